This is an optimization exercise on Yosys and OpenROAD, whose aim is small area, not a production implementation.
Where RTL was checked, it was by simulation tests only, not by an equivalence proof against the original.
The runs stand in the order in which they began. Some may have run side by side, so a run need not build on the results above it, and the first need not be the original design.
The series may have gaps, and a smaller design here may also do less where the tests do not look.
No functional check of the RTL was part of runs 3 to 5, 8 and 11.
The flow treats the clock pin as an ideal source, which a real chip does not have.

`flow/run.sh`:
```
#!/bin/bash
# synth_recipe.tcl (not shown) runs the flow's synth.tcl, then flattens the netlist and writes it again
# the make line also repeats each setting of config.mk as NAME=value (left out here)
make -C /OpenROAD-flow-scripts/flow DESIGN_CONFIG=/design/flow/config.mk WORK_HOME=/design/flow/orfs CLKGATE_MAP_FILE= SYNTH_SCRIPT=/design/flow/synth_recipe.tcl finish
```
`flow/config.mk`:
```
export PLATFORM = sky130hd
export DESIGN_NAME = jtag_pdi_sniffer
export DESIGN_NICKNAME = jtag_pdi_sniffer
export VERILOG_FILES = /design/flow/design.v
export SDC_FILE = /design/flow/constraint.sdc
export NUM_CORES = 4
export LEC_CHECK = 0
export CAP_MARGIN = 20
export CORE_MARGIN = 2
export CORE_UTILIZATION = 40
export SLEW_MARGIN = 20
```
`flow/constraint.sdc`:
```
create_clock -name core_clock -period 10.0 [get_ports {clk}]
set_input_delay 2.0000 -clock core_clock [delete_from_list [all_inputs] [get_ports {clk}]]
set_output_delay 2.0000 -clock core_clock [all_outputs]
set_load 0.01 [all_outputs]
```
`flow/design.v`:
```
module jtag_pdi_sniffer (
    input  wire       clk,
    input  wire       rst,         
    input  wire       smp_valid,   
    input  wire       tms,
    input  wire       tdi,
    input  wire       tdo,
    output wire       out_valid,
    output wire [7:0] out_data,
    output reg        pdi_err
);
    localparam [3:0] IR_IDCODE = 4'h3;
    localparam [3:0] IR_PDICOM = 4'h7;
    localparam [3:0] S_RESET      = 4'd0,
                     S_IDLE       = 4'd1,
                     S_SELECT_DR  = 4'd2,
                     S_CAPTURE_DR = 4'd3,
                     S_SHIFT_DR   = 4'd4,
                     S_EXIT1_DR   = 4'd5,
                     S_PAUSE_DR   = 4'd6,
                     S_EXIT2_DR   = 4'd7,
                     S_UPDATE_DR  = 4'd8,
                     S_SELECT_IR  = 4'd9,
                     S_CAPTURE_IR = 4'd10,
                     S_SHIFT_IR   = 4'd11,
                     S_EXIT1_IR   = 4'd12,
                     S_PAUSE_IR   = 4'd13,
                     S_EXIT2_IR   = 4'd14,
                     S_UPDATE_IR  = 4'd15;
    localparam [3:0] OP_LDS    = 4'h0,
                     OP_LD     = 4'h1,
                     OP_STS    = 4'h2,
                     OP_ST     = 4'h3,
                     OP_LDCS   = 4'h4,
                     OP_REPEAT = 4'h5,
                     OP_STCS   = 4'h6,
                     OP_KEY    = 4'h7,
                     OP_IDLE   = 4'hF;
    reg [3:0]  tap;
    reg [3:0]  ir;
    reg [3:0]  irs;
    reg [31:0] dri;
    reg [31:0] dro;
    reg [31:0] idcode;
    reg        id_evt;
    reg [8:0]  pdi_w;
    reg [8:0]  pdi_r;
    reg        pdi_evt;
    reg [3:0] tap_next;
    always @(*) begin
        case (tap)
            S_RESET:      tap_next = tms ? S_RESET     : S_IDLE;
            S_IDLE:       tap_next = tms ? S_SELECT_DR : S_IDLE;
            S_SELECT_DR:  tap_next = tms ? S_SELECT_IR : S_CAPTURE_DR;
            S_CAPTURE_DR: tap_next = tms ? S_EXIT1_DR  : S_SHIFT_DR;
            S_SHIFT_DR:   tap_next = tms ? S_EXIT1_DR  : S_SHIFT_DR;
            S_EXIT1_DR:   tap_next = tms ? S_UPDATE_DR : S_PAUSE_DR;
            S_PAUSE_DR:   tap_next = tms ? S_EXIT2_DR  : S_PAUSE_DR;
            S_EXIT2_DR:   tap_next = tms ? S_UPDATE_DR : S_SHIFT_DR;
            S_UPDATE_DR:  tap_next = tms ? S_SELECT_DR : S_IDLE;
            S_SELECT_IR:  tap_next = tms ? S_RESET     : S_CAPTURE_IR;
            S_CAPTURE_IR: tap_next = tms ? S_EXIT1_IR  : S_SHIFT_IR;
            S_SHIFT_IR:   tap_next = tms ? S_EXIT1_IR  : S_SHIFT_IR;
            S_EXIT1_IR:   tap_next = tms ? S_UPDATE_IR : S_PAUSE_IR;
            S_PAUSE_IR:   tap_next = tms ? S_EXIT2_IR  : S_PAUSE_IR;
            S_EXIT2_IR:   tap_next = tms ? S_UPDATE_IR : S_SHIFT_IR;
            default:      tap_next = tms ? S_SELECT_DR : S_IDLE;  
        endcase
    end
    always @(posedge clk) begin
        if (rst) begin
            tap     <= S_RESET;
            ir      <= IR_IDCODE;
            irs     <= 4'h0;
            dri     <= 32'h0;
            dro     <= 32'h0;
            idcode  <= 32'h0;
            id_evt  <= 1'b0;
            pdi_w   <= 9'h0;
            pdi_r   <= 9'h0;
            pdi_evt <= 1'b0;
        end else begin
            id_evt  <= 1'b0;
            pdi_evt <= 1'b0;
            if (smp_valid) begin
                case (tap)
                    S_RESET:     ir  <= IR_IDCODE;
                    S_SHIFT_DR: begin
                        dri <= {tdi, dri[31:1]};
                        dro <= {tdo, dro[31:1]};
                    end
                    S_UPDATE_DR: begin
                        if (ir == IR_IDCODE) begin
                            idcode <= dri;
                            id_evt <= 1'b1;
                        end else if (ir == IR_PDICOM) begin
                            pdi_w   <= dri[30:22];
                            pdi_r   <= dro[30:22];
                            pdi_evt <= 1'b1;
                        end
                    end
                    S_SHIFT_IR:  irs <= {tdi, irs[3:1]};
                    S_UPDATE_IR: ir  <= irs;
                    default: ;
                endcase
                tap <= tap_next;
            end
        end
    end
    reg [3:0]  opcode;
    reg [3:0]  arg;
    reg [7:0]  data;
    reg [34:0] wcnt;
    reg [34:0] rcnt;
    reg [31:0] rep;
    reg [31:0] acc;
    reg        cap_rep;    
    reg        byte_rdy;
    wire       wr     = (opcode == OP_IDLE) || (wcnt != 35'd0);
    wire [8:0] frame  = wr ? pdi_w : pdi_r;
    wire       par_bad = ^frame;
    wire [7:0] b      = frame[7:0];
    wire [2:0] size_a = {1'b0, b[3:2]} + 3'd1;
    wire [2:0] size_b = {1'b0, b[1:0]} + 3'd1;
    wire [32:0] rep_p1   = {1'b0, rep} + 33'd1;
    wire [34:0] rep_cnt  = {2'b00, rep_p1} * {32'd0, size_b};
    wire [34:0] wcnt_dec = wcnt - 35'd1;
    wire [34:0] rcnt_dec = (rcnt == 35'd0) ? 35'd0 : rcnt - 35'd1;
    wire [31:0] acc_next = {acc[23:0], b};
    reg [31:0] rep_new;
    always @(*) begin
        case (arg[1:0])
            2'd0:    rep_new = {24'd0, acc_next[7:0]};
            2'd1:    rep_new = {16'd0, acc_next[15:0]};
            2'd2:    rep_new = {8'd0,  acc_next[23:0]};
            default: rep_new = acc_next;
        endcase
    end
    always @(posedge clk) begin
        if (rst) begin
            opcode   <= OP_IDLE;
            arg      <= 4'h0;
            data     <= 8'h0;
            wcnt     <= 35'd0;
            rcnt     <= 35'd0;
            rep      <= 32'd0;
            acc      <= 32'd0;
            cap_rep  <= 1'b0;
            byte_rdy <= 1'b0;
            pdi_err  <= 1'b0;
        end else begin
            byte_rdy <= 1'b0;
            pdi_err  <= 1'b0;
            if (pdi_evt) begin
                if (par_bad) begin
                    pdi_err <= 1'b1;
                    opcode  <= OP_IDLE;
                    wcnt    <= 35'd0;
                    rcnt    <= 35'd0;
                    cap_rep <= 1'b0;
                end else if (wr && opcode == OP_IDLE) begin
                    data   <= b;
                    opcode <= b[7:4];
                    arg    <= b[3:0];
                    case (b[7:4])
                        OP_LDS: begin
                            wcnt <= {32'd0, size_a};
                            rcnt <= {32'd0, size_b};
                        end
                        OP_LD: begin
                            wcnt <= 35'd0;
                            rcnt <= rep_cnt;
                            rep  <= 32'd0;
                        end
                        OP_STS: begin
                            wcnt <= {32'd0, size_a} + {32'd0, size_b};
                            rcnt <= 35'd0;
                        end
                        OP_ST: begin
                            wcnt <= rep_cnt;
                            rcnt <= 35'd0;
                            rep  <= 32'd0;
                        end
                        OP_LDCS: begin
                            wcnt <= 35'd0;
                            rcnt <= 35'd1;
                        end
                        OP_REPEAT: begin
                            wcnt    <= {32'd0, size_b};
                            rcnt    <= 35'd0;
                            cap_rep <= 1'b1;
                        end
                        OP_STCS: begin
                            wcnt <= 35'd1;
                            rcnt <= 35'd0;
                        end
                        OP_KEY: begin
                            wcnt <= 35'd8;
                            rcnt <= 35'd0;
                        end
                        OP_IDLE: ;
                        default: begin
                            wcnt    <= 35'd0;
                            rcnt    <= 35'd0;
                            cap_rep <= 1'b0;
                        end
                    endcase
                end else if (wr) begin
                    data     <= b;
                    wcnt     <= wcnt_dec;
                    byte_rdy <= 1'b1;
                    if (cap_rep) begin
                        acc <= acc_next;
                        if (wcnt_dec == 35'd0) begin
                            rep     <= rep_new;
                            cap_rep <= 1'b0;
                        end
                    end
                    if (wcnt_dec == 35'd0 && rcnt == 35'd0)
                        opcode <= OP_IDLE;
                end else begin
                    data     <= b;
                    rcnt     <= rcnt_dec;
                    byte_rdy <= 1'b1;
                    if (rcnt_dec == 35'd0)
                        opcode <= OP_IDLE;
                end
            end
        end
    end
    reg [39:0] obuf;
    reg [2:0]  ocnt;
    always @(posedge clk) begin
        if (rst) begin
            obuf <= 40'd0;
            ocnt <= 3'd0;
        end else if (id_evt) begin
            obuf <= {8'h10, idcode};
            ocnt <= 3'd5;
        end else if (byte_rdy) begin
            obuf <= {8'h11, data, 24'd0};
            ocnt <= 3'd2;
        end else if (ocnt != 3'd0) begin
            obuf <= {obuf[31:0], 8'd0};
            ocnt <= ocnt - 3'd1;
        end
    end
    assign out_valid = (ocnt != 3'd0);
    assign out_data  = obuf[39:32];
endmodule
```
==> flow_summary.toml, run 1 <==
[run_status]
status = "complete, no violations"

[global_routing]
grt_start_max_net_pins = 90
grt_pass1_wl_um = 86700
grt_overflow_total = 0
antenna_found_initial = 1
grt_use_total_pct = 23.0
grt_pass1_vias = 16100

[routing]
wl_per_cell_um = 18.3
routed-via-count = 16900
drt_iter0_drc = 1565
routed_wl_um = 53900
vias_per_cell = 5.72
drc = 0
drt_pass1_iterations = 6
ant_nets = 0

[clock_network]
cts_buffers = 34
cts_max_level = 2
clk_latency_ns = 0.56
cts_tree = "built"
clockRootBuffer = "clkbuf_16"
post_cts_buffers = 0
ctsResizeCount = 0
numClockSinks = 292
clk_pin_slew_worst_paths_ns = 0.06
cts_buffer_depth = 3
cts.hold.buffers_added = 0

[sta]
worst_pin_slew_ns = 1.06
finalMaxSlewViolations = 0
finClkSkew_ns = 0.0198
rsz0062_at_grt = "no"
hold_violations = 0
finalSetupTns_ns = 0
finalCritPeriodShare_pct = 67.5
relSlewSlack_pct = 29.2
max_freq_mhz = 148
setup_viol = 0
whs_ns = 0.452
worst_slack_ns = 3.25
fin_crit_ns = 6.75

[worst_hold_path]
whs_endpoint = "rep[28]"
worstHoldStart = "rep[28]"
hold_depth = 2
min_path_type = "flip-flop to flip-flop"

[cells_and_area]
synthToLayoutAreaGrowth_pct = 9.62
insertedDiodeCount = 0
final_common_cell = "nand2_1"
final_cell_mix = "nand2_1, dfxtp_1, a21oi_1"
fin_nets = 2425
drive_above_1_share_pct = 5.30

[logic_synthesis]
synth_area_leader_cell = "dfxtp_1"
synth_xor_area_share_pct = 4.72
syn_nets = 2501
synth_edf_count = 0
avgSynthCellArea_um2 = 7.36
async_flop_share_pct = 0
synth_compound_area_share_pct = 20.6
yosys_warnings = 1
synth-seq-cells = 292
synth.mux.area_fraction_pct = 1.67
ys_seq_area_share_pct = 33.0
synth_cells = 2411
synthFlopType = "dfxtp_1"
post_synth_and_or_nand_nor_area_fraction_pct = 26.9
synthAdderAreaFrac_pct = 7.32
synth.area.top_cells = "dfxtp_1, nand2_1, a21oi_1, nor2_1, fa_1"
ys_types = 75
synth_top_area_share_pct = 33.0
netlist_area_um2 = 17700
synth_comb_area_leader = "simple AND/OR/NAND/NOR gates"

[worst_setup_path]
crit_fanout = 36
slowest_delay_ns = 0.71
crit_slowest_cell = "or4_1"
path_class = "flip-flop to flip-flop"
endpoint_kind = "flip-flop"
required_ns = 10.45
cp-start-kind = "flip-flop"
r2r_start = "wcnt[12]"
r2r_slack_ns = 3.25
r2r_cells = 20
cp_cell_sequence = "or3_1, or4_1, or4_1, or3_1, o21ai_2, buf_4, nand2b_1, fa_1, inv_1, ha_1, fa_1, a21oi_1, o21ai_0, o21a_1, a221o_1, a21boi_0, o31ai_1, mux2i_1, o21a_1, o221a_2"
worstPathArrival_ns = 7.19
r2r_end = "rcnt[32]"

[die]
die_w_um = 215
io_pins = 16
dieArea_um2 = 46000
die_y_um = 215
coreArea_um2 = 44000
fp-row-count = 77
start_util_pct = 40.3

[placed_design]
port_buffers = 15
dp_hpwl_um = 39100
gp_congestion = 1.00
place_ws_ns = 3.35

[flow_run]
drv_cap = 0
## kinds of logic (layout without fill, tap and decap cells)
group / Yosys count / after routing
flip-flops: 292 / 292
AND/OR/NAND/NOR: 1057 / 1057
adder cells (fa/ha/maj): 84 / 84
XOR/XNOR: 94 / 94
AO/OA/AOI/OAI: 590 / 590
buffers and inverters: 265 / 213
multiplexers: 29 / 29
## synth_stat cells (10+ instances only)
cell,count
fa_1,33
nor4_1,27
a21o_1,25
a211oi_1,34
o21ai_0,76
xnor2_1,52
dfxtp_1,292
clkbuf_1,139
a31oi_1,14
ha_1,51
or3_1,30
a22oi_1,34
o32ai_1,11
and3_1,12
nor3_1,64
inv_1,106
nor2b_1,13
o22ai_1,23
xor2_1,41
nand4_1,39
nand2b_1,17
or2_0,21
nand3_1,51
and2_1,11
o211ai_1,10
mux2i_1,25
nor2_1,254
nand2_1,463
or2_2,12
a21oi_1,265
## sequential cells by signal, indices dropped and copies added (netlist names), 2 cells and up
signal and cells:
obuf 40, opcode 4, pdi_w 9, ocnt 3, ir 4, data 8
irs 4, acc 24, idcode 32, tap 4, dro 10, arg 2
wcnt 35, rep 32, rcnt 35, pdi_r 9, dri 32
## final cells by class
type,count,area [µm²]
fill,4568,24600
multi-input combinational,1854,10900
sequential,292,5850
clock buffer,46,966
tap,592,741
inverter,107,402
timing repair buffer,46,387
clock inverter,14,180
## worst max path at each step
stage                     startpoint       end  slack (ns)  depth (start not counted)
after global routing         wcnt[9]  rcnt[34]        2.81                         20
after floorplan              wcnt[9]  rcnt[32]        3.88                         21
after detailed placement     wcnt[9]  rcnt[32]        3.35                         20
after global placement       wcnt[9]  rcnt[32]        3.44                         20
final                       wcnt[12]  rcnt[32]        3.25                         20
after CTS                    wcnt[9]  rcnt[32]        3.31                         20
## through the flow
| step | cells | util (%) | instance area (µm²) |
|---|---|---|---|
| after detailed placement | 2891 | 41.5 | 18300 |
| final | 2951 | 44.2 | 19400 |
| after global routing | 2951 | 44.2 | 19400 |
| after global placement | 2891 | 41.5 | 18300 |
| after floorplan | 2411 | - | 17700 |
| after CTS | 2951 | 44.1 | 19400 |
## per-layer routing
layer,up-vias,part of all wire [%],GRT usage [%]
li1,8217,-,-
met1,8007,43,28.9
met2,494,46,38.7
met3,146,5.5,3.43
met4,2,4.7,10.8
met5,-,0.019,0
## worst max-delay path, delay by kind of cell (launching register included)
family,cells,cell delay (ns)
fa+ha+maj,3,1.17
mux,1,0.19
simple gates,5,2.32
compound gates,9,2.20
buf+inv,2,0.38
flops,1,0.36
Power of run 1 is not shown: the default activity estimate is doubtful for this run.
==> run 2, diff against run 1 <==
==> flow/design.v (replaced) <==
module jtag_pdi_sniffer (
    input  wire       clk,
    input  wire       rst,         
    input  wire       smp_valid,   
    input  wire       tms,
    input  wire       tdi,
    input  wire       tdo,
    output wire       out_valid,
    output wire [7:0] out_data,
    output reg        pdi_err
);
    localparam [3:0] S_RESET      = 4'hF,
                     S_IDLE       = 4'hC,
                     S_SELECT_DR  = 4'h7,
                     S_CAPTURE_DR = 4'h6,
                     S_SHIFT_DR   = 4'h2,
                     S_EXIT1_DR   = 4'h1,
                     S_PAUSE_DR   = 4'h3,
                     S_EXIT2_DR   = 4'h0,
                     S_UPDATE_DR  = 4'h5,
                     S_SELECT_IR  = 4'h4,
                     S_CAPTURE_IR = 4'hE,
                     S_SHIFT_IR   = 4'hA,
                     S_EXIT1_IR   = 4'h9,
                     S_PAUSE_IR   = 4'hB,
                     S_EXIT2_IR   = 4'h8,
                     S_UPDATE_IR  = 4'hD;
    localparam [1:0] K_PLAIN = 2'd0,    
                     K_LDS   = 2'd1,    
                     K_REP   = 2'd2,    
                     K_CAP   = 2'd3;    
    reg [3:0] tap;
    reg       ir_rst;      
    reg [3:0] irs;
    reg [31:0] dri;
    reg [9:0]  dro;        
    reg [3:0] tap_next;
    always @(*) begin
        case (tap)
            S_RESET:      tap_next = tms ? S_RESET     : S_IDLE;
            S_IDLE:       tap_next = tms ? S_SELECT_DR : S_IDLE;
            S_SELECT_DR:  tap_next = tms ? S_SELECT_IR : S_CAPTURE_DR;
            S_CAPTURE_DR: tap_next = tms ? S_EXIT1_DR  : S_SHIFT_DR;
            S_SHIFT_DR:   tap_next = tms ? S_EXIT1_DR  : S_SHIFT_DR;
            S_EXIT1_DR:   tap_next = tms ? S_UPDATE_DR : S_PAUSE_DR;
            S_PAUSE_DR:   tap_next = tms ? S_EXIT2_DR  : S_PAUSE_DR;
            S_EXIT2_DR:   tap_next = tms ? S_UPDATE_DR : S_SHIFT_DR;
            S_UPDATE_DR:  tap_next = tms ? S_SELECT_DR : S_IDLE;
            S_SELECT_IR:  tap_next = tms ? S_RESET     : S_CAPTURE_IR;
            S_CAPTURE_IR: tap_next = tms ? S_EXIT1_IR  : S_SHIFT_IR;
            S_SHIFT_IR:   tap_next = tms ? S_EXIT1_IR  : S_SHIFT_IR;
            S_EXIT1_IR:   tap_next = tms ? S_UPDATE_IR : S_PAUSE_IR;
            S_PAUSE_IR:   tap_next = tms ? S_EXIT2_IR  : S_PAUSE_IR;
            S_EXIT2_IR:   tap_next = tms ? S_UPDATE_IR : S_SHIFT_IR;
            default:      tap_next = tms ? S_SELECT_DR : S_IDLE;  
        endcase
    end
    always @(posedge clk) begin
        if (rst) begin
            tap    <= S_RESET;
            ir_rst <= 1'b1;
            irs    <= 4'h0;
            dri    <= 32'h0;
            dro    <= 10'h0;
        end else if (smp_valid) begin
            tap <= tap_next;
            if (tap == S_RESET)     ir_rst <= 1'b1;
            if (tap == S_UPDATE_IR) ir_rst <= 1'b0;
            if (tap == S_SHIFT_IR)  irs <= {tdi, irs[3:1]};
            if (tap == S_SHIFT_DR) begin
                dri <= {tdi, dri[31:1]};
                dro <= {tdo, dro[9:1]};
            end
        end
    end
    wire is_id  = ir_rst | (irs == 4'h3);
    wire is_pdi = !ir_rst && (irs == 4'h7);
    wire commit = smp_valid && (tap == S_UPDATE_DR) && (is_id || is_pdi);
    reg [5:1] e;
    always @(posedge clk) begin
        if (rst) e <= 5'd0;
        else     e <= {e[4:1], commit};
    end
    reg        idle;
    reg        dir;        
    reg [1:0]  kind;
    reg [2:0]  m;          
    reg [1:0]  arg;        
    reg [31:0] rep;
    reg [23:0] acc;
    wire       wr    = idle | dir;
    wire [8:0] frame = wr ? dri[30:22] : dro[8:0];
    wire       bad   = ^frame;
    wire [7:0] b     = frame[7:0];
    wire       upd   = e[2] & is_pdi;
    always @(posedge clk) begin
        if (upd) acc <= idle ? 24'd0 : {acc[15:0], b};
    end
    always @(posedge clk) begin
        if (rst) begin
            idle <= 1'b1;
            rep  <= 32'd0;
        end else if (upd) begin
            if (bad) begin
                idle <= 1'b1;
                if (!idle && kind == K_REP) rep <= 32'd0;
            end else if (idle) begin
                arg <= b[1:0];
                case (b[7:4])
                    4'h0: begin idle <= 1'b0; dir <= 1'b1; kind <= K_LDS;   m <= {1'b0, b[3:2]}; end
                    4'h1: begin idle <= 1'b0; dir <= 1'b0; kind <= K_REP;   m <= {1'b0, b[1:0]}; end
                    4'h2: begin idle <= 1'b0; dir <= 1'b1; kind <= K_PLAIN; m <= {1'b0, b[3:2]} + {1'b0, b[1:0]} + 3'd1; end
                    4'h3: begin idle <= 1'b0; dir <= 1'b1; kind <= K_REP;   m <= {1'b0, b[1:0]}; end
                    4'h5: begin idle <= 1'b0; dir <= 1'b1; kind <= K_CAP;   m <= {1'b0, b[1:0]}; end
                    4'h6: begin idle <= 1'b0; dir <= 1'b1; kind <= K_PLAIN; m <= 3'd0; end
                    4'h7: begin idle <= 1'b0; dir <= 1'b1; kind <= K_PLAIN; m <= 3'd7; end
                    4'hF: ;
                    default: begin idle <= 1'b0; dir <= 1'b0; kind <= K_PLAIN; m <= 3'd0; end
                endcase
            end else if (m != 3'd0) begin
                m <= m - 3'd1;
            end else begin
                case (kind)
                    K_REP: if (rep != 32'd0) begin
                               rep <= rep - 32'd1;
                               m   <= {1'b0, arg};
                           end else begin
                               idle <= 1'b1;
                           end
                    K_LDS: begin dir <= 1'b0; kind <= K_PLAIN; m <= {1'b0, arg}; end
                    K_CAP: begin rep <= {acc, b}; idle <= 1'b1; end
                    default: idle <= 1'b1;
                endcase
            end
        end
    end
    wire pdi_ok = !idle && !bad;    
    assign out_valid = ((e[1] | e[2]) & (is_id | pdi_ok)) | ((e[3] | e[4] | e[5]) & is_id);
    always @(*) pdi_err = e[1] & !is_id & bad;
    assign out_data = e[1] ? {7'b0001000, !is_id} :
                      e[2] ? (is_id ? dri[31:24] : b) :
                      e[3] ? dri[23:16] :
                      e[4] ? dri[15:8] :
                             dri[7:0];
endmodule
--- a/flow/config.mk
+++ b/flow/config.mk
@@ -7,2 +7,3 @@
 export LEC_CHECK = 0
+export ABC_AREA = 1
 export CAP_MARGIN = 20
==> run 2 against run 1 <==
Hold slack better by 0.019 ns. Via count down 64%. Maximum frequency up 25%. Non-clock buffer count down 25. Die area down 62%. Worst setup slack better by 1.3 ns. Critical path type is now flip-flop to output port.
==> flow_summary.toml, run 2 <==
[clock_network]
clk_pin_slew_worst_paths_ns = 0.05
cts.hold.buffers_added = 0
numClockSinks = 121
ctsResizeCount = 0
cts_max_level = 4
cts_tree = "built"
post_cts_buffers = 0
cts_buffer_depth = 2
clk_latency_ns = 0.41
cts_buffers = 17
clockRootBuffer = "clkbuf_16"

[logic_synthesis]
yosysMostFrequentCell = "nand2_1"
netlist_area_um2 = 6590
synth_top_area_share_pct = 27.1
yosys_warnings = 1
syn_nets = 957
yosys-top-cells-count = "nand2_1, nor2_1, dfxtp_1, o21ai_0, inv_1"
synth_cells = 946
async_flop_share_pct = 0
synth_edf_count = 32
synth_comb_area_leader = "simple AND/OR/NAND/NOR gates"
synth-seq-cells = 121
synth_compound_area_share_pct = 16.1
post_synth_and_or_nand_nor_area_fraction_pct = 31.1
synth_area_leader_cell = "dfxtp_1"
synth.area.top_cells = "dfxtp_1, edfxtp_1, nand2_1, nor2_1, o21ai_0"
avgSynthCellArea_um2 = 6.96
ys_seq_area_share_pct = 41.6
synthAdderAreaFrac_pct = 1.06
synth_xor_area_share_pct = 1.86
ys_types = 43
synth.mux.area_fraction_pct = 0
synthFlopType = "dfxtp_1"

[global_routing]
grt_pass1_vias = 5855
grt_start_max_net_pins = 57
grt_pass1_wl_um = 28700
antenna_found_initial = 0
grt_overflow_total = 0
grt_use_total_pct = 20.5

[worst_setup_path]
cp_cell_sequence = "inv_2, nand2_2, o21ai_0, nand2_1, nand2_1, inv_1, nand2_1, nand2_2, nand3_2, nand2_4, inv_1, nand2_1, a22oi_1, clkdlybuf4s50_1"
cp-start-kind = "flip-flop"
r2r_slack_ns = 6.20
crit_slowest_cell = "clkdlybuf4s50_1"
slowest_delay_ns = 0.58
r2r_start = "idle"
required_ns = 8.00
r2r_end = "kind[1]"
endpoint_kind = "output port"
path_class = "flip-flop to output port"
crit_fanout = 27
cp_common_cell = "nand2_1"
r2r_cells = 13
worstPathArrival_ns = 3.41

[cells_and_area]
fillers = 1725
ff_latch_area_um2 = 2740
synthToLayoutAreaGrowth_pct = 12.5
final_common_cell = "nand2_1"
drive_above_1_share_pct = 6.62
final_cell_mix = "nand2_1, nor2_1, o21ai_0, dfxtp_1, inv_1"
multi_input_area_um2 = 3310
top_regs = "dri x32, rep x32, acc x24"
fin_nets = 953
insertedDiodeCount = 0

[worst_hold_path]
min_path_type = "flip-flop to flip-flop"
whs_endpoint = "rep[1]"
hold_depth = 2
worstHoldStart = "rep[1]"

[routing]
drc = 0
drt_iter0_drc = 362
wl_per_cell_um = 14.6
routed_wl_um = 17100
routed-via-count = 5999
ant_nets = 0
vias_per_cell = 5.14
drt_pass1_iterations = 5

[die]
die_y_um = 132
start_util_pct = 41.2
die_w_um = 132
dieArea_um2 = 17500
coreArea_um2 = 16000
fp-row-count = 46
io_pins = 16

[sta]
rsz0062_at_grt = "no"
setup_viol = 0
worst_slack_ns = 4.59
max_freq_mhz = 185
worst_pin_slew_ns = 0.922
finalMaxSlewViolations = 0
finalSetupTns_ns = 0
finClkSkew_ns = 0.00711
relSlewSlack_pct = 38.5
finalCritPeriodShare_pct = 54.1
hold_violations = 0
fin_crit_ns = 5.41

[run_status]
status = "complete, no violations"

[flow_run]
drv_cap = 0

[placed_design]
gp_congestion = 0.915
place_ws_ns = 5.07
dp_hpwl_um = 11800
port_buffers = 15
## run 2: cell count changes after synthesis, moves of 46 or more
cell and change:
a21oi_1 -211, xnor2_1 -47, nor2_1 -69, clkbuf_1 -106, nor3_1 -46, nand2_1 -269
dfxtp_1 -203, ha_1 -47
## run 2: per-stage QoR
step,instances,cell area [µm²],hold slack (ns),util (%)
2_1_floorplan,946,6590,0.446,-
3_3_place_gp,1139,6850,0.459,42.8
3_5_place_dp,1139,6850,0.463,42.8
4_1_cts,1168,7410,0.474,46.3
5_1_grt,1168,7410,0.504,46.3
6_report,1168,7410,0.471,46.3
## run 2: routing by layer
layer  GRT usage, %  vias to the layer above  routed length (µm)
met5              0                        -                   0
met4           9.08                        0                 442
met3           4.19                       23                 690
met2           34.1                      134                8110
met1           25.8                     2750                7840
li1               -                     3092                   -
## run 2: cell families (layout without fill, tap and decap cells)
| family | Yosys count | in the layout |
|---|---|---|
| compound gates | 188 | 188 |
| fa+ha+maj | 5 | 5 |
| flops | 121 | 121 |
| xor+xnor | 14 | 14 |
| simple gates | 485 | 485 |
| buf+inv | 133 | 139 |
## run 2: final cells by class
| cell class | instances | share of cell area, % |
|---|---|---|
| clock inverter | 7 | 0.895 |
| inverter | 89 | 4.51 |
| tap | 216 | 3.65 |
| clock buffer | 22 | 6.67 |
| multi-input combinational | 692 | 44.6 |
| sequential | 121 | 37.0 |
| timing repair buffer | 21 | 2.63 |
## run 2: worst max path at each step
stage	startpoint	end	slack (ns)	cells past startpoint
5_1_grt	dir	out_valid	4.30	14
4_1_cts	dir	out_valid	4.61	14
3_5_place_dp	dir	out_valid	5.07	14
2_1_floorplan	irs[1]	dir	5.68	6
3_3_place_gp	idle	out_valid	5.08	14
6_report	idle	out_valid	4.59	14
## run 2: worst max-delay path, delay by kind of cell, from the launching register on
family | cells | cell delay (ns)
buffers and inverters | 4 | 1.00
and+or+nand+nor | 8 | 0.93
AOI/OAI and AO/OA | 2 | 0.63
DFF | 1 | 0.41
Power of run 2 is not shown: the default activity estimate is doubtful for this run.
==> run 3, diff against run 2 <==
--- a/flow/design.v
+++ b/flow/design.v
@@ -27,6 +27,6 @@
                      S_UPDATE_IR  = 4'hD;
-    localparam [1:0] K_PLAIN = 2'd0,    
-                     K_LDS   = 2'd1,    
-                     K_REP   = 2'd2,    
-                     K_CAP   = 2'd3;    
+    localparam [1:0] K_END  = 2'd0,    
+                     K_NEXT = 2'd1,    
+                     K_REP  = 2'd2,    
+                     K_CAP  = 2'd3;    
     reg [3:0] tap;
@@ -78,6 +78,6 @@
     wire commit = smp_valid && (tap == S_UPDATE_DR) && (is_id || is_pdi);
-    reg [5:1] e;
+    reg [6:1] e;
     always @(posedge clk) begin
-        if (rst) e <= 5'd0;
-        else     e <= {e[4:1], commit};
+        if (rst) e <= 6'd0;
+        else     e <= {e[5:1], commit};
     end
@@ -86,4 +86,5 @@
     reg [1:0]  kind;
-    reg [2:0]  m;          
+    reg [1:0]  m;          
     reg [1:0]  arg;        
+    reg        dir2;       
     reg [31:0] rep;
@@ -95,2 +96,18 @@
     wire       upd   = e[2] & is_pdi;
+    wire       data  = upd & !bad & !idle;
+    wire       last  = (m == 2'd0);
+    reg [32:0] rz;         
+    integer k;
+    always @(*) begin
+        rz[0] = 1'b1;
+        for (k = 0; k < 32; k = k + 1) rz[k+1] = rz[k] & !rep[k];
+    end
+    wire rep_clr = rst | (upd & bad & !idle & (kind == K_REP));
+    wire rep_dec = data & last & (kind == K_REP) & !rz[32];
+    wire rep_ld  = data & last & (kind == K_CAP);
+    always @(posedge clk) begin
+        if (rep_clr)     rep <= 32'd0;
+        else if (rep_ld) rep <= {acc, b};
+        else             rep <= rep ^ ({32{rep_dec}} & rz[31:0]);
+    end
     always @(posedge clk) begin
@@ -101,3 +118,2 @@
             idle <= 1'b1;
-            rep  <= 32'd0;
         end else if (upd) begin
@@ -105,28 +121,22 @@
                 idle <= 1'b1;
-                if (!idle && kind == K_REP) rep <= 32'd0;
             end else if (idle) begin
-                arg <= b[1:0];
+                arg  <= b[1:0];
+                dir2 <= b[5];
                 case (b[7:4])
-                    4'h0: begin idle <= 1'b0; dir <= 1'b1; kind <= K_LDS;   m <= {1'b0, b[3:2]}; end
-                    4'h1: begin idle <= 1'b0; dir <= 1'b0; kind <= K_REP;   m <= {1'b0, b[1:0]}; end
-                    4'h2: begin idle <= 1'b0; dir <= 1'b1; kind <= K_PLAIN; m <= {1'b0, b[3:2]} + {1'b0, b[1:0]} + 3'd1; end
-                    4'h3: begin idle <= 1'b0; dir <= 1'b1; kind <= K_REP;   m <= {1'b0, b[1:0]}; end
-                    4'h5: begin idle <= 1'b0; dir <= 1'b1; kind <= K_CAP;   m <= {1'b0, b[1:0]}; end
-                    4'h6: begin idle <= 1'b0; dir <= 1'b1; kind <= K_PLAIN; m <= 3'd0; end
-                    4'h7: begin idle <= 1'b0; dir <= 1'b1; kind <= K_PLAIN; m <= 3'd7; end
+                    4'h0: begin idle <= 1'b0; dir <= 1'b1; kind <= K_NEXT; m <= b[3:2]; end  
+                    4'h1: begin idle <= 1'b0; dir <= 1'b0; kind <= K_REP;  m <= b[1:0]; end  
+                    4'h2: begin idle <= 1'b0; dir <= 1'b1; kind <= K_NEXT; m <= b[3:2]; end  
+                    4'h3: begin idle <= 1'b0; dir <= 1'b1; kind <= K_REP;  m <= b[1:0]; end  
+                    4'h5: begin idle <= 1'b0; dir <= 1'b1; kind <= K_CAP;  m <= b[1:0]; end  
+                    4'h6: begin idle <= 1'b0; dir <= 1'b1; kind <= K_END;  m <= 2'd0;   end  
+                    4'h7: begin idle <= 1'b0; dir <= 1'b1; kind <= K_NEXT; m <= 2'd3; arg <= 2'd3; end  
                     4'hF: ;
-                    default: begin idle <= 1'b0; dir <= 1'b0; kind <= K_PLAIN; m <= 3'd0; end
+                    default: begin idle <= 1'b0; dir <= 1'b0; kind <= K_END; m <= 2'd0; end
                 endcase
-            end else if (m != 3'd0) begin
-                m <= m - 3'd1;
+            end else if (!last) begin
+                m <= m - 2'd1;
             end else begin
                 case (kind)
-                    K_REP: if (rep != 32'd0) begin
-                               rep <= rep - 32'd1;
-                               m   <= {1'b0, arg};
-                           end else begin
-                               idle <= 1'b1;
-                           end
-                    K_LDS: begin dir <= 1'b0; kind <= K_PLAIN; m <= {1'b0, arg}; end
-                    K_CAP: begin rep <= {acc, b}; idle <= 1'b1; end
+                    K_NEXT: begin kind <= K_END; dir <= dir2; m <= arg; end
+                    K_REP:  if (!rz[32]) m <= arg; else idle <= 1'b1;
                     default: idle <= 1'b1;
@@ -137,9 +147,11 @@
     wire pdi_ok = !idle && !bad;    
-    assign out_valid = ((e[1] | e[2]) & (is_id | pdi_ok)) | ((e[3] | e[4] | e[5]) & is_id);
+    assign out_valid = (e[1] & (is_id | pdi_ok)) | (e[2] & !is_id & pdi_ok) |
+                       ((e[3] | e[4] | e[5] | e[6]) & is_id);
     always @(*) pdi_err = e[1] & !is_id & bad;
-    assign out_data = e[1] ? {7'b0001000, !is_id} :
-                      e[2] ? (is_id ? dri[31:24] : b) :
-                      e[3] ? dri[23:16] :
-                      e[4] ? dri[15:8] :
-                             dri[7:0];
+    assign out_data = ({8{e[1]}} & {7'b0001000, !is_id}) |
+                      ({8{e[2]}} & b) |
+                      ({8{e[3]}} & dri[31:24]) |
+                      ({8{e[4]}} & dri[23:16]) |
+                      ({8{e[5]}} & dri[15:8]) |
+                      ({8{e[6]}} & dri[7:0]);
 endmodule
--- a/flow/config.mk
+++ b/flow/config.mk
@@ -11,2 +11,5 @@
 export CORE_UTILIZATION = 40
+export CTS_BUF_LIST = sky130_fd_sc_hd__clkbuf_4
+export CTS_CLUSTER_DIAMETER = 100
+export CTS_CLUSTER_SIZE = 40
 export SLEW_MARGIN = 20
==> run 3 against run 2 <==
Flip-flop and latch count rose by 1. Cell area decreased by 13%. Critical path type unchanged. Final cell count is 14% lower. Register-to-register slack got worse by 0.32 ns. Wire length down 20%. Largest cell class is now flip-flops and latches. Highest routed layer unchanged. Core utilization fell by 2.1 points. Count of clock-buffer cells in the layout is 3 lower. Synthesized area is 8.2% lower. Clock skew increased by 0.0074 ns.
==> flow_summary.toml, run 3 <==
[placed_design]
place_ws_ns = 4.52
port_buffers = 15
dp_hpwl_um = 9550
gp_congestion = 0.871

[clock_network]
clockRootBuffer = "clkbuf_4"
cts_buffer_depth = 2
ctsResizeCount = 0
cts_max_level = 4
cts_tree = "built"
numClockSinks = 122
clk_latency_ns = 0.52
cts.hold.buffers_added = 0
cts_buffers = 17
post_cts_buffers = 0
clk_pin_slew_worst_paths_ns = 0.10

[worst_setup_path]
crit_family = "buffers and inverters"
cp_common_cell = "nand2_1"
crit_fanout = 27
crit_slowest_cell = "clkdlybuf4s50_1"
slowest_delay_ns = 0.58
cp-start-kind = "flip-flop"
worstPathArrival_ns = 4.07
crit_buf_inv = 4
endpoint_kind = "output port"
cp_cell_sequence = "buf_4, nor2_4, o21ai_0, ha_1, xor2_1, nand3_1, nand2_1, inv_1, nand3_2, nand2_2, inv_4, nand2_1, a32oi_1, clkdlybuf4s50_1"
required_ns = 8.00
path_class = "flip-flop to output port"

[logic_synthesis]
yosys_warnings = 1
synth_area_leader_cell = "dfxtp_1"
yosysMostFrequentCell = "nor2_1"
ys_seq_area_share_pct = 45.7
synth.area.top_cells = "dfxtp_1, edfxtp_1, nor2_1, nand2_1, o21ai_0"
synthFlopType = "dfxtp_1"
synth-seq-cells = 122
yosys-top-cells-count = "nor2_1, nand2_1, inv_1, dfxtp_1, o21ai_0"
synth_edf_count = 32
synth_cells = 814
avgSynthCellArea_um2 = 7.43
syn_nets = 831
synth_top_area_share_pct = 29.8
ys_types = 49
netlist_area_um2 = 6050
async_flop_share_pct = 0

[sta]
setup_viol = 0
finalCritPeriodShare_pct = 60.7
fin_crit_ns = 6.07
worst_pin_slew_ns = 1.00
finalSetupTns_ns = 0
rsz0062_at_grt = "no"
hold_violations = 0
finClkSkew_ns = 0.0145
relSlewSlack_pct = 33.2
worst_slack_ns = 3.93
finalMaxSlewViolations = 0
max_freq_mhz = 165

[cells_and_area]
final_cell_mix = "nor2_1, nand2_1, inv_1"
multi_input_area_um2 = 2680
final_common_cell = "nor2_1"
drive_above_1_share_pct = 6.31
top_regs = "dri x32, rep x32, acc x24"
fin_nets = 829
fillers = 1564
synthToLayoutAreaGrowth_pct = 7.07
ff_latch_area_um2 = 2760

[routing]
wl_per_cell_um = 13.6
vias_per_cell = 5.15
routed-via-count = 5197
routed_wl_um = 13700
drt_iter0_drc = 446
ant_nets = 0
drc = 0
drt_pass1_iterations = 5

[global_routing]
antenna_found_initial = 1
grt_pass1_vias = 4694
grt_overflow_total = 0
grt_pass1_wl_um = 23000
grt_start_max_net_pins = 64
grt_use_total_pct = 17.8

[die]
dieArea_um2 = 16100
die_w_um = 127
die_y_um = 127
start_util_pct = 41.3
io_pins = 16
coreArea_um2 = 14600
fp-row-count = 44

[run_status]
status = "complete, no violations"

[flow_run]
drv_cap = 0

[worst_hold_path]
min_path_type = "flip-flop to flip-flop"
[run 3: changes by cell type in the layout (fill, tap and decap cells not counted), moves of 8 or more]
cell       previous run  this run
nand3_1              54        42
clkbuf_16            17         0
nor2_1              185       144
xor2_1                9         1
a21oi_1              54        43
o21ai_1               6        17
a211oi_1             12         1
nand2_1             194       130
clkbuf_4              0        19
inv_1                84        97
[run 3: worst register-to-register path, delay by kind of cell, from the launching register on]
kind	cells	cell delay, ns
AOI/OAI and AO/OA	2	0.61
xor gates and xnor gates	2	0.30
adders and majority gates	2	0.52
buffers and inverters	3	0.55
DFF	1	0.57
and+or+nand+nor	7	1.43
[run 3: final timing paths]
kind	startpoint	endpoint	slack, ns	cells past startpoint
max	idle	out_valid	3.93	14
min	irs[0]	irs[0]	0.47	2
max reg2reg	idle	rep[1]	5.88	16
min reg2reg	irs[0]	irs[0]	0.47	2
[run 3: cells by family (layout without fill, tap and decap cells)]
| group | Yosys count | count (layout) | share of synthesized area [%] |
|---|---|---|---|
| compound gates | 170 | 170 | 15.6 |
| other cells | 0 | 1 | 0 |
| fa+ha+maj | 11 | 11 | 2.28 |
| xor+xnor | 2 | 2 | 0.290 |
| flops | 122 | 122 | 45.7 |
| simple gates | 367 | 367 | 26.2 |
| buf+inv | 142 | 152 | 9.99 |
[run 3: layer usage]
layer | up-vias | global-route usage [%] | routed length [µm] | share of wire (%)
met2 | 86 | 27.7 | 6300 | 46
met5 | - | 0 | 0 | 0
met1 | 2417 | 24.4 | 6720 | 49
li1 | 2685 | - | - | -
met3 | 9 | 4.60 | 582 | 4.2
met4 | 0 | 5.69 | 142 | 1.0
[run 3: final cells by class]
class	instances	share of cell area, %
Multi-Input combinational cell	550	41.4
Clock inverter	12	1.29
Antenna cell	1	0.0386
Tap cell	184	3.55
Clock buffer	19	2.20
Sequential cell	122	42.7
Timing Repair Buffer	19	2.78
Inverter	102	6.07
[run 3: metrics by stage]
step	utilization (%)	cell area (µm²)	hold WS (ns)	instances
global route	44.2	6480	0.493	1009
global placement	42.7	6250	0.453	977
floorplan	-	6050	0.430	814
detailed placement	42.7	6250	0.456	977
CTS	44.2	6470	0.472	1008
finish	44.2	6480	0.468	1009
Power of run 3 is not shown: the default activity estimate is doubtful for this run.
==> run 4, diff against run 3 <==
--- a/flow/config.mk
+++ b/flow/config.mk
@@ -11,5 +11,2 @@
 export CORE_UTILIZATION = 40
-export CTS_BUF_LIST = sky130_fd_sc_hd__clkbuf_4
-export CTS_CLUSTER_DIAMETER = 100
-export CTS_CLUSTER_SIZE = 40
 export SLEW_MARGIN = 20
==> run 4 against run 3 <==
Wire length grew 1.9%. Register-to-register slack about the same. Synthesized area did not move. Sequential share of layout area down 2.1 points. Still clean.
==> flow_summary.toml, run 4 <==
[run_status]
status = "complete, no violations"

[cells_and_area]
drive_above_1_share_pct = 6.67
fillers = 1511
top_regs = "dri x32, rep x32, acc x24"
synthToLayoutAreaGrowth_pct = 12.6
final_cell_mix = "nor2_1, nand2_1, inv_1"
fin_nets = 829
final_common_cell = "nor2_1"
insertedDiodeCount = 0

[sta]
hold_violations = 0
finClkSkew_ns = 0.0138
relSlewSlack_pct = 34.4
finalSetupTns_ns = 0
finalCritPeriodShare_pct = 59.5
max_freq_mhz = 168
setup_viol = 0
rsz0062_at_grt = "no"
worst_pin_slew_ns = 0.983
finalMaxSlewViolations = 0
fin_crit_ns = 5.95

[worst_hold_path]
worstHoldStart = "irs[0]"
min_path_type = "flip-flop to flip-flop"

[worst_setup_path]
crit_family = "buffers and inverters"
path_class = "flip-flop to output port"
worstPathArrival_ns = 3.95
crit_fanout = 27
required_ns = 8.00
slowest_delay_ns = 0.57
crit_buf_inv = 4
r2r_start = "idle"
cp-startpoint = "idle"
crit_slowest_cell = "clkdlybuf4s50_1"
cp_cell_sequence = "buf_4, nor2_4, o21ai_0, ha_1, xor2_1, nand3_1, nand2_1, inv_1, nand3_2, nand2_2, inv_4, nand2_1, a32oi_1, clkdlybuf4s50_1"
endpoint_kind = "output port"
cp-start-kind = "flip-flop"
cp_common_cell = "nand2_1"

[die]
dieArea_um2 = 16100
fp-row-count = 44
die_w_um = 127
io_pins = 16
die_y_um = 127
start_util_pct = 41.3
coreArea_um2 = 14600

[clock_network]
ctsResizeCount = 0
post_cts_buffers = 0
cts_buffers = 17
numClockSinks = 122
clk_latency_ns = 0.42
cts.hold.buffers_added = 0
cts_max_level = 4
clk_pin_slew_worst_paths_ns = 0.05
cts_buffer_depth = 2
cts_tree = "built"
clockRootBuffer = "clkbuf_16"

[global_routing]
grt_pass1_vias = 4752
grt_start_max_net_pins = 64
grt_overflow_total = 0
grt_pass1_wl_um = 23300
grt_use_total_pct = 18.1
antenna_found_initial = 0

[logic_synthesis]
synth.mux.area_fraction_pct = 0
ys_types = 49
synthFlopType = "dfxtp_1"
synth_xor_area_share_pct = 0.290
synth_cells = 814
syn_nets = 831
synth-seq-cells = 122
yosysMostFrequentCell = "nor2_1"
async_flop_share_pct = 0
synth_edf_count = 32
post_synth_and_or_nand_nor_area_fraction_pct = 26.2
avgSynthCellArea_um2 = 7.43
ys_seq_area_share_pct = 45.7
yosys_warnings = 1
synth_top_area_share_pct = 29.8
netlist_area_um2 = 6050
synth_comb_area_leader = "simple AND/OR/NAND/NOR gates"
synth_area_leader_cell = "dfxtp_1"
synth_compound_area_share_pct = 15.6
yosys-top-cells-count = "nor2_1, nand2_1, inv_1, dfxtp_1, o21ai_0"
synth.area.top_cells = "dfxtp_1, edfxtp_1, nor2_1, nand2_1, o21ai_0"
synthAdderAreaFrac_pct = 2.28

[routing]
routed-wl-met3_um = 588
ant_nets = 0
vias_per_cell = 5.18
wl_met1_um = 6810
wl_met2_um = 6390
drc = 0
highest_layer = "met4"
routed_wl_um = 14000
drt_pass1_iterations = 5
drt_iter0_drc = 396
wl_per_cell_um = 13.9
routed-via-count = 5218

[flow_run]
drv_cap = 0

[placed_design]
port_buffers = 15
dp_hpwl_um = 9550
gp_congestion = 0.871
[run 4: worst paths after layout]
path | endpoint | slack (ns) | depth (start not counted)
min reg2reg | irs[0] | 0.46 | 2
min | irs[0] | 0.46 | 2
max | out_valid | 4.05 | 14
max reg2reg | rep[1] | 5.87 | 16
[run 4: cell type report]
type | count | area (µm²) | area share (%)
timing repair buffer | 19 | 180 | 2.65
inverter | 102 | 393 | 5.77
clock inverter | 6 | 35.0 | 0.515
clock buffer | 25 | 527 | 7.74
sequential | 122 | 2760 | 40.6
multi-input combinational | 550 | 2680 | 39.4
tap | 184 | 230 | 3.38
[run 4: worst reg2reg max path, delay by kind of cell, from the launching register on]
kind	cells	cell delay, ns
simple gates	7	1.43
xor+xnor	2	0.29
fa+ha+maj	2	0.53
flops	1	0.55
compound gates	2	0.63
buf+inv	3	0.55
[run 4: logic make-up after synthesis]
family          after synthesis
compound gates              170
xor+xnor                      2
fa+ha+maj                    11
buf+inv                     142
flops                       122
simple gates                367
[run 4: stage by stage]
| stage | cell area [µm²] | instances | worst slack, ns | util (%) | hold WS, ns |
|---|---|---|---|---|---|
| final | 6810 | 1008 | 4.05 | 46.5 | 0.460 |
| after CTS | 6810 | 1008 | 4.05 | 46.5 | 0.464 |
| after global routing | 6810 | 1008 | 3.71 | 46.5 | 0.485 |
| after floorplan | 6050 | 814 | 5.64 | - | 0.430 |
| after global placement | 6250 | 977 | 4.69 | 42.7 | 0.453 |
| after detailed placement | 6250 | 977 | 4.52 | 42.7 | 0.456 |
[run 4: layer usage]
metal	global-route usage, %	vias to the layer above
met1	24.5	2433
met5	0	-
met2	28.4	98
met4	6.46	0
met3	4.34	15
li1	-	2672
Power of run 4 is not shown: the default activity estimate is doubtful for this run.
==> run 5, diff against run 4 <==
--- a/flow/design.v
+++ b/flow/design.v
@@ -115,21 +115,23 @@
     end
+    wire [3:0] op = b[7:4];
     always @(posedge clk) begin
-        if (rst) begin
+        if (rst)
             idle <= 1'b1;
-        end else if (upd) begin
-            if (bad) begin
-                idle <= 1'b1;
-            end else if (idle) begin
-                arg  <= b[1:0];
+        else if (upd)
+            idle <= bad | (idle ? (op == 4'hF)
+                                : last & (kind != K_NEXT) & ((kind != K_REP) | rz[32]));
+    end
+    always @(posedge clk) begin
+        if (upd) begin
+            if (idle) begin
+                arg  <= (op == 4'h7) ? 2'd3 : b[1:0];
                 dir2 <= b[5];
-                case (b[7:4])
-                    4'h0: begin idle <= 1'b0; dir <= 1'b1; kind <= K_NEXT; m <= b[3:2]; end  
-                    4'h1: begin idle <= 1'b0; dir <= 1'b0; kind <= K_REP;  m <= b[1:0]; end  
-                    4'h2: begin idle <= 1'b0; dir <= 1'b1; kind <= K_NEXT; m <= b[3:2]; end  
-                    4'h3: begin idle <= 1'b0; dir <= 1'b1; kind <= K_REP;  m <= b[1:0]; end  
-                    4'h5: begin idle <= 1'b0; dir <= 1'b1; kind <= K_CAP;  m <= b[1:0]; end  
-                    4'h6: begin idle <= 1'b0; dir <= 1'b1; kind <= K_END;  m <= 2'd0;   end  
-                    4'h7: begin idle <= 1'b0; dir <= 1'b1; kind <= K_NEXT; m <= 2'd3; arg <= 2'd3; end  
-                    4'hF: ;
-                    default: begin idle <= 1'b0; dir <= 1'b0; kind <= K_END; m <= 2'd0; end
+                case (op)
+                    4'h0, 4'h2: begin dir <= 1'b1; kind <= K_NEXT; m <= b[3:2]; end  
+                    4'h7:       begin dir <= 1'b1; kind <= K_NEXT; m <= 2'd3;   end  
+                    4'h1:       begin dir <= 1'b0; kind <= K_REP;  m <= b[1:0]; end  
+                    4'h3:       begin dir <= 1'b1; kind <= K_REP;  m <= b[1:0]; end  
+                    4'h5:       begin dir <= 1'b1; kind <= K_CAP;  m <= b[1:0]; end  
+                    4'h6:       begin dir <= 1'b1; kind <= K_END;  m <= 2'd0;   end  
+                    default:    begin dir <= 1'b0; kind <= K_END;  m <= 2'd0;   end
                 endcase
@@ -137,8 +139,8 @@
                 m <= m - 2'd1;
+            end else if (kind == K_NEXT) begin
+                kind <= K_END;
+                dir  <= dir2;
+                m    <= arg;
             end else begin
-                case (kind)
-                    K_NEXT: begin kind <= K_END; dir <= dir2; m <= arg; end
-                    K_REP:  if (!rz[32]) m <= arg; else idle <= 1'b1;
-                    default: idle <= 1'b1;
-                endcase
+                m <= arg;
             end
--- a/flow/config.mk
+++ b/flow/config.mk
@@ -11,2 +11,5 @@
 export CORE_UTILIZATION = 40
+export CTS_BUF_LIST = sky130_fd_sc_hd__clkbuf_4
+export CTS_CLUSTER_DIAMETER = 100
+export CTS_CLUSTER_SIZE = 40
 export SLEW_MARGIN = 20
==> run 5 against run 4 <==
Still clean. Flip-flop and latch count stayed put. Clock skew is 0.0029 ns higher. Hold slack better by 0.013 ns. Cell area is 5.2% lower. First-iteration DRC count is 29% lower. Wire length is 4.0% lower. Synthesized cell count is 4.7% lower. Register-to-register slack better by 0.29 ns. Count of clock-buffer cells in the layout is 8 lower. Critical path type unchanged. Largest cell class unchanged.
==> flow_summary.toml, run 5 <==
[worst_setup_path]
slowest_delay_ns = 0.69
crit_slowest_cell = "dfxtp_1"
cp_cell_sequence = "buf_4, nor2_4, o21ai_0, ha_1, xnor2_1, nand3_1, nand2_1, inv_1, nand3_2, nand2_2, nor2_4, o211ai_1, o21ai_0, clkdlybuf4s50_1"
endpoint_kind = "output port"
crit_fanout = 18
required_ns = 8.00
cp-start-kind = "flip-flop"
worstPathArrival_ns = 4.18
path_class = "flip-flop to output port"

[logic_synthesis]
synth_compound_area_share_pct = 14.6
synth_edf_count = 32
post_synth_and_or_nand_nor_area_fraction_pct = 27.5
yosys_warnings = 1
synth_comb_area_leader = "simple AND/OR/NAND/NOR gates"
synthFlopType = "dfxtp_1"
synthAdderAreaFrac_pct = 1.69
synth.mux.area_fraction_pct = 0
synth-seq-cells = 122
avgSynthCellArea_um2 = 7.62
syn_nets = 790
synth.area.top_cells = "dfxtp_1, edfxtp_1, nor2_1, nand2_1, o21ai_0"
ys_types = 43
yosys-top-cells-count = "nor2_1, nand2_1, dfxtp_1, inv_1, o21ai_0"
synth_area_leader_cell = "dfxtp_1"
yosysMostFrequentCell = "nor2_1"
async_flop_share_pct = 0
synth_top_area_share_pct = 30.5
synth_xor_area_share_pct = 0.296
ys_seq_area_share_pct = 46.7
synth_cells = 776
netlist_area_um2 = 5910

[routing]
wl_per_cell_um = 13.8
drc = 0
routed-via-count = 5035
drt_pass1_iterations = 5
vias_per_cell = 5.15
ant_nets = 0
drt_iter0_drc = 283
routed_wl_um = 13400

[die]
dieArea_um2 = 15800
io_pins = 16
die_y_um = 126
coreArea_um2 = 14500
die_w_um = 126
start_util_pct = 40.8
fp-row-count = 44

[clock_network]
cts_buffers = 17
clk_latency_ns = 0.54
clockRootBuffer = "clkbuf_4"
clk_pin_slew_worst_paths_ns = 0.11
cts.hold.buffers_added = 0
cts_buffer_depth = 2
cts_tree = "built"
numClockSinks = 122
cts_max_level = 4
post_cts_buffers = 0
ctsResizeCount = 0

[placed_design]
port_buffers = 15
dpl-instance-area_um2 = 6130
dp_hpwl_um = 9290
gp_congestion = 0.879

[cells_and_area]
fillers = 1483
drive_above_1_share_pct = 9.21
multi_input_area_um2 = 2610
synthToLayoutAreaGrowth_pct = 9.12
final_common_cell = "nor2_1"
top_regs = "dri x32, rep x32, acc x24"
fin_nets = 794
final_area_um2 = 6450
final_cell_mix = "nor2_1, nand2_1, dfxtp_1"
ff_latch_area_um2 = 2760
insertedDiodeCount = 0

[global_routing]
antenna_found_initial = 0
grt_use_total_pct = 17.6
grt_overflow_total = 0
grt_start_max_net_pins = 59
grt_pass1_vias = 4795
grt_pass1_wl_um = 22700

[sta]
finalMaxSlewViolations = 0
finalSetupTns_ns = 0
relSlewSlack_pct = 27.3
fin_crit_ns = 6.18
worst_pin_slew_ns = 1.09
setup_viol = 0
finClkSkew_ns = 0.0167
hold_violations = 0
rsz0062_at_grt = "no"
whs_ns = 0.473
max_freq_mhz = 162
finalCritPeriodShare_pct = 61.8

[flow_run]
drv_cap = 0

[worst_hold_path]
min_path_type = "flip-flop to flip-flop"

[run_status]
status = "complete, no violations"
run 5: changes by cell type in the layout (fill, tap and decap cells not counted), moves of 6 or more:
cell,previous run,this run
inv_1,97,83
clkbuf_16,18,0
nand4_1,13,7
nor3_1,13,4
clkbuf_4,0,17
o21ai_1,17,7
run 5: final cells by class:
type	count	area share, %
clock inverters	15	2.77
multi-input cells	530	40.4
clock buffers	17	1.98
repair buffers	21	3.22
flip-flops and latches	122	42.8
inverters	88	5.20
well taps	184	3.57
run 5: path summary, 6_finish.rpt:
kind | startpoint | end | slack [ns] | depth (start not counted)
max | idle | out_valid | 3.82 | 14
min | rep[19] | rep[19] | 0.47 | 2
max reg2reg | idle | rep[15] | 6.16 | 15
min reg2reg | rep[19] | rep[19] | 0.47 | 2
run 5: metal layers:
metal | vias to the layer above | wire [µm] | GRT usage [%] | share of wire, %
met4 | 0 | 252 | 5.69 | 1.9
met1 | 2352 | 6240 | 22.0 | 46
li1 | 2567 | - | - | -
met3 | 22 | 494 | 4.75 | 3.7
met2 | 94 | 6460 | 29.5 | 48
met5 | - | 0 | 0 | 0
run 5: worst max-delay path, delay by kind of cell, from the launching register on:
| kind | cells | cell delay (ns) |
|---|---|---|
| buf+inv | 3 | 1.03 |
| flops | 1 | 0.69 |
| fa+ha+maj | 1 | 0.36 |
| compound gates | 3 | 0.73 |
| simple gates | 6 | 0.63 |
| xor+xnor | 1 | 0.20 |
run 5: kinds of logic after synthesis:
kind of cell               after synthesis
adders and majority gates                8
buffers and inverters                  124
AOI/OAI and AO/OA                      156
and+or+nand+nor                        364
DFF                                    122
xor gates and xnor gates                 2
run 5: through the flow:
stage / cells / setup WS [ns] / util [%]
after floorplan: 776 / 5.65 / -
after global placement: 944 / 4.59 / 42.3
after detailed placement: 944 / 4.44 / 42.3
after CTS: 976 / 3.78 / 44.4
after global routing: 977 / 3.36 / 44.6
final: 977 / 3.82 / 44.6
Power of run 5 is not shown: the default activity estimate is doubtful for this run.
==> run 6, diff against run 5 <==
--- a/flow/design.v
+++ b/flow/design.v
@@ -98,15 +98,19 @@
     wire       last  = (m == 2'd0);
-    reg [32:0] rz;         
+    reg        repz;
+    wire       rep_step = data & last & (kind == K_REP);
+    wire       rep_ld   = data & last & (kind == K_CAP);
+    reg [32:0] rz;
     integer k;
     always @(*) begin
-        rz[0] = 1'b1;
+        rz[0] = rep_step & !repz;
         for (k = 0; k < 32; k = k + 1) rz[k+1] = rz[k] & !rep[k];
     end
-    wire rep_clr = rst | (upd & bad & !idle & (kind == K_REP));
-    wire rep_dec = data & last & (kind == K_REP) & !rz[32];
-    wire rep_ld  = data & last & (kind == K_CAP);
+    wire rep_zero = repz | rz[32];
     always @(posedge clk) begin
-        if (rep_clr)     rep <= 32'd0;
-        else if (rep_ld) rep <= {acc, b};
-        else             rep <= rep ^ ({32{rep_dec}} & rz[31:0]);
+        if (rep_ld) rep <= {acc, b};
+        else        rep <= rep ^ rz[31:0];
+    end
+    always @(posedge clk) begin
+        if (rst | (upd & bad & !idle & (kind == K_REP)) | rz[32]) repz <= 1'b1;
+        else if (rep_ld)                                           repz <= 1'b0;
     end
@@ -121,3 +125,3 @@
             idle <= bad | (idle ? (op == 4'hF)
-                                : last & (kind != K_NEXT) & ((kind != K_REP) | rz[32]));
+                                : last & (kind != K_NEXT) & ((kind != K_REP) | rep_zero));
     end
--- a/flow/config.mk
+++ b/flow/config.mk
@@ -7,3 +7,3 @@
 export LEC_CHECK = 0
-export ABC_AREA = 1
+export ABC_AREA = 0
 export CAP_MARGIN = 20
==> run 6 against run 5 <==
Core utilization grew 0.10 points. Maximum frequency decreased by 33%. Flip-flop and latch count increased by 1. Wire length down 16%. Die area shrank 5.3%. Sequential share of layout area rose by 2.4 points. Hold slack lost 0.014 ns. Count of clock-buffer cells in the layout is 3 higher. Register-to-register slack got worse by 5.4 ns. Synthesized area down 5.5%. Synthesized cell count decreased by 24%. Critical path type is now flip-flop to flip-flop. Non-clock buffer count is 1 higher.
==> flow_summary.toml, run 6 <==
[routing]
routed-wl-met3_um = 506
vias_per_cell = 5.09
drt_iter0_drc = 310
wl_met1_um = 4850
ant_nets = 0
routed_wl_um = 11300
wl_per_cell_um = 14.3
drc = 0
routed-via-count = 4013
highest_layer = "met4"
wl_met2_um = 5740
drt_pass1_iterations = 4

[logic_synthesis]
netlist_area_um2 = 5590
synth_cells = 586
synth_edf_count = 32
synth.area.top_cells = "dfxtp_1, edfxtp_1, ha_1, mux2i_1, nand2_1"
synth_top_area_share_pct = 32.6
synth_area_leader_cell = "dfxtp_1"
avgSynthCellArea_um2 = 9.54
synthFlopType = "dfxtp_1"
synth_comb_area_leader = "simple AND/OR/NAND/NOR gates"
synth_xor_area_share_pct = 1.54
yosys_warnings = 1
async_flop_share_pct = 0
post_synth_and_or_nand_nor_area_fraction_pct = 13.0
yosys-top-cells-count = "nand2_1, dfxtp_1, inv_1, a21oi_1"
syn_nets = 631
synth_compound_area_share_pct = 11.5
yosysMostFrequentCell = "nand2_1"
ys_types = 50
synthAdderAreaFrac_pct = 8.73
ys_seq_area_share_pct = 49.8
synth-seq-cells = 123
synth.mux.area_fraction_pct = 8.35

[clock_network]
ctsResizeCount = 0
cts.hold.buffers_added = 0
cts_buffers = 17
clk_pin_slew_worst_paths_ns = 0.10
cts_max_level = 4
cts_tree = "built"
clk_latency_ns = 0.53
cts_buffer_depth = 2
post_cts_buffers = 0
numClockSinks = 123
clockRootBuffer = "clkbuf_4"

[worst_hold_path]
hold_depth = 2
min_path_type = "flip-flop to flip-flop"

[sta]
finalCritPeriodShare_pct = 92.2
hold_violations = 0
worst_pin_slew_ns = 0.852
finClkSkew_ns = 0.0220
relSlewSlack_pct = 42.6
max_freq_mhz = 108
finalSetupTns_ns = 0
rsz0062_at_grt = "no"
finalMaxSlewViolations = 0
fin_crit_ns = 9.22
setup_viol = 0

[die]
die_w_um = 122
dieArea_um2 = 14900
coreArea_um2 = 13800
die_y_um = 122
start_util_pct = 40.6
fp-row-count = 43
io_pins = 16

[placed_design]
port_buffers = 15
gp_congestion = 0.814
dp_hpwl_um = 7530

[worst_setup_path]
slowest_delay_ns = 0.47
worstPathArrival_ns = 9.64
crit_slowest_cell = "edfxtp_1"
crit_cells = 46
crit_buf_inv = 1
path_class = "flip-flop to flip-flop"
crit_family = "adder cells"
cp_common_cell = "ha_1"
endpoint_kind = "flip-flop"
required_ns = 10.42
r2r_cells = 46
cp-start-kind = "flip-flop"
crit_fanout = 9

[run_status]
status = "complete, no violations"

[global_routing]
grt_use_total_pct = 16.3
antenna_found_initial = 0
grt_pass1_wl_um = 18600
grt_overflow_total = 0
grt_start_max_net_pins = 56
grt_pass1_vias = 3917

[cells_and_area]
multi_input_area_um2 = 2420
top_regs = "dri x32, rep x32, acc x24"
drive_above_1_share_pct = 7.39
synthToLayoutAreaGrowth_pct = 10.0
final_common_cell = "nand2_1"
ff_latch_area_um2 = 2780
fin_nets = 641
fillers = 1385
final_cell_mix = "nand2_1, dfxtp_1, inv_1"
insertedDiodeCount = 0

[flow_run]
drv_cap = 0
## run 6: kinds of logic after synthesis
family          Yosys count
buf+inv                  97
simple gates            168
fa+ha+maj                39
compound gates          105
flops                   123
xor+xnor                  9
mux                      45
## run 6: path summary, 6_finish.rpt
path | start | end | slack, ns
setup / recovery | dir | idle | 0.78
hold / removal | dri[0] | dri[0] | 0.46
setup reg to reg | dir | idle | 0.78
hold reg to reg | dri[0] | dri[0] | 0.46
## run 6: routing by layer
| layer | vias up | global-route usage, % |
|---|---|---|
| met5 | - | 0 |
| met4 | 0 | 6.25 |
| met3 | 21 | 6.18 |
| met2 | 90 | 27.2 |
| met1 | 1906 | 19.2 |
| li1 | 1996 | - |
## run 6: stage by stage
step	cells	hold slack (ns)	util [%]	instance area, µm²	setup slack, ns
after floorplan	586	0.432	-	5590	1.55
after global placement	757	0.442	42.6	5870	1.01
after detailed placement	757	0.445	42.6	5870	0.747
after CTS	789	0.463	44.7	6150	0.697
after global routing	789	0.485	44.7	6150	0.138
final	789	0.458	44.7	6150	0.780
## run 6: layout make-up
type / instances / share of cell area, %
Tap cell: 180 / 3.66
Multi-Input combinational cell: 366 / 39.3
Inverter: 66 / 4.03
Clock inverter: 12 / 2.09
Timing Repair Buffer: 22 / 3.21
Clock buffer: 20 / 2.44
Sequential cell: 123 / 45.2
## run 6: worst register-to-register path: cells and delay by family (launching register included)
| kind | cells | cell delay (ns) |
|---|---|---|
| adder cells (fa/ha/maj) | 33 | 6.16 |
| flip-flops | 1 | 0.47 |
| XOR/XNOR | 3 | 0.70 |
| AO/OA/AOI/OAI | 2 | 0.25 |
| buffers and inverters | 1 | 0.14 |
| multiplexers | 1 | 0.39 |
| AND/OR/NAND/NOR | 6 | 1.03 |
Power of run 6 is not shown: the default activity estimate is doubtful for this run.
==> run 7, diff against run 6 <==
==> flow/flow/run.sh (new file) <==
#!/bin/bash
# Standard layout, with two changes: clock tree synthesis without dummy
# loads (and clkbuf_4 buffers), and plain buf_1 cells as the port buffers.
set -euo pipefail
export CTS_ARGS="-sink_clustering_enable -repair_clock_nets -buf_list sky130_fd_sc_hd__clkbuf_4 -sink_clustering_size 40 -sink_clustering_max_diameter 100 -dont_use_dummy_load"
export BUFFER_PORTS_ARGS="-buffer_cell sky130_fd_sc_hd__buf_1"
bash standard.sh > standard.log 2>&1
==> flow/standard.sh (new file) <==
#!/bin/bash
# synth_recipe.tcl (not shown) runs the flow's synth.tcl, then flattens the netlist and writes it again
# the make line also repeats each setting of config.mk as NAME=value (left out here)
make -C /OpenROAD-flow-scripts/flow DESIGN_CONFIG=/design/flow/config.mk WORK_HOME=/design/flow/orfs CLKGATE_MAP_FILE= SYNTH_SCRIPT=/design/flow/synth_recipe.tcl "${@:-finish}"
--- a/flow/config.mk
+++ b/flow/config.mk
@@ -7,3 +7,3 @@
 export LEC_CHECK = 0
-export ABC_AREA = 0
+export ABC_AREA = 1
 export CAP_MARGIN = 20
removed: flow/run.sh
==> run 7 against run 6 <==
Still clean. Synthesized cell count grew 31%. Register-to-register slack better by 0.41 ns. Final cell count up 21%. Sequential share of layout area is 0.68 points lower.
==> flow_summary.toml, run 7 <==
[run_status]
status = "complete, no violations"

[worst_setup_path]
cp_common_cell = "ha_1"
r2r_cells = 48
r2r_slack_ns = 1.19
endpoint_kind = "flip-flop"
endpoint = "repz"
path_class = "flip-flop to flip-flop"
slowest_delay_ns = 0.64
cp-startpoint = "idle"
r2r_start = "idle"
r2r_end = "repz"
crit_fanout = 17
worstPathArrival_ns = 9.21
cp-start-kind = "flip-flop"
required_ns = 10.40
crit_slowest_cell = "dfxtp_1"

[sta]
finalCritPeriodShare_pct = 88.1
finalSetupTns_ns = 0
max_freq_mhz = 114
finClkSkew_ns = 0.0341
finalMaxSlewViolations = 0
setup_viol = 0
hold_violations = 0
worst_slack_ns = 1.19
fin_crit_ns = 8.81
worst_pin_slew_ns = 1.03
rsz0062_at_grt = "no"
relSlewSlack_pct = 31.4

[cells_and_area]
fillers = 1497
final_common_cell = "nand2_1"
drive_above_1_share_pct = 4.94
multi_input_area_um2 = 2530
final_cell_mix = "nand2_1, inv_1, nor2_1"
synthToLayoutAreaGrowth_pct = 4.83
top_regs = "dri x32, rep x32, acc x24"
fin_nets = 817
ff_latch_area_um2 = 2780

[worst_hold_path]
min_path_type = "flip-flop to flip-flop"

[logic_synthesis]
ys_types = 30
async_flop_share_pct = 0
synth_top_area_share_pct = 30.6
synth-seq-cells = 123
synth_cells = 767
ys_seq_area_share_pct = 46.7
avgSynthCellArea_um2 = 7.77
yosys-top-cells-count = "nand2_1, inv_1, nor2_1, dfxtp_1, o21ai_0"
yosys_warnings = 1
synthFlopType = "dfxtp_1"
netlist_area_um2 = 5960
synth.area.top_cells = "dfxtp_1, edfxtp_1, nand2_1, ha_1, inv_1"
syn_nets = 812
yosysMostFrequentCell = "nand2_1"
synth_edf_count = 32
synth_area_leader_cell = "dfxtp_1"

[clock_network]
ctsResizeCount = 0
numClockSinks = 123
clockRootBuffer = "clkbuf_4"
cts_max_level = 4
cts_buffers = 17
clk_pin_slew_worst_paths_ns = 0.11
cts_tree = "built"
post_cts_buffers = 0
cts.hold.buffers_added = 0
cts_buffer_depth = 2
clk_latency_ns = 0.53

[routing]
drc = 0
drt_pass1_iterations = 5
wl_met1_um = 6030
wl_per_cell_um = 13.1
ant_nets = 0
vias_per_cell = 4.86
wl_met2_um = 5770
routed-via-count = 4642
highest_layer = "met4"
routed-wl-met3_um = 571
routed_wl_um = 12500
drt_iter0_drc = 326

[die]
coreArea_um2 = 14500
dieArea_um2 = 15900
fp-row-count = 44
io_pins = 16
die_w_um = 126
die_y_um = 126
start_util_pct = 41.0

[placed_design]
port_buffers = 15
dp_hpwl_um = 8580
place_ws_ns = 1.23
gp_congestion = 0.893

[global_routing]
grt_start_max_net_pins = 52
grt_pass1_vias = 4427
grt_use_total_pct = 16.7
grt_overflow_total = 0
antenna_found_initial = 1
grt_pass1_wl_um = 21200

[flow_run]
drv_cap = 0
-- run 7: changes by cell type in the layout (fill, tap and decap cells not counted), sizes merged, moves of 42 or more --
cell / change
inv: +63
mux2i: -42
nand2: +64
nand3: +47
nor2: +59
o21ai: +53
-- run 7: final cells by class --
cell class	count	share of cell area, %
Antenna cell	1	0.0401
Inverter	129	7.79
Tap cell	184	3.69
Multi-Input combinational cell	482	40.5
Timing Repair Buffer	19	1.38
Clock buffer	17	2.04
Sequential cell	123	44.6
-- run 7: cell families (layout without fill, tap and decap cells) --
| kind of cell | count (synthesis) | in the layout | synth area share [%] |
|---|---|---|---|
| DFF | 123 | 123 | 46.7 |
| other | 0 | 1 | 0 |
| and+or+nand+nor | 325 | 325 | 23.1 |
| buffers and inverters | 162 | 165 | 10.9 |
| AOI/OAI and AO/OA | 118 | 118 | 11.0 |
| adders and majority gates | 39 | 39 | 8.19 |
-- run 7: per-layer routing --
metal  vias to the layer above  global-route usage [%]
met5                         -                       0
li1                       2442                       -
met3                        11                    4.12
met2                        84                    26.8
met1                      2105                    21.9
met4                         0                    6.33
-- run 7: worst max-delay path, delay by kind of cell (launching register included) --
family,cells,cell delay [ns]
AOI/OAI and AO/OA,2,0.64
and+or+nand+nor,12,1.20
buffers and inverters,1,0.06
DFF,1,0.64
adders and majority gates,33,6.16
-- run 7: how the worst min path moves through the flow --
stage / from / end / slack [ns] / cells past startpoint
CTS: repz / repz / 0.45 / 2
global placement: repz / repz / 0.43 / 2
global route: repz / repz / 0.49 / 2
detailed placement: repz / repz / 0.43 / 2
floorplan: repz / repz / 0.41 / 2
finish: repz / repz / 0.45 / 2
-- run 7: stage by stage --
step / cells / hold WS, ns / instance area (µm²) / utilization (%)
2_1_floorplan: 767 / 0.411 / 5960 / -
3_3_place_gp: 937 / 0.428 / 6120 / 42.1
3_5_place_dp: 937 / 0.432 / 6120 / 42.1
4_1_cts: 954 / 0.451 / 6240 / 43.0
5_1_grt: 955 / 0.491 / 6250 / 43.0
6_report: 955 / 0.452 / 6250 / 43.0
Power of run 7 is not shown: the default activity estimate is doubtful for this run.
==> run 8, diff against run 7 <==
--- a/flow/design.v
+++ b/flow/design.v
@@ -98,19 +98,15 @@
     wire       last  = (m == 2'd0);
-    reg        repz;
-    wire       rep_step = data & last & (kind == K_REP);
-    wire       rep_ld   = data & last & (kind == K_CAP);
-    reg [32:0] rz;
+    reg [32:0] rz;         
     integer k;
     always @(*) begin
-        rz[0] = rep_step & !repz;
+        rz[0] = 1'b1;
         for (k = 0; k < 32; k = k + 1) rz[k+1] = rz[k] & !rep[k];
     end
-    wire rep_zero = repz | rz[32];
+    wire rep_clr = rst | (upd & bad & !idle & (kind == K_REP));
+    wire rep_dec = data & last & (kind == K_REP) & !rz[32];
+    wire rep_ld  = data & last & (kind == K_CAP);
     always @(posedge clk) begin
-        if (rep_ld) rep <= {acc, b};
-        else        rep <= rep ^ rz[31:0];
-    end
-    always @(posedge clk) begin
-        if (rst | (upd & bad & !idle & (kind == K_REP)) | rz[32]) repz <= 1'b1;
-        else if (rep_ld)                                           repz <= 1'b0;
+        if (rep_clr)     rep <= 32'd0;
+        else if (rep_ld) rep <= {acc, b};
+        else             rep <= rep ^ ({32{rep_dec}} & rz[31:0]);
     end
@@ -125,3 +121,3 @@
             idle <= bad | (idle ? (op == 4'hF)
-                                : last & (kind != K_NEXT) & ((kind != K_REP) | rep_zero));
+                                : last & (kind != K_NEXT) & ((kind != K_REP) | rz[32]));
     end
--- a/flow/config.mk
+++ b/flow/config.mk
@@ -7,3 +7,3 @@
 export LEC_CHECK = 0
-export ABC_AREA = 1
+export ABC_AREA = 0
 export CAP_MARGIN = 20
==> run 8 against run 7 <==
Global-route usage rose by 1.2 points. Die area fell by 4.7%. Worst setup slack improved by 3.4 ns. Core utilization rose by 0.26 points.
==> flow_summary.toml, run 8 <==
[run_status]
status = "complete, no violations"

[die]
dieArea_um2 = 15100
die_w_um = 123
start_util_pct = 40.8
io_pins = 16
fp-row-count = 43
coreArea_um2 = 13900
die_y_um = 123

[logic_synthesis]
synth_top_area_share_pct = 31.8
ys_seq_area_share_pct = 48.7
yosys-top-cells-count = "nand2_1, dfxtp_1, a21oi_1, o21ai_0, nor2_1"
ys_types = 61
synth.area.top_cells = "dfxtp_1, edfxtp_1, nand2_1, a21oi_1, o21ai_0"
yosysMostFrequentCell = "nand2_1"
yosys_warnings = 1
synthFlopType = "dfxtp_1"
avgSynthCellArea_um2 = 9.01
synth.mux.area_fraction_pct = 2.52
async_flop_share_pct = 0
synth-seq-cells = 122
synth_area_leader_cell = "dfxtp_1"
synth_cells = 629
netlist_area_um2 = 5670
synthAdderAreaFrac_pct = 1.77
synth_comb_area_leader = "simple AND/OR/NAND/NOR gates"
synth_xor_area_share_pct = 5.25
post_synth_and_or_nand_nor_area_fraction_pct = 21.5
syn_nets = 643
synth_edf_count = 32
synth_compound_area_share_pct = 17.1

[sta]
hold_violations = 0
relSlewSlack_pct = 53.7
rsz0062_at_grt = "no"
max_freq_mhz = 186
finalCritPeriodShare_pct = 53.8
whs_ns = 0.464
fin_crit_ns = 5.38
setup_viol = 0
finalSetupTns_ns = 0
worst_pin_slew_ns = 0.676
finalMaxSlewViolations = 0
finClkSkew_ns = 0.0399

[routing]
drc = 0
drt_pass1_iterations = 6
ant_nets = 0
wl_per_cell_um = 15.9
routed_wl_um = 12900
drt_iter0_drc = 436
routed-via-count = 4519
vias_per_cell = 5.57

[placed_design]
port_buffers = 15
dp_hpwl_um = 8700
place_inst = 795
gp_congestion = 0.844

[clock_network]
cts_max_level = 4
cts_buffers = 17
clockRootBuffer = "clkbuf_4"
clk_latency_ns = 0.51
clk_pin_slew_worst_paths_ns = 0.09
ctsResizeCount = 0
cts_buffer_depth = 2
post_cts_buffers = 0
cts.hold.buffers_added = 0
numClockSinks = 122
cts_tree = "built"

[global_routing]
grt_overflow_total = 0
grt_pass1_vias = 4171
antenna_found_initial = 0
grt_start_max_net_pins = 57
grt_pass1_wl_um = 21000
grt_use_total_pct = 18.0

[cells_and_area]
fin_nets = 648
final_cells = 812
top_regs = "dri x32, rep x32, acc x24"
final_cell_mix = "nand2_1, dfxtp_1, a21oi_1"
synthToLayoutAreaGrowth_pct = 5.89
insertedDiodeCount = 0
drive_above_1_share_pct = 7.12
finalCoreUtilization_pct = 43.2
final_common_cell = "nand2_1"

[worst_setup_path]
worstPathArrival_ns = 3.38
crit_fanout = 19
path_class = "flip-flop to output port"
required_ns = 8.00
endpoint_kind = "output port"
cp-start-kind = "flip-flop"

[worst_hold_path]
min_path_type = "flip-flop to flip-flop"

[flow_run]
drv_cap = 0
==> run 8: cell count changes after synthesis, sizes merged, moves of 11 or more <==
cell | previous run | this run
mux2i | 0 | 13
o21ai | 65 | 45
nor2b | 0 | 26
ha | 39 | 8
nor3 | 9 | 20
inv | 129 | 10
nand3 | 48 | 9
a21oi | 28 | 75
nor2 | 101 | 36
xnor2 | 0 | 24
nand2 | 161 | 114
==> run 8: final timing paths <==
| kind | start | end | slack, ns | depth (start not counted) |
|---|---|---|---|---|
| setup / recovery | dir | out_valid | 4.62 | 9 |
| hold / removal | dro[9] | dro[8] | 0.46 | 2 |
| setup reg to reg | dir | rep[24] | 6.37 | 11 |
| hold reg to reg | dro[9] | dro[8] | 0.46 | 2 |
==> run 8: worst max-delay path, stage by stage, from the launching register on <==
cell	delay (ns)
edfxtp_1	0.46
nor2_8	0.25
mux2i_1	0.46
ha_1	0.33
xor2_1	0.23
xnor2_2	0.13
xnor2_4	0.49
o211ai_1	0.18
a21oi_1	0.18
buf_1	0.16
==> run 8: layout make-up <==
class | count | area, µm²
Inverter | 10 | 37.5
Fill cell | 1366 | 7880
Multi-Input combinational cell | 461 | 2740
Timing Repair Buffer | 22 | 110
Clock buffer | 17 | 128
Tap cell | 180 | 225
Sequential cell | 122 | 2760
==> run 8: logic make-up (layout without fill, tap and decap cells) <==
kind of cell             Yosys count  in the layout
flip-flops                       122            122
XOR/XNOR                          31             31
buffers and inverters             46             49
AO/OA/AOI/OAI                    166            166
adder cells (fa/ha/maj)            8              8
AND/OR/NAND/NOR                  243            243
multiplexers                      13             13
==> run 8: layer usage <==
| layer | part of all wire [%] | wire length, µm | GRT usage [%] |
|---|---|---|---|
| met5 | 0 | 0 | 0 |
| met3 | 3.9 | 500 | 5.03 |
| met4 | 2.1 | 273 | 5.97 |
| met1 | 47 | 6030 | 23.9 |
| met2 | 47 | 6150 | 28.2 |
==> run 8: stage by stage <==
| step | area [µm²] | worst slack, ns |
|---|---|---|
| global route | 6000 | 4.33 |
| detailed placement | 5870 | 5.13 |
| CTS | 6000 | 4.56 |
| finish | 6000 | 4.62 |
| floorplan | 5670 | 5.50 |
| global placement | 5870 | 5.22 |
Power of run 8 is not shown: the default activity estimate is doubtful for this run.
==> run 9, diff against run 8 <==
--- a/flow/design.v
+++ b/flow/design.v
@@ -98,15 +98,19 @@
     wire       last  = (m == 2'd0);
-    reg [32:0] rz;         
+    reg        repz;
+    wire       rep_step = data & last & (kind == K_REP);
+    wire       rep_ld   = data & last & (kind == K_CAP);
+    reg [32:0] rz;
     integer k;
     always @(*) begin
-        rz[0] = 1'b1;
+        rz[0] = rep_step & !repz;
         for (k = 0; k < 32; k = k + 1) rz[k+1] = rz[k] & !rep[k];
     end
-    wire rep_clr = rst | (upd & bad & !idle & (kind == K_REP));
-    wire rep_dec = data & last & (kind == K_REP) & !rz[32];
-    wire rep_ld  = data & last & (kind == K_CAP);
+    wire rep_zero = repz | rz[32];
     always @(posedge clk) begin
-        if (rep_clr)     rep <= 32'd0;
-        else if (rep_ld) rep <= {acc, b};
-        else             rep <= rep ^ ({32{rep_dec}} & rz[31:0]);
+        if (rep_ld) rep <= {acc, b};
+        else        rep <= rep ^ rz[31:0];
+    end
+    always @(posedge clk) begin
+        if (rst | (upd & bad & !idle & (kind == K_REP)) | rz[32]) repz <= 1'b1;
+        else if (rep_ld)                                           repz <= 1'b0;
     end
@@ -121,3 +125,3 @@
             idle <= bad | (idle ? (op == 4'hF)
-                                : last & (kind != K_NEXT) & ((kind != K_REP) | rz[32]));
+                                : last & (kind != K_NEXT) & ((kind != K_REP) | rep_zero));
     end
==> run 9 against run 8 <==
Still clean on timing, DRC and antenna. Flip-flop and latch count up 1. Critical path depth up 37. Cell area down 1.5%.
==> flow_summary.toml, run 9 <==
[global_routing]
grt_use_total_pct = 15.8
grt_pass1_wl_um = 18500
grt_pass1_vias = 3935
grt_overflow_total = 0
grt_start_max_net_pins = 62
antenna_found_initial = 0

[logic_synthesis]
ys_types = 50
synth.mux.area_fraction_pct = 8.35
synthAdderAreaFrac_pct = 8.73
yosys_warnings = 1
netlist_area_um2 = 5590
synth-seq-cells = 123
synth_edf_count = 32
synth_xor_area_share_pct = 1.54
synth_cells = 586
synth_area_leader_cell = "dfxtp_1"
synth_comb_area_leader = "simple AND/OR/NAND/NOR gates"
avgSynthCellArea_um2 = 9.54
synth_top_area_share_pct = 32.6
post_synth_and_or_nand_nor_area_fraction_pct = 13.0
syn_nets = 631
async_flop_share_pct = 0
ys_seq_area_share_pct = 49.8
yosys-top-cells-count = "nand2_1, dfxtp_1, inv_1, a21oi_1"
synth.area.top_cells = "dfxtp_1, edfxtp_1, ha_1, mux2i_1, nand2_1"
synthFlopType = "dfxtp_1"
synth_compound_area_share_pct = 11.5
yosysMostFrequentCell = "nand2_1"

[cells_and_area]
insertedDiodeCount = 0
fillers = 1392
fin_nets = 641
final_cells = 774
top_regs = "dri x32, rep x32, acc x24"
finalCoreUtilization_pct = 42.9
final_cell_mix = "nand2_1, dfxtp_1, inv_1"
final_common_cell = "nand2_1"
final_area_um2 = 5910
drive_above_1_share_pct = 5.89
synthToLayoutAreaGrowth_pct = 5.77

[worst_setup_path]
endpoint_kind = "flip-flop"
crit_slowest_cell = "edfxtp_1"
cp-startpoint = "dir"
path_class = "flip-flop to flip-flop"
required_ns = 10.40
slowest_delay_ns = 0.46
r2r_start = "dir"
cp-start-kind = "flip-flop"
crit_fanout = 9
cp_common_cell = "ha_1"
worstPathArrival_ns = 9.52

[die]
die_w_um = 122
coreArea_um2 = 13800
dieArea_um2 = 14900
die_y_um = 122
start_util_pct = 40.6
io_pins = 16
fp-row-count = 43

[sta]
setup_viol = 0
worst_pin_slew_ns = 0.878
rsz0062_at_grt = "no"
max_freq_mhz = 110
fin_crit_ns = 9.12
finalCritPeriodShare_pct = 91.2
finClkSkew_ns = 0.0299
finalMaxSlewViolations = 0
finalSetupTns_ns = 0
relSlewSlack_pct = 41.0
hold_violations = 0

[clock_network]
clk_pin_slew_worst_paths_ns = 0.10
numClockSinks = 123
cts_buffers = 17
ctsResizeCount = 0
cts_buffer_depth = 2
cts.hold.buffers_added = 0
cts_max_level = 4
post_cts_buffers = 0
clockRootBuffer = "clkbuf_4"
cts_tree = "built"
clk_latency_ns = 0.52

[routing]
routed-via-count = 3931
vias_per_cell = 5.08
routed_wl_um = 10900
wl_per_cell_um = 14.1
drc = 0
drt_iter0_drc = 228
drt_pass1_iterations = 5
ant_nets = 0

[worst_hold_path]
worstHoldStart = "dro[9]"
min_path_type = "flip-flop to flip-flop"

[placed_design]
dp_hpwl_um = 7410
dpl-instance-area_um2 = 5790
place_inst = 757
gp_congestion = 0.813
port_buffers = 15

[flow_run]
drv_cap = 0

[run_status]
status = "complete, no violations"
## run 9: cell type report
type	instances	area, µm²	area share (%)
Inverter	66	248	4.19
Clock buffer	17	128	2.16
Multi-Input combinational cell	366	2420	40.9
Timing Repair Buffer	22	110	1.86
Sequential cell	123	2780	47.1
Tap cell	180	225	3.81
## run 9: critical path: cells and delay by family (launching register included)
family          cells  cell delay, ns
compound gates      2            0.25
xor+xnor            3            0.73
fa+ha+maj          33            6.07
buf+inv             1            0.13
flops               1            0.46
mux                 1            0.38
simple gates        6            1.00
## run 9: cell families (layout without fill, tap and decap cells)
family	Yosys count	after routing
and+or+nand+nor	168	168
DFF	123	123
AOI/OAI and AO/OA	105	105
buffers and inverters	97	105
muxes	45	45
adders and majority gates	39	39
xor gates and xnor gates	9	9
## run 9: through the flow
| stage | hold slack [ns] | setup slack, ns |
|---|---|---|
| floorplan | 0.432 | 1.55 |
| global placement | 0.442 | 0.992 |
| detailed placement | 0.454 | 0.863 |
| CTS | 0.456 | 0.836 |
| global route | 0.489 | 0.297 |
| finish | 0.448 | 0.876 |
## run 9: metal layers
| metal | routed length, µm | GRT usage (%) | vias to the layer above |
|---|---|---|---|
| li1 | - | - | 1975 |
| met2 | 5480 | 26.9 | 69 |
| met1 | 4890 | 18.8 | 1873 |
| met4 | 157 | 5.53 | 0 |
| met3 | 419 | 4.88 | 14 |
| met5 | 0 | 0 | - |
## run 9: final timing paths
path	endpoint	slack, ns	depth (start not counted)
max	idle	0.88	46
max reg2reg	idle	0.88	46
min	dro[8]	0.45	2
min reg2reg	dro[8]	0.45	2
Power of run 9 is not shown: the default activity estimate is doubtful for this run.
==> run 10, diff against run 9 <==
--- a/flow/config.mk
+++ b/flow/config.mk
@@ -10,3 +10,3 @@
 export CORE_MARGIN = 2
-export CORE_UTILIZATION = 40
+export CORE_UTILIZATION = 65
 export CTS_BUF_LIST = sky130_fd_sc_hd__clkbuf_4
==> run 10 against run 9 <==
Still clean. Hold slack got worse by 0.021 ns. First-iteration DRC count decreased by 32%. Wire length decreased by 1.9%. Count of clock-buffer cells in the layout unchanged. Flip-flop and latch count unchanged. Critical endpoint unchanged. Largest cell class unchanged. Highest routed layer unchanged.
==> flow_summary.toml, run 10 <==
[run_status]
status = "complete, no violations"

[logic_synthesis]
synth_cells = 586
synth_comb_area_leader = "simple AND/OR/NAND/NOR gates"
ys_types = 50
synthAdderAreaFrac_pct = 8.73
avgSynthCellArea_um2 = 9.54
synthFlopType = "dfxtp_1"
synth_edf_count = 32
yosys_warnings = 1
yosysMostFrequentCell = "nand2_1"
netlist_area_um2 = 5590
synth.mux.area_fraction_pct = 8.35
synth_xor_area_share_pct = 1.54
async_flop_share_pct = 0
synth_area_leader_cell = "dfxtp_1"
ys_seq_area_share_pct = 49.8
synth_compound_area_share_pct = 11.5
yosys-top-cells-count = "nand2_1, dfxtp_1, inv_1, a21oi_1"
synth.area.top_cells = "dfxtp_1, edfxtp_1, ha_1, mux2i_1, nand2_1"
post_synth_and_or_nand_nor_area_fraction_pct = 13.0
synth-seq-cells = 123
syn_nets = 631
synth_top_area_share_pct = 32.6

[worst_setup_path]
crit_buf_inv = 1
required_ns = 10.38
slowest_delay_ns = 0.46
cp-startpoint = "dir"
r2r_cells = 46
worstPathArrival_ns = 9.66
cp_common_cell = "ha_1"
endpoint = "idle"
crit_slowest_cell = "edfxtp_1"
crit_family = "adder cells"
endpoint_kind = "flip-flop"
path_class = "flip-flop to flip-flop"
cp-start-kind = "flip-flop"
crit_fanout = 9
r2r_slack_ns = 0.72
r2r_end = "idle"
crit_cells = 46
r2r_start = "dir"

[cells_and_area]
final_cell_mix = "nand2_1, dfxtp_1, inv_1"
fin_nets = 641
synthToLayoutAreaGrowth_pct = 4.10
insertedDiodeCount = 0
drive_above_1_share_pct = 5.89
multi_input_area_um2 = 2420
final_common_cell = "nand2_1"
fillers = 686
ff_latch_area_um2 = 2780
top_regs = "dri x32, rep x32, acc x24"

[routing]
drc = 0
vias_per_cell = 5.65
routed_wl_um = 10700
routed-via-count = 3947
drt_iter0_drc = 156
wl_per_cell_um = 15.4
drt_pass1_iterations = 4
ant_nets = 0

[sta]
rsz0062_at_grt = "no"
finalMaxSlewViolations = 0
setup_viol = 0
finalSetupTns_ns = 0
hold_violations = 0
fin_crit_ns = 9.28
finalCritPeriodShare_pct = 92.8
whs_ns = 0.427
worst_pin_slew_ns = 0.914
finClkSkew_ns = 0.0456
max_freq_mhz = 108
relSlewSlack_pct = 38.5

[clock_network]
ctsResizeCount = 0
cts.hold.buffers_added = 0
post_cts_buffers = 0
cts_buffer_depth = 2
clk_pin_slew_worst_paths_ns = 0.12
clk_latency_ns = 0.51
cts_buffers = 17
cts_max_level = 4
numClockSinks = 123
clockRootBuffer = "clkbuf_4"
cts_tree = "built"

[global_routing]
grt_pass1_vias = 3824
antenna_found_initial = 0
grt_overflow_total = 0
grt_use_total_pct = 24.2
grt_start_max_net_pins = 62
grt_pass1_wl_um = 18200

[placed_design]
gp_congestion = 0.838
port_buffers = 15
dp_hpwl_um = 7330

[die]
fp-row-count = 33
die_y_um = 96.7
io_pins = 16
die_w_um = 96.7
start_util_pct = 67.7
dieArea_um2 = 9360
coreArea_um2 = 8260

[flow_run]
drv_cap = 0

[worst_hold_path]
min_path_type = "flip-flop to flip-flop"
## run 10: cell counts in the layout (fill, tap and decap cells not counted)
Identical to the previous run, type by type.
## run 10: cell type report
type	count	share of cell area, %
timing repair buffer	22	1.89
sequential	123	47.8
inverter	66	4.26
clock buffer	17	2.19
tap	105	2.26
multi-input combinational	366	41.6
## run 10: logic make-up (layout without fill, tap and decap cells)
family	Yosys count	after routing
xor+xnor	9	9
flops	123	123
buf+inv	97	105
fa+ha+maj	39	39
mux	45	45
compound gates	105	105
simple gates	168	168
## run 10: per-stage QoR
stage	cell area, µm²	setup slack, ns	instances	utilization, %
final	5820	0.722	699	70.5
after global routing	5820	0.194	699	70.5
after CTS	5820	0.730	699	70.5
after detailed placement	5690	0.771	682	68.9
after global placement	5690	1.03	682	68.9
after floorplan	5590	1.55	586	-
## run 10: worst min path at each step
stage,end,from,depth (start not counted)
after global placement,dro[8],dro[9],2
after global routing,dri[11],dri[12],2
final,dri[11],dri[12],2
after detailed placement,dro[9],dro[9],2
after floorplan,dro[8],dro[9],2
after CTS,dri[11],dri[12],2
## run 10: worst register-to-register path: cells and delay by family (launching register included)
| family | cells | cell delay, ns |
|---|---|---|
| AOI/OAI and AO/OA | 2 | 0.25 |
| xor gates and xnor gates | 3 | 0.76 |
| adders and majority gates | 33 | 6.11 |
| buffers and inverters | 1 | 0.15 |
| DFF | 1 | 0.46 |
| muxes | 1 | 0.39 |
| and+or+nand+nor | 6 | 1.02 |
## run 10: layer usage
layer / vias to the layer above / track usage, % / routed length, µm
met5: - / 0 / 0
met4: 0 / 8.78 / 258
met1: 1838 / 29.1 / 4530
li1: 1986 / - / -
met3: 24 / 6.36 / 524
met2: 99 / 41.6 / 5420
Power of run 10 is not shown: the default activity estimate is doubtful for this run.
==> run 11, diff against run 10 <==
--- a/flow/design.v
+++ b/flow/design.v
@@ -98,22 +98,67 @@
     wire       last  = (m == 2'd0);
-    reg        repz;
-    wire       rep_step = data & last & (kind == K_REP);
-    wire       rep_ld   = data & last & (kind == K_CAP);
-    reg [32:0] rz;
+    reg [1:0] aph;
+    reg       apend;       
+    reg       lpend;       
+    wire      a0     = (aph == 2'd0);
+    wire      app    = a0 & (apend | cap_app);
+    wire      rep_ld = a0 & (lpend | cap_end);
+    wire [7:0] y     = (app | rep_ld) ? dri[29:22] : acc[23:16];
+    always @(posedge clk) acc <= {acc[15:0], y};
+    always @(posedge clk) begin
+        if (rst) begin
+            aph   <= 2'd0;
+            apend <= 1'b0;
+            lpend <= 1'b0;
+        end else begin
+            aph   <= (app | rep_ld | (aph == 2'd2)) ? 2'd0 : aph + 2'd1;
+            apend <= (apend | cap_app) & !a0;
+            lpend <= (lpend | cap_end) & !a0;
+        end
+    end
+    localparam [1:0] M_NONE = 2'd0,
+                     M_STEP = 2'd1,
+                     M_CLR  = 2'd2,
+                     M_LD   = 2'd3;
+    reg [1:0] ph;
+    reg [1:0] md;
+    reg       spend;       
+    wire rep_zero = (rep == 32'd0);
+    wire rep_step = data & last & (kind == K_REP) & !rep_zero;
+    wire cap_app  = data & !last & (kind == K_CAP);   
+    wire cap_end  = data & last & (kind == K_CAP);    
+    wire rep_clr  = rst | (upd & bad & !idle & (kind == K_REP));
+    wire z2 = (rep[23:16] == 8'd0);
+    wire z1 = (rep[15:8]  == 8'd0);
+    wire z0 = (rep[7:0]   == 8'd0);
+    wire bw = (md == M_STEP) &
+              ((ph == 2'd3) | (z2 & ((ph == 2'd2) | (z1 & ((ph == 2'd1) | z0)))));
+    reg [8:0] bc;          
+    reg [7:0] hd;
     integer k;
     always @(*) begin
-        rz[0] = rep_step & !repz;
-        for (k = 0; k < 32; k = k + 1) rz[k+1] = rz[k] & !rep[k];
-    end
-    wire rep_zero = repz | rz[32];
-    always @(posedge clk) begin
-        if (rep_ld) rep <= {acc, b};
-        else        rep <= rep ^ rz[31:0];
-    end
-    always @(posedge clk) begin
-        if (rst | (upd & bad & !idle & (kind == K_REP)) | rz[32]) repz <= 1'b1;
-        else if (rep_ld)                                           repz <= 1'b0;
-    end
-    always @(posedge clk) begin
-        if (upd) acc <= idle ? 24'd0 : {acc[15:0], b};
+        bc[0] = bw;
+        for (k = 0; k < 8; k = k + 1) begin
+            hd[k]   = rep[24+k] ^ bc[k];
+            bc[k+1] = bc[k] & !rep[24+k];
+        end
+    end
+    wire [1:0] ls    = rep_ld ? 2'd0 : ph;
+    wire       lmask = ({1'b0, ls} + {1'b0, arg}) < 3'd3;
+    wire [7:0] x = (rep_clr | (md == M_CLR) | ((rep_ld | (md == M_LD)) & lmask)) ? 8'd0 :
+                   (rep_ld  | (md == M_LD))  ? acc[23:16] : hd;
+    always @(posedge clk) rep <= {rep[23:0], x};
+    always @(posedge clk) begin
+        if (rep_clr | rep_ld) begin
+            ph    <= 2'd1;
+            md    <= rep_clr ? M_CLR : M_LD;
+            spend <= 1'b0;
+        end else begin
+            ph <= ph + 2'd1;
+            if (ph == 2'd3) begin
+                md    <= (spend | rep_step) ? M_STEP : M_NONE;
+                spend <= 1'b0;
+            end else if (rep_step) begin
+                spend <= 1'b1;
+            end
+        end
     end
--- a/flow/config.mk
+++ b/flow/config.mk
@@ -10,3 +10,3 @@
 export CORE_MARGIN = 2
-export CORE_UTILIZATION = 65
+export CORE_UTILIZATION = 40
 export CTS_BUF_LIST = sky130_fd_sc_hd__clkbuf_4
==> run 11 against run 10 <==
Still clean. Synthesized area is 4.3% lower. Sequential share of layout area is 0.24 points higher. Hold slack got worse by 0.14 ns. Global-route usage fell by 7.6 points. Critical path depth is 36 lower. Non-clock buffer count down 3. Core utilization shrank 27 points. Cell area down 2.6%. Die area grew 53%. Flip-flop and latch count rose by 8. Highest routed layer unchanged.
==> flow_summary.toml, run 11 <==
[worst_setup_path]
r2r_slack_ns = 5.95
slowest_delay_ns = 0.52
required_ns = 8.00
endpoint_kind = "output port"
crit_family = "simple AND/OR/NAND/NOR gates"
crit_buf_inv = 2
cp-start-kind = "flip-flop"
path_class = "flip-flop to output port"
cp_cell_sequence = "nor2_4, mux2_2, inv_1, ha_1, xnor2_1, nor3_1, nor2_1, xor2_1, o32ai_1, buf_1"
worstPathArrival_ns = 3.35
crit_slowest_cell = "dfxtp_1"
crit_fanout = 19

[logic_synthesis]
synth.mux.area_fraction_pct = 6.01
synth_edf_count = 10
synth_comb_area_leader = "simple AND/OR/NAND/NOR gates"
avgSynthCellArea_um2 = 9.45
post_synth_and_or_nand_nor_area_fraction_pct = 16.9
yosys-top-cells-count = "dfxtp_1, nand2_1, a21oi_1, clkbuf_1, inv_1"
synth-seq-cells = 131
synth_area_leader_cell = "dfxtp_1"
ys_types = 60
synthFlopType = "dfxtp_1"
synth.area.top_cells = "dfxtp_1, nand2_1, a21oi_1, edfxtp_1, ha_1"
ys_seq_area_share_pct = 50.9
netlist_area_um2 = 5350
synth_cells = 566
syn_nets = 593
yosysMostFrequentCell = "dfxtp_1"
synthAdderAreaFrac_pct = 5.05
synth_compound_area_share_pct = 15.4
synth_xor_area_share_pct = 1.64
synth_top_area_share_pct = 45.3
async_flop_share_pct = 0
yosys_warnings = 1

[die]
coreArea_um2 = 13100
io_pins = 16
die_y_um = 120
fp-row-count = 42
start_util_pct = 40.7
dieArea_um2 = 14300
die_w_um = 120

[clock_network]
clk_latency_ns = 0.50
numClockSinks = 131
cts.hold.buffers_added = 0
cts_tree = "built"
cts_buffers = 17
ctsResizeCount = 0
clk_pin_slew_worst_paths_ns = 0.10
cts_buffer_depth = 2
post_cts_buffers = 0
cts_max_level = 4
clockRootBuffer = "clkbuf_4"

[sta]
rsz0062_at_grt = "no"
max_freq_mhz = 187
hold_violations = 0
finalCritPeriodShare_pct = 53.5
finClkSkew_ns = 0.0497
fin_crit_ns = 5.35
worst_pin_slew_ns = 0.685
finalSetupTns_ns = 0
relSlewSlack_pct = 54.3
setup_viol = 0
whs_ns = 0.290
finalMaxSlewViolations = 0

[routing]
ant_nets = 0
drc = 0
vias_per_cell = 5.25
wl_per_cell_um = 15.0
drt_iter0_drc = 182
routed_wl_um = 11200
routed-via-count = 3913
drt_pass1_iterations = 7

[flow_run]
drv_cap = 0

[cells_and_area]
insertedDiodeCount = 0
drive_above_1_share_pct = 7.54
final_cell_mix = "dfxtp_1, nand2_1, a21oi_1"
top_regs = "dri x32, rep x32, acc x24"
fillers = 1309
finalCoreUtilization_pct = 43.1
fin_nets = 599
final_common_cell = "dfxtp_1"
synthToLayoutAreaGrowth_pct = 5.87
final_cells = 746

[placed_design]
dp_hpwl_um = 7910
gp_congestion = 0.855
place_inst = 729
port_buffers = 15

[global_routing]
antenna_found_initial = 0
grt_pass1_wl_um = 18800
grt_pass1_vias = 3955
grt_start_max_net_pins = 65
grt_use_total_pct = 16.6
grt_overflow_total = 0

[run_status]
status = "complete, no violations"

[worst_hold_path]
min_path_type = "flip-flop to flip-flop"
[run 11: cell types whose count changed after synthesis, moves of 4 or more]
cell and change:
nand3b_1 +5, edfxtp_1 -22, mux2_2 +9, a21oi_1 +12, nand4_1 +11, mux2i_1 -25
inv_1 -42, nor2_1 -22, dfxtp_1 +30, ha_1 -19, and3_1 +4, clkbuf_1 +4
nor4_1 +5, o21ai_0 +4
[run 11: cell type report]
type | count | area, µm² | area share [%]
clock buffers | 17 | 128 | 2.25
inverters | 24 | 90.1 | 1.59
multi-input cells | 379 | 2420 | 42.7
flip-flops and latches | 131 | 2720 | 48.1
well taps | 176 | 220 | 3.89
repair buffers | 19 | 87.6 | 1.55
[run 11: per-stage QoR]
| step | setup WS [ns] | area, µm² |
|---|---|---|
| CTS | 4.62 | 5660 |
| global placement | 5.29 | 5530 |
| floorplan | 5.56 | 5350 |
| global route | 4.40 | 5670 |
| detailed placement | 5.20 | 5530 |
| finish | 4.65 | 5670 |
[run 11: worst paths after layout]
path | cells past startpoint | to | startpoint
worst max-delay path | 10 | out_valid | idle
worst min-delay path | 0 | acc[8] | acc[0]
worst max register to register | 16 | rep[2] | idle
worst min register to register | 0 | acc[8] | acc[0]
[run 11: cells by family after synthesis]
kind of cell,Yosys count
xor+xnor,10
simple gates,188
fa+ha+maj,21
flops,131
compound gates,130
buf+inv,56
mux,30
[run 11: routing by layer]
| layer | vias up | global-route usage (%) | part of all wire (%) |
|---|---|---|---|
| met1 | 1837 | 20.1 | 47 |
| met2 | 66 | 27.6 | 48 |
| li1 | 1994 | - | - |
| met5 | - | 0 | 0 |
| met4 | 0 | 5.96 | 1.6 |
| met3 | 16 | 5.13 | 3.8 |
Power of run 11 is not shown: the default activity estimate is doubtful for this run.
==> run 12, diff against run 11 <==
--- a/flow/design.v
+++ b/flow/design.v
@@ -98,21 +98,2 @@
     wire       last  = (m == 2'd0);
-    reg [1:0] aph;
-    reg       apend;       
-    reg       lpend;       
-    wire      a0     = (aph == 2'd0);
-    wire      app    = a0 & (apend | cap_app);
-    wire      rep_ld = a0 & (lpend | cap_end);
-    wire [7:0] y     = (app | rep_ld) ? dri[29:22] : acc[23:16];
-    always @(posedge clk) acc <= {acc[15:0], y};
-    always @(posedge clk) begin
-        if (rst) begin
-            aph   <= 2'd0;
-            apend <= 1'b0;
-            lpend <= 1'b0;
-        end else begin
-            aph   <= (app | rep_ld | (aph == 2'd2)) ? 2'd0 : aph + 2'd1;
-            apend <= (apend | cap_app) & !a0;
-            lpend <= (lpend | cap_end) & !a0;
-        end
-    end
     localparam [1:0] M_NONE = 2'd0,
@@ -126,4 +107,3 @@
     wire rep_step = data & last & (kind == K_REP) & !rep_zero;
-    wire cap_app  = data & !last & (kind == K_CAP);   
-    wire cap_end  = data & last & (kind == K_CAP);    
+    wire rep_ld   = data & last & (kind == K_CAP);
     wire rep_clr  = rst | (upd & bad & !idle & (kind == K_REP));
@@ -144,5 +124,3 @@
     end
-    wire [1:0] ls    = rep_ld ? 2'd0 : ph;
-    wire       lmask = ({1'b0, ls} + {1'b0, arg}) < 3'd3;
-    wire [7:0] x = (rep_clr | (md == M_CLR) | ((rep_ld | (md == M_LD)) & lmask)) ? 8'd0 :
+    wire [7:0] x = (rep_clr | (md == M_CLR)) ? 8'd0 :
                    (rep_ld  | (md == M_LD))  ? acc[23:16] : hd;
@@ -163,2 +141,5 @@
         end
+    end
+    always @(posedge clk) begin
+        if (upd | (md == M_LD)) acc <= (upd & idle) ? 24'd0 : {acc[15:0], b};
     end
==> run 12 against run 11 <==
Still clean. Cell area fell by 0.22%. Count of clock-buffer cells in the layout did not move. Maximum frequency down 3.7%. Critical path depth is 3 lower. Clock skew fell by 0.0016 ns. Worst setup slack worse by 0.21 ns.
==> flow_summary.toml, run 12 <==
[run_status]
status = "complete, no violations"

[routing]
wl_met2_um = 4900
routed-via-count = 3821
drt_iter0_drc = 310
ant_nets = 0
drc = 0
routed_wl_um = 10700
vias_per_cell = 5.16
wl_per_cell_um = 14.5
highest_layer = "met4"
drt_pass1_iterations = 4
routed-wl-met3_um = 374
wl_met1_um = 5250

[logic_synthesis]
async_flop_share_pct = 0
synth_top_area_share_pct = 34.9
yosysMostFrequentCell = "nand2_1"
synth_area_leader_cell = "dfxtp_1"
yosys_warnings = 1
ys_seq_area_share_pct = 54.0
synth_edf_count = 34
syn_nets = 583
synth.area.top_cells = "dfxtp_1, edfxtp_1, nand2_1, a21oi_1, ha_1"
netlist_area_um2 = 5340
yosys-top-cells-count = "nand2_1, dfxtp_1, a21oi_1, edfxtp_1, nor2_1"
synthFlopType = "dfxtp_1"
ys_types = 56
synth_cells = 560
synth-seq-cells = 127
avgSynthCellArea_um2 = 9.53

[placed_design]
gp_congestion = 0.769
dp_hpwl_um = 7300
port_buffers = 15

[die]
dieArea_um2 = 14300
io_pins = 16
die_y_um = 120
start_util_pct = 40.6
fp-row-count = 42
coreArea_um2 = 13100
die_w_um = 120

[global_routing]
grt_pass1_vias = 3585
grt_use_total_pct = 15.8
grt_overflow_total = 0
grt_pass1_wl_um = 17800
antenna_found_initial = 0
grt_start_max_net_pins = 63

[sta]
finalMaxSlewViolations = 0
finalCritPeriodShare_pct = 55.6
fin_crit_ns = 5.56
finClkSkew_ns = 0.0481
setup_viol = 0
relSlewSlack_pct = 47.7
worst_pin_slew_ns = 0.782
finalSetupTns_ns = 0
whs_ns = 0.329
max_freq_mhz = 180
rsz0062_at_grt = "no"
hold_violations = 0

[worst_hold_path]
min_path_type = "flip-flop to flip-flop"

[worst_setup_path]
path_class = "flip-flop to output port"
slowest_delay_ns = 0.68
crit_family = "XOR/XNOR gates"
required_ns = 8.00
crit_buf_inv = 1
crit_fanout = 16
cp-start-kind = "flip-flop"
cp_common_cell = "xor2_1"
endpoint_kind = "output port"
cp_cell_sequence = "nor2_4, mux2i_1, ha_1, xor2_1, xor2_1, nor2_1, buf_1"
worstPathArrival_ns = 3.56
crit_slowest_cell = "xor2_1"

[clock_network]
ctsResizeCount = 0
cts_max_level = 4
post_cts_buffers = 0
cts_buffer_depth = 2
cts_tree = "built"
clk_pin_slew_worst_paths_ns = 0.11
cts.hold.buffers_added = 0
clk_latency_ns = 0.51
numClockSinks = 127
clockRootBuffer = "clkbuf_4"
cts_buffers = 17

[cells_and_area]
synthToLayoutAreaGrowth_pct = 5.93
final_cell_mix = "nand2_1, dfxtp_1, a21oi_1"
final_common_cell = "nand2_1"
drive_above_1_share_pct = 6.39
fin_nets = 588
top_regs = "dri x32, rep x32, acc x24"
fillers = 1309

[flow_run]
drv_cap = 0
[run 12: area by class of cell]
type / count / area, µm² / share of cell area, %
inverter: 23 / 86.3 / 1.53
antenna: 1 / 2.50 / 0.0443
clock buffer: 17 / 128 / 2.26
timing repair buffer: 19 / 87.6 / 1.55
multi-input combinational: 377 / 2250 / 39.7
sequential: 127 / 2880 / 51.0
tap: 176 / 220 / 3.90
[run 12: worst register-to-register path, stage by stage (launching register included)]
cell,delay [ns]
dfxtp_1,0.47
nor2_4,0.43
mux2i_1,0.51
ha_1,0.33
xor2_1,0.37
xor2_1,0.68
nand3_2,0.30
a221oi_1,0.34
[run 12: routing by layer]
| layer | global-route usage [%] | up-vias |
|---|---|---|
| met5 | 0 | - |
| met4 | 6.99 | 0 |
| met3 | 4.56 | 12 |
| met2 | 23.2 | 78 |
| met1 | 21.7 | 1783 |
| li1 | - | 1948 |
[run 12: logic make-up (layout without fill, tap and decap cells)]
kind of cell | count (synthesis) | in the layout | synth area share, %
AND/OR/NAND/NOR | 211 | 211 | 18.1
flip-flops | 127 | 127 | 54.0
multiplexers | 14 | 14 | 2.88
AO/OA/AOI/OAI | 125 | 125 | 14.4
buffers and inverters | 56 | 59 | 4.03
XOR/XNOR | 10 | 10 | 2.60
adder cells (fa/ha/maj) | 17 | 17 | 3.99
other | 0 | 1 | 0
[run 12: worst paths after layout]
path                from  cells after the start  slack, ns  endpoint
setup / recovery    idle                      7       4.44   pdi_err
hold / removal    rep[6]                      0       0.33   rep[14]
setup reg to reg    idle                      7       6.49    rep[7]
hold reg to reg   rep[6]                      0       0.33   rep[14]
[run 12: per-stage QoR]
step / cell area [µm²] / util, % / setup slack (ns) / cells
2_1_floorplan: 5340 / - / 5.74 / 560
3_3_place_gp: 5520 / 42.0 / 5.08 / 722
3_5_place_dp: 5520 / 42.0 / 4.94 / 722
4_1_cts: 5650 / 43.0 / 4.38 / 739
5_1_grt: 5650 / 43.0 / 4.10 / 739
6_report: 5650 / 43.0 / 4.44 / 740
Power of run 12 is not shown: the default activity estimate is doubtful for this run.
==> run 13, diff against run 12 <==
--- a/flow/design.v
+++ b/flow/design.v
@@ -98,13 +98,10 @@
     wire       last  = (m == 2'd0);
-    localparam [1:0] M_NONE = 2'd0,
-                     M_STEP = 2'd1,
-                     M_CLR  = 2'd2,
-                     M_LD   = 2'd3;
     reg [1:0] ph;
-    reg [1:0] md;
+    reg       mstep;       
+    reg       mld;         
     reg       spend;       
-    wire rep_zero = (rep == 32'd0);
+    reg       repz;
+    wire rep_zero = repz | (rep == 32'd0);
     wire rep_step = data & last & (kind == K_REP) & !rep_zero;
     wire rep_ld   = data & last & (kind == K_CAP);
-    wire rep_clr  = rst | (upd & bad & !idle & (kind == K_REP));
     wire z2 = (rep[23:16] == 8'd0);
@@ -112,3 +109,3 @@
     wire z0 = (rep[7:0]   == 8'd0);
-    wire bw = (md == M_STEP) &
+    wire bw = mstep &
               ((ph == 2'd3) | (z2 & ((ph == 2'd2) | (z1 & ((ph == 2'd1) | z0)))));
@@ -124,10 +121,13 @@
     end
-    wire [7:0] x = (rep_clr | (md == M_CLR)) ? 8'd0 :
-                   (rep_ld  | (md == M_LD))  ? acc[23:16] : hd;
+    wire [7:0] x = (rep_ld | mld) ? acc[23:16] : hd;
     always @(posedge clk) rep <= {rep[23:0], x};
     always @(posedge clk) begin
-        if (rep_clr | rep_ld) begin
-            ph    <= 2'd1;
-            md    <= rep_clr ? M_CLR : M_LD;
+        if (rst) begin
+            ph    <= 2'd0;
+            mstep <= 1'b0;
+            mld   <= 1'b0;
             spend <= 1'b0;
+        end else if (rep_ld) begin
+            ph  <= 2'd1;
+            mld <= 1'b1;
         end else begin
@@ -135,3 +135,4 @@
             if (ph == 2'd3) begin
-                md    <= (spend | rep_step) ? M_STEP : M_NONE;
+                mstep <= spend | rep_step;
+                mld   <= 1'b0;
                 spend <= 1'b0;
@@ -143,3 +144,7 @@
     always @(posedge clk) begin
-        if (upd | (md == M_LD)) acc <= (upd & idle) ? 24'd0 : {acc[15:0], b};
+        if (rst | (upd & bad & !idle & (kind == K_REP))) repz <= 1'b1;
+        else if (rep_ld)                                  repz <= 1'b0;
+    end
+    always @(posedge clk) begin
+        if (upd | mld) acc <= (upd & idle) ? 24'd0 : {acc[15:0], b};
     end
--- a/flow/config.mk
+++ b/flow/config.mk
@@ -8,3 +8,3 @@
 export ABC_AREA = 0
-export CAP_MARGIN = 20
+export CAP_MARGIN = 0
 export CORE_MARGIN = 2
@@ -14,2 +14,2 @@
 export CTS_CLUSTER_SIZE = 40
-export SLEW_MARGIN = 20
+export SLEW_MARGIN = 0
==> run 13 against run 12 <==
Still clean on timing, DRC and antenna. Wire length down 6.9%. Clock skew up 0.015 ns. Register-to-register slack worse by 0.10 ns. First-iteration DRC count down 13%. Flip-flop and latch count up 1. Cell area down 2.1%. Core utilization up 0.46 points. Die area down 1.8%. Hold slack better by 0.0020 ns. Non-clock buffer count down 1. Maximum frequency down 4.8%. Synthesized area down 1.9%. Highest routed layer unchanged.
==> flow_summary.toml, run 13 <==
[logic_synthesis]
async_flop_share_pct = 0
syn_nets = 566
synthFlopType = "dfxtp_1"
synth_cells = 543
yosysMostFrequentCell = "nand2_1"
synth_edf_count = 32
avgSynthCellArea_um2 = 9.64
netlist_area_um2 = 5240
yosys-top-cells-count = "nand2_1, dfxtp_1, a21oi_1, edfxtp_1, inv_1"
yosys_warnings = 1
ys_seq_area_share_pct = 55.1
synth-seq-cells = 128
synth_area_leader_cell = "dfxtp_1"
synth.area.top_cells = "dfxtp_1, edfxtp_1, nand2_1, a21oi_1, ha_1"
synth_top_area_share_pct = 36.7
ys_types = 51

[placed_design]
port_buffers = 15
dp_hpwl_um = 6860
gp_congestion = 0.830

[die]
fp-row-count = 41
coreArea_um2 = 12700
start_util_pct = 41.2
die_y_um = 118
io_pins = 16
dieArea_um2 = 14000
die_w_um = 118

[worst_setup_path]
cp_common_cell = "xnor2_1"
path_class = "flip-flop to output port"
cp-start-kind = "flip-flop"
crit_fanout = 18
worstPathArrival_ns = 3.84
cp_cell_sequence = "nor2_2, mux2i_1, ha_1, xnor2_1, nor3_1, nor2_1, xnor2_1, nand2b_1, a21oi_1, buf_1"
crit_family = "simple AND/OR/NAND/NOR gates"
slowest_delay_ns = 0.60
required_ns = 8.00
crit_slowest_cell = "nor2_2"
crit_buf_inv = 1
endpoint_kind = "output port"

[sta]
worst_pin_slew_ns = 1.16
hold_violations = 0
finalMaxSlewViolations = 0
relSlewSlack_pct = 22.9
setup_viol = 0
fin_crit_ns = 5.84
finClkSkew_ns = 0.0632
whs_ns = 0.331
max_freq_mhz = 171
rsz0062_at_grt = "no"
finalCritPeriodShare_pct = 58.4
finalSetupTns_ns = 0

[cells_and_area]
insertedDiodeCount = 0
drive_above_1_share_pct = 6.02
top_regs = "dri x32, rep x32, acc x24"
synthToLayoutAreaGrowth_pct = 5.66
final_cell_mix = "nand2_1, dfxtp_1, a21oi_1"
final_common_cell = "nand2_1"
fin_nets = 573
fillers = 1274

[clock_network]
clockRootBuffer = "clkbuf_4"
post_cts_buffers = 0
cts.hold.buffers_added = 0
numClockSinks = 128
cts_buffer_depth = 2
clk_pin_slew_worst_paths_ns = 0.12
cts_max_level = 4
clk_latency_ns = 0.53
cts_buffers = 17
cts_tree = "built"
ctsResizeCount = 0

[routing]
routed_wl_um = 9980
drt_pass1_iterations = 5
wl_per_cell_um = 13.9
drc = 0
routed-via-count = 3667
vias_per_cell = 5.09
ant_nets = 0
drt_iter0_drc = 271

[global_routing]
grt_pass1_vias = 3323
grt_start_max_net_pins = 66
grt_overflow_total = 0
grt_use_total_pct = 15.2
antenna_found_initial = 0
grt_pass1_wl_um = 16800

[run_status]
status = "complete, no violations"

[worst_hold_path]
min_path_type = "flip-flop to flip-flop"

[flow_run]
drv_cap = 0
-- run 13: cell count changes after synthesis, moves of 5 or more --
| cell | delta |
|---|---|
| a21oi_1 | +9 |
| a31oi_1 | -6 |
| clkbuf_1 | -7 |
| nand2_1 | -7 |
| nor2_1 | -12 |
| xnor2_1 | +5 |
-- run 13: worst reg2reg max path: cells and delay by family, from the launching register on --
kind          cells  cell delay, ns
flops             1            0.50
simple gates      4            1.34
xor+xnor          1            0.27
fa+ha+maj         1            0.33
mux               3            1.09
-- run 13: layout make-up --
type / count / area (µm²) / share of cell area, %
timing repair buffer: 18 / 80.1 / 1.45
inverter: 27 / 101 / 1.83
multi-input combinational: 358 / 2130 / 38.4
sequential: 128 / 2880 / 52.1
clock buffer: 17 / 128 / 2.31
tap: 172 / 215 / 3.89
-- run 13: final timing paths --
kind	startpoint	endpoint	slack, ns	depth (start not counted)
worst min register to register	rep[5]	rep[13]	0.33	0
worst max register to register	idle	rep[7]	6.39	9
worst max-delay path	idle	out_valid	4.16	10
worst min-delay path	rep[5]	rep[13]	0.33	0
-- run 13: per-stage QoR --
stage,util [%],instance area (µm²),worst slack (ns),instances
after global placement,42.5,5410,4.94,703
final,43.5,5530,4.16,720
after floorplan,-,5240,5.40,543
after CTS,43.5,5530,4.18,720
after detailed placement,42.5,5410,4.78,703
after global routing,43.5,5530,3.64,720
-- run 13: per-layer routing --
metal  track usage [%]  part of all wire (%)  wire [µm]  up-vias
met1              19.9                    48       4790     1708
met2              23.2                    47       4650       60
li1                  -                     -          -     1888
met4              5.58                   1.0        102        0
met3              5.50                   4.4        435       11
met5                 0                     0          0        -
-- run 13: logic make-up after synthesis --
| group | Yosys count | share of synthesized area [%] |
|---|---|---|
| compound gates | 124 | 14.2 |
| simple gates | 191 | 17.2 |
| flops | 128 | 55.1 |
| mux | 17 | 3.46 |
| fa+ha+maj | 17 | 4.06 |
| xor+xnor | 9 | 1.51 |
| buf+inv | 57 | 4.47 |
Power of run 13 is not shown: the default activity estimate is doubtful for this run.
==> run 14, diff against run 13 <==
==> flow/flow/run.sh (replaced) <==
#!/bin/bash
# Standard layout, with these changes: clock tree synthesis without dummy
# loads and with clkbuf_4 buffers, then any clock buffer driving a slow
# clock pin upsized (flow/post_cts.tcl); plain buf_1 cells as the port
# buffers. The make output goes to standard.log, the tools' own logs to
# orfs/logs.
set -euo pipefail
export CTS_ARGS="-sink_clustering_enable -repair_clock_nets -buf_list sky130_fd_sc_hd__clkbuf_4 -sink_clustering_size 40 -sink_clustering_max_diameter 100 -dont_use_dummy_load"
export BUFFER_PORTS_ARGS="-buffer_cell sky130_fd_sc_hd__buf_1"
export POST_CTS_TCL="$(pwd)/flow/post_cts.tcl"
bash standard.sh > standard.log 2>&1
==> flow/flow/post_cts.tcl (new file) <==
estimate_parasitics -placement
set slow {}
foreach pin [all_registers -clock_pins] {
  set s 0
  foreach e {rise fall} {
    set v [get_property $pin slew_max_$e]
    if {$v > $s} { set s $v }
  }
  if {$s > 0.095} {
    foreach d [get_pins -of_objects [get_nets -of_objects $pin] -filter "direction==output"] {
      lappend slow [get_property [get_cells -of_objects $d] full_name]
    }
  }
}
foreach name [lsort -unique $slow] {
  set inst [[ord::get_db_block] findInst $name]
  if {[string match "*clkbuf_4" [[$inst getMaster] getName]]} {
    puts "post_cts: upsizing $name to clkbuf_8"
    replace_cell $inst sky130_fd_sc_hd__clkbuf_8
  }
}
detailed_placement
check_placement -verbose
estimate_parasitics -placement
--- a/flow/config.mk
+++ b/flow/config.mk
@@ -8,3 +8,3 @@
 export ABC_AREA = 0
-export CAP_MARGIN = 0
+export CAP_MARGIN = 20
 export CORE_MARGIN = 2
@@ -14,2 +14,2 @@
 export CTS_CLUSTER_SIZE = 40
-export SLEW_MARGIN = 0
+export SLEW_MARGIN = 20
==> run 14 against run 13 <==
Synthesized area unchanged. The flow now stops in clock tree synthesis (4_1_cts). Synthesized cell count unchanged.
==> flow_summary.toml, run 14 <==
[logic_synthesis]
yosysMostFrequentCell = "nand2_1"
synth-seq-cells = 128
yosys-top-cells-count = "nand2_1, dfxtp_1, a21oi_1, edfxtp_1, inv_1"
synth_edf_count = 32
synthFlopType = "dfxtp_1"
synth.area.top_cells = "dfxtp_1, edfxtp_1, nand2_1, a21oi_1, ha_1"
avgSynthCellArea_um2 = 9.64
ys_types = 51
synth_area_leader_cell = "dfxtp_1"
ys_seq_area_share_pct = 55.1
synth_top_area_share_pct = 36.7
netlist_area_um2 = 5240
yosys_warnings = 1
synth_cells = 543
async_flop_share_pct = 0
syn_nets = 566

[clock_network]
numClockSinks = 128

[run_status]
error = "[ERROR STA-0124] instance type 'odb__dbInst' is not an instance."
stop_stage = "clock tree synthesis (4_1_cts)"
status = "stopped before the end"

[die]
io_pins = 16
start_util_pct = 41.2
die_y_um = 118
die_w_um = 118
fp-row-count = 41

[placed_design]
dp_hpwl_um = 6860
place_inst = 703
port_buffers = 15
place_ws_ns = 4.78
gp_congestion = 0.830
-- run 14: cell counts after synthesis --
No cell type changed its count.
-- run 14: cells by family after synthesis --
kind of cell	after synthesis	synth area share [%]
adders and majority gates	17	4.06
muxes	17	3.46
buffers and inverters	57	4.47
AOI/OAI and AO/OA	124	14.2
and+or+nand+nor	191	17.2
DFF	128	55.1
xor gates and xnor gates	9	1.51
-- run 14: how the worst max path moves through the flow --
stage / depth (start not counted) / to / slack [ns]
2_1_floorplan: 10 / out_valid / 5.40
3_3_place_gp: 10 / out_valid / 4.94
3_5_place_dp: 10 / out_valid / 4.78
-- run 14: metrics by stage --
stage / util [%] / area, µm²
after floorplan: - / 5240
after detailed placement: 42.5 / 5410
after global placement: 42.5 / 5410
==> run 15, diff against run 14 <==
--- a/flow/flow/post_cts.tcl
+++ b/flow/flow/post_cts.tcl
@@ -15,6 +15,6 @@
 foreach name [lsort -unique $slow] {
-  set inst [[ord::get_db_block] findInst $name]
-  if {[string match "*clkbuf_4" [[$inst getMaster] getName]]} {
+  set cell [get_cells $name]
+  if {[get_property [get_lib_cells -of_objects $cell] name] eq "sky130_fd_sc_hd__clkbuf_4"} {
     puts "post_cts: upsizing $name to clkbuf_8"
-    replace_cell $inst sky130_fd_sc_hd__clkbuf_8
+    replace_cell $cell sky130_fd_sc_hd__clkbuf_8
   }
==> run 15 against run 14 <==
The run now finishes clean. Synthesized cell count stayed put. Synthesized area stayed put.
==> flow_summary.toml, run 15 <==
[routing]
drt_pass1_iterations = 4
wl_per_cell_um = 13.9
ant_nets = 0
routed-via-count = 3658
drt_iter0_drc = 279
routed_wl_um = 10000
vias_per_cell = 5.08
drc = 0

[logic_synthesis]
yosys_warnings = 1
synth_top_area_share_pct = 36.7
synth_area_leader_cell = "dfxtp_1"
yosys-top-cells-count = "nand2_1, dfxtp_1, a21oi_1, edfxtp_1, inv_1"
ys_seq_area_share_pct = 55.1
ys_types = 51
synth-seq-cells = 128
avgSynthCellArea_um2 = 9.64
synth_compound_area_share_pct = 14.2
synth_edf_count = 32
synthAdderAreaFrac_pct = 4.06
async_flop_share_pct = 0
yosysMostFrequentCell = "nand2_1"
syn_nets = 566
synth_comb_area_leader = "simple AND/OR/NAND/NOR gates"
synth_cells = 543
synth.mux.area_fraction_pct = 3.46
post_synth_and_or_nand_nor_area_fraction_pct = 17.2
synth_xor_area_share_pct = 1.51
synth.area.top_cells = "dfxtp_1, edfxtp_1, nand2_1, a21oi_1, ha_1"
synthFlopType = "dfxtp_1"
netlist_area_um2 = 5240

[placed_design]
dp_hpwl_um = 6860
gp_congestion = 0.830
port_buffers = 15

[clock_network]
numClockSinks = 128
clk_latency_ns = 0.54
cts_tree = "built"
clk_pin_slew_worst_paths_ns = 0.07

[worst_setup_path]
crit_slowest_cell = "nor2_2"
crit_fanout = 18
cp-start-kind = "flip-flop"
endpoint_kind = "output port"
cp_common_cell = "xnor2_1"
worstPathArrival_ns = 3.84
cp_cell_sequence = "nor2_2, mux2i_1, ha_1, xnor2_1, nor3_1, nor2_1, xnor2_1, nand2b_1, a21oi_1, buf_1"
slowest_delay_ns = 0.61
required_ns = 8.00
path_class = "flip-flop to output port"

[sta]
finalCritPeriodShare_pct = 58.4
hold_violations = 0
finalSetupTns_ns = 0
finalMaxSlewViolations = 0
worst_pin_slew_ns = 0.980
setup_viol = 0
whs_ns = 0.349
rsz0062_at_grt = "no"
fin_crit_ns = 5.84
relSlewSlack_pct = 34.1
max_freq_mhz = 171
finClkSkew_ns = 0.0324

[run_status]
status = "complete, no violations"

[global_routing]
grt_pass1_vias = 3335
grt_use_met2_pct = 23.1
grt_start_max_net_pins = 66
use_met3_pct = 5.79
busiest_layer = "met2"
grt_use_total_pct = 15.3
antenna_found_initial = 0
grt_pass1_wl_um = 16800
grt_use_met1_pct = 19.9
grt_overflow_total = 0

[cells_and_area]
fin_nets = 573
insertedDiodeCount = 0
fillers = 1268
drive_above_1_share_pct = 6.02
synthToLayoutAreaGrowth_pct = 6.52
top_regs = "dri x32, rep x32, acc x24"
final_common_cell = "nand2_1"
final_cell_mix = "nand2_1, dfxtp_1, a21oi_1"

[die]
die_y_um = 118
fp-row-count = 41
dieArea_um2 = 14000
io_pins = 16
die_w_um = 118
coreArea_um2 = 12700
start_util_pct = 41.2

[worst_hold_path]
min_path_type = "flip-flop to flip-flop"

[flow_run]
drv_cap = 0
-- run 15: cell type report --
type	instances	area [µm²]	share of cell area [%]
flip-flops and latches	128	2880	51.7
inverters	27	101	1.82
repair buffers	18	80.1	1.44
well taps	172	215	3.86
multi-input cells	358	2130	38.2
clock buffers	17	165	2.96
-- run 15: critical path: cells and delay by family (launching register included) --
kind	cells	cell delay [ns]
xor gates and xnor gates	2	0.54
muxes	1	0.50
adders and majority gates	1	0.33
and+or+nand+nor	4	1.11
DFF	1	0.49
AOI/OAI and AO/OA	1	0.16
buffers and inverters	1	0.17
-- run 15: cell families (layout without fill, tap and decap cells) --
group	count (synthesis)	after routing
AO/OA/AOI/OAI	124	124
XOR/XNOR	9	9
adder cells (fa/ha/maj)	17	17
buffers and inverters	57	62
flip-flops	128	128
multiplexers	17	17
AND/OR/NAND/NOR	191	191
-- run 15: layer usage --
metal | part of all wire [%] | wire length (µm)
met1 | 48 | 4780
met2 | 46 | 4640
met3 | 4.3 | 434
met4 | 1.4 | 139
met5 | 0 | 0
-- run 15: worst paths after layout --
kind	startpoint	to	slack, ns	cells after the start
max	idle	out_valid	4.16	10
max reg2reg	idle	rep[7]	6.38	9
min reg2reg	rep[3]	rep[11]	0.35	0
min	rep[3]	rep[11]	0.35	0
-- run 15: metrics by stage --
stage | worst slack [ns] | instance area, µm² | instances | util [%]
2_1_floorplan | 5.40 | 5240 | 543 | -
3_3_place_gp | 4.94 | 5410 | 703 | 42.5
3_5_place_dp | 4.78 | 5410 | 703 | 42.5
5_1_grt | 3.65 | 5580 | 720 | 43.8
6_report | 4.16 | 5580 | 720 | 43.8
Power of run 15 is not shown: the default activity estimate is doubtful for this run.
==> run 16, diff against run 15 <==
==> flow/flow/run.sh (replaced) <==
#!/bin/bash
# Standard layout, with two changes: clock tree synthesis without dummy
# loads (and clkbuf_4 buffers), and plain buf_1 cells as the port buffers.
set -euo pipefail
export CTS_ARGS="-sink_clustering_enable -repair_clock_nets -buf_list sky130_fd_sc_hd__clkbuf_4 -sink_clustering_size 40 -sink_clustering_max_diameter 100 -dont_use_dummy_load"
export BUFFER_PORTS_ARGS="-buffer_cell sky130_fd_sc_hd__buf_1"
bash standard.sh > standard.log 2>&1
removed: flow/flow/post_cts.tcl
==> run 16 against run 15 <==
Still clean. Count of clock-buffer cells in the layout unchanged. Cell area decreased by 0.67%. Critical path depth unchanged. Via count decreased by 0.90%. Synthesized cell count unchanged. Maximum frequency increased by 0.12%. Hold slack got worse by 0.016 ns.
==> flow_summary.toml, run 16 <==
[die]
die_y_um = 118
start_util_pct = 41.2
io_pins = 16
die_w_um = 118
fp-row-count = 41
coreArea_um2 = 12700
dieArea_um2 = 14000

[sta]
finalCritPeriodShare_pct = 58.3
hold_violations = 0
max_freq_mhz = 171
relSlewSlack_pct = 34.1
finalMaxSlewViolations = 0
fin_crit_ns = 5.83
finClkSkew_ns = 0.0626
setup_viol = 0
worst_pin_slew_ns = 0.980
whs_ns = 0.333
finalSetupTns_ns = 0
rsz0062_at_grt = "no"

[logic_synthesis]
synth-seq-cells = 128
syn_nets = 566
synth.mux.area_fraction_pct = 3.46
synth_top_area_share_pct = 36.7
netlist_area_um2 = 5240
ys_types = 51
synthAdderAreaFrac_pct = 4.06
synth_edf_count = 32
synth_comb_area_leader = "simple AND/OR/NAND/NOR gates"
yosysMostFrequentCell = "nand2_1"
yosys-top-cells-count = "nand2_1, dfxtp_1, a21oi_1, edfxtp_1, inv_1"
synth_compound_area_share_pct = 14.2
async_flop_share_pct = 0
synth.area.top_cells = "dfxtp_1, edfxtp_1, nand2_1, a21oi_1, ha_1"
synthFlopType = "dfxtp_1"
synth_cells = 543
ys_seq_area_share_pct = 55.1
yosys_warnings = 1
avgSynthCellArea_um2 = 9.64
synth_xor_area_share_pct = 1.51
post_synth_and_or_nand_nor_area_fraction_pct = 17.2
synth_area_leader_cell = "dfxtp_1"

[clock_network]
numClockSinks = 128
post_cts_buffers = 0
clockRootBuffer = "clkbuf_4"
cts_buffers = 17
cts.hold.buffers_added = 0
cts_max_level = 4
cts_buffer_depth = 2
ctsResizeCount = 0
cts_tree = "built"
clk_latency_ns = 0.53
clk_pin_slew_worst_paths_ns = 0.12

[placed_design]
dp_hpwl_um = 6860
dpl-instance-area_um2 = 5410
port_buffers = 15
gp_congestion = 0.830

[run_status]
status = "complete, no violations"

[worst_setup_path]
r2r_start = "idle"
cp_cell_sequence = "nor2_2, mux2i_1, ha_1, xnor2_1, nor3_1, nor2_1, xnor2_1, nand2b_1, a21oi_1, buf_1"
required_ns = 8.00
cp_common_cell = "xnor2_1"
r2r_slack_ns = 6.37
r2r_end = "rep[7]"
endpoint_kind = "output port"
cp-start-kind = "flip-flop"
worstPathArrival_ns = 3.83
crit_family = "simple AND/OR/NAND/NOR gates"
slowest_delay_ns = 0.61
r2r_cells = 9
crit_buf_inv = 1
crit_fanout = 18
crit_slowest_cell = "nor2_2"
path_class = "flip-flop to output port"

[routing]
routed_wl_um = 9950
vias_per_cell = 5.03
ant_nets = 0
drc = 0
drt_pass1_iterations = 5
routed-via-count = 3625
drt_iter0_drc = 277
wl_per_cell_um = 13.8

[global_routing]
grt_start_max_net_pins = 66
grt_pass1_wl_um = 16800
grt_use_total_pct = 15.2
grt_pass1_vias = 3323
antenna_found_initial = 0
grt_overflow_total = 0

[cells_and_area]
synthToLayoutAreaGrowth_pct = 5.81
final_cell_mix = "nand2_1, dfxtp_1, a21oi_1"
fin_nets = 573
final_area_um2 = 5540
finalCoreUtilization_pct = 43.5
top_regs = "dri x32, rep x32, acc x24"
drive_above_1_share_pct = 6.02
insertedDiodeCount = 0
fillers = 1274
final_common_cell = "nand2_1"

[worst_hold_path]
whs_endpoint = "rep[13]"
min_path_type = "flip-flop to flip-flop"
worstHoldStart = "rep[5]"
hold_depth = 0

[flow_run]
drv_cap = 0
==> run 16: cell count changes in the layout (fill, tap and decap cells not counted) <==
cell      delta
clkbuf_4     +6
clkbuf_8     -6
==> run 16: cell families (layout without fill, tap and decap cells) <==
logic type | after synthesis | in the layout
flops | 128 | 128
simple gates | 191 | 191
fa+ha+maj | 17 | 17
mux | 17 | 17
buf+inv | 57 | 62
compound gates | 124 | 124
xor+xnor | 9 | 9
==> run 16: worst max-delay path by stage <==
stage / from / end / slack [ns] / cells after the start
floorplan: idle / out_valid / 5.40 / 10
global placement: idle / out_valid / 4.94 / 10
detailed placement: idle / out_valid / 4.78 / 10
CTS: idle / out_valid / 4.18 / 10
global route: idle / out_valid / 3.64 / 10
finish: idle / out_valid / 4.17 / 10
==> run 16: worst reg2reg max path: stages (launching register included) <==
cell     delay, ns
dfxtp_1       0.50
nor2_2        0.62
mux2i_1       0.49
ha_1          0.33
xnor2_1       0.27
nor3_1        0.13
or3b_1        0.38
mux2_4        0.31
and2_4        0.22
mux2_4        0.30
==> run 16: area by class of cell <==
class / count / area (µm²) / area share, %
sequential: 128 / 2880 / 52.0
clock buffer: 17 / 128 / 2.30
tap: 172 / 215 / 3.88
multi-input combinational: 358 / 2130 / 38.5
timing repair buffer: 18 / 80.1 / 1.45
inverter: 27 / 101 / 1.83
==> run 16: routing by layer <==
layer | wire, µm | vias to the layer above | GRT usage [%]
li1 | - | 1889 | -
met1 | 4720 | 1676 | 19.9
met2 | 4650 | 50 | 23.2
met3 | 474 | 10 | 5.50
met4 | 107 | 0 | 5.58
met5 | 0 | - | 0
==> run 16: metrics by stage <==
stage	std cells	setup slack [ns]
finish	720	4.17
global route	720	3.64
CTS	720	4.18
detailed placement	703	4.78
global placement	703	4.94
floorplan	543	5.40
Power of run 16 is not shown: the default activity estimate is doubtful for this run.
==> run 17, diff against run 16 <==
--- a/flow/design.v
+++ b/flow/design.v
@@ -121,3 +121,5 @@
     end
-    wire [7:0] x = (rep_ld | mld) ? acc[23:16] : hd;
+    wire [1:0] ls    = rep_ld ? 2'd0 : ph;
+    wire       lmask = ({1'b0, ls} + {1'b0, arg}) < 3'd3;
+    wire [7:0] x = (rep_ld | mld) ? (lmask ? 8'd0 : acc[23:16]) : hd;
     always @(posedge clk) rep <= {rep[23:0], x};
@@ -148,3 +150,3 @@
     always @(posedge clk) begin
-        if (upd | mld) acc <= (upd & idle) ? 24'd0 : {acc[15:0], b};
+        if (upd | mld) acc <= {acc[15:0], b};
     end
==> flow/flow/run.sh (replaced) <==
#!/bin/bash
# Standard layout, with these changes: clock tree synthesis without dummy
# loads and with clkbuf_4 buffers, then any clock buffer driving a slow
# clock pin upsized (flow/post_cts.tcl); plain buf_1 cells as the port
# buffers. The make output goes to standard.log, the tools' own logs to
# orfs/logs.
set -euo pipefail
export CTS_ARGS="-sink_clustering_enable -repair_clock_nets -buf_list sky130_fd_sc_hd__clkbuf_4 -sink_clustering_size 40 -sink_clustering_max_diameter 100 -dont_use_dummy_load"
export BUFFER_PORTS_ARGS="-buffer_cell sky130_fd_sc_hd__buf_1"
export POST_CTS_TCL="$(pwd)/flow/post_cts.tcl"
bash standard.sh > standard.log 2>&1
==> flow/flow/post_cts.tcl (new file) <==
estimate_parasitics -placement
set slow {}
foreach pin [all_registers -clock_pins] {
  set s 0
  foreach e {rise fall} {
    set v [get_property $pin slew_max_$e]
    if {$v > $s} { set s $v }
  }
  if {$s > 0.110} {
    foreach d [get_pins -of_objects [get_nets -of_objects $pin] -filter "direction==output"] {
      lappend slow [get_property [get_cells -of_objects $d] full_name]
    }
  }
}
foreach name [lsort -unique $slow] {
  set cell [get_cells $name]
  if {[get_property [get_lib_cells -of_objects $cell] name] eq "sky130_fd_sc_hd__clkbuf_4"} {
    puts "post_cts: upsizing $name to clkbuf_8"
    replace_cell $cell sky130_fd_sc_hd__clkbuf_8
  }
}
detailed_placement
check_placement -verbose
estimate_parasitics -placement
--- a/flow/config.mk
+++ b/flow/config.mk
@@ -8,3 +8,3 @@
 export ABC_AREA = 0
-export CAP_MARGIN = 20
+export CAP_MARGIN = 0
 export CORE_MARGIN = 2
@@ -14,2 +14,2 @@
 export CTS_CLUSTER_SIZE = 40
-export SLEW_MARGIN = 20
+export SLEW_MARGIN = 0
==> run 17 against run 16 <==
Non-clock buffer count is the same. Worst setup slack gained 0.27 ns. Die area down 1.1%. Flip-flop and latch count unchanged. Final cell count decreased by 2.9%. Critical endpoint unchanged. Global-route usage decreased by 0.13 points. Via count is 0.14% lower. Critical path depth grew 1. Cell area down 0.81%.
==> flow_summary.toml, run 17 <==
[run_status]
status = "complete, no violations"

[worst_setup_path]
slowest_delay_ns = 0.49
cp_cell_sequence = "nor2_4, mux2_2, inv_1, ha_1, xnor2_1, nor3_1, nor2_1, xnor2_2, nand2_1, a21oi_1, buf_1"
crit_buf_inv = 2
path_class = "flip-flop to output port"
required_ns = 8.00
endpoint_kind = "output port"
crit_family = "simple AND/OR/NAND/NOR gates"
crit_slowest_cell = "dfxtp_1"
worstPathArrival_ns = 3.57
crit_fanout = 15
cp-start-kind = "flip-flop"

[placed_design]
place_inst = 681
port_buffers = 15
gp_congestion = 0.817
dp_hpwl_um = 6970

[die]
die_w_um = 118
dieArea_um2 = 13900
coreArea_um2 = 12600
io_pins = 16
start_util_pct = 41.0
die_y_um = 118
fp-row-count = 41

[logic_synthesis]
synth_area_leader_cell = "dfxtp_1"
ys_types = 55
synth_cells = 518
synth_edf_count = 32
synth_compound_area_share_pct = 14.4
yosys-top-cells-count = "nand2_1, dfxtp_1, a21oi_1, edfxtp_1, inv_1"
syn_nets = 543
synth_xor_area_share_pct = 1.67
synthFlopType = "dfxtp_1"
yosysMostFrequentCell = "nand2_1"
avgSynthCellArea_um2 = 9.99
synth_comb_area_leader = "simple AND/OR/NAND/NOR gates"
synth.area.top_cells = "dfxtp_1, edfxtp_1, nand2_1, a21oi_1, ha_1"
ys_seq_area_share_pct = 55.7
synth-seq-cells = 128
netlist_area_um2 = 5170
synthAdderAreaFrac_pct = 4.74
yosys_warnings = 1
synth_top_area_share_pct = 37.1
post_synth_and_or_nand_nor_area_fraction_pct = 15.8
async_flop_share_pct = 0
synth.mux.area_fraction_pct = 3.68

[cells_and_area]
fillers = 1229
final_cell_mix = "nand2_1, dfxtp_1, a21oi_1"
fin_nets = 553
final_common_cell = "nand2_1"
multi_input_area_um2 = 2080
synthToLayoutAreaGrowth_pct = 6.19
top_regs = "dri x32, rep x32, acc x24"
finalCoreUtilization_pct = 43.5
final_cells = 699
ff_latch_area_um2 = 2880
drive_above_1_share_pct = 7.03

[sta]
max_freq_mhz = 180
relSlewSlack_pct = 35.7
finalSetupTns_ns = 0
finalMaxSlewViolations = 0
finalCritPeriodShare_pct = 55.7
whs_ns = 0.339
setup_viol = 0
rsz0062_at_grt = "no"
finClkSkew_ns = 0.0290
hold_violations = 0
worst_pin_slew_ns = 0.951
fin_crit_ns = 5.57

[global_routing]
grt_pass1_wl_um = 16500
grt_start_max_net_pins = 66
grt_pass1_vias = 3394
grt_use_total_pct = 15.1
antenna_found_initial = 1
grt_overflow_total = 0

[clock_network]
clk_latency_ns = 0.53
numClockSinks = 128
cts_tree = "built"
clk_pin_slew_worst_paths_ns = 0.10

[routing]
wl_per_cell_um = 14.5
drc = 0
routed-via-count = 3620
routed_wl_um = 10200
drt_iter0_drc = 227
ant_nets = 0
vias_per_cell = 5.18
drt_pass1_iterations = 4

[worst_hold_path]
min_path_type = "flip-flop to flip-flop"

[flow_run]
drv_cap = 0
-- run 17: logic make-up after synthesis --
kind of cell,count (synthesis)
DFF,128
AOI/OAI and AO/OA,119
xor gates and xnor gates,9
and+or+nand+nor,174
buffers and inverters,51
adders and majority gates,19
muxes,18
-- run 17: worst paths after layout --
| check | start | endpoint | slack, ns | cells past startpoint |
|---|---|---|---|---|
| worst max register to register | idle | rep[4] | 5.94 | 14 |
| worst min-delay path | rep[1] | rep[9] | 0.34 | 0 |
| worst max-delay path | idle | out_valid | 4.43 | 11 |
| worst min register to register | rep[1] | rep[9] | 0.34 | 0 |
-- run 17: cell type report --
type,instances,area share [%]
Clock buffer,17,2.55
Antenna cell,1,0.0455
Inverter,24,1.64
Timing Repair Buffer,18,1.46
Sequential cell,128,52.5
Multi-Input combinational cell,339,37.9
Tap cell,172,3.92
-- run 17: per-stage QoR --
| stage | setup WS (ns) | instance area [µm²] |
|---|---|---|
| floorplan | 5.50 | 5170 |
| global placement | 5.08 | 5350 |
| detailed placement | 4.97 | 5350 |
| global route | 4.15 | 5500 |
| finish | 4.43 | 5500 |
-- run 17: worst reg2reg max path: cells and delay by family (launching register included) --
kind	cells	cell delay (ns)
xor+xnor	2	0.59
simple gates	4	0.90
fa+ha+maj	3	0.95
compound gates	2	0.43
flops	1	0.49
buf+inv	1	0.09
mux	2	0.56
-- run 17: routing by layer --
metal	part of all wire (%)	vias to the layer above	global-route usage, %	wire (µm)
li1	-	1825	-	-
met1	46	1721	19.3	4680
met2	48	57	23.1	4880
met3	3.8	17	5.04	385
met4	2.1	0	7.08	210
met5	0	-	0	0
Power of run 17 is not shown: the default activity estimate is doubtful for this run.
==> run 18, diff against run 17 <==
--- a/flow/config.mk
+++ b/flow/config.mk
@@ -8,3 +8,3 @@
 export ABC_AREA = 0
-export CAP_MARGIN = 0
+export CAP_MARGIN = 20
 export CORE_MARGIN = 2
@@ -14,2 +14,2 @@
 export CTS_CLUSTER_SIZE = 40
-export SLEW_MARGIN = 0
+export SLEW_MARGIN = 20
==> run 18 against run 17 <==
Still clean on timing, DRC and antenna. Synthesized cell count unchanged. Register-to-register slack about the same. Core utilization stayed put. Synthesized area unchanged. Final cell count did not move. Count of clock-buffer cells in the layout is the same. Hold slack unchanged. Sequential share of layout area is the same. Maximum frequency unchanged. Critical path depth unchanged. Critical path type unchanged. Largest cell class unchanged. Highest routed layer unchanged.
==> flow_summary.toml, run 18 <==
[worst_setup_path]
crit_fanout = 15
slowest_delay_ns = 0.49
crit_cells = 11
cp_cell_sequence = "nor2_4, mux2_2, inv_1, ha_1, xnor2_1, nor3_1, nor2_1, xnor2_2, nand2_1, a21oi_1, buf_1"
r2r_slack_ns = 5.94
r2r_start = "idle"
path_class = "flip-flop to output port"
crit_family = "simple AND/OR/NAND/NOR gates"
r2r_cells = 14
cp-start-kind = "flip-flop"
crit_buf_inv = 2
r2r_end = "rep[4]"
crit_slowest_cell = "dfxtp_1"
worstPathArrival_ns = 3.57
endpoint_kind = "output port"
required_ns = 8.00

[worst_hold_path]
whs_endpoint = "rep[9]"
hold_depth = 0
min_path_type = "flip-flop to flip-flop"
worstHoldStart = "rep[1]"

[global_routing]
grt_overflow_total = 0
grt_pass1_vias = 3394
grt_start_max_net_pins = 66
grt_pass1_wl_um = 16500
antenna_found_initial = 1
grt_use_total_pct = 15.1

[placed_design]
dpl-instance-area_um2 = 5350
gp_congestion = 0.817
port_buffers = 15
dp_hpwl_um = 6970

[clock_network]
clk_latency_ns = 0.53
clk_pin_slew_worst_paths_ns = 0.10
cts_tree = "built"
numClockSinks = 128

[routing]
routed-via-count = 3620
drt_pass1_iterations = 4
wl_per_cell_um = 14.5
ant_nets = 0
drc = 0
vias_per_cell = 5.18
routed_wl_um = 10200
drt_iter0_drc = 227

[sta]
max_freq_mhz = 180
finalMaxSlewViolations = 0
fin_crit_ns = 5.57
finClkSkew_ns = 0.0290
hold_violations = 0
worst_pin_slew_ns = 0.951
finalSetupTns_ns = 0
setup_viol = 0
finalCritPeriodShare_pct = 55.7
whs_ns = 0.339
rsz0062_at_grt = "no"
relSlewSlack_pct = 35.7

[logic_synthesis]
netlist_area_um2 = 5170
syn_nets = 543
yosys-top-cells-count = "nand2_1, dfxtp_1, a21oi_1, edfxtp_1, inv_1"
async_flop_share_pct = 0
yosysMostFrequentCell = "nand2_1"
ys_types = 55
yosys_warnings = 1
synthFlopType = "dfxtp_1"
synth.area.top_cells = "dfxtp_1, edfxtp_1, nand2_1, a21oi_1, ha_1"
synth_area_leader_cell = "dfxtp_1"
synth-seq-cells = 128
ys_seq_area_share_pct = 55.7
avgSynthCellArea_um2 = 9.99
synth_top_area_share_pct = 37.1
synth_cells = 518
synth_edf_count = 32

[cells_and_area]
fin_nets = 553
final_common_cell = "nand2_1"
synthToLayoutAreaGrowth_pct = 6.19
drive_above_1_share_pct = 7.03
final_cell_mix = "nand2_1, dfxtp_1, a21oi_1"
top_regs = "dri x32, rep x32, acc x24"
final_area_um2 = 5500

[die]
coreArea_um2 = 12600
io_pins = 16
fp-row-count = 41
die_y_um = 118
die_w_um = 118
dieArea_um2 = 13900
start_util_pct = 41.0

[flow_run]
drv_cap = 0

[run_status]
status = "complete, no violations"
-- run 18: cell counts in the layout (fill, tap and decap cells not counted) --
Identical to the previous run, type by type.
-- run 18: how the worst max path moves through the flow --
stage                      endpoint  from  slack (ns)
final                     out_valid  idle        4.43
after detailed placement  out_valid  idle        4.97
after global placement    out_valid  idle        5.08
after floorplan           out_valid   dir        5.50
after global routing      out_valid  idle        4.15
-- run 18: metal layers --
| layer | share of wire, % | up-vias | track usage [%] |
|---|---|---|---|
| met5 | 0 | - | 0 |
| met4 | 2.1 | 0 | 7.08 |
| met3 | 3.8 | 17 | 5.04 |
| met2 | 48 | 57 | 23.1 |
| met1 | 46 | 1721 | 19.3 |
| li1 | - | 1825 | - |
-- run 18: kinds of logic (layout without fill, tap and decap cells) --
group,count (synthesis),in the layout,synth area share (%)
buffers and inverters,51,59,4.06
AND/OR/NAND/NOR,174,174,15.8
flip-flops,128,128,55.7
other,0,1,0
multiplexers,18,18,3.67
adder cells (fa/ha/maj),19,19,4.74
AO/OA/AOI/OAI,119,119,14.4
XOR/XNOR,9,9,1.67
-- run 18: cell type report --
type	instances	area, µm²
inverter	24	90.1
sequential	128	2880
tap	172	215
clock buffer	17	140
antenna	1	2.50
multi-input combinational	339	2080
timing repair buffer	18	80.1
fill	1229	7120
-- run 18: metrics by stage --
stage / instances / setup slack (ns) / util [%]
after floorplan: 518 / 5.50 / -
after global placement: 681 / 5.08 / 42.4
after detailed placement: 681 / 4.97 / 42.4
after global routing: 699 / 4.15 / 43.5
final: 699 / 4.43 / 43.5
-- run 18: worst reg2reg max path, cell delays in order, from the launching register on --
cell and delay, ns:
dfxtp_1 0.49, nor2_4 0.37, mux2_2 0.42, inv_1 0.09
ha_1 0.25, xnor2_1 0.15, nor3_1 0.30, nor2_1 0.14
xnor2_2 0.44, a21oi_1 0.19, ha_1 0.22, fa_1 0.48
a21o_1 0.24, nand2_1 0.09, mux2i_1 0.14
Power of run 18 is not shown: the default activity estimate is doubtful for this run.
==> run 19, diff against run 18 <==
--- a/flow/design.v
+++ b/flow/design.v
@@ -100,3 +100,2 @@
     reg       mstep;       
-    reg       mld;         
     reg       spend;       
@@ -106,2 +105,3 @@
     wire rep_ld   = data & last & (kind == K_CAP);
+    wire mld      = (e[3] | e[4] | e[5]) & is_pdi & idle & (kind == K_CAP) & !bad;
     wire z2 = (rep[23:16] == 8'd0);
@@ -129,3 +129,2 @@
             mstep <= 1'b0;
-            mld   <= 1'b0;
             spend <= 1'b0;
@@ -133,3 +132,2 @@
             ph  <= 2'd1;
-            mld <= 1'b1;
         end else begin
@@ -138,3 +136,2 @@
                 mstep <= spend | rep_step;
-                mld   <= 1'b0;
                 spend <= 1'b0;
==> run 19 against run 18 <==
Global-route usage is 1.2 points higher. Critical path depth is 2 lower. First-iteration DRC count is 18% higher. Wire length is 1.0% higher. Final cell count is 0.14% higher. Critical endpoint unchanged. Largest cell class unchanged.
==> flow_summary.toml, run 19 <==
[routing]
wl_per_cell_um = 14.7
drt_iter0_drc = 268
routed_wl_um = 10300
wl_met2_um = 4850
wl_met1_um = 4920
routed-wl-met3_um = 373
ant_nets = 0
drc = 0
vias_per_cell = 5.24
routed-via-count = 3666
highest_layer = "met4"
drt_pass1_iterations = 4

[die]
coreArea_um2 = 12600
dieArea_um2 = 13700
die_y_um = 117
die_w_um = 117
io_pins = 16
fp-row-count = 41
start_util_pct = 40.7

[worst_setup_path]
endpoint_kind = "output port"
cp_cell_sequence = "nor2_2, mux2_2, inv_1, ha_1, xor2_1, xor2_2, nand2_1, a21oi_1, buf_1"
required_ns = 8.00
crit_fanout = 10
cp-start-kind = "flip-flop"
slowest_delay_ns = 0.52
path_class = "flip-flop to output port"
crit_slowest_cell = "nor2_2"
worstPathArrival_ns = 3.43

[logic_synthesis]
netlist_area_um2 = 5110
async_flop_share_pct = 0
yosysMostFrequentCell = "nand2_1"
synth.area.top_cells = "dfxtp_1, edfxtp_1, nand2_1, a21oi_1, ha_1"
yosys_warnings = 1
synth_cells = 517
synth_top_area_share_pct = 37.2
ys_seq_area_share_pct = 56.0
synth_edf_count = 32
synth-seq-cells = 127
syn_nets = 542
synthFlopType = "dfxtp_1"
ys_types = 51
yosys-top-cells-count = "nand2_1, dfxtp_1, a21oi_1, edfxtp_1, inv_1"
avgSynthCellArea_um2 = 9.89
synth_area_leader_cell = "dfxtp_1"

[sta]
finalMaxSlewViolations = 0
max_freq_mhz = 184
setup_viol = 0
hold_violations = 0
finalCritPeriodShare_pct = 54.3
whs_ns = 0.342
finalSetupTns_ns = 0
fin_crit_ns = 5.43
relSlewSlack_pct = 55.4
worst_pin_slew_ns = 0.664
rsz0062_at_grt = "no"
finClkSkew_ns = 0.0325

[cells_and_area]
insertedDiodeCount = 0
synthToLayoutAreaGrowth_pct = 7.14
fillers = 1219
ff_latch_area_um2 = 2860
top_regs = "dri x32, rep x32, acc x24"
multi_input_area_um2 = 2070
fin_nets = 555
drive_above_1_share_pct = 7.20
final_cell_mix = "nand2_1, dfxtp_1, a21oi_1"
final_common_cell = "nand2_1"

[clock_network]
clk_pin_slew_worst_paths_ns = 0.10
numClockSinks = 127
clk_latency_ns = 0.52
cts_tree = "built"

[run_status]
status = "complete, no violations"

[flow_run]
drv_cap = 0

[global_routing]
antenna_found_initial = 0
grt_start_max_net_pins = 60
grt_pass1_vias = 3434
grt_pass1_wl_um = 16900
grt_overflow_total = 0
grt_use_total_pct = 16.3

[placed_design]
dp_hpwl_um = 6980
port_buffers = 15
gp_congestion = 0.821

[worst_hold_path]
min_path_type = "flip-flop to flip-flop"
==> run 19: critical path, delay by kind of cell (launching register included) <==
family / cells / cell delay (ns)
compound gates: 1 / 0.15
xor+xnor: 2 / 0.80
fa+ha+maj: 1 / 0.24
buf+inv: 2 / 0.26
flops: 1 / 0.42
mux: 1 / 0.43
simple gates: 2 / 0.62
==> run 19: metrics by stage <==
stage / std cells / setup WS, ns / area (µm²) / util [%]
final: 700 / 4.57 / 5480 / 43.6
after global routing: 700 / 4.26 / 5480 / 43.6
after detailed placement: 683 / 5.07 / 5330 / 42.4
after global placement: 683 / 5.15 / 5330 / 42.4
after floorplan: 517 / 5.44 / 5110 / -
==> run 19: layout make-up <==
type                       count  area share [%]
sequential                   127            52.2
multi-input combinational    339            37.8
tap                          172            3.93
clock buffer                  17            2.67
inverter                      26            1.78
timing repair buffer          19            1.60
==> run 19: final timing paths <==
kind | start | end | slack (ns) | cells past startpoint
worst max register to register | idle | rep[6] | 6.07 | 12
worst min register to register | rep[9] | rep[17] | 0.34 | 0
worst min-delay path | rep[9] | rep[17] | 0.34 | 0
worst max-delay path | idle | out_valid | 4.57 | 9
==> run 19: logic make-up (layout without fill, tap and decap cells) <==
family / Yosys count / after routing / share of synthesized area [%]
xor gates and xnor gates: 10 / 10 / 2.62
muxes: 17 / 17 / 3.72
buffers and inverters: 51 / 62 / 3.74
adders and majority gates: 19 / 19 / 4.79
AOI/OAI and AO/OA: 118 / 118 / 14.2
and+or+nand+nor: 175 / 175 / 15.0
DFF: 127 / 127 / 56.0
==> run 19: metal layers <==
layer	global-route usage [%]	up-vias
met5	0	-
met4	6.12	0
met3	3.71	11
met2	25.1	70
met1	22.4	1761
li1	-	1824
Power of run 19 is not shown: the default activity estimate is doubtful for this run.
==> run 20, diff against run 19 <==
--- a/flow/config.mk
+++ b/flow/config.mk
@@ -10,3 +10,3 @@
 export CORE_MARGIN = 2
-export CORE_UTILIZATION = 40
+export CORE_UTILIZATION = 60
 export CTS_BUF_LIST = sky130_fd_sc_hd__clkbuf_4
@@ -14,2 +14,3 @@
 export CTS_CLUSTER_SIZE = 40
+export PLACE_DENSITY = 0.75
 export SLEW_MARGIN = 20
==> run 20 against run 19 <==
Clock skew is 0.0022 ns higher. Sequential share of layout area increased by 0.95 points. Maximum frequency is 0.19% lower. Still clean on timing, DRC and antenna. Critical path type unchanged. Hold slack worse by 0.015 ns. Global-route usage increased by 7.3 points. Synthesized cell count did not move. Synthesized area unchanged. Critical path depth did not move.
==> flow_summary.toml, run 20 <==
[run_status]
status = "complete, no violations"

[routing]
vias_per_cell = 5.72
ant_nets = 0
wl_per_cell_um = 15.5
drc = 0
routed-via-count = 3612
drt_iter0_drc = 184
routed_wl_um = 9800
drt_pass1_iterations = 4

[logic_synthesis]
async_flop_share_pct = 0
yosys-top-cells-count = "nand2_1, dfxtp_1, a21oi_1, edfxtp_1, inv_1"
avgSynthCellArea_um2 = 9.89
synth_area_leader_cell = "dfxtp_1"
ys_seq_area_share_pct = 56.0
netlist_area_um2 = 5110
synth_edf_count = 32
synth_compound_area_share_pct = 14.2
syn_nets = 542
synth-seq-cells = 127
synth_comb_area_leader = "simple AND/OR/NAND/NOR gates"
synth_xor_area_share_pct = 2.62
ys_types = 51
yosys_warnings = 1
post_synth_and_or_nand_nor_area_fraction_pct = 15.0
synth_top_area_share_pct = 37.2
synth_cells = 517
yosysMostFrequentCell = "nand2_1"
synth.mux.area_fraction_pct = 3.72
synthFlopType = "dfxtp_1"
synth.area.top_cells = "dfxtp_1, edfxtp_1, nand2_1, a21oi_1, ha_1"
synthAdderAreaFrac_pct = 4.79

[sta]
worst_pin_slew_ns = 1.07
rsz0062_at_grt = "no"
setup_viol = 0
relSlewSlack_pct = 28.8
finalSetupTns_ns = 0
finalMaxSlewViolations = 0
fin_crit_ns = 5.44
finalCritPeriodShare_pct = 54.4
finClkSkew_ns = 0.0347
hold_violations = 0
max_freq_mhz = 184

[global_routing]
busiest_layer = "met2"
grt_use_met1_pct = 30.6
grt_pass1_wl_um = 16400
antenna_found_initial = 0
grt_use_met2_pct = 38.0
grt_overflow_total = 0
use_met3_pct = 6.66
grt_pass1_vias = 3406
grt_use_total_pct = 23.5
grt_start_max_net_pins = 60

[worst_setup_path]
slowest_delay_ns = 0.54
crit_family = "XOR/XNOR gates"
worstPathArrival_ns = 3.44
crit_slowest_cell = "nor2_2"
crit_fanout = 10
cp-start-kind = "flip-flop"
crit_buf_inv = 2
cp_cell_sequence = "nor2_2, mux2_2, inv_1, ha_1, xor2_1, xor2_2, nand2_1, a21oi_1, buf_1"
cp-startpoint = "idle"
required_ns = 8.00
path_class = "flip-flop to output port"
endpoint_kind = "output port"
r2r_start = "idle"

[die]
dieArea_um2 = 9280
coreArea_um2 = 8260
die_y_um = 96.3
start_util_pct = 61.9
fp-row-count = 33
io_pins = 16
die_w_um = 96.3

[worst_hold_path]
worstHoldStart = "rep[0]"
min_path_type = "flip-flop to flip-flop"

[cells_and_area]
insertedDiodeCount = 0
final_common_cell = "nand2_1"
synthToLayoutAreaGrowth_pct = 5.23
top_regs = "dri x32, rep x32, acc x24"
drive_above_1_share_pct = 7.02
fin_nets = 554
final_cell_mix = "nand2_1, dfxtp_1, a21oi_1"

[clock_network]
clk_pin_slew_worst_paths_ns = 0.10
clk_latency_ns = 0.51
numClockSinks = 127
cts_tree = "built"

[placed_design]
port_buffers = 15
dp_hpwl_um = 6860
gp_congestion = 0.859

[flow_run]
drv_cap = 0
-- run 20: layout make-up --
class                      instances  area (µm²)
timing repair buffer              18        80.1
clock buffer                      17         140
tap                              105         131
sequential                       127        2860
multi-input combinational        339        2070
inverter                          26        97.6
fill                             693        2880
-- run 20: path summary, 6_finish.rpt --
check	endpoint	slack (ns)	depth (start not counted)
min	rep[8]	0.33	0
max	out_valid	4.56	9
max reg2reg	rep[1]	6.02	12
min reg2reg	rep[8]	0.33	0
-- run 20: logic make-up after synthesis --
kind of cell / after synthesis
AND/OR/NAND/NOR: 175
flip-flops: 127
AO/OA/AOI/OAI: 118
buffers and inverters: 51
adder cells (fa/ha/maj): 19
multiplexers: 17
XOR/XNOR: 10
-- run 20: stage by stage --
step / cells / setup slack [ns] / hold WS [ns] / util [%] / area [µm²]
after global placement: 615 / 5.18 / 0.334 / 63.5 / 5240
after floorplan: 517 / 5.44 / 0.331 / - / 5110
final: 632 / 4.56 / 0.327 / 65.2 / 5380
after global routing: 632 / 4.31 / 0.333 / 65.2 / 5380
after detailed placement: 615 / 5.09 / 0.337 / 63.5 / 5240
-- run 20: per-layer routing --
layer  up-vias  share of wire (%)  wire, µm
met5         -                  0         0
met4         0                1.6       155
met3        14                3.1       304
met2        64                 49      4820
met1      1714                 46      4520
li1       1820                  -         -
-- run 20: worst reg2reg max path: stages (launching register included) --
cell and delay [ns]:
dfxtp_1 0.42, nor2_2 0.54, mux2_2 0.43, inv_1 0.10
ha_1 0.24, xor2_1 0.38, xor2_2 0.42, a21oi_1 0.16
ha_1 0.22, fa_1 0.49, a21o_1 0.25, nand2_1 0.10
mux2i_1 0.16
Power of run 20 is not shown: the default activity estimate is doubtful for this run.
==> run 21, diff against run 20 <==
--- a/flow/config.mk
+++ b/flow/config.mk
@@ -7,3 +7,3 @@
 export LEC_CHECK = 0
-export ABC_AREA = 0
+export ABC_AREA = 1
 export CAP_MARGIN = 20
==> run 21 against run 20 <==
Via count increased by 9.6%. Still clean. Cell area increased by 1.8%. Largest cell class unchanged. Critical endpoint unchanged. Die area is 2.5% higher.
==> flow_summary.toml, run 21 <==
[sta]
max_freq_mhz = 187
finalCritPeriodShare_pct = 53.5
setup_viol = 0
relSlewSlack_pct = 37.6
hold_violations = 0
finalSetupTns_ns = 0
fin_crit_ns = 5.35
worst_slack_ns = 4.65
rsz0062_at_grt = "no"
finalMaxSlewViolations = 0
finClkSkew_ns = 0.0382
worst_pin_slew_ns = 0.934

[die]
coreArea_um2 = 8590
die_w_um = 97.5
fp-row-count = 34
start_util_pct = 61.1
dieArea_um2 = 9510
die_y_um = 97.5
io_pins = 16

[worst_setup_path]
cp_cell_sequence = "inv_4, nand2_2, or2_2, o21ai_0, inv_1, ha_1, xnor2_1, a21o_1, nand2_1, inv_1, nand3_2, nand2_4, a21oi_1, a31oi_1, buf_1"
cp_common_cell = "inv_1"
crit_family = "simple AND/OR/NAND/NOR gates"
cp-start-kind = "flip-flop"
crit_slowest_cell = "dfxtp_1"
slowest_delay_ns = 0.44
endpoint_kind = "output port"
crit_fanout = 14
path_class = "flip-flop to output port"
crit_buf_inv = 4
required_ns = 8.00
worstPathArrival_ns = 3.35

[placed_design]
port_buffers = 15
dp_hpwl_um = 7460
dpl-instance-area_um2 = 5350
gp_congestion = 0.962
place_ws_ns = 5.18

[logic_synthesis]
synth-seq-cells = 127
syn_nets = 634
synth_top_area_share_pct = 36.2
yosys-top-cells-count = "nor2_1, nand2_1, dfxtp_1, o21ai_0, inv_1"
synth.area.top_cells = "dfxtp_1, edfxtp_1, nor2_1, nand2_1, o21ai_0"
async_flop_share_pct = 0
netlist_area_um2 = 5250
synth_area_leader_cell = "dfxtp_1"
yosysMostFrequentCell = "nor2_1"
avgSynthCellArea_um2 = 8.62
synth_cells = 609
ys_seq_area_share_pct = 54.5
synthFlopType = "dfxtp_1"
ys_types = 37
yosys_warnings = 1
synth_edf_count = 32

[global_routing]
grt_start_max_net_pins = 52
grt_use_met2_pct = 38.5
grt_use_met1_pct = 30.2
grt_overflow_total = 0
grt_pass1_wl_um = 17800
antenna_found_initial = 0
grt_pass1_vias = 3811
busiest_layer = "met2"
use_met3_pct = 5.76
grt_use_total_pct = 23.5

[routing]
vias_per_cell = 5.44
ant_nets = 0
routed_wl_um = 10400
drt_iter0_drc = 285
drt_pass1_iterations = 5
routed-via-count = 3958
drc = 0
wl_per_cell_um = 14.3

[cells_and_area]
top_regs = "dri x32, rep x32, acc x24"
fillers = 742
ff_latch_area_um2 = 2860
synthToLayoutAreaGrowth_pct = 4.41
finalCoreUtilization_pct = 63.8
fin_nets = 647
multi_input_area_um2 = 2020
final_area_um2 = 5480
insertedDiodeCount = 0
drive_above_1_share_pct = 6.61
final_common_cell = "nor2_1"
final_cell_mix = "nor2_1, nand2_1, dfxtp_1"

[clock_network]
numClockSinks = 127
clk_pin_slew_worst_paths_ns = 0.10
clk_latency_ns = 0.51
cts_tree = "built"

[flow_run]
drv_cap = 0

[worst_hold_path]
min_path_type = "flip-flop to flip-flop"

[run_status]
status = "complete, no violations"
## run 21: path summary, 6_finish.rpt
check,slack [ns],end,startpoint,depth (start not counted)
worst min-delay path,0.33,rep[19],rep[11],0
worst max register to register,6.15,rep[1],idle,20
worst max-delay path,4.65,out_valid,idle,15
worst min register to register,0.33,rep[19],rep[11],0
## run 21: cell families (layout without fill, tap and decap cells)
group,after synthesis,in the layout,share of synthesized area (%)
AND/OR/NAND/NOR,248,248,20.4
flip-flops,127,127,54.5
AO/OA/AOI/OAI,122,122,13.0
buffers and inverters,90,101,6.96
adder cells (fa/ha/maj),19,19,4.67
XOR/XNOR,3,3,0.501
## run 21: through the flow
stage               hold slack [ns]  instances
global placement              0.334        711
floorplan                     0.331        609
detailed placement            0.336        711
finish                        0.334        728
global route                  0.337        728
## run 21: final cells by class
cell class / count / area share, %
clock buffer: 17 / 2.44
sequential: 127 / 52.2
inverter: 67 / 4.68
tap: 108 / 2.47
timing repair buffer: 17 / 1.30
multi-input combinational: 392 / 36.9
## run 21: layer usage
layer / vias up / part of all wire [%]
li1: 2019 / -
met1: 1823 / 45
met2: 97 / 49
met3: 19 / 4.0
met4: 0 / 1.7
met5: - / 0
## run 21: worst register-to-register path: cells and delay by family (launching register included)
| family | cells | cell delay (ns) |
|---|---|---|
| xor gates and xnor gates | 1 | 0.19 |
| DFF | 1 | 0.44 |
| and+or+nand+nor | 9 | 1.18 |
| AOI/OAI and AO/OA | 3 | 0.53 |
| buffers and inverters | 4 | 0.46 |
| adders and majority gates | 3 | 1.00 |
Power of run 21 is not shown: the default activity estimate is doubtful for this run.

==> what the ideal ports hide <==
No port has a modelled driver above. Below, the same layouts with a new extraction and two added sets of constraints.
Step 1 assumes that a clkbuf_16 drives the clock port and a buf_2 every other input.
Step 2 adds t to the input delays and takes it off the output delays; t is the mean of the earliest and latest rising clock arrival at the registers after step 1. Input paths then give back, and output paths get back, about the clock's delay inside the block.
Three values: ideal, step 1, step 2; two values: the first two.
run	t (ns)	setup WS [ns]	worst slew at a driven data input, ns	pins driven straight from the clock port
run 1	0.604	3.251 / 3.251 / 3.251	0.04	1
run 2	0.452	4.587 / 4.546 / 4.997	0.03	1
run 3	0.552	3.925 / 3.889 / 4.442	0.04	1
run 4	0.459	4.053 / 4.012 / 4.470	0.04	1
run 5	0.564	3.821 / 3.787 / 4.350	0.03	1
run 6	0.554	0.780 / 0.780 / 0.780	0.03	1
run 7	0.551	1.193 / 1.193 / 1.193	0.03	1
run 8	0.536	4.624 / 4.589 / 5.125	0.03	1
run 9	0.538	0.876 / 0.876 / 0.876	0.03	1
run 10	0.518	0.722 / 0.722 / 0.722	0.03	1
run 11	0.512	4.649 / 4.615 / 5.127	0.03	1
run 12	0.524	4.443 / 4.409 / 4.933	0.03	1
run 13	0.530	4.164 / 4.133 / 4.663	0.03	1
run 15	0.554	4.159 / 4.128 / 4.682	0.03	1
run 16	0.533	4.166 / 4.135 / 4.668	0.03	1
run 17	0.550	4.432 / 4.396 / 4.947	0.03	1
run 18	0.550	4.432 / 4.396 / 4.947	0.03	1
run 19	0.530	4.569 / 4.538 / 5.068	0.03	1
run 20	0.526	4.558 / 4.529 / 5.055	0.03	1
run 21	0.524	4.649 / 4.621 / 5.145	0.04	1
After both steps setup and hold are still met in every run listed.
